What follows belongs to an exercise in optimizing a design on an open flow for small area, a short achievable clock period and few clock cycles per item; a production flow would make more cautious choices. At most, simulation tests tie the RTL to the original design; equivalence was not proved. Runs are listed by start time; runs that overlapped did not see each other's results, and the first one shown may already differ from the original design. Some runs may be left out. An edit can pass the tests and still lose a function that they never use. For runs 1 to 3, 5 and 7, only the layout was checked, not whether the RTL still works.

==> flow/design.v <==
module bitcrush_levels_rom (
    input  wire [8:0]  drive,
    output reg  [15:0] lvl_m
);
    always @(*) begin
        case (drive)
            9'd0: lvl_m = 16'd65535;
            9'd1: lvl_m = 16'd65524;
            9'd2: lvl_m = 16'd65493;
            9'd3: lvl_m = 16'd65441;
            9'd4: lvl_m = 16'd65368;
            9'd5: lvl_m = 16'd65275;
            9'd6: lvl_m = 16'd65161;
            9'd7: lvl_m = 16'd65027;
            9'd8: lvl_m = 16'd64872;
            9'd9: lvl_m = 16'd64698;
            9'd10: lvl_m = 16'd64503;
            9'd11: lvl_m = 16'd64288;
            9'd12: lvl_m = 16'd64054;
            9'd13: lvl_m = 16'd63801;
            9'd14: lvl_m = 16'd63528;
            9'd15: lvl_m = 16'd63236;
            9'd16: lvl_m = 16'd62926;
            9'd17: lvl_m = 16'd62598;
            9'd18: lvl_m = 16'd62251;
            9'd19: lvl_m = 16'd61887;
            9'd20: lvl_m = 16'd61505;
            9'd21: lvl_m = 16'd61106;
            9'd22: lvl_m = 16'd60691;
            9'd23: lvl_m = 16'd60259;
            9'd24: lvl_m = 16'd59811;
            9'd25: lvl_m = 16'd59348;
            9'd26: lvl_m = 16'd58870;
            9'd27: lvl_m = 16'd58377;
            9'd28: lvl_m = 16'd57870;
            9'd29: lvl_m = 16'd57349;
            9'd30: lvl_m = 16'd56814;
            9'd31: lvl_m = 16'd56267;
            9'd32: lvl_m = 16'd55708;
            9'd33: lvl_m = 16'd55136;
            9'd34: lvl_m = 16'd54553;
            9'd35: lvl_m = 16'd53959;
            9'd36: lvl_m = 16'd53355;
            9'd37: lvl_m = 16'd52740;
            9'd38: lvl_m = 16'd52117;
            9'd39: lvl_m = 16'd51484;
            9'd40: lvl_m = 16'd50842;
            9'd41: lvl_m = 16'd50193;
            9'd42: lvl_m = 16'd49537;
            9'd43: lvl_m = 16'd48873;
            9'd44: lvl_m = 16'd48203;
            9'd45: lvl_m = 16'd47527;
            9'd46: lvl_m = 16'd46846;
            9'd47: lvl_m = 16'd46160;
            9'd48: lvl_m = 16'd45469;
            9'd49: lvl_m = 16'd44775;
            9'd50: lvl_m = 16'd44077;
            9'd51: lvl_m = 16'd43377;
            9'd52: lvl_m = 16'd42673;
            9'd53: lvl_m = 16'd41969;
            9'd54: lvl_m = 16'd41262;
            9'd55: lvl_m = 16'd40555;
            9'd56: lvl_m = 16'd39847;
            9'd57: lvl_m = 16'd39139;
            9'd58: lvl_m = 16'd38431;
            9'd59: lvl_m = 16'd37724;
            9'd60: lvl_m = 16'd37019;
            9'd61: lvl_m = 16'd36315;
            9'd62: lvl_m = 16'd35613;
            9'd63: lvl_m = 16'd34914;
            9'd64: lvl_m = 16'd34217;
            9'd65: lvl_m = 16'd33524;
            9'd66: lvl_m = 16'd32834;
            9'd67: lvl_m = 16'd32149;
            9'd68: lvl_m = 16'd31468;
            9'd69: lvl_m = 16'd30791;
            9'd70: lvl_m = 16'd30119;
            9'd71: lvl_m = 16'd29453;
            9'd72: lvl_m = 16'd28792;
            9'd73: lvl_m = 16'd28138;
            9'd74: lvl_m = 16'd27489;
            9'd75: lvl_m = 16'd26847;
            9'd76: lvl_m = 16'd26211;
            9'd77: lvl_m = 16'd25583;
            9'd78: lvl_m = 16'd24961;
            9'd79: lvl_m = 16'd24347;
            9'd80: lvl_m = 16'd23741;
            9'd81: lvl_m = 16'd23142;
            9'd82: lvl_m = 16'd22551;
            9'd83: lvl_m = 16'd21968;
            9'd84: lvl_m = 16'd21394;
            9'd85: lvl_m = 16'd20828;
            9'd86: lvl_m = 16'd20270;
            9'd87: lvl_m = 16'd19722;
            9'd88: lvl_m = 16'd19181;
            9'd89: lvl_m = 16'd18650;
            9'd90: lvl_m = 16'd18128;
            9'd91: lvl_m = 16'd17615;
            9'd92: lvl_m = 16'd17111;
            9'd93: lvl_m = 16'd16616;
            9'd94: lvl_m = 16'd16130;
            9'd95: lvl_m = 16'd15654;
            9'd96: lvl_m = 16'd15186;
            9'd97: lvl_m = 16'd14728;
            9'd98: lvl_m = 16'd14280;
            9'd99: lvl_m = 16'd13840;
            9'd100: lvl_m = 16'd13410;
            9'd101: lvl_m = 16'd12989;
            9'd102: lvl_m = 16'd12577;
            9'd103: lvl_m = 16'd12175;
            9'd104: lvl_m = 16'd11781;
            9'd105: lvl_m = 16'd11397;
            9'd106: lvl_m = 16'd11022;
            9'd107: lvl_m = 16'd10656;
            9'd108: lvl_m = 16'd10298;
            9'd109: lvl_m = 16'd9950;
            9'd110: lvl_m = 16'd9610;
            9'd111: lvl_m = 16'd9279;
            9'd112: lvl_m = 16'd8956;
            9'd113: lvl_m = 16'd8642;
            9'd114: lvl_m = 16'd8336;
            9'd115: lvl_m = 16'd8039;
            9'd116: lvl_m = 16'd7749;
            9'd117: lvl_m = 16'd7468;
            9'd118: lvl_m = 16'd7195;
            9'd119: lvl_m = 16'd6929;
            9'd120: lvl_m = 16'd6671;
            9'd121: lvl_m = 16'd6421;
            9'd122: lvl_m = 16'd6178;
            9'd123: lvl_m = 16'd5943;
            9'd124: lvl_m = 16'd5714;
            9'd125: lvl_m = 16'd5493;
            9'd126: lvl_m = 16'd5278;
            9'd127: lvl_m = 16'd5071;
            9'd128: lvl_m = 16'd4869;
            9'd129: lvl_m = 16'd4675;
            9'd130: lvl_m = 16'd4487;
            9'd131: lvl_m = 16'd4305;
            9'd132: lvl_m = 16'd4129;
            9'd133: lvl_m = 16'd3959;
            9'd134: lvl_m = 16'd3794;
            9'd135: lvl_m = 16'd3636;
            9'd136: lvl_m = 16'd3483;
            9'd137: lvl_m = 16'd3335;
            9'd138: lvl_m = 16'd3193;
            9'd139: lvl_m = 16'd3055;
            9'd140: lvl_m = 16'd2923;
            9'd141: lvl_m = 16'd2795;
            9'd142: lvl_m = 16'd2673;
            9'd143: lvl_m = 16'd2554;
            9'd144: lvl_m = 16'd2441;
            9'd145: lvl_m = 16'd2331;
            9'd146: lvl_m = 16'd2226;
            9'd147: lvl_m = 16'd2125;
            9'd148: lvl_m = 16'd2028;
            9'd149: lvl_m = 16'd1934;
            9'd150: lvl_m = 16'd1844;
            9'd151: lvl_m = 16'd1758;
            9'd152: lvl_m = 16'd1676;
            9'd153: lvl_m = 16'd1597;
            9'd154: lvl_m = 16'd1521;
            9'd155: lvl_m = 16'd1448;
            9'd156: lvl_m = 16'd1378;
            9'd157: lvl_m = 16'd1311;
            9'd158: lvl_m = 16'd1247;
            9'd159: lvl_m = 16'd1186;
            9'd160: lvl_m = 16'd1127;
            9'd161: lvl_m = 16'd1071;
            9'd162: lvl_m = 16'd1018;
            9'd163: lvl_m = 16'd966;
            9'd164: lvl_m = 16'd918;
            9'd165: lvl_m = 16'd871;
            9'd166: lvl_m = 16'd826;
            9'd167: lvl_m = 16'd784;
            9'd168: lvl_m = 16'd743;
            9'd169: lvl_m = 16'd704;
            9'd170: lvl_m = 16'd667;
            9'd171: lvl_m = 16'd632;
            9'd172: lvl_m = 16'd598;
            9'd173: lvl_m = 16'd567;
            9'd174: lvl_m = 16'd536;
            9'd175: lvl_m = 16'd507;
            9'd176: lvl_m = 16'd480;
            9'd177: lvl_m = 16'd453;
            9'd178: lvl_m = 16'd428;
            9'd179: lvl_m = 16'd405;
            9'd180: lvl_m = 16'd382;
            9'd181: lvl_m = 16'd361;
            9'd182: lvl_m = 16'd341;
            9'd183: lvl_m = 16'd321;
            9'd184: lvl_m = 16'd303;
            9'd185: lvl_m = 16'd286;
            9'd186: lvl_m = 16'd269;
            9'd187: lvl_m = 16'd254;
            9'd188: lvl_m = 16'd239;
            9'd189: lvl_m = 16'd225;
            9'd190: lvl_m = 16'd212;
            9'd191: lvl_m = 16'd199;
            9'd192: lvl_m = 16'd188;
            9'd193: lvl_m = 16'd176;
            9'd194: lvl_m = 16'd166;
            9'd195: lvl_m = 16'd156;
            9'd196: lvl_m = 16'd146;
            9'd197: lvl_m = 16'd137;
            9'd198: lvl_m = 16'd129;
            9'd199: lvl_m = 16'd121;
            9'd200: lvl_m = 16'd113;
            9'd201: lvl_m = 16'd106;
            9'd202: lvl_m = 16'd100;
            9'd203: lvl_m = 16'd93;
            9'd204: lvl_m = 16'd87;
            9'd205: lvl_m = 16'd82;
            9'd206: lvl_m = 16'd77;
            9'd207: lvl_m = 16'd72;
            9'd208: lvl_m = 16'd67;
            9'd209: lvl_m = 16'd63;
            9'd210: lvl_m = 16'd58;
            9'd211: lvl_m = 16'd55;
            9'd212: lvl_m = 16'd51;
            9'd213: lvl_m = 16'd48;
            9'd214: lvl_m = 16'd44;
            9'd215: lvl_m = 16'd41;
            9'd216: lvl_m = 16'd38;
            9'd217: lvl_m = 16'd36;
            9'd218: lvl_m = 16'd33;
            9'd219: lvl_m = 16'd31;
            9'd220: lvl_m = 16'd29;
            9'd221: lvl_m = 16'd27;
            9'd222: lvl_m = 16'd25;
            9'd223: lvl_m = 16'd23;
            9'd224: lvl_m = 16'd21;
            9'd225: lvl_m = 16'd20;
            9'd226: lvl_m = 16'd18;
            9'd227: lvl_m = 16'd17;
            9'd228: lvl_m = 16'd16;
            9'd229: lvl_m = 16'd14;
            9'd230: lvl_m = 16'd13;
            9'd231: lvl_m = 16'd12;
            9'd232: lvl_m = 16'd11;
            9'd233: lvl_m = 16'd10;
            9'd234: lvl_m = 16'd10;
            9'd235: lvl_m = 16'd9;
            9'd236: lvl_m = 16'd8;
            9'd237: lvl_m = 16'd7;
            9'd238: lvl_m = 16'd7;
            9'd239: lvl_m = 16'd6;
            9'd240: lvl_m = 16'd6;
            9'd241: lvl_m = 16'd5;
            9'd242: lvl_m = 16'd5;
            9'd243: lvl_m = 16'd4;
            9'd244: lvl_m = 16'd4;
            9'd245: lvl_m = 16'd3;
            9'd246: lvl_m = 16'd3;
            9'd247: lvl_m = 16'd3;
            9'd248: lvl_m = 16'd2;
            9'd249: lvl_m = 16'd2;
            9'd250: lvl_m = 16'd2;
            9'd251: lvl_m = 16'd1;
            9'd252: lvl_m = 16'd1;
            9'd253: lvl_m = 16'd1;
            9'd254: lvl_m = 16'd1;
            9'd255: lvl_m = 16'd1;
            9'd256: lvl_m = 16'd1;
            default: lvl_m = 16'd1;
        endcase
    end
endmodule
module bitcrush_core (
    input  wire        clk,
    input  wire        rst,
    input  wire        cmd_valid,
    output wire        cmd_ready,
    input  wire [31:0] cmd_data,
    output reg         rsp_valid,
    output reg  [31:0] rsp_data
);
    localparam [2:0] S_IDLE = 3'd0,
                     S_EXEC = 3'd1,
                     S_MUL  = 3'd2,
                     S_DIV  = 3'd3;
    localparam [31:0] RSP_ACK     = 32'h0000_0000;
    localparam [31:0] RSP_ILLEGAL = 32'hF000_0000;
    reg [2:0] state;
    reg [8:0]         drive_r;    
    reg [9:0]         gain_r;     
    reg signed [16:0] held_k;     
    reg [15:0]        held_m;     
    reg [4:0]         cnt;        
    reg [31:0] cmd_q;
    reg signed [16:0] op_k;
    reg [15:0]        op_m;
    reg               neg;
    reg [31:0]        dividend;
    reg [16:0]        rem;
    reg [15:0]        quo;
    reg [3:0]         div_cnt;
    assign cmd_ready = (state == S_IDLE);
    wire [3:0]  op   = cmd_q[31:28];
    wire [11:0] rsv  = cmd_q[27:16];
    wire [15:0] data = cmd_q[15:0];
    wire        data_zero = (data == 16'd0);
    wire is_nop      = (rsv == 12'd0) && (op == 4'h0) && data_zero;
    wire is_sample   = (rsv == 12'd0) && (op == 4'h1);
    wire is_setdrive = (rsv == 12'd0) && (op == 4'h2);
    wire is_setgain  = (rsv == 12'd0) && (op == 4'h3);
    wire is_getdrive = (rsv == 12'd0) && (op == 4'h4) && data_zero;
    wire is_getgain  = (rsv == 12'd0) && (op == 4'h5) && data_zero;
    wire signed [15:0] p = data;
    wire [8:0] drive_new = p[15] ? 9'd0 : (p > 16'sd256) ? 9'd256  : p[8:0];
    wire [9:0] gain_new  = p[15] ? 10'd0 : (p > 16'sd512) ? 10'd512 : p[9:0];
    wire [15:0] lvl_m;
    bitcrush_levels_rom u_rom (
        .drive (drive_r),
        .lvl_m (lvl_m)
    );
    wire signed [15:0] s    = data;
    wire signed [33:0] prod = s * $signed({1'b0, lvl_m});
    wire signed [33:0] kq   = (prod + 34'sd16384) >>> 15;
    wire signed [16:0] k    = kq[16:0];
    wire [22:0] drive_sq31 = 23'd31 * drive_r * drive_r;
    wire [5:0]  factor     = 6'd1 + {1'b0, drive_sq31[20:16]};
    wire [5:0]  c          = {1'b0, cnt} + 6'd1;
    wire        latch      = (c >= factor);
    wire [16:0] neg_k    = -op_k;
    wire [15:0] abs_k    = op_k[16] ? neg_k[15:0] : op_k[15:0];
    wire [25:0] kg       = abs_k * gain_r;
    wire [40:0] num      = {kg, 15'd0} - {15'd0, kg};
    wire [40:0] num_rnd  = num + {18'd0, op_m, 7'd0};
    wire [16:0] rem_sh  = {rem[15:0], dividend[31]};
    wire [16:0] rem_sub = rem_sh - {1'b0, op_m};
    wire        q_bit   = !rem_sub[16];
    wire [15:0] q_final = {quo[14:0], q_bit};
    wire [15:0] neg_q   = -q_final;
    reg  [15:0] v_out;
    always @(*) begin
        if (!neg)
            v_out = (q_final > 16'd32767) ? 16'h7FFF : q_final;
        else
            v_out = (q_final > 16'd32768) ? 16'h8000 : neg_q;
    end
    always @(posedge clk) begin
        if (rst) begin
            state     <= S_IDLE;
            drive_r   <= 9'd128;
            gain_r    <= 10'd256;
            held_k    <= 17'sd0;
            held_m    <= 16'd1;
            cnt       <= 5'd0;
            rsp_valid <= 1'b0;
        end else begin
            rsp_valid <= 1'b0;
            case (state)
                S_IDLE: begin
                    if (cmd_valid) begin
                        cmd_q <= cmd_data;
                        state <= S_EXEC;
                    end
                end
                S_EXEC: begin
                    if (is_sample) begin
                        if (latch) begin
                            held_k <= k;
                            held_m <= lvl_m;
                            cnt    <= 5'd0;
                            op_k   <= k;
                            op_m   <= lvl_m;
                        end else begin
                            cnt    <= c[4:0];
                            op_k   <= held_k;
                            op_m   <= held_m;
                        end
                        state <= S_MUL;
                    end else begin
                        if (is_setdrive)
                            drive_r <= drive_new;
                        if (is_setgain)
                            gain_r <= gain_new;
                        if (is_getdrive)
                            rsp_data <= {16'h2000, 7'd0, drive_r};
                        else if (is_getgain)
                            rsp_data <= {16'h2000, 6'd0, gain_r};
                        else if (is_nop || is_setdrive || is_setgain)
                            rsp_data <= RSP_ACK;
                        else
                            rsp_data <= RSP_ILLEGAL;
                        rsp_valid <= 1'b1;
                        state     <= S_IDLE;
                    end
                end
                S_MUL: begin
                    neg      <= op_k[16];
                    dividend <= {num_rnd[23:8], 16'd0};
                    rem      <= {1'b0, num_rnd[39:24]};
                    quo      <= 16'd0;
                    div_cnt  <= 4'd0;
                    state    <= S_DIV;
                end
                S_DIV: begin
                    rem      <= q_bit ? rem_sub : rem_sh;
                    quo      <= {quo[14:0], q_bit};
                    dividend <= {dividend[30:0], 1'b0};
                    div_cnt  <= div_cnt + 4'd1;
                    if (div_cnt == 4'd15) begin
                        rsp_data  <= {16'h1000, v_out};
                        rsp_valid <= 1'b1;
                        state     <= S_IDLE;
                    end
                end
                default: state <= S_IDLE;
            endcase
        end
    end
endmodule
==> flow/run.sh <==
#!/bin/bash
# synth_recipe.tcl (not shown) runs the flow's synth.tcl, then flattens the netlist and writes it again
# the make line also repeats each setting of config.mk as NAME=value (left out here)
make -C /OpenROAD-flow-scripts/flow DESIGN_CONFIG=/design/flow/config.mk WORK_HOME=/design/flow/orfs CLKGATE_MAP_FILE= SYNTH_SCRIPT=/design/flow/synth_recipe.tcl finish
==> flow/config.mk <==
export PLATFORM = sky130hd
export DESIGN_NAME = bitcrush_core
export DESIGN_NICKNAME = bitcrush_core
export VERILOG_FILES = /design/flow/design.v
export SDC_FILE = /design/flow/constraint.sdc
export NUM_CORES = 4
export LEC_CHECK = 0
export CAP_MARGIN = 20
export CORE_MARGIN = 2
export CORE_UTILIZATION = 40
export SLEW_MARGIN = 20
export SYNTH_MEMORY_MAX_BITS = 8192
==> flow/constraint.sdc <==
create_clock -name core_clock -period 12.0 [get_ports {clk}]
set_input_delay 2.4000 -clock core_clock [delete_from_list [all_inputs] [get_ports {clk}]]
set_output_delay 2.4000 -clock core_clock [all_outputs]
set_load 0.01 [all_outputs]
==> flow_summary.toml, run 1 <==
[die]
initial_utilization_pct = 40.50
die_area_um2 = 85720
die_h_um = 292.8
die_w_um = 292.8
rows = 105
io_pins = 69
core_area_um2 = 82370

[critical_path]
endpoint_kind = "flop"
critPathKind = "flop to flop"
crit_required_ns = 12.31
regToRegSetupSlack_ns = 1.20
cp_common_cell = "fa_1"
max_stage_delay_ns = 0.60
cp.arrival_ns = 11.10
critPathSlowestCell = "edfxtp_1"
cp_max_fo = 13
cp-start-kind = "flop"

[yosys]
synth-main-ff-cell = "edfxtp_1"
netlist_area_um2 = 33360
synth_top_area_cell = "fa_1"
ys_top_cells_by_area = "fa_1, edfxtp_1, ha_1"
syn_area_per_cell_um2 = 8.622
yosys.cell_types.count = 92
synth_seq_cells = 212
yosys_warnings = 2
netlist_instances = 3869
seq_area_frac_synth_pct = 16.80
async_reset_ff_share_pct = 0
yosys.area.top_type_share_pct = 24.91
synth_edf_count = 136

[sta]
grt_setup_unrepaired = "no"
fin_crit_sh_pct = 89.97
setup_tns_ns = 0
final_hold_viol_count = 0
tightest_slew_ns = 1.116
finClkSkew_ns = 0.02316
final-max-slew-violation-count = 0
fmax_mhz = 92.62
fin_crit_ns = 10.80
setup_viol = 0
max_slew_margin_pct = 23.70

[routing]
antenna_left = 0
drc_errors = 0
drt_pass1_iterations = 7
drtIter0Drc = 2522
drt-wirelength-per-cell_um = 20.75
vias = 28081
vias_per_cell = 5.713
drt-total-wl_um = 102000

[cts]
h-tree-depth = 1
clk_latency_ns = 0.57
cts_setup_buffers = 0
cts.repair.resized = 0
cts_buffer_depth = 3
cts-buffers-inserted = 26
cts_sinks = 212
cts_tree = "done"
cts-root-buf = "clkbuf_16"
cts_hold_buffers = 0
clk_pin_slew_ns = 0.07

[worst_hold_path]
hold_class = "flop to flop"

[grt]
grt_antenna_before_repair = 0
grt_max_degree = 73
grt_pass1_wl_um = 162800
overflow = 0
grt_pass1_vias = 28441
grt_use_total_pct = 23.98

[status]
status = "complete, no violations"

[place]
portBuffers = 56
place.gp.congestion = 0.9805
dp.final_hpwl_um = 73580

[cells_and_area]
area_delta_synth_final_pct = 7.723
postLayoutCoreUtil_pct = 43.62
layout-drive-gt1-share_pct = 5.488
nets = 4588
antennaDiodeCount = 0

[job]
maxCapViolCount = 0
placed cells by master (no fill, tap or decap), drive strengths merged, types with 22 or more instances in the layout:
master,Yosys,final
inv,552,555
nand2,442,442
fa,415,415
ha,313,313
nor2,224,224
and2,222,222
a21oi,213,213
o21ai,148,148
edfxtp,136,136
nor3,96,96
buf,67,85
xnor2,81,81
dfxtp,76,76
nand3,75,75
clkdlybuf4s50,0,55
a211oi,50,50
xor2,40,40
nand2b,37,37
a21o,36,36
clkbuf,156,33
a31oi,32,32
o211ai,30,30
mux2,29,29
and3,28,28
o31ai,26,26
or3,25,25
nor4,22,22
synthesized netlist by cell type (25+ instances only):
master / n
inv_1: 548
nand2_1: 440
fa_1: 415
ha_1: 313
nor2_1: 223
and2_1: 222
a21oi_1: 209
clkbuf_1: 156
o21ai_0: 142
edfxtp_1: 136
nor3_1: 91
xnor2_1: 81
dfxtp_1: 76
nand3_1: 73
a211oi_1: 50
xor2_1: 40
nand2b_1: 37
a21o_1: 36
a31oi_1: 32
o211ai_1: 30
mux2_2: 29
and3_1: 28
buf_2: 27
o31ai_1: 26
or3_1: 25
metal layers:
metal	track usage (%)	part of all wire (%)	routed length (um)	vias to the layer above
li1	-	-	-	12823
met1	34.13	45	45840	13750
met2	37.01	43	43800	1244
met3	4.674	8.6	8818	264
met4	6.792	3.5	3538	0
met5	0	0	0	-
logic make-up (layout without fill, tap and decap cells):
group / Yosys count / count (layout) / share of synthesized area (%)
buf+inv: 776 / 741 / 9.114
other cells: 1 / 12 / 0.01124
mux: 49 / 49 / 1.579
fa+ha+maj: 728 / 728 / 36.65
flops: 212 / 212 / 16.80
compound gates: 726 / 726 / 14.23
simple gates: 1254 / 1254 / 18.29
xor+xnor: 123 / 123 / 3.319
per-stage QoR:
| step | hold slack [ns] | area (um2) | std cells | setup WS (ns) |
|---|---|---|---|---|
| detailed placement | 0.4428 | 35030 | 4867 | 1.316 |
| finish | 0.4516 | 35930 | 4915 | 1.203 |
| global placement | 0.4407 | 35030 | 4867 | 1.523 |
| CTS | 0.4519 | 35920 | 4915 | 1.290 |
| floorplan | 0.4329 | 33400 | 3880 | 1.760 |
| global route | 0.4773 | 35930 | 4915 | 0.4935 |
state kept, by name, summed over array words and instances (netlist names), 17 cells and up:
| signal | cells |
|---|---|
| cmd_q | 32 |
| op_k | 17 |
| held_k | 17 |
| rsp_data | 19 |
cell type report:
class | instances | area [um2]
Fill cell | 8194 | 46440
Multi-Input combinational cell | 2892 | 24840
Sequential cell | 212 | 5605
Inverter | 553 | 2076
Tap cell | 1070 | 1339
Timing Repair Buffer | 140 | 1189
Clock buffer | 33 | 719.4
Clock inverter | 15 | 168.9
worst paths after layout:
kind,startpoint,endpoint,depth (start not counted)
worst min-delay path,held_k[1],held_k[1],2
worst max-delay path,op_k[0],rem[12],37
worst min register to register,held_k[1],held_k[1],2
worst max register to register,op_k[0],rem[12],37
critical path, delay by kind of cell, from the launching register on:
| kind | cells | cell delay [ns] |
|---|---|---|
| buf+inv | 5 | 0.37 |
| flops | 1 | 0.60 |
| simple gates | 8 | 2.24 |
| fa+ha+maj | 9 | 3.81 |
| compound gates | 11 | 2.73 |
| xor+xnor | 3 | 0.72 |
| mux | 1 | 0.08 |
Power of run 1 is not shown: the default activity estimate is doubtful for this run.
==> run 2: changes to the inputs <==
--- a/flow/design.v
+++ b/flow/design.v
@@ -270,143 +270,305 @@
     input  wire        rst,
     input  wire        cmd_valid,
-    output wire        cmd_ready,
+    output reg         cmd_ready,
     input  wire [31:0] cmd_data,
     output reg         rsp_valid,
-    output reg  [31:0] rsp_data
+    output wire [31:0] rsp_data
 );
-    localparam [2:0] S_IDLE = 3'd0,
-                     S_EXEC = 3'd1,
-                     S_MUL  = 3'd2,
-                     S_DIV  = 3'd3;
-    localparam [31:0] RSP_ACK     = 32'h0000_0000;
-    localparam [31:0] RSP_ILLEGAL = 32'hF000_0000;
-    reg [2:0] state;
-    reg [8:0]         drive_r;    
-    reg [9:0]         gain_r;     
-    reg signed [16:0] held_k;     
-    reg [15:0]        held_m;     
-    reg [4:0]         cnt;        
-    reg [31:0] cmd_q;
-    reg signed [16:0] op_k;
-    reg [15:0]        op_m;
-    reg               neg;
-    reg [31:0]        dividend;
-    reg [16:0]        rem;
-    reg [15:0]        quo;
-    reg [3:0]         div_cnt;
-    assign cmd_ready = (state == S_IDLE);
-    wire [3:0]  op   = cmd_q[31:28];
-    wire [11:0] rsv  = cmd_q[27:16];
-    wire [15:0] data = cmd_q[15:0];
-    wire        data_zero = (data == 16'd0);
-    wire is_nop      = (rsv == 12'd0) && (op == 4'h0) && data_zero;
-    wire is_sample   = (rsv == 12'd0) && (op == 4'h1);
-    wire is_setdrive = (rsv == 12'd0) && (op == 4'h2);
-    wire is_setgain  = (rsv == 12'd0) && (op == 4'h3);
-    wire is_getdrive = (rsv == 12'd0) && (op == 4'h4) && data_zero;
-    wire is_getgain  = (rsv == 12'd0) && (op == 4'h5) && data_zero;
-    wire signed [15:0] p = data;
-    wire [8:0] drive_new = p[15] ? 9'd0 : (p > 16'sd256) ? 9'd256  : p[8:0];
-    wire [9:0] gain_new  = p[15] ? 10'd0 : (p > 16'sd512) ? 10'd512 : p[9:0];
-    wire [15:0] lvl_m;
-    bitcrush_levels_rom u_rom (
-        .drive (drive_r),
-        .lvl_m (lvl_m)
-    );
-    wire signed [15:0] s    = data;
-    wire signed [33:0] prod = s * $signed({1'b0, lvl_m});
-    wire signed [33:0] kq   = (prod + 34'sd16384) >>> 15;
-    wire signed [16:0] k    = kq[16:0];
-    wire [22:0] drive_sq31 = 23'd31 * drive_r * drive_r;
-    wire [5:0]  factor     = 6'd1 + {1'b0, drive_sq31[20:16]};
-    wire [5:0]  c          = {1'b0, cnt} + 6'd1;
-    wire        latch      = (c >= factor);
-    wire [16:0] neg_k    = -op_k;
-    wire [15:0] abs_k    = op_k[16] ? neg_k[15:0] : op_k[15:0];
-    wire [25:0] kg       = abs_k * gain_r;
-    wire [40:0] num      = {kg, 15'd0} - {15'd0, kg};
-    wire [40:0] num_rnd  = num + {18'd0, op_m, 7'd0};
-    wire [16:0] rem_sh  = {rem[15:0], dividend[31]};
-    wire [16:0] rem_sub = rem_sh - {1'b0, op_m};
-    wire        q_bit   = !rem_sub[16];
-    wire [15:0] q_final = {quo[14:0], q_bit};
-    wire [15:0] neg_q   = -q_final;
-    reg  [15:0] v_out;
+    localparam [1:0] K_SAMP = 2'd0, K_ACK = 2'd1, K_ILL = 2'd2, K_GET = 2'd3;
+    reg         in_v;
+    reg  [3:0]  in_op;
+    reg         in_rz;        
+    reg  [15:0] in_dat;
+    reg  [8:0]  drive_r;
+    reg  [9:0]  gain_r;
+    reg  [4:0]  fm1_r;        
+    reg  [15:0] m_cur;        
+    reg  [15:0] held_s;       
+    reg  [15:0] held_m;       
+    reg  [4:0]  cnt;
+    reg         dirty;        
+    reg  [5:0]  rep_front;
+    reg  [6:0]  out_cnt;
+    wire [15:0] data   = in_dat;
+    wire        dz     = (data == 16'd0);
+    wire        is_samp = in_rz && (in_op == 4'h1);
+    wire        is_sd   = in_rz && (in_op == 4'h2);
+    wire        is_sg   = in_rz && (in_op == 4'h3);
+    wire        is_gd   = in_rz && (in_op == 4'h4) && dz;
+    wire        is_gg   = in_rz && (in_op == 4'h5) && dz;
+    wire        is_nop  = in_rz && (in_op == 4'h0) && dz;
+    wire        latch    = (cnt >= fm1_r);
+    wire        need_job = is_samp && (latch || dirty);
+    wire        need_rec = !is_samp || need_job;
+    wire [1:0]  rec_kind = is_samp ? K_SAMP :
+                           (is_gd || is_gg) ? K_GET :
+                           (is_nop || is_sd || is_sg) ? K_ACK : K_ILL;
+    wire [8:0]  drive_new = data[15] ? 9'd0  : (data > 16'd256) ? 9'd256  : data[8:0];
+    wire [9:0]  gain_new  = data[15] ? 10'd0 : (data > 16'd512) ? 10'd512 : data[9:0];
+    wire [17:0] dsq       = drive_new * drive_new;
+    wire [22:0] dsq31     = {dsq, 5'd0} - {5'd0, dsq};
+    wire [15:0] lvl_new;
+    bitcrush_levels_rom u_rom (.drive(drive_new), .lvl_m(lvl_new));
+    reg         v1, v2, v3, v4, v5;
+    reg  [1:0]  k1, k2, k3, k4, k5;
+    reg  [5:0]  p1, p2, p3, p4, p5;
+    reg  [1:0]  i1, i2, i3, i4;
+    reg  [15:0] s1;
+    reg         sp1;
+    reg  [15:0] m1;
+    reg  [9:0]  g1;
+    reg  [17:0] a1;
+    reg  [15:0] u2;
+    reg         n2;
+    reg  [11:0] g2;
+    reg         gp2;
+    reg  [18:0] a2;
+    reg  [15:0] m2;
+    reg  [15:0] r3, x3, m3;
+    reg         n3, z3;
+    reg  [15:0] r4, x4, m4;
+    reg         n4, z4;
+    reg  [15:0] val5;
+    reg  [15:0] cur_v;
+    reg  [3:0]  rsp_hi;
+    reg  [15:0] rsp_lo;
+    assign rsp_data = {rsp_hi, 12'd0, rsp_lo};
+    wire done1 = v1 && (k1 != K_SAMP || i1 == 2'd3);
+    wire done2 = v2 && (k2 != K_SAMP || i2 == 2'd3);
+    wire done3 = v3 && (k3 != K_SAMP || i3 == 2'd3);
+    wire done4 = v4 && (k4 != K_SAMP || i4 == 2'd3);
+    wire pop5  = v5 && (p5 == 6'd0);
+    wire take5 = !v5 || pop5;
+    wire xf4   = done4 && take5;
+    wire take4 = !v4 || xf4;
+    wire xf3   = done3 && take4;
+    wire take3 = !v3 || xf3;
+    wire xf2   = done2 && take3;
+    wire take2 = !v2 || xf2;
+    wire xf1   = done1 && take2;
+    wire take1 = !v1 || xf1;
+    wire consume = in_v && (!need_rec || take1);
+    wire load1   = in_v && need_rec && take1;
+    wire any_rec = v1 | v2 | v3 | v4 | v5;
+    wire h5 = v5;
+    wire h4 = v4 && !v5;
+    wire h3 = v3 && !v4 && !v5;
+    wire h2 = v2 && !v3 && !v4 && !v5;
+    wire h1 = v1 && !v2 && !v3 && !v4 && !v5;
+    wire d5 = h5 && (p5 != 6'd0);
+    wire d4 = h4 && (p4 != 6'd0);
+    wire d3 = h3 && (p3 != 6'd0);
+    wire d2 = h2 && (p2 != 6'd0);
+    wire d1 = h1 && (p1 != 6'd0);
+    wire df = !any_rec && (rep_front != 6'd0);
+    wire emit_rep = d1 | d2 | d3 | d4 | d5 | df;
+    wire emit     = emit_rep | pop5;
+    wire       acc_in   = cmd_valid && cmd_ready;
+    wire [4:0] cnt_nx   = (consume && is_samp) ? (latch ? 5'd0 : cnt + 5'd1) : cnt;
+    wire [4:0] fm1_nx   = (consume && is_sd) ? dsq31[20:16] : fm1_r;
+    wire       dirty_nx = (consume && is_sg) ? 1'b1 : (consume && need_job) ? 1'b0 : dirty;
+    wire       pred_job = (cnt_nx >= fm1_nx) || dirty_nx;
+    wire       in_samp  = (cmd_data[31:16] == 16'h1000);
+    wire       in_v_nx  = acc_in || (in_v && !consume);
+    wire       nrec_nx  = acc_in ? (!in_samp || pred_job) : need_rec;
+    wire       v1_nx    = load1 || (v1 && !xf1);
+    wire [6:0] out_nx   = out_cnt + {6'd0, acc_in} - {6'd0, emit};
+    function [2:0] booth;    
+        input [2:0] b;
+        case (b)
+            3'b000, 3'b111: booth = 3'b000;
+            3'b001, 3'b010: booth = 3'b001;
+            3'b011:         booth = 3'b010;
+            3'b100:         booth = 3'b110;
+            default:        booth = 3'b101;    
+        endcase
+    endfunction
+    wire [2:0]  bd10 = booth({s1[1:0], sp1});
+    wire [2:0]  bd11 = booth(s1[3:1]);
+    wire [16:0] pp10 = bd10[0] ? {1'b0, m1} : bd10[1] ? {m1, 1'b0} : 17'd0;
+    wire [16:0] pp11 = bd11[0] ? {1'b0, m1} : bd11[1] ? {m1, 1'b0} : 17'd0;
+    wire [18:0] t10  = {a1[17], a1} + ({19{bd10[2]}} ^ {2'b0, pp10}) + {18'd0, bd10[2]};
+    wire [17:0] a10  = {t10[18], t10[18:2]};
+    wire [18:0] t11  = {a10[17], a10} + ({19{bd11[2]}} ^ {2'b0, pp11}) + {18'd0, bd11[2]};
+    wire [17:0] a11  = {t11[18], t11[18:2]};
+    wire        kneg = a11[17];
+    wire [15:0] u_in = {a11[14:0], t11[1]} ^ {16{kneg}};
+    wire        c_in = t11[0] ^ kneg;
+    wire [2:0]  bd20 = booth({g2[1:0], gp2});
+    wire [2:0]  bd21 = booth(g2[3:1]);
+    wire [16:0] pp20 = bd20[0] ? {1'b0, u2} : bd20[1] ? {u2, 1'b0} : 17'd0;
+    wire [16:0] pp21 = bd21[0] ? {1'b0, u2} : bd21[1] ? {u2, 1'b0} : 17'd0;
+    wire [19:0] t20  = {a2[18], a2} + ({20{bd20[2]}} ^ {3'b0, pp20}) + {19'd0, bd20[2]};
+    wire [18:0] a20  = {t20[19], t20[19:2]};
+    wire [19:0] t21  = {a20[18], a20} + ({20{bd21[2]}} ^ {3'b0, pp21}) + {19'd0, bd21[2]};
+    wire [18:0] a21  = {t21[19], t21[19:2]};
+    wire [24:0] kg   = {a2[12:0], g2};
+    wire [26:0] mq   = {4'd0, m2, 7'd0};
+    wire [26:0] tx   = (n2 ? (27'd0 - mq) : mq) - {2'd0, kg};
+    wire [32:0] xp   = {1'b0, kg, 7'd0} + {{14{tx[26]}}, tx[26:8]};
+    wire [16:0] r30 = {r3, x3[15]};
+    wire [16:0] d30 = r30 - {1'b0, m3};
+    wire        q30 = !d30[16];
+    wire [15:0] r31i = q30 ? d30[15:0] : r30[15:0];
+    wire [16:0] r31 = {r31i, x3[14]};
+    wire [16:0] d31 = r31 - {1'b0, m3};
+    wire        q31 = !d31[16];
+    wire [15:0] r3n = q31 ? d31[15:0] : r31[15:0];
+    wire [15:0] x3n = {x3[13:0], q30, q31};
+    wire [16:0] r40 = {r4, x4[15]};
+    wire [16:0] d40 = r40 - {1'b0, m4};
+    wire        q40 = !d40[16];
+    wire [15:0] r41i = q40 ? d40[15:0] : r40[15:0];
+    wire [16:0] r41 = {r41i, x4[14]};
+    wire [16:0] d41 = r41 - {1'b0, m4};
+    wire        q41 = !d41[16];
+    wire [15:0] r4n = q41 ? d41[15:0] : r41[15:0];
+    wire [15:0] x4n = {x4[13:0], q40, q41};
+    reg  [15:0] vfin;
     always @(*) begin
-        if (!neg)
-            v_out = (q_final > 16'd32767) ? 16'h7FFF : q_final;
+        if (z4)
+            vfin = 16'd0;
+        else if (!n4)
+            vfin = x4n[15] ? 16'h7FFF : x4n;
         else
-            v_out = (q_final > 16'd32768) ? 16'h8000 : neg_q;
+            vfin = (x4n[15] || (&x4n[14:0])) ? 16'h8000 : ~x4n;
     end
     always @(posedge clk) begin
+        if (acc_in) begin
+            in_op  <= cmd_data[31:28];
+            in_rz  <= (cmd_data[27:16] == 12'd0);
+            in_dat <= cmd_data[15:0];
+        end
+        if (consume) begin
+            if (is_samp) begin
+                if (latch) begin
+                    cnt    <= 5'd0;
+                    held_s <= data;
+                    held_m <= m_cur;
+                end else begin
+                    cnt    <= cnt + 5'd1;
+                end
+            end
+            if (is_sd) begin
+                drive_r <= drive_new;
+                fm1_r   <= dsq31[20:16];
+                m_cur   <= lvl_new;
+            end
+            if (is_sg)
+                gain_r <= gain_new;
+        end
+        dirty <= dirty_nx;
+        if (load1) begin
+            s1  <= (is_samp && latch) ? data : held_s;
+            sp1 <= 1'b0;
+            m1  <= is_samp ? (latch ? m_cur : held_m) : (is_gd ? {7'd0, drive_r} : {6'd0, gain_r});
+            g1  <= gain_r;
+            a1  <= 18'd0;
+            i1  <= 2'd0;
+            k1  <= rec_kind;
+        end else if (v1 && !done1) begin
+            s1  <= {4'd0, s1[15:4]};
+            sp1 <= s1[3];
+            a1  <= a11;
+            i1  <= i1 + 2'd1;
+        end
+        if (xf1) begin
+            u2  <= u_in;
+            n2  <= kneg;
+            g2  <= {2'd0, g1};
+            gp2 <= 1'b0;
+            a2  <= c_in ? {9'd0, g1} : 19'd0;
+            m2  <= m1;
+            i2  <= 2'd0;
+            k2  <= k1;
+        end else if (v2 && !done2) begin
+            g2  <= {t21[1:0], t20[1:0], g2[11:4]};
+            gp2 <= g2[3];
+            a2  <= a21;
+            i2  <= i2 + 2'd1;
+        end
+        if (xf2) begin
+            r3 <= xp[31:16];
+            x3 <= xp[15:0];
+            z3 <= xp[32];
+            n3 <= n2;
+            m3 <= m2;
+            i3 <= 2'd0;
+            k3 <= k2;
+        end else if (v3 && !done3) begin
+            r3 <= r3n;
+            x3 <= x3n;
+            i3 <= i3 + 2'd1;
+        end
+        if (xf3) begin
+            r4 <= r3n;
+            x4 <= x3n;
+            z4 <= z3;
+            n4 <= n3;
+            m4 <= m3;
+            i4 <= 2'd0;
+            k4 <= k3;
+        end else if (v4 && !done4) begin
+            r4 <= r4n;
+            x4 <= x4n;
+            i4 <= i4 + 2'd1;
+        end
+        if (xf4) begin
+            val5 <= (k4 == K_SAMP) ? vfin : m4;
+            k5   <= k4;
+        end
+        if (load1)   p1 <= rep_front - {5'd0, df};
+        else if (d1) p1 <= p1 - 6'd1;
+        if (xf1)     p2 <= p1 - {5'd0, d1};
+        else if (d2) p2 <= p2 - 6'd1;
+        if (xf2)     p3 <= p2 - {5'd0, d2};
+        else if (d3) p3 <= p3 - 6'd1;
+        if (xf3)     p4 <= p3 - {5'd0, d3};
+        else if (d4) p4 <= p4 - 6'd1;
+        if (xf4)     p5 <= p4 - {5'd0, d4};
+        else if (d5) p5 <= p5 - 6'd1;
+        if (emit) begin
+            if (emit_rep) begin
+                rsp_hi <= 4'b0001;
+                rsp_lo <= cur_v;
+            end else begin
+                case (k5)
+                    K_SAMP:  begin rsp_hi <= 4'b0001; rsp_lo <= val5;  end
+                    K_GET:   begin rsp_hi <= 4'b0010; rsp_lo <= val5;  end
+                    K_ACK:   begin rsp_hi <= 4'b0000; rsp_lo <= 16'd0; end
+                    default: begin rsp_hi <= 4'b1111; rsp_lo <= 16'd0; end
+                endcase
+            end
+        end
+        if (pop5 && k5 == K_SAMP)
+            cur_v <= val5;
         if (rst) begin
-            state     <= S_IDLE;
+            in_v      <= 1'b0;
+            cmd_ready <= 1'b0;
+            v1 <= 1'b0; v2 <= 1'b0; v3 <= 1'b0; v4 <= 1'b0; v5 <= 1'b0;
+            rsp_valid <= 1'b0;
+            rep_front <= 6'd0;
+            out_cnt   <= 7'd0;
             drive_r   <= 9'd128;
             gain_r    <= 10'd256;
-            held_k    <= 17'sd0;
+            fm1_r     <= 5'd7;
+            m_cur     <= 16'd4869;
+            held_s    <= 16'd0;
             held_m    <= 16'd1;
             cnt       <= 5'd0;
-            rsp_valid <= 1'b0;
+            dirty     <= 1'b0;
+            cur_v     <= 16'd0;
         end else begin
-            rsp_valid <= 1'b0;
-            case (state)
-                S_IDLE: begin
-                    if (cmd_valid) begin
-                        cmd_q <= cmd_data;
-                        state <= S_EXEC;
-                    end
-                end
-                S_EXEC: begin
-                    if (is_sample) begin
-                        if (latch) begin
-                            held_k <= k;
-                            held_m <= lvl_m;
-                            cnt    <= 5'd0;
-                            op_k   <= k;
-                            op_m   <= lvl_m;
-                        end else begin
-                            cnt    <= c[4:0];
-                            op_k   <= held_k;
-                            op_m   <= held_m;
-                        end
-                        state <= S_MUL;
-                    end else begin
-                        if (is_setdrive)
-                            drive_r <= drive_new;
-                        if (is_setgain)
-                            gain_r <= gain_new;
-                        if (is_getdrive)
-                            rsp_data <= {16'h2000, 7'd0, drive_r};
-                        else if (is_getgain)
-                            rsp_data <= {16'h2000, 6'd0, gain_r};
-                        else if (is_nop || is_setdrive || is_setgain)
-                            rsp_data <= RSP_ACK;
-                        else
-                            rsp_data <= RSP_ILLEGAL;
-                        rsp_valid <= 1'b1;
-                        state     <= S_IDLE;
-                    end
-                end
-                S_MUL: begin
-                    neg      <= op_k[16];
-                    dividend <= {num_rnd[23:8], 16'd0};
-                    rem      <= {1'b0, num_rnd[39:24]};
-                    quo      <= 16'd0;
-                    div_cnt  <= 4'd0;
-                    state    <= S_DIV;
-                end
-                S_DIV: begin
-                    rem      <= q_bit ? rem_sub : rem_sh;
-                    quo      <= {quo[14:0], q_bit};
-                    dividend <= {dividend[30:0], 1'b0};
-                    div_cnt  <= div_cnt + 4'd1;
-                    if (div_cnt == 4'd15) begin
-                        rsp_data  <= {16'h1000, v_out};
-                        rsp_valid <= 1'b1;
-                        state     <= S_IDLE;
-                    end
-                end
-                default: state <= S_IDLE;
-            endcase
+            in_v      <= in_v_nx;
+            cmd_ready <= (!in_v_nx || !nrec_nx || !v1_nx) && (out_nx <= 7'd60);
+            v1 <= v1_nx;
+            v2 <= xf1 || (v2 && !xf2);
+            v3 <= xf2 || (v3 && !xf3);
+            v4 <= xf3 || (v4 && !xf4);
+            v5 <= xf4 || (v5 && !pop5);
+            rsp_valid <= emit;
+            rep_front <= load1 ? 6'd0 :
+                         rep_front + {5'd0, consume && !need_rec} - {5'd0, df};
+            out_cnt   <= out_nx;
         end
     end
==> flow_summary.toml, run 2 <==
[critical_path]
critPathSlowestCell = "edfxtp_1"
max_stage_delay_ns = 0.71
cp_max_fo = 27
endpoint_kind = "flop"
critPathKind = "flop to flop"
crit_required_ns = 12.53
cp-start-kind = "flop"
cp_common_cell = "fa_1"
cp.arrival_ns = 10.49

[grt]
grt_max_degree = 63
overflow = 0
grt_antenna_before_repair = 1
grt_pass1_wl_um = 178900
grt_use_total_pct = 24.87
grt_pass1_vias = 30584

[job]
maxCapViolCount = 0

[die]
rows = 109
die_area_um2 = 92080
die_h_um = 303.4
io_pins = 69
initial_utilization_pct = 40.46
core_area_um2 = 88650
die_w_um = 303.4

[sta]
tightest_slew_ns = 1.081
final_hold_viol_count = 0
max_slew_margin_pct = 27.47
setup_viol = 0
finClkSkew_ns = 0.05688
fin_crit_sh_pct = 83.02
final-max-slew-violation-count = 0
fin_crit_ns = 9.962
fmax_mhz = 100.4
setup_tns_ns = 0
grt_setup_unrepaired = "no"
worst_hold_slack_ns = 0.4391

[routing]
antenna_left = 0
vias_per_cell = 5.880
drc_errors = 0
drt-total-wl_um = 115700
vias = 31909
drt-wirelength-per-cell_um = 21.32
drt_pass1_iterations = 6
drtIter0Drc = 3085

[cts]
cts-buffers-inserted = 51
cts.repair.resized = 0
cts_tree = "done"
cts-root-buf = "clkbuf_16"
cts_hold_buffers = 0
clk_pin_slew_ns = 0.08
cts_setup_buffers = 0
cts_sinks = 443
cts_buffer_depth = 3
clk_latency_ns = 0.64
h-tree-depth = 2

[cells_and_area]
final_common_cell = "nand2_1"
area_delta_synth_final_pct = 10.33
reg_top3 = "a2: 18 flops, a1: 17 flops"
largest-register = "a2"
largest_register_ffs = 18
fillers = 8720
nets = 4585
layout-drive-gt1-share_pct = 6.266
final_cell_mix = "nand2_1, a21oi_1, nor2_1, edfxtp_1, o21ai_0"

[yosys]
ys_top_cells_by_area = "edfxtp_1, ha_1, dfxtp_1"
yosys.area.top_type_share_pct = 25.03
synth_commonest_cells = "nand2_1, a21oi_1, nor2_1, edfxtp_1, o21ai_0"
synth_seq_cells = 443
seq_area_frac_synth_pct = 33.07
yosys_warnings = 2
yosysMostFrequentCell = "nand2_1"
synth_edf_count = 299
yosys.cell_types.count = 100
synth_top_area_cell = "edfxtp_1"
synth-main-ff-cell = "edfxtp_1"
async_reset_ff_share_pct = 0
syn_area_per_cell_um2 = 8.471
netlist_instances = 4234
netlist_area_um2 = 35870

[status]
status = "complete, no violations"

[place]
dp.final_hpwl_um = 86950
portBuffers = 56
place.gp.congestion = 1.050

[worst_hold_path]
hold_class = "flop to flop"
## run 2: routing by layer
metal	share of wire [%]	vias up	global-route usage [%]	wire [um]
li1	-	15243	-	-
met1	42	15134	32.16	48450
met2	46	1205	40.90	53390
met3	7.3	327	4.319	8440
met4	4.7	0	10.64	5393
met5	0	-	0	0
## run 2: per-stage QoR
stage	instance area, um2	util (%)	worst slack, ns	cells
final	39570	44.64	2.038	5427
after global routing	39570	44.64	1.460	5426
after CTS	39540	44.60	2.174	5425
after detailed placement	37650	42.47	2.207	5329
after global placement	37650	42.47	2.394	5329
after floorplan	35950	-	3.117	4255
## run 2: worst max-delay path, delay by kind of cell (launching register included)
| family | cells | cell delay, ns |
|---|---|---|
| buf+inv | 7 | 1.45 |
| mux | 1 | 0.28 |
| xor+xnor | 2 | 0.28 |
| simple gates | 10 | 2.30 |
| fa+ha+maj | 7 | 2.80 |
| compound gates | 11 | 2.03 |
| flops | 1 | 0.71 |
## run 2: layout make-up
class / instances / area, um2 / share of cell area, %
timing repair buffer: 139 / 1189 / 3.004
antenna: 1 / 2.502 / 0.006324
clock buffer: 62 / 1410 / 3.563
inverter: 262 / 985.9 / 2.492
sequential: 443 / 11860 / 29.97
clock inverter: 34 / 478.0 / 1.208
multi-input combinational: 3321 / 22190 / 56.07
tap: 1165 / 1458 / 3.684
## run 2: logic make-up (layout without fill, tap and decap cells)
family                   after synthesis  count (layout)  share of synthesized area, %
AO/OA/AOI/OAI                       1219            1219                         21.54
XOR/XNOR                             307             307                         7.556
adder cells (fa/ha/maj)              335             335                         12.57
buffers and inverters                491             497                         5.526
flip-flops                           443             443                         33.07
multiplexers                          77              77                         2.240
other                                  2              24                       0.02094
AND/OR/NAND/NOR                     1360            1360                         17.48
## run 2: final timing paths
path                  start        end  slack [ns]  depth (start not counted)
hold / removal        k4[1]      k5[1]        0.44                          0
setup reg to reg  in_dat[2]  cmd_ready        2.04                         38
setup / recovery  in_dat[2]  cmd_ready        2.04                         38
hold reg to reg       k4[1]      k5[1]        0.44                          0
Power of run 2 is not shown: the default activity estimate is doubtful for this run.
==> run 3: changes to the inputs <==
--- a/flow/design.v
+++ b/flow/design.v
@@ -288,4 +288,5 @@
     reg  [4:0]  cnt;
     reg         dirty;        
+    reg         dpend;        
     reg  [5:0]  rep_front;
     reg  [6:0]  out_cnt;
@@ -306,8 +307,9 @@
     wire [8:0]  drive_new = data[15] ? 9'd0  : (data > 16'd256) ? 9'd256  : data[8:0];
     wire [9:0]  gain_new  = data[15] ? 10'd0 : (data > 16'd512) ? 10'd512 : data[9:0];
-    wire [17:0] dsq       = drive_new * drive_new;
+    wire [17:0] dsq       = drive_r * drive_r;
     wire [22:0] dsq31     = {dsq, 5'd0} - {5'd0, dsq};
-    wire [15:0] lvl_new;
-    bitcrush_levels_rom u_rom (.drive(drive_new), .lvl_m(lvl_new));
+    wire [4:0]  fm1_d     = dsq31[20:16];
+    wire [15:0] lvl_d;
+    bitcrush_levels_rom u_rom (.drive(drive_r), .lvl_m(lvl_d));
     reg         v1, v2, v3, v4, v5;
     reg  [1:0]  k1, k2, k3, k4, k5;
@@ -329,5 +331,6 @@
     reg  [15:0] r4, x4, m4;
     reg         n4, z4;
-    reg  [15:0] val5;
+    reg  [15:0] val5;         
+    reg         n5, z5;
     reg  [15:0] cur_v;
     reg  [3:0]  rsp_hi;
@@ -348,6 +351,7 @@
     wire xf1   = done1 && take2;
     wire take1 = !v1 || xf1;
-    wire consume = in_v && (!need_rec || take1);
-    wire load1   = in_v && need_rec && take1;
+    wire blk     = is_samp && dpend;
+    wire consume = in_v && !blk && (!need_rec || take1);
+    wire load1   = in_v && !blk && need_rec && take1;
     wire any_rec = v1 | v2 | v3 | v4 | v5;
     wire h5 = v5;
@@ -365,12 +369,17 @@
     wire emit     = emit_rep | pop5;
     wire       acc_in   = cmd_valid && cmd_ready;
-    wire [4:0] cnt_nx   = (consume && is_samp) ? (latch ? 5'd0 : cnt + 5'd1) : cnt;
-    wire [4:0] fm1_nx   = (consume && is_sd) ? dsq31[20:16] : fm1_r;
-    wire       dirty_nx = (consume && is_sg) ? 1'b1 : (consume && need_job) ? 1'b0 : dirty;
-    wire       pred_job = (cnt_nx >= fm1_nx) || dirty_nx;
+    wire       dirty_c  = is_sg ? 1'b1 : need_job ? 1'b0 : dirty;
+    wire       pj_cons  = dirty_c || (is_samp ? (latch ? (fm1_d == 5'd0) : ({1'b0, cnt} + 6'd1 >= {1'b0, fm1_d}))
+                                               : (cnt >= fm1_d));
+    wire       pj_stay  = dirty || (cnt >= fm1_d);
+    wire       pred_job = consume ? pj_cons : pj_stay;
+    wire       dirty_nx = consume ? dirty_c : dirty;
+    wire       dpend_nx = consume && is_sd;
     wire       in_samp  = (cmd_data[31:16] == 16'h1000);
     wire       in_v_nx  = acc_in || (in_v && !consume);
-    wire       nrec_nx  = acc_in ? (!in_samp || pred_job) : need_rec;
+    wire       samp_nx  = acc_in ? in_samp : is_samp;
+    wire       nrec_nx  = acc_in ? (!in_samp || pred_job) : (need_rec || dpend);
     wire       v1_nx    = load1 || (v1 && !xf1);
+    wire       ok_nx    = !(samp_nx && dpend_nx) && (!nrec_nx || !v1_nx);
     wire [6:0] out_nx   = out_cnt + {6'd0, acc_in} - {6'd0, emit};
     function [2:0] booth;    
@@ -427,10 +436,10 @@
     reg  [15:0] vfin;
     always @(*) begin
-        if (z4)
+        if (z5)
             vfin = 16'd0;
-        else if (!n4)
-            vfin = x4n[15] ? 16'h7FFF : x4n;
+        else if (!n5)
+            vfin = val5[15] ? 16'h7FFF : val5;
         else
-            vfin = (x4n[15] || (&x4n[14:0])) ? 16'h8000 : ~x4n;
+            vfin = (val5[15] || (&val5[14:0])) ? 16'h8000 : ~val5;
     end
     always @(posedge clk) begin
@@ -450,13 +459,13 @@
                 end
             end
-            if (is_sd) begin
+            if (is_sd)
                 drive_r <= drive_new;
-                fm1_r   <= dsq31[20:16];
-                m_cur   <= lvl_new;
-            end
             if (is_sg)
                 gain_r <= gain_new;
         end
         dirty <= dirty_nx;
+        dpend <= dpend_nx;
+        fm1_r <= fm1_d;
+        m_cur <= lvl_d;
         if (load1) begin
             s1  <= (is_samp && latch) ? data : held_s;
@@ -515,5 +524,7 @@
         end
         if (xf4) begin
-            val5 <= (k4 == K_SAMP) ? vfin : m4;
+            val5 <= (k4 == K_SAMP) ? x4n : m4;
+            n5   <= n4;
+            z5   <= z4;
             k5   <= k4;
         end
@@ -534,5 +545,5 @@
             end else begin
                 case (k5)
-                    K_SAMP:  begin rsp_hi <= 4'b0001; rsp_lo <= val5;  end
+                    K_SAMP:  begin rsp_hi <= 4'b0001; rsp_lo <= vfin;  end
                     K_GET:   begin rsp_hi <= 4'b0010; rsp_lo <= val5;  end
                     K_ACK:   begin rsp_hi <= 4'b0000; rsp_lo <= 16'd0; end
@@ -542,5 +553,5 @@
         end
         if (pop5 && k5 == K_SAMP)
-            cur_v <= val5;
+            cur_v <= vfin;
         if (rst) begin
             in_v      <= 1'b0;
@@ -558,8 +569,9 @@
             cnt       <= 5'd0;
             dirty     <= 1'b0;
+            dpend     <= 1'b0;
             cur_v     <= 16'd0;
         end else begin
             in_v      <= in_v_nx;
-            cmd_ready <= (!in_v_nx || !nrec_nx || !v1_nx) && (out_nx <= 7'd60);
+            cmd_ready <= (!in_v_nx || ok_nx) && (out_cnt <= 7'd58);
             v1 <= v1_nx;
             v2 <= xf1 || (v2 && !xf2);
--- a/flow/config.mk
+++ b/flow/config.mk
@@ -9,4 +9,5 @@
 export CORE_MARGIN = 2
 export CORE_UTILIZATION = 40
+export SETUP_SLACK_MARGIN = 5
 export SLEW_MARGIN = 20
 export SYNTH_MEMORY_MAX_BITS = 8192
==> flow_summary.toml, run 3 <==
[status]
status = "complete, no violations"

[routing]
vias = 31113
vias_per_cell = 5.741
drt_pass1_iterations = 7
antenna_left = 0
drc_errors = 0
drt-total-wl_um = 112200
drt-wirelength-per-cell_um = 20.70
drtIter0Drc = 3066

[sta]
final-max-slew-violation-count = 0
final_hold_viol_count = 0
setup_tns_ns = 0
fin_crit_sh_pct = 62.66
finClkSkew_ns = 0.04563
fin_crit_ns = 7.519
tightest_slew_ns = 1.091
grt_setup_unrepaired = "yes"
setup_viol = 0
max_slew_margin_pct = 26.99
fmax_mhz = 133.0

[cells_and_area]
multi_input_area_um2 = 22640
regArea_um2 = 11970
final_cell_mix = "nand2_1, nor2_1, a21oi_1, o21ai_0, edfxtp_1"
fillers = 8713
nets = 4587
antennaDiodeCount = 0
largest-register = "a2"
final_common_cell = "nand2_1"
largest_register_ffs = 18
layout-drive-gt1-share_pct = 8.202
area_delta_synth_final_pct = 12.50
reg_top3 = "a2: 18 flops, a1: 17 flops"

[yosys]
yosys.cell_types.count = 91
syn_area_per_cell_um2 = 8.567
async_reset_ff_share_pct = 0
netlist_instances = 4203
yosysMostFrequentCell = "nand2_1"
netlist_area_um2 = 36010
synth-main-ff-cell = "edfxtp_1"
synth_seq_cells = 446
synth_top_area_cell = "edfxtp_1"
seq_area_frac_synth_pct = 33.16
yosys.area.top_type_share_pct = 25.10
yosys_warnings = 2
synth_edf_count = 301
synth_commonest_cells = "nand2_1, nor2_1, a21oi_1, o21ai_0, ha_1"
ys_top_cells_by_area = "edfxtp_1, ha_1, dfxtp_1"

[die]
initial_utilization_pct = 40.19
rows = 110
die_h_um = 304.0
io_pins = 69
die_w_um = 304.0
core_area_um2 = 89600
die_area_um2 = 92440

[cts]
h-tree-depth = 2
clk_latency_ns = 0.62
clk_pin_slew_ns = 0.07
cts_hold_buffers = 0
cts-buffers-inserted = 49
cts-root-buf = "clkbuf_16"
cts_buffer_depth = 3
cts_sinks = 446
cts_tree = "done"

[critical_path]
cp-start-kind = "flop"
r2r_cells = 37
cp_common_cell = "fa_1"
crit_required_ns = 12.54
critPathKind = "flop to flop"
cp_max_fo = 10
endpoint_kind = "flop"
critPathSlowestCell = "fa_1"
max_stage_delay_ns = 0.57
cp.arrival_ns = 8.06

[job]
maxCapViolCount = 0

[grt]
overflow = 0
grt_antenna_before_repair = 0
grt_pass1_wl_um = 171100
grt_use_total_pct = 23.20
grt_pass1_vias = 29662
grt_max_degree = 83

[place]
place.gp.congestion = 0.9670
dp.final_hpwl_um = 79710
portBuffers = 56

[worst_hold_path]
hold_depth = 0
hold_class = "flop to flop"
run 3: cell count changes in the layout (fill, tap and decap cells not counted), moves of 21 or more:
cell      change
o221ai_1     -21
a31oi_1      -21
mux2i_1      +57
nor3_1       -31
nor2_1       +54
nand2_1      -35
run 3: what timing repair did:
item	in CTS	in global routing
setup buffers	39	22
cloned	6	3
pin swaps	29	41
setup endpoints to repair	9	36
gates resized for setup	55	49
run 3: worst max-delay path, delay by kind of cell (launching register included):
family | cells | cell delay (ns)
adder cells (fa/ha/maj) | 7 | 2.90
flip-flops | 1 | 0.38
AND/OR/NAND/NOR | 11 | 1.41
XOR/XNOR | 2 | 0.37
multiplexers | 1 | 0.14
buffers and inverters | 7 | 0.72
AO/OA/AOI/OAI | 9 | 1.49
run 3: cells by family (layout without fill, tap and decap cells):
group / after synthesis / after routing / share of synthesized area [%]
XOR/XNOR: 329 / 329 / 8.075
adder cells (fa/ha/maj): 352 / 352 / 13.16
AO/OA/AOI/OAI: 1154 / 1154 / 20.13
other: 1 / 12 / 0.01041
buffers and inverters: 494 / 523 / 5.320
flip-flops: 446 / 446 / 33.16
multiplexers: 144 / 144 / 4.347
AND/OR/NAND/NOR: 1283 / 1283 / 15.80
run 3: metrics by stage:
| stage | std cells | hold slack, ns | utilization (%) | area, um2 | worst slack [ns] |
|---|---|---|---|---|---|
| final | 5419 | 0.4283 | 45.21 | 40510 | 4.481 |
| after global routing | 5419 | 0.4306 | 45.21 | 40510 | 4.108 |
| after CTS | 5394 | 0.4212 | 44.63 | 39990 | 4.522 |
| after detailed placement | 5257 | 0.4065 | 41.98 | 37610 | 3.049 |
| after global placement | 5257 | 0.4112 | 41.98 | 37610 | 3.192 |
| after floorplan | 4214 | 0.4003 | - | 36300 | 4.764 |
run 3: area by class of cell:
cell class | instances | area share (%)
inverter | 258 | 2.517
sequential | 446 | 29.55
clock inverter | 29 | 0.8988
clock buffer | 63 | 3.206
multi-input combinational | 3274 | 55.89
tap | 1176 | 3.632
timing repair inverter | 3 | 0.03706
timing repair buffer | 170 | 4.272
run 3: final timing paths:
kind | to | slack (ns) | startpoint
setup / recovery | cmd_ready | 4.48 | drive_r[2]
hold / removal | z5 | 0.43 | z4
setup reg to reg | cmd_ready | 4.48 | drive_r[2]
hold reg to reg | z5 | 0.43 | z4
run 3: metal layers:
metal  wire length [um]  vias up  GRT usage, %
li1                   -    14989             -
met1              46750    14609         29.66
met2              51980     1179         38.90
met3               7669      336         3.440
met4               5756        0         10.12
met5                  0        -             0
Power of run 3 is not shown: the default activity estimate is doubtful for this run.
==> run 4: changes to the inputs <==
--- a/flow/design.v
+++ b/flow/design.v
@@ -266,4 +266,273 @@
     end
 endmodule
+module bitcrush_factor_rom (
+    input  wire [8:0] drive,
+    output wire [4:0] fm1
+);
+    function [4:0] fm1_of;
+        input [8:0] d;
+        case (d)
+            9'd0: fm1_of = 5'd0;
+            9'd1: fm1_of = 5'd0;
+            9'd2: fm1_of = 5'd0;
+            9'd3: fm1_of = 5'd0;
+            9'd4: fm1_of = 5'd0;
+            9'd5: fm1_of = 5'd0;
+            9'd6: fm1_of = 5'd0;
+            9'd7: fm1_of = 5'd0;
+            9'd8: fm1_of = 5'd0;
+            9'd9: fm1_of = 5'd0;
+            9'd10: fm1_of = 5'd0;
+            9'd11: fm1_of = 5'd0;
+            9'd12: fm1_of = 5'd0;
+            9'd13: fm1_of = 5'd0;
+            9'd14: fm1_of = 5'd0;
+            9'd15: fm1_of = 5'd0;
+            9'd16: fm1_of = 5'd0;
+            9'd17: fm1_of = 5'd0;
+            9'd18: fm1_of = 5'd0;
+            9'd19: fm1_of = 5'd0;
+            9'd20: fm1_of = 5'd0;
+            9'd21: fm1_of = 5'd0;
+            9'd22: fm1_of = 5'd0;
+            9'd23: fm1_of = 5'd0;
+            9'd24: fm1_of = 5'd0;
+            9'd25: fm1_of = 5'd0;
+            9'd26: fm1_of = 5'd0;
+            9'd27: fm1_of = 5'd0;
+            9'd28: fm1_of = 5'd0;
+            9'd29: fm1_of = 5'd0;
+            9'd30: fm1_of = 5'd0;
+            9'd31: fm1_of = 5'd0;
+            9'd32: fm1_of = 5'd0;
+            9'd33: fm1_of = 5'd0;
+            9'd34: fm1_of = 5'd0;
+            9'd35: fm1_of = 5'd0;
+            9'd36: fm1_of = 5'd0;
+            9'd37: fm1_of = 5'd0;
+            9'd38: fm1_of = 5'd0;
+            9'd39: fm1_of = 5'd0;
+            9'd40: fm1_of = 5'd0;
+            9'd41: fm1_of = 5'd0;
+            9'd42: fm1_of = 5'd0;
+            9'd43: fm1_of = 5'd0;
+            9'd44: fm1_of = 5'd0;
+            9'd45: fm1_of = 5'd0;
+            9'd46: fm1_of = 5'd1;
+            9'd47: fm1_of = 5'd1;
+            9'd48: fm1_of = 5'd1;
+            9'd49: fm1_of = 5'd1;
+            9'd50: fm1_of = 5'd1;
+            9'd51: fm1_of = 5'd1;
+            9'd52: fm1_of = 5'd1;
+            9'd53: fm1_of = 5'd1;
+            9'd54: fm1_of = 5'd1;
+            9'd55: fm1_of = 5'd1;
+            9'd56: fm1_of = 5'd1;
+            9'd57: fm1_of = 5'd1;
+            9'd58: fm1_of = 5'd1;
+            9'd59: fm1_of = 5'd1;
+            9'd60: fm1_of = 5'd1;
+            9'd61: fm1_of = 5'd1;
+            9'd62: fm1_of = 5'd1;
+            9'd63: fm1_of = 5'd1;
+            9'd64: fm1_of = 5'd1;
+            9'd65: fm1_of = 5'd1;
+            9'd66: fm1_of = 5'd2;
+            9'd67: fm1_of = 5'd2;
+            9'd68: fm1_of = 5'd2;
+            9'd69: fm1_of = 5'd2;
+            9'd70: fm1_of = 5'd2;
+            9'd71: fm1_of = 5'd2;
+            9'd72: fm1_of = 5'd2;
+            9'd73: fm1_of = 5'd2;
+            9'd74: fm1_of = 5'd2;
+            9'd75: fm1_of = 5'd2;
+            9'd76: fm1_of = 5'd2;
+            9'd77: fm1_of = 5'd2;
+            9'd78: fm1_of = 5'd2;
+            9'd79: fm1_of = 5'd2;
+            9'd80: fm1_of = 5'd3;
+            9'd81: fm1_of = 5'd3;
+            9'd82: fm1_of = 5'd3;
+            9'd83: fm1_of = 5'd3;
+            9'd84: fm1_of = 5'd3;
+            9'd85: fm1_of = 5'd3;
+            9'd86: fm1_of = 5'd3;
+            9'd87: fm1_of = 5'd3;
+            9'd88: fm1_of = 5'd3;
+            9'd89: fm1_of = 5'd3;
+            9'd90: fm1_of = 5'd3;
+            9'd91: fm1_of = 5'd3;
+            9'd92: fm1_of = 5'd4;
+            9'd93: fm1_of = 5'd4;
+            9'd94: fm1_of = 5'd4;
+            9'd95: fm1_of = 5'd4;
+            9'd96: fm1_of = 5'd4;
+            9'd97: fm1_of = 5'd4;
+            9'd98: fm1_of = 5'd4;
+            9'd99: fm1_of = 5'd4;
+            9'd100: fm1_of = 5'd4;
+            9'd101: fm1_of = 5'd4;
+            9'd102: fm1_of = 5'd4;
+            9'd103: fm1_of = 5'd5;
+            9'd104: fm1_of = 5'd5;
+            9'd105: fm1_of = 5'd5;
+            9'd106: fm1_of = 5'd5;
+            9'd107: fm1_of = 5'd5;
+            9'd108: fm1_of = 5'd5;
+            9'd109: fm1_of = 5'd5;
+            9'd110: fm1_of = 5'd5;
+            9'd111: fm1_of = 5'd5;
+            9'd112: fm1_of = 5'd5;
+            9'd113: fm1_of = 5'd6;
+            9'd114: fm1_of = 5'd6;
+            9'd115: fm1_of = 5'd6;
+            9'd116: fm1_of = 5'd6;
+            9'd117: fm1_of = 5'd6;
+            9'd118: fm1_of = 5'd6;
+            9'd119: fm1_of = 5'd6;
+            9'd120: fm1_of = 5'd6;
+            9'd121: fm1_of = 5'd6;
+            9'd122: fm1_of = 5'd7;
+            9'd123: fm1_of = 5'd7;
+            9'd124: fm1_of = 5'd7;
+            9'd125: fm1_of = 5'd7;
+            9'd126: fm1_of = 5'd7;
+            9'd127: fm1_of = 5'd7;
+            9'd128: fm1_of = 5'd7;
+            9'd129: fm1_of = 5'd7;
+            9'd130: fm1_of = 5'd7;
+            9'd131: fm1_of = 5'd8;
+            9'd132: fm1_of = 5'd8;
+            9'd133: fm1_of = 5'd8;
+            9'd134: fm1_of = 5'd8;
+            9'd135: fm1_of = 5'd8;
+            9'd136: fm1_of = 5'd8;
+            9'd137: fm1_of = 5'd8;
+            9'd138: fm1_of = 5'd9;
+            9'd139: fm1_of = 5'd9;
+            9'd140: fm1_of = 5'd9;
+            9'd141: fm1_of = 5'd9;
+            9'd142: fm1_of = 5'd9;
+            9'd143: fm1_of = 5'd9;
+            9'd144: fm1_of = 5'd9;
+            9'd145: fm1_of = 5'd9;
+            9'd146: fm1_of = 5'd10;
+            9'd147: fm1_of = 5'd10;
+            9'd148: fm1_of = 5'd10;
+            9'd149: fm1_of = 5'd10;
+            9'd150: fm1_of = 5'd10;
+            9'd151: fm1_of = 5'd10;
+            9'd152: fm1_of = 5'd10;
+            9'd153: fm1_of = 5'd11;
+            9'd154: fm1_of = 5'd11;
+            9'd155: fm1_of = 5'd11;
+            9'd156: fm1_of = 5'd11;
+            9'd157: fm1_of = 5'd11;
+            9'd158: fm1_of = 5'd11;
+            9'd159: fm1_of = 5'd11;
+            9'd160: fm1_of = 5'd12;
+            9'd161: fm1_of = 5'd12;
+            9'd162: fm1_of = 5'd12;
+            9'd163: fm1_of = 5'd12;
+            9'd164: fm1_of = 5'd12;
+            9'd165: fm1_of = 5'd12;
+            9'd166: fm1_of = 5'd13;
+            9'd167: fm1_of = 5'd13;
+            9'd168: fm1_of = 5'd13;
+            9'd169: fm1_of = 5'd13;
+            9'd170: fm1_of = 5'd13;
+            9'd171: fm1_of = 5'd13;
+            9'd172: fm1_of = 5'd13;
+            9'd173: fm1_of = 5'd14;
+            9'd174: fm1_of = 5'd14;
+            9'd175: fm1_of = 5'd14;
+            9'd176: fm1_of = 5'd14;
+            9'd177: fm1_of = 5'd14;
+            9'd178: fm1_of = 5'd14;
+            9'd179: fm1_of = 5'd15;
+            9'd180: fm1_of = 5'd15;
+            9'd181: fm1_of = 5'd15;
+            9'd182: fm1_of = 5'd15;
+            9'd183: fm1_of = 5'd15;
+            9'd184: fm1_of = 5'd16;
+            9'd185: fm1_of = 5'd16;
+            9'd186: fm1_of = 5'd16;
+            9'd187: fm1_of = 5'd16;
+            9'd188: fm1_of = 5'd16;
+            9'd189: fm1_of = 5'd16;
+            9'd190: fm1_of = 5'd17;
+            9'd191: fm1_of = 5'd17;
+            9'd192: fm1_of = 5'd17;
+            9'd193: fm1_of = 5'd17;
+            9'd194: fm1_of = 5'd17;
+            9'd195: fm1_of = 5'd17;
+            9'd196: fm1_of = 5'd18;
+            9'd197: fm1_of = 5'd18;
+            9'd198: fm1_of = 5'd18;
+            9'd199: fm1_of = 5'd18;
+            9'd200: fm1_of = 5'd18;
+            9'd201: fm1_of = 5'd19;
+            9'd202: fm1_of = 5'd19;
+            9'd203: fm1_of = 5'd19;
+            9'd204: fm1_of = 5'd19;
+            9'd205: fm1_of = 5'd19;
+            9'd206: fm1_of = 5'd20;
+            9'd207: fm1_of = 5'd20;
+            9'd208: fm1_of = 5'd20;
+            9'd209: fm1_of = 5'd20;
+            9'd210: fm1_of = 5'd20;
+            9'd211: fm1_of = 5'd21;
+            9'd212: fm1_of = 5'd21;
+            9'd213: fm1_of = 5'd21;
+            9'd214: fm1_of = 5'd21;
+            9'd215: fm1_of = 5'd21;
+            9'd216: fm1_of = 5'd22;
+            9'd217: fm1_of = 5'd22;
+            9'd218: fm1_of = 5'd22;
+            9'd219: fm1_of = 5'd22;
+            9'd220: fm1_of = 5'd22;
+            9'd221: fm1_of = 5'd23;
+            9'd222: fm1_of = 5'd23;
+            9'd223: fm1_of = 5'd23;
+            9'd224: fm1_of = 5'd23;
+            9'd225: fm1_of = 5'd23;
+            9'd226: fm1_of = 5'd24;
+            9'd227: fm1_of = 5'd24;
+            9'd228: fm1_of = 5'd24;
+            9'd229: fm1_of = 5'd24;
+            9'd230: fm1_of = 5'd25;
+            9'd231: fm1_of = 5'd25;
+            9'd232: fm1_of = 5'd25;
+            9'd233: fm1_of = 5'd25;
+            9'd234: fm1_of = 5'd25;
+            9'd235: fm1_of = 5'd26;
+            9'd236: fm1_of = 5'd26;
+            9'd237: fm1_of = 5'd26;
+            9'd238: fm1_of = 5'd26;
+            9'd239: fm1_of = 5'd27;
+            9'd240: fm1_of = 5'd27;
+            9'd241: fm1_of = 5'd27;
+            9'd242: fm1_of = 5'd27;
+            9'd243: fm1_of = 5'd27;
+            9'd244: fm1_of = 5'd28;
+            9'd245: fm1_of = 5'd28;
+            9'd246: fm1_of = 5'd28;
+            9'd247: fm1_of = 5'd28;
+            9'd248: fm1_of = 5'd29;
+            9'd249: fm1_of = 5'd29;
+            9'd250: fm1_of = 5'd29;
+            9'd251: fm1_of = 5'd29;
+            9'd252: fm1_of = 5'd30;
+            9'd253: fm1_of = 5'd30;
+            9'd254: fm1_of = 5'd30;
+            9'd255: fm1_of = 5'd30;
+            9'd256: fm1_of = 5'd31;
+            default: fm1_of = 5'd31;
+        endcase
+    endfunction
+    assign fm1 = fm1_of(drive);
+endmodule
 module bitcrush_core (
     input  wire        clk,
@@ -307,7 +576,6 @@
     wire [8:0]  drive_new = data[15] ? 9'd0  : (data > 16'd256) ? 9'd256  : data[8:0];
     wire [9:0]  gain_new  = data[15] ? 10'd0 : (data > 16'd512) ? 10'd512 : data[9:0];
-    wire [17:0] dsq       = drive_r * drive_r;
-    wire [22:0] dsq31     = {dsq, 5'd0} - {5'd0, dsq};
-    wire [4:0]  fm1_d     = dsq31[20:16];
+    wire [4:0]  fm1_d;
+    bitcrush_factor_rom u_from (.drive(drive_r), .fm1(fm1_d));
     wire [15:0] lvl_d;
     bitcrush_levels_rom u_rom (.drive(drive_r), .lvl_m(lvl_d));
@@ -370,8 +638,7 @@
     wire       acc_in   = cmd_valid && cmd_ready;
     wire       dirty_c  = is_sg ? 1'b1 : need_job ? 1'b0 : dirty;
-    wire       pj_cons  = dirty_c || (is_samp ? (latch ? (fm1_d == 5'd0) : ({1'b0, cnt} + 6'd1 >= {1'b0, fm1_d}))
-                                               : (cnt >= fm1_d));
-    wire       pj_stay  = dirty || (cnt >= fm1_d);
-    wire       pred_job = consume ? pj_cons : pj_stay;
+    wire       pj_cons  = dirty_c || (is_samp ? (latch ? (fm1_r == 5'd0) : ({1'b0, cnt} + 6'd1 >= {1'b0, fm1_r}))
+                                               : latch);
+    wire       pred_job = dpend || (consume ? pj_cons : (dirty || latch));
     wire       dirty_nx = consume ? dirty_c : dirty;
     wire       dpend_nx = consume && is_sd;
==> flow_summary.toml, run 4 <==
[place]
dp.final_hpwl_um = 70220
dp.cells = 4970
place.gp.congestion = 0.9597
placed_cell_area_um2 = 35440
portBuffers = 56
post-place-ws_ns = 4.304

[critical_path]
cp.arrival_ns = 7.11
cp-start-kind = "flop"
endpoint_kind = "flop"
critPathSlowestCell = "a222oi_1"
critPathKind = "flop to flop"
r2r_cells = 23
worstPathCellList = "inv_1 > ha_1 > inv_1 > fa_1 > a211oi_1 > o21ai_1 > o2111a_1 > or4_4 > and3_4 > nor3_2 > buf_4 > mux2_2 > ha_1 > nor2b_1 > o31a_1 > o21ai_0 > a21oi_1 > a211oi_1 > a21oi_1 > nand3_1 > a21oi_1 > a222oi_1 > mux2i_1"
cp_max_fo = 29
cp_common_cell = "a21oi_1"
crit_required_ns = 12.34
max_stage_delay_ns = 0.78

[cells_and_area]
antennaDiodeCount = 0
regArea_um2 = 11950
final_cell_mix = "nand2_1, nor2_1, a21oi_1, o21ai_0, edfxtp_1"
fillers = 8291
multi_input_area_um2 = 20510
layout-drive-gt1-share_pct = 5.133
reg_top3 = "a2: 18 flops, a1: 17 flops"
stdcell_area_um2 = 37220
largest-register = "a2"
largest_register_ffs = 18
final_common_cell = "nand2_1"
area_delta_synth_final_pct = 9.532
nets = 4203
fin_cells = 5069

[sta]
finClkSkew_ns = 0.04091
fmax_mhz = 147.6
max_slew_margin_pct = 28.44
final-max-slew-violation-count = 0
fin_crit_ns = 6.774
grt_setup_unrepaired = "yes"
setup_tns_ns = 0
setup_ws_ns = 5.226
final_hold_viol_count = 0
tightest_slew_ns = 1.070
setup_viol = 0
fin_crit_sh_pct = 56.45

[routing]
drtIter0Drc = 2840
vias = 28882
antenna_left = 0
drc_errors = 0
drt-wirelength-per-cell_um = 19.04
vias_per_cell = 5.698
drt-total-wl_um = 96490
drt_pass1_iterations = 7

[cts]
cts-buffers-inserted = 51
cts_sinks = 446
clk_latency_ns = 0.63
h-tree-depth = 2
cts_tree = "done"
cts-root-buf = "clkbuf_16"
clk_pin_slew_ns = 0.06
cts_buffer_depth = 3

[grt]
grt_max_degree = 85
overflow = 0
grt_pass1_wl_um = 151300
grt_antenna_before_repair = 1
grt_pass1_vias = 27294
grt_use_total_pct = 21.64

[yosys]
synth_comb_area_leader = "compound AO/OA/AOI/OAI gates"
synth-main-ff-cell = "edfxtp_1"
synthXorXnorAreaFrac_pct = 7.982
async_reset_ff_share_pct = 0
yosys.area.top_type_share_pct = 26.60
synth_top_area_cell = "edfxtp_1"
yosysMostFrequentCell = "nand2_1"
synthMuxAreaShare_pct = 4.079
synthSimpleGateAreaFrac_pct = 16.06
seq_area_frac_synth_pct = 35.14
syn_area_per_cell_um2 = 8.591
netlist_area_um2 = 33990
synthAdderAreaFrac_pct = 10.46
synth_seq_cells = 446
synth_compound_area_share_pct = 21.36
yosys.cell_types.count = 93
netlist_instances = 3956
synth_commonest_cells = "nand2_1, nor2_1, a21oi_1, o21ai_0, edfxtp_1"
synth_edf_count = 301
ys_top_cells_by_area = "edfxtp_1, ha_1, dfxtp_1"
yosys_warnings = 3

[die]
core_area_um2 = 83950
die_h_um = 295.5
io_pins = 69
die_w_um = 295.5
die_area_um2 = 87310
initial_utilization_pct = 40.48
rows = 106

[job]
maxCapViolCount = 0

[status]
status = "complete, no violations"

[worst_hold_path]
hold_depth = 0
hold_class = "flop to flop"
## run 4: logic make-up (layout without fill, tap and decap cells)
group / count (synthesis) / in the layout
flip-flops: 446 / 446
multiplexers: 126 / 126
XOR/XNOR: 308 / 308
buffers and inverters: 423 / 391
AO/OA/AOI/OAI: 1152 / 1152
adder cells (fa/ha/maj): 277 / 277
AND/OR/NAND/NOR: 1223 / 1223
other: 1 / 12
## run 4: layout make-up
class	instances	area share [%]
multi-input combinational	3098	55.11
sequential	446	32.11
clock buffer	80	4.057
tap	1134	3.812
clock inverter	16	0.4773
inverter	187	1.886
timing repair buffer	108	2.548
## run 4: what timing repair did
action	in CTS	in global routing
setup buffers	0	3
hold buffers	0	0
gates resized for setup	4	7
pin swaps	0	3
endpoints found under the setup margin	26	46
## run 4: per-stage QoR
step                hold slack (ns)  utilization (%)
detailed placement           0.4173            42.22
finish                       0.4320            44.34
CTS                          0.4314            44.26
floorplan                    0.4003                -
global placement             0.4088            42.22
global route                 0.4337            44.34
## run 4: path summary, 6_finish.rpt
kind	endpoint	start	slack (ns)
max	r4[6]	x3[15]	5.23
min	n4	n3	0.43
max reg2reg	r4[6]	x3[15]	5.23
min reg2reg	n4	n3	0.43
## run 4: critical path, delay by kind of cell (launching register included)
kind / cells / cell delay, ns
flops: 1 / 0.38
simple gates: 5 / 1.28
buf+inv: 3 / 0.44
compound gates: 10 / 2.95
fa+ha+maj: 3 / 0.88
mux: 2 / 0.54
## run 4: per-layer routing
layer | wire length, um | GRT usage (%) | part of all wire [%] | vias to the layer above
met1 | 42880 | 29.04 | 44 | 13584
met4 | 2941 | 6.896 | 3.0 | 0
li1 | - | - | - | 14167
met3 | 5933 | 2.842 | 6.1 | 176
met2 | 44740 | 36.07 | 46 | 955
met5 | 0 | 0 | 0 | -
Testbench counts for the RTL of run 4, summed over its fixed seeds: cycles 10,132, items 6,288.
Power of run 4 is not shown: the default activity estimate is doubtful for this run.
==> run 5: changes to the inputs <==
--- a/flow/design.v
+++ b/flow/design.v
@@ -552,5 +552,4 @@
     reg  [9:0]  gain_r;
     reg  [4:0]  fm1_r;        
-    reg  [15:0] m_cur;        
     reg  [15:0] held_s;       
     reg  [15:0] held_m;       
@@ -578,6 +577,6 @@
     wire [4:0]  fm1_d;
     bitcrush_factor_rom u_from (.drive(drive_r), .fm1(fm1_d));
-    wire [15:0] lvl_d;
-    bitcrush_levels_rom u_rom (.drive(drive_r), .lvl_m(lvl_d));
+    wire [15:0] m_cur;
+    bitcrush_levels_rom u_rom (.drive(drive_r), .lvl_m(m_cur));
     reg         v1, v2, v3, v4, v5;
     reg  [1:0]  k1, k2, k3, k4, k5;
@@ -596,6 +595,8 @@
     reg  [15:0] m2;
     reg  [15:0] r3, x3, m3;
+    reg  [17:0] t3;           
     reg         n3, z3;
     reg  [15:0] r4, x4, m4;
+    reg  [17:0] t4;
     reg         n4, z4;
     reg  [15:0] val5;         
@@ -664,41 +665,58 @@
     wire [16:0] pp10 = bd10[0] ? {1'b0, m1} : bd10[1] ? {m1, 1'b0} : 17'd0;
     wire [16:0] pp11 = bd11[0] ? {1'b0, m1} : bd11[1] ? {m1, 1'b0} : 17'd0;
-    wire [18:0] t10  = {a1[17], a1} + ({19{bd10[2]}} ^ {2'b0, pp10}) + {18'd0, bd10[2]};
-    wire [17:0] a10  = {t10[18], t10[18:2]};
-    wire [18:0] t11  = {a10[17], a10} + ({19{bd11[2]}} ^ {2'b0, pp11}) + {18'd0, bd11[2]};
-    wire [17:0] a11  = {t11[18], t11[18:2]};
-    wire        kneg = a11[17];
-    wire [15:0] u_in = {a11[14:0], t11[1]} ^ {16{kneg}};
-    wire        c_in = t11[0] ^ kneg;
+    wire [20:0] o10  = {{3{a1[17]}}, a1};
+    wire [20:0] o11  = {21{bd10[2]}} ^ {4'b0, pp10};
+    wire [20:0] o12  = ({21{bd11[2]}} ^ {4'b0, pp11}) << 2;
+    wire [20:0] o13  = {18'd0, bd11[2], 1'b0, bd10[2]};
+    wire [20:0] c1s  = o10 ^ o11 ^ o12;
+    wire [20:0] c1c  = ((o10 & o11) | (o10 & o12) | (o11 & o12)) << 1;
+    wire [20:0] c2s  = c1s ^ c1c ^ o13;
+    wire [20:0] c2c  = ((c1s & c1c) | (c1s & o13) | (c1c & o13)) << 1;
+    wire [20:0] t1   = c2s + c2c;
+    wire [17:0] a1n  = t1[20:4] | {t1[20], 17'd0};
+    wire        kneg = t1[20];
+    wire [15:0] u_in = t1[18:3] ^ {16{kneg}};
+    wire        c_in = t1[2] ^ kneg;
     wire [2:0]  bd20 = booth({g2[1:0], gp2});
     wire [2:0]  bd21 = booth(g2[3:1]);
     wire [16:0] pp20 = bd20[0] ? {1'b0, u2} : bd20[1] ? {u2, 1'b0} : 17'd0;
     wire [16:0] pp21 = bd21[0] ? {1'b0, u2} : bd21[1] ? {u2, 1'b0} : 17'd0;
-    wire [19:0] t20  = {a2[18], a2} + ({20{bd20[2]}} ^ {3'b0, pp20}) + {19'd0, bd20[2]};
-    wire [18:0] a20  = {t20[19], t20[19:2]};
-    wire [19:0] t21  = {a20[18], a20} + ({20{bd21[2]}} ^ {3'b0, pp21}) + {19'd0, bd21[2]};
-    wire [18:0] a21  = {t21[19], t21[19:2]};
+    wire [21:0] o20  = {{3{a2[18]}}, a2};
+    wire [21:0] o21  = {22{bd20[2]}} ^ {5'b0, pp20};
+    wire [21:0] o22  = ({22{bd21[2]}} ^ {5'b0, pp21}) << 2;
+    wire [21:0] o23  = {19'd0, bd21[2], 1'b0, bd20[2]};
+    wire [21:0] d1s  = o20 ^ o21 ^ o22;
+    wire [21:0] d1c  = ((o20 & o21) | (o20 & o22) | (o21 & o22)) << 1;
+    wire [21:0] d2s  = d1s ^ d1c ^ o23;
+    wire [21:0] d2c  = ((d1s & d1c) | (d1s & o23) | (d1c & o23)) << 1;
+    wire [21:0] t2   = d2s + d2c;
+    wire [18:0] a2n  = t2[21:4] | {t2[21], 18'd0};
     wire [24:0] kg   = {a2[12:0], g2};
-    wire [26:0] mq   = {4'd0, m2, 7'd0};
-    wire [26:0] tx   = (n2 ? (27'd0 - mq) : mq) - {2'd0, kg};
-    wire [32:0] xp   = {1'b0, kg, 7'd0} + {{14{tx[26]}}, tx[26:8]};
-    wire [16:0] r30 = {r3, x3[15]};
-    wire [16:0] d30 = r30 - {1'b0, m3};
-    wire        q30 = !d30[16];
-    wire [15:0] r31i = q30 ? d30[15:0] : r30[15:0];
-    wire [16:0] r31 = {r31i, x3[14]};
-    wire [16:0] d31 = r31 - {1'b0, m3};
-    wire        q31 = !d31[16];
-    wire [15:0] r3n = q31 ? d31[15:0] : r31[15:0];
-    wire [15:0] x3n = {x3[13:0], q30, q31};
-    wire [16:0] r40 = {r4, x4[15]};
-    wire [16:0] d40 = r40 - {1'b0, m4};
-    wire        q40 = !d40[16];
-    wire [15:0] r41i = q40 ? d40[15:0] : r40[15:0];
-    wire [16:0] r41 = {r41i, x4[14]};
-    wire [16:0] d41 = r41 - {1'b0, m4};
-    wire        q41 = !d41[16];
-    wire [15:0] r4n = q41 ? d41[15:0] : r41[15:0];
-    wire [15:0] x4n = {x4[13:0], q40, q41};
+    wire [7:0]  kr   = kg[7:0];
+    wire        mb   = m2[0];
+    wire [1:0]  cx   = !n2 ? {1'b0, (mb ? (kr > 8'd128) : (kr != 8'd0))}
+                           : (mb ? ((kr > 8'd128) ? 2'd2 : 2'd1) : {1'b0, (kr != 8'd0)});
+    wire [1:0]  kx   = 2'd1 + {1'b0, n2} - cx;      
+    wire [32:0] x0   = {1'b0, kg, 5'd0, kx};
+    wire [32:0] x1   = {16'hFFFF, ~kg[24:8]};
+    wire [32:0] x2   = {18'd0, m2[15:1]} ^ {33{n2}};
+    wire [32:0] xs   = x0 ^ x1 ^ x2;
+    wire [32:0] xc   = ((x0 & x1) | (x0 & x2) | (x1 & x2)) << 1;
+    wire [32:0] xp   = xs + xc;
+    wire [17:0] m3x  = {2'b0, m2} + {1'b0, m2, 1'b0};
+    wire [17:0] r3w = {r3, x3[15:14]};
+    wire [18:0] e31 = {1'b0, r3w} - {3'b0, m3};
+    wire [18:0] e32 = {1'b0, r3w} - {2'b0, m3, 1'b0};
+    wire [18:0] e33 = {1'b0, r3w} - {1'b0, t3};
+    wire [1:0]  q3  = !e33[18] ? 2'd3 : !e32[18] ? 2'd2 : !e31[18] ? 2'd1 : 2'd0;
+    wire [15:0] r3n = !e33[18] ? e33[15:0] : !e32[18] ? e32[15:0] : !e31[18] ? e31[15:0] : r3w[15:0];
+    wire [15:0] x3n = {x3[13:0], q3};
+    wire [17:0] r4w = {r4, x4[15:14]};
+    wire [18:0] e41 = {1'b0, r4w} - {3'b0, m4};
+    wire [18:0] e42 = {1'b0, r4w} - {2'b0, m4, 1'b0};
+    wire [18:0] e43 = {1'b0, r4w} - {1'b0, t4};
+    wire [1:0]  q4  = !e43[18] ? 2'd3 : !e42[18] ? 2'd2 : !e41[18] ? 2'd1 : 2'd0;
+    wire [15:0] r4n = !e43[18] ? e43[15:0] : !e42[18] ? e42[15:0] : !e41[18] ? e41[15:0] : r4w[15:0];
+    wire [15:0] x4n = {x4[13:0], q4};
     reg  [15:0] vfin;
     always @(*) begin
@@ -734,5 +752,4 @@
         dpend <= dpend_nx;
         fm1_r <= fm1_d;
-        m_cur <= lvl_d;
         if (load1) begin
             s1  <= (is_samp && latch) ? data : held_s;
@@ -746,5 +763,5 @@
             s1  <= {4'd0, s1[15:4]};
             sp1 <= s1[3];
-            a1  <= a11;
+            a1  <= a1n;
             i1  <= i1 + 2'd1;
         end
@@ -759,7 +776,7 @@
             k2  <= k1;
         end else if (v2 && !done2) begin
-            g2  <= {t21[1:0], t20[1:0], g2[11:4]};
+            g2  <= {t2[3:0], g2[11:4]};
             gp2 <= g2[3];
-            a2  <= a21;
+            a2  <= a2n;
             i2  <= i2 + 2'd1;
         end
@@ -770,4 +787,5 @@
             n3 <= n2;
             m3 <= m2;
+            t3 <= m3x;
             i3 <= 2'd0;
             k3 <= k2;
@@ -783,4 +801,5 @@
             n4 <= n3;
             m4 <= m3;
+            t4 <= t3;
             i4 <= 2'd0;
             k4 <= k3;
@@ -831,5 +850,4 @@
             gain_r    <= 10'd256;
             fm1_r     <= 5'd7;
-            m_cur     <= 16'd4869;
             held_s    <= 16'd0;
             held_m    <= 16'd1;
==> flow/flow/run.sh (new file) <==
#!/bin/bash
set -euo pipefail
bash standard.sh SETUP_SLACK_MARGIN=8 finish > standard.log 2>&1
==> flow/standard.sh (new file) <==
#!/bin/bash
# synth_recipe.tcl (not shown) runs the flow's synth.tcl, then flattens the netlist and writes it again
# the make line also repeats each setting of config.mk as NAME=value (left out here)
make -C /OpenROAD-flow-scripts/flow DESIGN_CONFIG=/design/flow/config.mk WORK_HOME=/design/flow/orfs CLKGATE_MAP_FILE= SYNTH_SCRIPT=/design/flow/synth_recipe.tcl "${@:-finish}"
--- a/flow/config.mk
+++ b/flow/config.mk
@@ -9,5 +9,4 @@
 export CORE_MARGIN = 2
 export CORE_UTILIZATION = 40
-export SETUP_SLACK_MARGIN = 5
 export SLEW_MARGIN = 20
 export SYNTH_MEMORY_MAX_BITS = 8192
removed: flow/run.sh
==> flow_summary.toml, run 5 <==
[status]
status = "complete, no violations"

[routing]
antenna_left = 0
vias_per_cell = 5.916
drtIter0Drc = 3606
vias = 35002
drt_pass1_iterations = 6
drt-total-wl_um = 134700
drt-wirelength-per-cell_um = 22.76
drc_errors = 0

[yosys]
yosysMostFrequentCell = "nand2_1"
synth_edf_count = 335
ys_top_cells_by_area = "edfxtp_1, ha_1, dfxtp_1"
yosys_warnings = 3
synth_seq_cells = 480
yosys.area.top_type_share_pct = 26.13
syn_area_per_cell_um2 = 8.710
netlist_area_um2 = 38510
netlist_instances = 4421
yosys.cell_types.count = 112
synth_commonest_cells = "nand2_1, nor2_1, edfxtp_1, a21oi_1, ha_1"
seq_area_frac_synth_pct = 33.66
synth_top_area_cell = "edfxtp_1"
async_reset_ff_share_pct = 0
synth-main-ff-cell = "edfxtp_1"

[cts]
h-tree-depth = 2
cts-root-buf = "clkbuf_16"
cts_tree = "done"
clk_latency_ns = 0.66
cts_sinks = 480
cts-buffers-inserted = 58
clk_pin_slew_ns = 0.06
cts_hold_buffers = 0
cts_buffer_depth = 3

[job]
maxCapViolCount = 0

[sta]
tightest_slew_ns = 1.063
fmax_mhz = 210.6
setup_viol = 0
fin_crit_sh_pct = 39.58
setup_tns_ns = 0
grt_setup_unrepaired = "yes"
fin_crit_ns = 4.749
final_hold_viol_count = 0
max_slew_margin_pct = 28.57
finClkSkew_ns = 0.03168
final-max-slew-violation-count = 0

[place]
placed_cell_area_um2 = 40310
dp.final_hpwl_um = 89750
place.gp.congestion = 0.9726
portBuffers = 56

[cells_and_area]
final_cell_mix = "nand2_1, edfxtp_1, nor2_1, ha_1, a21oi_1"
antennaDiodeCount = 0
layout-drive-gt1-share_pct = 18.88
stdcell_area_um2 = 47510
nets = 5026
final_common_cell = "nand2_1"
fillers = 8739
reg_top3 = "a2: 18 flops, t3: 18 flops, t4: 18 flops"
area_delta_synth_final_pct = 23.37

[critical_path]
cp-start-kind = "flop"
worst-path-buf-inv = 6
critPathSlowestCell = "fa_1"
startpoint = "s1[1]"
crit_required_ns = 12.35
cp_max_fo = 10
rr_startpoint = "s1[1]"
cp.arrival_ns = 5.10
critPathKind = "flop to flop"
endpoint_kind = "flop"
worst_path_dominant_cell_family = "compound AO/OA/AOI/OAI gates"
max_stage_delay_ns = 0.51
worstPathCellList = "buf_6 > buf_16 > buf_4 > xnor2_2 > o22ai_2 > a21oi_2 > fa_1 > inv_1 > ha_1 > ha_4 > o21a_1 > nor2_1 > o21a_1 > a311oi_2 > nand4b_1 > a31o_1 > a21oi_4 > xnor2_4 > buf_12 > xor2_4 > buf_12 > o32ai_1"

[grt]
overflow = 0
grt_max_degree = 75
grt_use_total_pct = 26.34
grt_antenna_before_repair = 2
grt_pass1_vias = 33230
grt_pass1_wl_um = 201400

[die]
die_h_um = 314.3
die_area_um2 = 98760
core_area_um2 = 95150
rows = 113
io_pins = 69
die_w_um = 314.3
initial_utilization_pct = 40.47

[worst_hold_path]
hold_class = "flop to flop"
hp-start = "n3"
==> run 5: changes by cell type in the layout (fill, tap and decap cells not counted), sizes merged, moves of 37 or more <==
cell	delta
ha	+62
nand2	+75
inv	+108
buf	+242
a22oi	-37
fa	+49
o21ai	-66
==> run 5: through the flow <==
stage	util, %	setup slack (ns)	std cells	hold slack [ns]
3_5_place_dp	42.37	5.245	5558	0.4045
5_1_grt	49.93	7.087	5916	0.4236
2_1_floorplan	-	7.150	4432	0.4003
6_report	49.93	7.251	5916	0.4178
4_1_cts	48.42	7.328	5851	0.4193
3_3_place_gp	42.37	5.245	5558	0.4003
==> run 5: cells by family (layout without fill, tap and decap cells) <==
| family | count (synthesis) | in the layout | synth area share (%) |
|---|---|---|---|
| other cells | 1 | 12 | 0.009739 |
| xor+xnor | 294 | 294 | 6.755 |
| flops | 480 | 480 | 33.66 |
| compound gates | 1230 | 1232 | 21.05 |
| mux | 91 | 91 | 2.509 |
| buf+inv | 559 | 774 | 5.998 |
| simple gates | 1379 | 1381 | 16.25 |
| fa+ha+maj | 387 | 387 | 13.76 |
==> run 5: final cells by class <==
type / instances / area (um2) / share of cell area, %
clock inverters: 39 / 505.5 / 1.064
multi-input cells: 3397 / 25830 / 54.37
flip-flops and latches: 480 / 12970 / 27.30
repair buffers: 363 / 3867 / 8.141
well taps: 1265 / 1583 / 3.332
inverters: 303 / 1217 / 2.563
repair inverters: 1 / 7.507 / 0.01580
clock buffers: 68 / 1530 / 3.221
==> run 5: timing repair <==
| item | 4_1_cts | 5_1_grt |
|---|---|---|
| pin swaps | 147 | 120 |
| gates resized for setup | 399 | 188 |
| setup endpoints to repair | 143 | 125 |
| setup buffers | 167 | 62 |
| gates cloned | 19 | 3 |
==> run 5: metal layers <==
layer	wire length [um]	GRT usage, %	vias to the layer above
met5	13	0	-
met4	8115	13.30	2
met3	11130	4.908	459
met2	60260	42.16	1645
met1	55150	34.04	16547
li1	-	-	16349
==> run 5: worst paths after layout <==
path | cells past startpoint | endpoint | slack, ns
worst max-delay path | 22 | a2[8] | 7.25
worst min-delay path | 0 | n4 | 0.42
worst max register to register | 22 | a2[8] | 7.25
worst min register to register | 0 | n4 | 0.42
Power of run 5 is not shown: the default activity estimate is doubtful for this run.
==> run 6: changes to the inputs <==
==> flow/design.v: back to that of run 4 <==
==> flow/flow/run.sh (replaced) <==
#!/bin/bash
set -euo pipefail
bash standard.sh SETUP_SLACK_MARGIN=7.5 finish > standard.log 2>&1
==> flow_summary.toml, run 6 <==
[yosys]
ys_top_cells_by_area = "edfxtp_1, ha_1, dfxtp_1"
synth-main-ff-cell = "edfxtp_1"
synth_seq_cells = 446
async_reset_ff_share_pct = 0
seq_area_frac_synth_pct = 35.14
synth_top_area_cell = "edfxtp_1"
syn_area_per_cell_um2 = 8.591
yosysMostFrequentCell = "nand2_1"
yosys.area.top_type_share_pct = 26.60
netlist_instances = 3956
yosys.cell_types.count = 93
synth_edf_count = 301
netlist_area_um2 = 33990
yosys_warnings = 3
synth_commonest_cells = "nand2_1, nor2_1, a21oi_1, o21ai_0, edfxtp_1"

[cts]
h-tree-depth = 2
cts-buffers-inserted = 49
cts-root-buf = "clkbuf_16"
cts_sinks = 446
clk_latency_ns = 0.63
clk_pin_slew_ns = 0.06
cts_tree = "done"
cts_buffer_depth = 3

[place]
post-place-ws_ns = 5.747
place.gp.congestion = 0.9719
dp.final_hpwl_um = 71390
portBuffers = 56

[critical_path]
regToRegEndpoint = "r4[1]"
critPathKind = "flop to flop"
cp.arrival_ns = 6.07
r2r_cells = 25
endpoint_kind = "flop"
cp_max_fo = 9
crit_required_ns = 12.45
rr_startpoint = "x3[15]"
cp-start-kind = "flop"
regToRegSetupSlack_ns = 6.38

[cells_and_area]
nets = 4390
regArea_um2 = 11960
layout-drive-gt1-share_pct = 14.85
antennaDiodeCount = 0
largest_register_ffs = 18
reg_top3 = "a2: 18 flops, a1: 17 flops"
area_delta_synth_final_pct = 18.97
fillers = 7991
largest-register = "a2"
postLayoutCoreUtil_pct = 48.16
final_common_cell = "nand2_1"
final_cell_mix = "nand2_1, nor2_1, edfxtp_1, a21oi_1, o21ai_0"
multi_input_area_um2 = 22060

[sta]
fmax_mhz = 178.0
final_hold_viol_count = 0
fin_crit_sh_pct = 46.82
max_slew_margin_pct = 28.41
fin_crit_ns = 5.618
setup_ws_ns = 6.382
setup_tns_ns = 0
tightest_slew_ns = 1.072
setup_viol = 0
finClkSkew_ns = 0.03117
grt_setup_unrepaired = "yes"
final-max-slew-violation-count = 0

[grt]
grt_pass1_wl_um = 160600
grt_antenna_before_repair = 1
overflow = 0
grt_pass1_vias = 28763
grt_max_degree = 76
grt_use_total_pct = 22.98

[routing]
drt_pass1_iterations = 6
antenna_left = 0
drt-met1-wl_um = 45150
drt-wirelength-per-cell_um = 19.76
vias_per_cell = 5.762
route.met3.wl_um = 5622
drtIter0Drc = 2758
drc_errors = 0
top_layer = "met4"
routed-wl-met2_um = 48810
drt-total-wl_um = 103800
vias = 30273

[die]
initial_utilization_pct = 40.48
io_pins = 69
rows = 106
core_area_um2 = 83950
die_w_um = 295.5
die_area_um2 = 87310
die_h_um = 295.5

[worst_hold_path]
hold_end = "n5"
hold_class = "flop to flop"
hp-start = "n4"
hold_depth = 0

[status]
status = "complete, no violations"

[job]
maxCapViolCount = 0
[run 6: cell types whose count changed in the layout (fill, tap and decap cells not counted), moves of 39 or more]
cell,change
o21ai_0,+76
mux2i_1,+39
inv_1,-99
fa_1,-49
ha_1,-57
nand2_1,-56
[run 6: routing by layer]
metal,vias up,GRT usage (%)
met5,-,0
met4,0,9.385
met3,261,2.481
met2,962,37.83
met1,14490,30.79
li1,14560,-
[run 6: area by class of cell]
cell class                 instances  share of cell area, %
tap                             1134                  3.509
timing repair buffer             293                  6.406
inverter                         187                  1.748
clock inverter                    33                  1.030
multi-input combinational       3102                  54.56
clock buffer                      59                  3.175
sequential                       446                  29.57
[run 6: cells by family after synthesis]
group | share of synthesized area [%]
xor gates and xnor gates | 7.982
and+or+nand+nor | 16.06
muxes | 4.079
AOI/OAI and AO/OA | 21.36
other | 0.01103
adders and majority gates | 10.46
buffers and inverters | 4.922
DFF | 35.14
[run 6: how the worst max path moves through the flow]
stage / end / startpoint
after detailed placement: a2[2] / sp1
after global placement: r4[7] / x4[15]
final: r4[1] / x3[15]
after global routing: r4[11] / x3[15]
after floorplan: a2[0] / s1[0]
after CTS: r4[1] / x3[15]
[run 6: repair_timing]
item	CTS	global route
cloned	7	1
pin swaps	103	161
resized for setup	141	150
setup buffers	121	66
setup endpoints to repair	118	116
hold buffers	0	0
[run 6: per-stage QoR]
stage / hold slack (ns) / cells / cell area, um2
final: 0.4432 / 5254 / 40430
after global routing: 0.4664 / 5254 / 40430
after CTS: 0.4532 / 5186 / 39280
after detailed placement: 0.4190 / 4966 / 35850
after global placement: 0.4172 / 4966 / 35840
after floorplan: 0.4003 / 3967 / 34540
[run 6: worst max-delay path: stages, from the launching register on]
cell and delay [ns]:
edfxtp_1 0.39, inv_1 0.08, ha_2 0.19, inv_2 0.04
fa_2 0.38, a211oi_4 0.25, o21ai_2 0.10, o2111a_1 0.18
or4_4 0.46, and3_4 0.19, nor3_4 0.20, buf_6 0.18
mux2_4 0.33, ha_4 0.22, nor2b_4 0.13, o31a_1 0.28
o21ai_2 0.20, a21oi_2 0.11, a211oi_4 0.25, a21oi_4 0.15
buf_12 0.15, xnor2_4 0.21, buf_12 0.18, buf_12 0.12
mux2_4 0.33, mux2i_1 0.15
Testbench counts for the RTL of run 6, summed over its fixed seeds: cycles 10,132, items 6,288.
Power of run 6 is not shown: the default activity estimate is doubtful for this run.
==> run 7: changes to the inputs <==
--- a/flow/design.v
+++ b/flow/design.v
@@ -552,5 +552,4 @@
     reg  [9:0]  gain_r;
     reg  [4:0]  fm1_r;        
-    reg  [15:0] m_cur;        
     reg  [15:0] held_s;       
     reg  [15:0] held_m;       
@@ -560,6 +559,6 @@
     reg  [5:0]  rep_front;
     reg  [6:0]  out_cnt;
-    wire [15:0] data   = in_dat;
-    wire        dz     = (data == 16'd0);
+    wire [15:0] data    = in_dat;
+    wire        dz      = (data == 16'd0);
     wire        is_samp = in_rz && (in_op == 4'h1);
     wire        is_sd   = in_rz && (in_op == 4'h2);
@@ -578,14 +577,11 @@
     wire [4:0]  fm1_d;
     bitcrush_factor_rom u_from (.drive(drive_r), .fm1(fm1_d));
-    wire [15:0] lvl_d;
-    bitcrush_levels_rom u_rom (.drive(drive_r), .lvl_m(lvl_d));
-    reg         v1, v2, v3, v4, v5;
-    reg  [1:0]  k1, k2, k3, k4, k5;
-    reg  [5:0]  p1, p2, p3, p4, p5;
-    reg  [1:0]  i1, i2, i3, i4;
-    reg  [15:0] s1;
-    reg         sp1;
-    reg  [15:0] m1;
-    reg  [9:0]  g1;
+    wire [15:0] m_cur;
+    bitcrush_levels_rom u_rom (.drive(drive_r), .lvl_m(m_cur));
+    reg         v1, v2, v3, v5;
+    reg  [1:0]  k1, k2, k3, k5;
+    reg  [5:0]  p1, p2, p3;
+    reg  [1:0]  i1, i2, i3;
+    reg         gs1;          
     reg  [17:0] a1;
     reg  [15:0] u2;
@@ -594,12 +590,11 @@
     reg         gp2;
     reg  [18:0] a2;
-    reg  [15:0] m2;
+    reg  [15:0] m2;           
     reg  [15:0] r3, x3, m3;
+    reg  [17:0] t3;           
     reg         n3, z3;
-    reg  [15:0] r4, x4, m4;
-    reg         n4, z4;
     reg  [15:0] val5;         
     reg         n5, z5;
-    reg  [15:0] cur_v;
+    reg  [9:0]  gp5;          
     reg  [3:0]  rsp_hi;
     reg  [15:0] rsp_lo;
@@ -608,10 +603,5 @@
     wire done2 = v2 && (k2 != K_SAMP || i2 == 2'd3);
     wire done3 = v3 && (k3 != K_SAMP || i3 == 2'd3);
-    wire done4 = v4 && (k4 != K_SAMP || i4 == 2'd3);
-    wire pop5  = v5 && (p5 == 6'd0);
-    wire take5 = !v5 || pop5;
-    wire xf4   = done4 && take5;
-    wire take4 = !v4 || xf4;
-    wire xf3   = done3 && take4;
+    wire xf3   = done3 && ((p3 == 6'd0) || ((p3 == 6'd1) && !v5));
     wire take3 = !v3 || xf3;
     wire xf2   = done2 && take3;
@@ -622,18 +612,14 @@
     wire consume = in_v && !blk && (!need_rec || take1);
     wire load1   = in_v && !blk && need_rec && take1;
-    wire any_rec = v1 | v2 | v3 | v4 | v5;
-    wire h5 = v5;
-    wire h4 = v4 && !v5;
-    wire h3 = v3 && !v4 && !v5;
-    wire h2 = v2 && !v3 && !v4 && !v5;
-    wire h1 = v1 && !v2 && !v3 && !v4 && !v5;
-    wire d5 = h5 && (p5 != 6'd0);
-    wire d4 = h4 && (p4 != 6'd0);
+    wire any_rec = v1 | v2 | v3 | v5;
+    wire h3 = v3 && !v5;
+    wire h2 = v2 && !v3 && !v5;
+    wire h1 = v1 && !v2 && !v3 && !v5;
     wire d3 = h3 && (p3 != 6'd0);
     wire d2 = h2 && (p2 != 6'd0);
     wire d1 = h1 && (p1 != 6'd0);
     wire df = !any_rec && (rep_front != 6'd0);
-    wire emit_rep = d1 | d2 | d3 | d4 | d5 | df;
-    wire emit     = emit_rep | pop5;
+    wire emit_rep = d1 | d2 | d3 | df;
+    wire emit     = emit_rep | v5;
     wire       acc_in   = cmd_valid && cmd_ready;
     wire       dirty_c  = is_sg ? 1'b1 : need_job ? 1'b0 : dirty;
@@ -645,9 +631,13 @@
     wire       in_samp  = (cmd_data[31:16] == 16'h1000);
     wire       in_v_nx  = acc_in || (in_v && !consume);
-    wire       samp_nx  = acc_in ? in_samp : is_samp;
-    wire       nrec_nx  = acc_in ? (!in_samp || pred_job) : (need_rec || dpend);
     wire       v1_nx    = load1 || (v1 && !xf1);
-    wire       ok_nx    = !(samp_nx && dpend_nx) && (!nrec_nx || !v1_nx);
-    wire [6:0] out_nx   = out_cnt + {6'd0, acc_in} - {6'd0, emit};
+    wire       rdy_stay = !(in_v && !consume) ||
+                          (!(is_samp && dpend_nx) && (!(need_rec || dpend) || !v1_nx));
+    wire       rdy_samp = !dpend_nx && (!pred_job || !v1_nx);
+    wire       rdy_oth  = !v1_nx;
+    wire       rdy_room = (out_cnt <= 7'd58);
+    wire       rdy_nx   = rdy_room && (acc_in ? (in_samp ? rdy_samp : rdy_oth) : rdy_stay);
+    wire [6:0] out_em   = out_cnt - {6'd0, emit};
+    wire [6:0] out_em1  = out_cnt + {6'd0, !emit};
     function [2:0] booth;    
         input [2:0] b;
@@ -660,45 +650,71 @@
         endcase
     endfunction
-    wire [2:0]  bd10 = booth({s1[1:0], sp1});
-    wire [2:0]  bd11 = booth(s1[3:1]);
-    wire [16:0] pp10 = bd10[0] ? {1'b0, m1} : bd10[1] ? {m1, 1'b0} : 17'd0;
-    wire [16:0] pp11 = bd11[0] ? {1'b0, m1} : bd11[1] ? {m1, 1'b0} : 17'd0;
-    wire [18:0] t10  = {a1[17], a1} + ({19{bd10[2]}} ^ {2'b0, pp10}) + {18'd0, bd10[2]};
-    wire [17:0] a10  = {t10[18], t10[18:2]};
-    wire [18:0] t11  = {a10[17], a10} + ({19{bd11[2]}} ^ {2'b0, pp11}) + {18'd0, bd11[2]};
-    wire [17:0] a11  = {t11[18], t11[18:2]};
-    wire        kneg = a11[17];
-    wire [15:0] u_in = {a11[14:0], t11[1]} ^ {16{kneg}};
-    wire        c_in = t11[0] ^ kneg;
+    reg  [4:0]  sw1;
+    always @(*) begin
+        case (i1)
+            2'd0:    sw1 = {held_s[3:0], 1'b0};
+            2'd1:    sw1 = held_s[7:3];
+            2'd2:    sw1 = held_s[11:7];
+            default: sw1 = held_s[15:11];
+        endcase
+    end
+    wire [2:0]  bd10 = booth(sw1[2:0]);
+    wire [2:0]  bd11 = booth(sw1[4:2]);
+    wire [16:0] pp10 = bd10[0] ? {1'b0, held_m} : bd10[1] ? {held_m, 1'b0} : 17'd0;
+    wire [16:0] pp11 = bd11[0] ? {1'b0, held_m} : bd11[1] ? {held_m, 1'b0} : 17'd0;
+    wire [20:0] o10  = {{3{a1[17]}}, a1};
+    wire [20:0] o11  = {21{bd10[2]}} ^ {4'b0, pp10};
+    wire [20:0] o12  = ({21{bd11[2]}} ^ {4'b0, pp11}) << 2;
+    wire [20:0] o13  = {18'd0, bd11[2], 1'b0, bd10[2]};
+    wire [20:0] c1s  = o10 ^ o11 ^ o12;
+    wire [20:0] c1c  = ((o10 & o11) | (o10 & o12) | (o11 & o12)) << 1;
+    wire [20:0] c2s  = c1s ^ c1c ^ o13;
+    wire [20:0] c2c  = ((c1s & c1c) | (c1s & o13) | (c1c & o13)) << 1;
+    wire [20:0] t1   = c2s + c2c;
+    wire [17:0] a1n  = t1[20:4] | {t1[20], 17'd0};
+    wire        kneg = t1[20];
+    wire [15:0] u_in = t1[18:3] ^ {16{kneg}};
+    wire        c_in = t1[2] ^ kneg;
     wire [2:0]  bd20 = booth({g2[1:0], gp2});
     wire [2:0]  bd21 = booth(g2[3:1]);
     wire [16:0] pp20 = bd20[0] ? {1'b0, u2} : bd20[1] ? {u2, 1'b0} : 17'd0;
     wire [16:0] pp21 = bd21[0] ? {1'b0, u2} : bd21[1] ? {u2, 1'b0} : 17'd0;
-    wire [19:0] t20  = {a2[18], a2} + ({20{bd20[2]}} ^ {3'b0, pp20}) + {19'd0, bd20[2]};
-    wire [18:0] a20  = {t20[19], t20[19:2]};
-    wire [19:0] t21  = {a20[18], a20} + ({20{bd21[2]}} ^ {3'b0, pp21}) + {19'd0, bd21[2]};
-    wire [18:0] a21  = {t21[19], t21[19:2]};
+    wire [21:0] o20  = {{3{a2[18]}}, a2};
+    wire [21:0] o21  = {22{bd20[2]}} ^ {5'b0, pp20};
+    wire [21:0] o22  = ({22{bd21[2]}} ^ {5'b0, pp21}) << 2;
+    wire [21:0] o23  = {19'd0, bd21[2], 1'b0, bd20[2]};
+    wire [21:0] d1s  = o20 ^ o21 ^ o22;
+    wire [21:0] d1c  = ((o20 & o21) | (o20 & o22) | (o21 & o22)) << 1;
+    wire [21:0] d2s  = d1s ^ d1c ^ o23;
+    wire [21:0] d2c  = ((d1s & d1c) | (d1s & o23) | (d1c & o23)) << 1;
+    wire [21:0] t2   = d2s + d2c;
+    wire [18:0] a2n  = t2[21:4] | {t2[21], 18'd0};
     wire [24:0] kg   = {a2[12:0], g2};
-    wire [26:0] mq   = {4'd0, m2, 7'd0};
-    wire [26:0] tx   = (n2 ? (27'd0 - mq) : mq) - {2'd0, kg};
-    wire [32:0] xp   = {1'b0, kg, 7'd0} + {{14{tx[26]}}, tx[26:8]};
-    wire [16:0] r30 = {r3, x3[15]};
-    wire [16:0] d30 = r30 - {1'b0, m3};
-    wire        q30 = !d30[16];
-    wire [15:0] r31i = q30 ? d30[15:0] : r30[15:0];
-    wire [16:0] r31 = {r31i, x3[14]};
-    wire [16:0] d31 = r31 - {1'b0, m3};
-    wire        q31 = !d31[16];
-    wire [15:0] r3n = q31 ? d31[15:0] : r31[15:0];
-    wire [15:0] x3n = {x3[13:0], q30, q31};
-    wire [16:0] r40 = {r4, x4[15]};
-    wire [16:0] d40 = r40 - {1'b0, m4};
-    wire        q40 = !d40[16];
-    wire [15:0] r41i = q40 ? d40[15:0] : r40[15:0];
-    wire [16:0] r41 = {r41i, x4[14]};
-    wire [16:0] d41 = r41 - {1'b0, m4};
-    wire        q41 = !d41[16];
-    wire [15:0] r4n = q41 ? d41[15:0] : r41[15:0];
-    wire [15:0] x4n = {x4[13:0], q40, q41};
+    wire [7:0]  kr   = kg[7:0];
+    wire        mb   = m2[0];
+    wire [1:0]  cx   = !n2 ? {1'b0, (mb ? (kr > 8'd128) : (kr != 8'd0))}
+                           : (mb ? ((kr > 8'd128) ? 2'd2 : 2'd1) : {1'b0, (kr != 8'd0)});
+    wire [1:0]  kx   = 2'd1 + {1'b0, n2} - cx;      
+    wire [32:0] x0   = {1'b0, kg, 5'd0, kx};
+    wire [32:0] x1   = {16'hFFFF, ~kg[24:8]};
+    wire [32:0] x2   = {18'd0, m2[15:1]} ^ {33{n2}};
+    wire [32:0] xs   = x0 ^ x1 ^ x2;
+    wire [32:0] xc   = ((x0 & x1) | (x0 & x2) | (x1 & x2)) << 1;
+    wire [32:0] xp   = xs + xc;
+    wire [17:0] m3x  = {2'b0, m2} + {1'b0, m2, 1'b0};
+    wire [17:0] r3w = {r3, x3[15:14]};
+    wire [18:0] e31 = {1'b0, r3w} - {3'b0, m3};
+    wire [18:0] e32 = {1'b0, r3w} - {2'b0, m3, 1'b0};
+    wire [18:0] e33 = {1'b0, r3w} - {1'b0, t3};
+    wire [1:0]  q3  = !e33[18] ? 2'd3 : !e32[18] ? 2'd2 : !e31[18] ? 2'd1 : 2'd0;
+    wire [15:0] r3m = !e33[18] ? e33[15:0] : !e32[18] ? e32[15:0] : !e31[18] ? e31[15:0] : r3w[15:0];
+    wire [15:0] x3m = {x3[13:0], q3};
+    wire [17:0] r4w = {r3m, x3m[15:14]};
+    wire [18:0] e41 = {1'b0, r4w} - {3'b0, m3};
+    wire [18:0] e42 = {1'b0, r4w} - {2'b0, m3, 1'b0};
+    wire [18:0] e43 = {1'b0, r4w} - {1'b0, t3};
+    wire [1:0]  q4  = !e43[18] ? 2'd3 : !e42[18] ? 2'd2 : !e41[18] ? 2'd1 : 2'd0;
+    wire [15:0] r3n = !e43[18] ? e43[15:0] : !e42[18] ? e42[15:0] : !e41[18] ? e41[15:0] : r4w[15:0];
+    wire [15:0] x3n = {x3m[13:0], q4};
     reg  [15:0] vfin;
     always @(*) begin
@@ -734,17 +750,11 @@
         dpend <= dpend_nx;
         fm1_r <= fm1_d;
-        m_cur <= lvl_d;
         if (load1) begin
-            s1  <= (is_samp && latch) ? data : held_s;
-            sp1 <= 1'b0;
-            m1  <= is_samp ? (latch ? m_cur : held_m) : (is_gd ? {7'd0, drive_r} : {6'd0, gain_r});
-            g1  <= gain_r;
             a1  <= 18'd0;
             i1  <= 2'd0;
             k1  <= rec_kind;
+            gs1 <= is_gd;
         end else if (v1 && !done1) begin
-            s1  <= {4'd0, s1[15:4]};
-            sp1 <= s1[3];
-            a1  <= a11;
+            a1  <= a1n;
             i1  <= i1 + 2'd1;
         end
@@ -752,14 +762,14 @@
             u2  <= u_in;
             n2  <= kneg;
-            g2  <= {2'd0, g1};
+            g2  <= {2'd0, gain_r};
             gp2 <= 1'b0;
-            a2  <= c_in ? {9'd0, g1} : 19'd0;
-            m2  <= m1;
+            a2  <= c_in ? {9'd0, gain_r} : 19'd0;
+            m2  <= (k1 == K_SAMP) ? held_m : gs1 ? {7'd0, drive_r} : {6'd0, gain_r};
             i2  <= 2'd0;
             k2  <= k1;
         end else if (v2 && !done2) begin
-            g2  <= {t21[1:0], t20[1:0], g2[11:4]};
+            g2  <= {t2[3:0], g2[11:4]};
             gp2 <= g2[3];
-            a2  <= a21;
+            a2  <= a2n;
             i2  <= i2 + 2'd1;
         end
@@ -770,4 +780,5 @@
             n3 <= n2;
             m3 <= m2;
+            t3 <= m3x;
             i3 <= 2'd0;
             k3 <= k2;
@@ -778,21 +789,11 @@
         end
         if (xf3) begin
-            r4 <= r3n;
-            x4 <= x3n;
-            z4 <= z3;
-            n4 <= n3;
-            m4 <= m3;
-            i4 <= 2'd0;
-            k4 <= k3;
-        end else if (v4 && !done4) begin
-            r4 <= r4n;
-            x4 <= x4n;
-            i4 <= i4 + 2'd1;
-        end
-        if (xf4) begin
-            val5 <= (k4 == K_SAMP) ? x4n : m4;
-            n5   <= n4;
-            z5   <= z4;
-            k5   <= k4;
+            k5 <= k3;
+            if (k3 == K_SAMP) begin
+                val5 <= x3n;
+                n5   <= n3;
+                z5   <= z3;
+            end
+            gp5 <= m3[9:0];
         end
         if (load1)   p1 <= rep_front - {5'd0, df};
@@ -802,16 +803,11 @@
         if (xf2)     p3 <= p2 - {5'd0, d2};
         else if (d3) p3 <= p3 - 6'd1;
-        if (xf3)     p4 <= p3 - {5'd0, d3};
-        else if (d4) p4 <= p4 - 6'd1;
-        if (xf4)     p5 <= p4 - {5'd0, d4};
-        else if (d5) p5 <= p5 - 6'd1;
         if (emit) begin
-            if (emit_rep) begin
+            if (emit_rep || k5 == K_SAMP) begin
                 rsp_hi <= 4'b0001;
-                rsp_lo <= cur_v;
+                rsp_lo <= vfin;
             end else begin
                 case (k5)
-                    K_SAMP:  begin rsp_hi <= 4'b0001; rsp_lo <= vfin;  end
-                    K_GET:   begin rsp_hi <= 4'b0010; rsp_lo <= val5;  end
+                    K_GET:   begin rsp_hi <= 4'b0010; rsp_lo <= {6'd0, gp5}; end
                     K_ACK:   begin rsp_hi <= 4'b0000; rsp_lo <= 16'd0; end
                     default: begin rsp_hi <= 4'b1111; rsp_lo <= 16'd0; end
@@ -819,10 +815,8 @@
             end
         end
-        if (pop5 && k5 == K_SAMP)
-            cur_v <= vfin;
         if (rst) begin
             in_v      <= 1'b0;
             cmd_ready <= 1'b0;
-            v1 <= 1'b0; v2 <= 1'b0; v3 <= 1'b0; v4 <= 1'b0; v5 <= 1'b0;
+            v1 <= 1'b0; v2 <= 1'b0; v3 <= 1'b0; v5 <= 1'b0;
             rsp_valid <= 1'b0;
             rep_front <= 6'd0;
@@ -831,5 +825,4 @@
             gain_r    <= 10'd256;
             fm1_r     <= 5'd7;
-            m_cur     <= 16'd4869;
             held_s    <= 16'd0;
             held_m    <= 16'd1;
@@ -837,17 +830,16 @@
             dirty     <= 1'b0;
             dpend     <= 1'b0;
-            cur_v     <= 16'd0;
+            z5        <= 1'b1;
         end else begin
             in_v      <= in_v_nx;
-            cmd_ready <= (!in_v_nx || ok_nx) && (out_cnt <= 7'd58);
+            cmd_ready <= rdy_nx;
             v1 <= v1_nx;
             v2 <= xf1 || (v2 && !xf2);
             v3 <= xf2 || (v3 && !xf3);
-            v4 <= xf3 || (v4 && !xf4);
-            v5 <= xf4 || (v5 && !pop5);
+            v5 <= xf3;
             rsp_valid <= emit;
             rep_front <= load1 ? 6'd0 :
                          rep_front + {5'd0, consume && !need_rec} - {5'd0, df};
-            out_cnt   <= out_nx;
+            out_cnt   <= acc_in ? out_em1 : out_em;
         end
     end
==> flow/flow/run.sh (replaced) <==
#!/bin/bash
set -euo pipefail
bash standard.sh SETUP_SLACK_MARGIN=8 finish > standard.log 2>&1
==> flow_summary.toml, run 7 <==
[sta]
fin_crit_ns = 5.727
tightest_slew_ns = 1.007
fmax_mhz = 174.6
setup_tns_ns = 0
max_slew_margin_pct = 32.27
final-max-slew-violation-count = 0
setup_ws_ns = 6.273
final_hold_viol_count = 0
grt_setup_unrepaired = "yes"
worst_hold_slack_ns = 0.4188
finClkSkew_ns = 0.01990
setup_viol = 0
fin_crit_sh_pct = 47.72

[routing]
vias_per_cell = 5.824
drc_errors = 0
drt_pass1_iterations = 6
drtIter0Drc = 2669
vias = 28661
antenna_left = 0
drt-wirelength-per-cell_um = 20.39
drt-total-wl_um = 100300

[cells_and_area]
final_cell_mix = "nand2_1, nor2_1, ha_1, a21oi_1, o21ai_0"
final_common_cell = "nand2_1"
layout-drive-gt1-share_pct = 17.80
area_delta_synth_final_pct = 21.95
nets = 4272
reg_top3 = "a2: 18 flops, t3: 18 flops, a1: 17 flops"
antennaDiodeCount = 0
fillers = 7323

[cts]
cts_hold_buffers = 0
clk_pin_slew_ns = 0.06
clk_latency_ns = 0.57
cts_buffer_depth = 3
h-tree-depth = 2
cts_tree = "done"
cts_sinks = 332
cts-buffers-inserted = 39
cts-root-buf = "clkbuf_16"

[critical_path]
cp-start-kind = "flop"
critPathKind = "flop to flop"
cp_max_fo = 6
crit_required_ns = 12.31
worst_path_dominant_cell_family = "compound AO/OA/AOI/OAI gates"
cp.arrival_ns = 6.04
endpoint_kind = "flop"
worst-path-buf-inv = 7
critPathSlowestCell = "fa_1"
cp_common_cell = "ha_4"
max_stage_delay_ns = 0.55

[job]
maxCapViolCount = 0

[yosys]
synth-main-ff-cell = "edfxtp_1"
netlist_instances = 3710
yosysMostFrequentCell = "nand2_1"
synth_edf_count = 222
seq_area_frac_synth_pct = 28.42
synth_top_area_cell = "edfxtp_1"
ys_top_cells_by_area = "edfxtp_1, ha_1, dfxtp_1"
synth_seq_cells = 332
async_reset_ff_share_pct = 0
yosys_warnings = 3
netlist_area_um2 = 31210
syn_area_per_cell_um2 = 8.412
synth_commonest_cells = "nand2_1, ha_1, a21oi_1, nor2_1, o21ai_0"
yosys.area.top_type_share_pct = 21.36
yosys.cell_types.count = 93

[die]
die_area_um2 = 80270
core_area_um2 = 77340
rows = 102
initial_utilization_pct = 40.35
die_w_um = 283.3
die_h_um = 283.3
io_pins = 69

[status]
status = "complete, no violations"

[place]
portBuffers = 56
post-place-ws_ns = 4.859
dp.final_hpwl_um = 71910
place.gp.congestion = 1.004

[grt]
grt_pass1_vias = 27151
overflow = 0
grt_max_degree = 89
grt_antenna_before_repair = 2
grt_use_total_pct = 23.97
grt_pass1_wl_um = 154600

[worst_hold_path]
hold_class = "flop to flop"
## run 7: changes by cell type in the layout (fill, tap and decap cells not counted), moves of 36 or more
cell and delta:
nand2_1 -99, ha_1 +36, mux2i_1 -62, edfxtp_1 -79, dfxtp_1 -36, fa_1 +47
## run 7: timing repair
item,CTS,global route
gates cloned,5,1
resized for setup,242,157
pin swaps,113,97
setup buffers,151,43
setup endpoints to repair,83,93
## run 7: kinds of logic (layout without fill, tap and decap cells)
kind of cell / count (synthesis) / in the layout / share of synthesized area [%]
compound gates: 1108 / 1108 / 22.71
xor+xnor: 290 / 290 / 8.223
fa+ha+maj: 385 / 385 / 16.89
buf+inv: 417 / 575 / 5.236
flops: 332 / 332 / 28.42
mux: 53 / 53 / 2.053
other cells: 1 / 12 / 0.01202
simple gates: 1124 / 1126 / 16.46
## run 7: through the flow
| step | cells | util [%] | cell area (um2) |
|---|---|---|---|
| after floorplan | 3721 | - | 31970 |
| after global placement | 4652 | 42.89 | 33170 |
| after detailed placement | 4652 | 42.89 | 33170 |
| after CTS | 4877 | 47.76 | 36940 |
| after global routing | 4921 | 49.21 | 38060 |
| final | 4921 | 49.21 | 38060 |
## run 7: area by class of cell
cell class / count / area (um2) / area share (%)
Clock inverter: 18 / 127.6 / 0.3353
Tap cell: 1040 / 1301 / 3.419
Clock buffer: 51 / 1084 / 2.847
Inverter: 215 / 845.8 / 2.222
Multi-Input combinational cell: 2974 / 23150 / 60.82
Timing Repair Buffer: 291 / 2664 / 6.999
Sequential cell: 332 / 8890 / 23.36
## run 7: path summary, 6_finish.rpt
path	start	to	slack (ns)	cells past startpoint
hold / removal	n3	n5	0.42	0
hold reg to reg	n3	n5	0.42	0
setup / recovery	i1[0]	u2[7]	6.27	26
setup reg to reg	i1[0]	u2[7]	6.27	26
## run 7: routing by layer
| layer | up-vias | wire, um | track usage, % |
|---|---|---|---|
| met4 | 0 | 3956 | 9.431 |
| met2 | 1057 | 46300 | 38.90 |
| met1 | 13655 | 43870 | 32.64 |
| met3 | 225 | 6198 | 2.673 |
| met5 | - | 0 | 0 |
| li1 | 13724 | - | - |
Power of run 7 is not shown: the default activity estimate is doubtful for this run.
==> run 8: changes to the inputs <==
--- a/flow/design.v
+++ b/flow/design.v
@@ -585,4 +585,5 @@
     reg         gs1;          
     reg  [17:0] a1;
+    reg  [2:0]  b10, b11;     
     reg  [15:0] u2;
     reg         n2;
@@ -650,15 +651,15 @@
         endcase
     endfunction
-    reg  [4:0]  sw1;
+    wire [15:0] s_ld = (is_samp && latch) ? data : held_s;
+    reg  [4:0]  swn;          
     always @(*) begin
         case (i1)
-            2'd0:    sw1 = {held_s[3:0], 1'b0};
-            2'd1:    sw1 = held_s[7:3];
-            2'd2:    sw1 = held_s[11:7];
-            default: sw1 = held_s[15:11];
+            2'd0:    swn = held_s[7:3];
+            2'd1:    swn = held_s[11:7];
+            default: swn = held_s[15:11];
         endcase
     end
-    wire [2:0]  bd10 = booth(sw1[2:0]);
-    wire [2:0]  bd11 = booth(sw1[4:2]);
+    wire [2:0]  bd10 = b10;
+    wire [2:0]  bd11 = b11;
     wire [16:0] pp10 = bd10[0] ? {1'b0, held_m} : bd10[1] ? {held_m, 1'b0} : 17'd0;
     wire [16:0] pp11 = bd11[0] ? {1'b0, held_m} : bd11[1] ? {held_m, 1'b0} : 17'd0;
@@ -673,5 +674,5 @@
     wire [20:0] t1   = c2s + c2c;
     wire [17:0] a1n  = t1[20:4] | {t1[20], 17'd0};
-    wire        kneg = t1[20];
+    wire        kneg = held_s[15];
     wire [15:0] u_in = t1[18:3] ^ {16{kneg}};
     wire        c_in = t1[2] ^ kneg;
@@ -755,7 +756,11 @@
             k1  <= rec_kind;
             gs1 <= is_gd;
+            b10 <= booth({s_ld[1:0], 1'b0});
+            b11 <= booth(s_ld[3:1]);
         end else if (v1 && !done1) begin
             a1  <= a1n;
             i1  <= i1 + 2'd1;
+            b10 <= booth(swn[2:0]);
+            b11 <= booth(swn[4:2]);
         end
         if (xf1) begin
==> flow_summary.toml, run 8 <==
[status]
status = "complete, no violations"

[critical_path]
r2r_cells = 24
regToRegSetupSlack_ns = 6.69
rr_startpoint = "t3[0]"
regToRegEndpoint = "r3[12]"
cp-start-kind = "flop"
critPathCapture = "r3[12]"
crit_required_ns = 12.30
startpoint = "t3[0]"
critPathKind = "flop to flop"
cp.arrival_ns = 5.61
cp_max_fo = 6
endpoint_kind = "flop"

[place]
portBuffers = 56
dp.final_hpwl_um = 71700
place.gp.congestion = 0.9715
post-place-ws_ns = 5.577

[cells_and_area]
area_delta_synth_final_pct = 19.01
reg_top3 = "a2: 18 flops, t3: 18 flops, a1: 17 flops"
layout-drive-gt1-share_pct = 15.38
fillers = 7462
nets = 4260
postLayoutCoreUtil_pct = 48.13
final_cell_mix = "nand2_1, nor2_1, ha_1, a21oi_1, o21ai_0"
final_common_cell = "nand2_1"
antennaDiodeCount = 0

[routing]
vias_per_cell = 5.801
drtIter0Drc = 2174
drc_errors = 0
antenna_left = 0
drt-wirelength-per-cell_um = 20.39
drt_pass1_iterations = 5
drt-total-wl_um = 100300
vias = 28551

[grt]
grt_antenna_before_repair = 0
grt_pass1_wl_um = 156000
grt_max_degree = 88
grt_pass1_vias = 27711
grt_use_total_pct = 24.00
overflow = 0

[die]
die_area_um2 = 80710
core_area_um2 = 77590
initial_utilization_pct = 40.44
die_w_um = 284.1
die_h_um = 284.1
rows = 102
io_pins = 69

[yosys]
yosysMostFrequentCell = "nand2_1"
synth-main-ff-cell = "edfxtp_1"
synth_commonest_cells = "nand2_1, ha_1, a21oi_1, nor2_1, o21ai_0"
ys_top_cells_by_area = "edfxtp_1, ha_1, dfxtp_1"
yosys.area.top_type_share_pct = 21.82
yosys.cell_types.count = 95
syn_area_per_cell_um2 = 8.427
netlist_area_um2 = 31380
synth_edf_count = 228
seq_area_frac_synth_pct = 28.83
synth_top_area_cell = "edfxtp_1"
netlist_instances = 3724
synth_seq_cells = 338
async_reset_ff_share_pct = 0
yosys_warnings = 3

[sta]
max_slew_margin_pct = 33.27
tightest_slew_ns = 0.9976
fmax_mhz = 188.3
grt_setup_unrepaired = "yes"
finClkSkew_ns = 0.02916
setup_ws_ns = 6.689
setup_viol = 0
setup_tns_ns = 0
final_hold_viol_count = 0
fin_crit_ns = 5.311
final-max-slew-violation-count = 0
fin_crit_sh_pct = 44.26

[cts]
cts-buffers-inserted = 40
cts_buffer_depth = 3
cts_hold_buffers = 0
cts_sinks = 338
clk_latency_ns = 0.58
clk_pin_slew_ns = 0.06
cts_tree = "done"
cts-root-buf = "clkbuf_16"
h-tree-depth = 2

[job]
maxCapViolCount = 0

[worst_hold_path]
hold_class = "flop to flop"
==> run 8: cell types whose count changed after synthesis, sizes merged, moves of 13 or more <==
cell,delta
o21ai,+28
nand2,+25
a21oi,-16
a21o,-15
a22oi,-28
o311ai,-13
a22o,+15
nor2,-18
==> run 8: critical path, stage by stage (launching register included) <==
cell	delay, ns
edfxtp_1	0.44
ha_4	0.21
fa_2	0.34
nand2b_4	0.16
a21oi_4	0.21
o2111ai_4	0.17
a21oi_2	0.22
nor2_2	0.09
buf_6	0.14
buf_4	0.15
a31o_4	0.26
ha_4	0.24
o21a_1	0.18
o31a_1	0.14
nor4_4	0.25
o31ai_4	0.11
a31o_4	0.24
a41o_1	0.23
a21o_1	0.19
a211oi_4	0.25
buf_6	0.18
nor3_4	0.05
buf_6	0.19
a221oi_2	0.27
o21ai_1	0.10
==> run 8: per-stage QoR <==
step                instance area [um2]  std cells  hold slack [ns]
global route                      37350       4922           0.4631
detailed placement                33190       4665           0.4322
finish                            37350       4922           0.4497
floorplan                         31950       3735           0.4003
CTS                               36490       4881           0.4374
global placement                  33180       4665           0.4302
==> run 8: layer usage <==
| metal | vias to the layer above | GRT usage (%) | routed length (um) |
|---|---|---|---|
| met4 | 0 | 10.86 | 4792 |
| met2 | 920 | 41.38 | 48260 |
| met5 | - | 0 | 0 |
| li1 | 13715 | - | - |
| met1 | 13650 | 30.09 | 42050 |
| met3 | 266 | 2.777 | 5239 |
==> run 8: kinds of logic after synthesis <==
logic type	synth area share, %
buffers and inverters	5.207
other	0.01195
AO/OA/AOI/OAI	22.57
XOR/XNOR	8.010
AND/OR/NAND/NOR	16.65
multiplexers	2.277
adder cells (fa/ha/maj)	16.43
flip-flops	28.83
==> run 8: layout make-up <==
type | instances | area, um2 | area share, %
Inverter | 208 | 808.3 | 2.164
Sequential cell | 338 | 9062 | 24.27
Clock inverter | 17 | 177.7 | 0.4757
Multi-Input combinational cell | 2983 | 22380 | 59.93
Timing Repair Buffer | 279 | 2459 | 6.583
Clock buffer | 57 | 1156 | 3.096
Tap cell | 1040 | 1301 | 3.484
==> run 8: what timing repair did <==
action	in CTS	in global routing
setup endpoints to repair	78	70
setup buffers	135	40
pin swaps	88	90
gates resized for setup	203	118
cloned	7	1
==> run 8: worst min path at each step <==
| stage | startpoint | to | slack, ns | cells past startpoint |
|---|---|---|---|---|
| global placement | m3[4] | gp5[4] | 0.43 | 0 |
| detailed placement | x3[4] | val5[8] | 0.43 | 0 |
| global route | m3[8] | gp5[8] | 0.46 | 0 |
| CTS | m3[7] | gp5[7] | 0.44 | 0 |
| finish | x3[4] | val5[8] | 0.45 | 0 |
| floorplan | n3 | n5 | 0.40 | 0 |
Testbench counts for the RTL of run 8, summed over its fixed seeds: cycles 10,121, items 6,288.
Power of run 8 is not shown: the default activity estimate is doubtful for this run.
==> run 9: changes to the inputs <==
--- a/flow/design.v
+++ b/flow/design.v
@@ -580,5 +580,5 @@
     bitcrush_levels_rom u_rom (.drive(drive_r), .lvl_m(m_cur));
     reg         v1, v2, v3, v5;
-    reg  [1:0]  k1, k2, k3, k5;
+    reg  [1:0]  k1, k2, k3;
     reg  [5:0]  p1, p2, p3;
     reg  [1:0]  i1, i2, i3;
@@ -597,5 +597,4 @@
     reg  [15:0] val5;         
     reg         n5, z5;
-    reg  [9:0]  gp5;          
     reg  [3:0]  rsp_hi;
     reg  [15:0] rsp_lo;
@@ -604,6 +603,7 @@
     wire done2 = v2 && (k2 != K_SAMP || i2 == 2'd3);
     wire done3 = v3 && (k3 != K_SAMP || i3 == 2'd3);
-    wire xf3   = done3 && ((p3 == 6'd0) || ((p3 == 6'd1) && !v5));
-    wire take3 = !v3 || xf3;
+    wire xf3   = done3 && (k3 == K_SAMP) && ((p3 == 6'd0) || ((p3 == 6'd1) && !v5));
+    wire pop3c = v3 && (k3 != K_SAMP) && (p3 == 6'd0) && !v5;
+    wire take3 = !v3 || xf3 || pop3c;
     wire xf2   = done2 && take3;
     wire take2 = !v2 || xf2;
@@ -622,5 +622,5 @@
     wire df = !any_rec && (rep_front != 6'd0);
     wire emit_rep = d1 | d2 | d3 | df;
-    wire emit     = emit_rep | v5;
+    wire emit     = emit_rep | v5 | pop3c;
     wire       acc_in   = cmd_valid && cmd_ready;
     wire       dirty_c  = is_sg ? 1'b1 : need_job ? 1'b0 : dirty;
@@ -794,11 +794,7 @@
         end
         if (xf3) begin
-            k5 <= k3;
-            if (k3 == K_SAMP) begin
-                val5 <= x3n;
-                n5   <= n3;
-                z5   <= z3;
-            end
-            gp5 <= m3[9:0];
+            val5 <= x3n;
+            n5   <= n3;
+            z5   <= z3;
         end
         if (load1)   p1 <= rep_front - {5'd0, df};
@@ -809,10 +805,10 @@
         else if (d3) p3 <= p3 - 6'd1;
         if (emit) begin
-            if (emit_rep || k5 == K_SAMP) begin
+            if (!pop3c) begin
                 rsp_hi <= 4'b0001;
                 rsp_lo <= vfin;
             end else begin
-                case (k5)
-                    K_GET:   begin rsp_hi <= 4'b0010; rsp_lo <= {6'd0, gp5}; end
+                case (k3)
+                    K_GET:   begin rsp_hi <= 4'b0010; rsp_lo <= {6'd0, m3[9:0]}; end
                     K_ACK:   begin rsp_hi <= 4'b0000; rsp_lo <= 16'd0; end
                     default: begin rsp_hi <= 4'b1111; rsp_lo <= 16'd0; end
@@ -841,5 +837,5 @@
             v1 <= v1_nx;
             v2 <= xf1 || (v2 && !xf2);
-            v3 <= xf2 || (v3 && !xf3);
+            v3 <= xf2 || (v3 && !xf3 && !pop3c);
             v5 <= xf3;
             rsp_valid <= emit;
==> flow/flow/run.sh (replaced) <==
#!/bin/bash
set -euo pipefail
bash standard.sh SETUP_SLACK_MARGIN=7 finish > standard.log 2>&1
==> flow_summary.toml, run 9 <==
[status]
status = "complete, no violations"

[grt]
grt_pass1_vias = 26749
grt_pass1_wl_um = 151000
grt_antenna_before_repair = 0
grt_use_total_pct = 23.47
grt_max_degree = 86
overflow = 0

[routing]
drt_pass1_iterations = 6
antenna_left = 0
vias_per_cell = 5.818
drt-wirelength-per-cell_um = 20.31
drtIter0Drc = 2642
vias = 28134
drt-total-wl_um = 98240
drc_errors = 0

[yosys]
yosys.cell_types.count = 99
async_reset_ff_share_pct = 0
yosysMostFrequentCell = "nand2_1"
yosys_warnings = 3
synth_edf_count = 216
synth_top_area_cell = "edfxtp_1"
ys_top_cells_by_area = "edfxtp_1, ha_1, dfxtp_1"
seq_area_frac_synth_pct = 27.86
synth_seq_cells = 326
synth_commonest_cells = "nand2_1, nor2_1, ha_1, o21ai_0, a21oi_1"
netlist_area_um2 = 31190
syn_area_per_cell_um2 = 8.358
synth-main-ff-cell = "edfxtp_1"
yosys.area.top_type_share_pct = 20.80
netlist_instances = 3732

[sta]
fin_crit_sh_pct = 46.54
grt_setup_unrepaired = "yes"
setup_viol = 0
finClkSkew_ns = 0.05596
setup_tns_ns = 0
fmax_mhz = 179.1
max_slew_margin_pct = 27.34
tightest_slew_ns = 1.087
final-max-slew-violation-count = 0
final_hold_viol_count = 0
fin_crit_ns = 5.584

[place]
place.gp.congestion = 0.9745
portBuffers = 56
dp.final_hpwl_um = 71920

[critical_path]
critPathKind = "flop to flop"
endpoint_kind = "flop"
cp.arrival_ns = 5.87
cp-start-kind = "flop"
regToRegEndpoint = "r3[11]"
r2r_cells = 24
crit_required_ns = 12.29
cp_max_fo = 7
regToRegSetupSlack_ns = 6.42
rr_startpoint = "t3[0]"

[worst_hold_path]
hold_class = "flop to flop"
hp-start = "x3[11]"
hold_depth = 0
hold_end = "val5[15]"

[die]
die_h_um = 283.2
die_w_um = 283.2
rows = 102
io_pins = 69
core_area_um2 = 77340
initial_utilization_pct = 40.33
die_area_um2 = 80230

[cts]
cts-buffers-inserted = 40
cts_sinks = 326
clk_latency_ns = 0.58
clk_pin_slew_ns = 0.06
h-tree-depth = 2
cts_buffer_depth = 3
cts-root-buf = "clkbuf_16"
cts_tree = "done"

[cells_and_area]
nets = 4175
multi_input_area_um2 = 21800
antennaDiodeCount = 0
layout-drive-gt1-share_pct = 10.54
final_cell_mix = "nand2_1, nor2_1, ha_1, o21ai_0, a21oi_1"
final_common_cell = "nand2_1"
reg_top3 = "a2: 18 flops, t3: 18 flops, a1: 17 flops"
fillers = 7651
postLayoutCoreUtil_pct = 46.02
area_delta_synth_final_pct = 14.12
regArea_um2 = 8703

[job]
maxCapViolCount = 0
## run 9: changes by cell type in the layout (fill, tap and decap cells not counted), sizes merged, moves of 21 or more
| cell | delta |
|---|---|
| buf | -91 |
| xor2 | -28 |
| nand2 | -45 |
| a21o | +21 |
| nor2 | +28 |
| xnor2 | +24 |
## run 9: layer usage
| layer | share of wire (%) | track usage (%) | vias up |
|---|---|---|---|
| met4 | 5.4 | 11.39 | 0 |
| met5 | 0 | 0 | - |
| met1 | 42 | 29.80 | 13222 |
| met2 | 47 | 39.75 | 1046 |
| met3 | 5.5 | 2.512 | 285 |
| li1 | - | - | 13581 |
## run 9: repair_timing
action                     in CTS  in global routing
pin swaps                      49                 60
setup buffers                  68                 27
gates cloned                    4                  2
hold buffers                    0                  0
setup endpoints to repair      49                 32
resized for setup             122                 76
## run 9: worst max path at each step
stage,start,endpoint,slack [ns],cells past startpoint
2_1_floorplan,t3[0],r3[11],6.69,24
3_3_place_gp,m3[1],r3[3],5.54,21
3_5_place_dp,m3[1],r3[11],5.48,22
4_1_cts,t3[0],r3[11],6.38,24
5_1_grt,t3[0],r3[11],6.16,24
6_report,t3[0],r3[11],6.42,24
## run 9: logic make-up (layout without fill, tap and decap cells)
family | Yosys count | after routing | share of synthesized area (%)
AOI/OAI and AO/OA | 1138 | 1138 | 23.41
and+or+nand+nor | 1130 | 1133 | 16.75
buffers and inverters | 421 | 471 | 5.311
adders and majority gates | 376 | 376 | 16.58
DFF | 326 | 326 | 27.86
xor gates and xnor gates | 283 | 283 | 7.947
muxes | 57 | 57 | 2.142
other | 1 | 12 | 0.01202
## run 9: cell type report
cell class / instances / share of cell area, %
Clock buffer: 54 / 3.100
Clock inverter: 20 / 0.5062
Inverter: 209 / 2.236
Multi-Input combinational cell: 2999 / 61.25
Sequential cell: 326 / 24.45
Tap cell: 1040 / 3.656
Timing Repair Buffer: 188 / 4.798
## run 9: through the flow
stage | worst slack (ns) | instances | area [um2] | hold slack [ns]
2_1_floorplan | 6.691 | 3743 | 31350 | 0.4003
3_3_place_gp | 5.539 | 4661 | 32590 | 0.4305
3_5_place_dp | 5.475 | 4661 | 32590 | 0.4312
4_1_cts | 6.380 | 4807 | 35000 | 0.4466
5_1_grt | 6.162 | 4836 | 35590 | 0.4608
6_report | 6.416 | 4836 | 35590 | 0.4495
## run 9: critical path, cell delays in order, from the launching register on
cell and delay [ns]:
edfxtp_1 0.44, ha_4 0.21, fa_2 0.36, and2b_2 0.25, o211ai_1 0.14, a31oi_2 0.26, o2111ai_2 0.16, a211o_4 0.40
and2_4 0.20, o21ai_4 0.19, nor2_2 0.08, a21oi_4 0.14, buf_6 0.12, ha_4 0.18, nor2b_4 0.12, o31a_1 0.27
o22ai_2 0.19, o21ai_2 0.10, o221ai_2 0.15, o211ai_1 0.18, a311oi_2 0.32, o21ai_2 0.13, nand2_4 0.13, mux2_4 0.31
a211o_1 0.25
Testbench counts for the RTL of run 9, summed over its fixed seeds: cycles 10,149, items 6,288.
Power of run 9 is not shown: the default activity estimate is doubtful for this run.
==> run 10: changes to the inputs <==
--- a/flow/config.mk
+++ b/flow/config.mk
@@ -8,5 +8,6 @@
 export CAP_MARGIN = 20
 export CORE_MARGIN = 2
-export CORE_UTILIZATION = 40
+export CORE_UTILIZATION = 60
+export PLACE_DENSITY = 0.75
 export SLEW_MARGIN = 20
 export SYNTH_MEMORY_MAX_BITS = 8192
==> flow_summary.toml, run 10 <==
[critical_path]
cp.arrival_ns = 5.82
rr_startpoint = "t3[0]"
max_stage_delay_ns = 0.45
regToRegEndpoint = "r3[13]"
regToRegSetupSlack_ns = 6.48
cp_max_fo = 6
endpoint_kind = "flop"
critPathSlowestCell = "edfxtp_1"
cp-start-kind = "flop"
worst-path-buf-inv = 3
critPathKind = "flop to flop"
crit_required_ns = 12.30
worst_path_dominant_cell_family = "compound AO/OA/AOI/OAI gates"
r2r_cells = 26

[die]
initial_utilization_pct = 60.68
die_h_um = 232
core_area_um2 = 51410
die_area_um2 = 53820
io_pins = 69
die_w_um = 232
rows = 83

[yosys]
netlist_instances = 3732
netlist_area_um2 = 31190
yosys.area.top_type_share_pct = 20.80
synth_edf_count = 216
synth_seq_cells = 326
synth_commonest_cells = "nand2_1, nor2_1, ha_1, o21ai_0, a21oi_1"
async_reset_ff_share_pct = 0
ys_top_cells_by_area = "edfxtp_1, ha_1, dfxtp_1"
yosys.cell_types.count = 99
yosys_warnings = 3
syn_area_per_cell_um2 = 8.358
synth_top_area_cell = "edfxtp_1"
seq_area_frac_synth_pct = 27.86
synth-main-ff-cell = "edfxtp_1"
yosysMostFrequentCell = "nand2_1"

[worst_hold_path]
hold_end = "n5"
hp-start = "n3"
hold_class = "flop to flop"
hold_depth = 0

[place]
portBuffers = 56
placed_cell_area_um2 = 32140
dp.final_hpwl_um = 72770
place.gp.congestion = 1.028

[sta]
fmax_mhz = 181.1
final_hold_viol_count = 0
finClkSkew_ns = 0.02957
tightest_slew_ns = 1.111
max_slew_margin_pct = 24.04
setup_tns_ns = 0
fin_crit_sh_pct = 46.01
final-max-slew-violation-count = 0
grt_setup_unrepaired = "yes"
setup_viol = 0
fin_crit_ns = 5.521

[cts]
cts-root-buf = "clkbuf_16"
cts_tree = "done"
clk_latency_ns = 0.59
clk_pin_slew_ns = 0.06
cts_sinks = 326
cts-buffers-inserted = 39
cts_buffer_depth = 3
h-tree-depth = 2

[grt]
grt_max_degree = 95
grt_pass1_vias = 27810
overflow = 0
grt_antenna_before_repair = 1
grt_pass1_wl_um = 154600
grt_use_total_pct = 36.36

[routing]
drtIter0Drc = 3278
drt-total-wl_um = 100600
drt-met1-wl_um = 41020
vias = 29400
drt-wirelength-per-cell_um = 22.40
top_layer = "met5"
route.met3.wl_um = 8117
routed-wl-met2_um = 46640
drc_errors = 0
drt_pass1_iterations = 6
antenna_left = 0
vias_per_cell = 6.549

[cells_and_area]
stdcell_area_um2 = 35370
final_cell_mix = "nand2_1, nor2_1, ha_1, o21ai_0, a21oi_1"
fillers = 4116
final_common_cell = "nand2_1"
reg_top3 = "a2: 18 flops, t3: 18 flops, a1: 17 flops"
antennaDiodeCount = 0
area_delta_synth_final_pct = 13.39
layout-drive-gt1-share_pct = 11.11
nets = 4189

[job]
maxCapViolCount = 0

[status]
status = "complete, no violations"
run 10: what timing repair did:
| item | 4_1_cts | 5_1_grt |
|---|---|---|
| hold buffers | 0 | 0 |
| setup buffers | 75 | 38 |
| endpoints found under the setup margin | 47 | 32 |
| pin swaps | 55 | 52 |
| cloned | 2 | 1 |
| resized for setup | 130 | 83 |
run 10: cell families (layout without fill, tap and decap cells):
kind of cell             Yosys count  in the layout  share of synthesized area, %
adder cells (fa/ha/maj)          376            376                         16.58
AO/OA/AOI/OAI                   1138           1138                         23.41
other                              1             12                       0.01202
multiplexers                      57             57                         2.142
buffers and inverters            421            485                         5.311
flip-flops                       326            326                         27.86
XOR/XNOR                         283            283                         7.947
AND/OR/NAND/NOR                 1130           1132                         16.75
run 10: routing by layer:
layer | global-route usage, % | vias to the layer above
li1 | - | 13617
met1 | 46.82 | 13972
met2 | 60.39 | 1494
met3 | 5.955 | 315
met4 | 15.54 | 2
met5 | 0 | -
run 10: worst max-delay path by stage:
stage | depth (start not counted) | endpoint | slack, ns | start
floorplan | 24 | r3[11] | 6.69 | t3[0]
global placement | 21 | r3[11] | 5.67 | m3[1]
detailed placement | 21 | r3[3] | 5.47 | m3[1]
CTS | 24 | r3[8] | 6.41 | t3[0]
global route | 26 | r3[13] | 6.22 | t3[0]
finish | 26 | r3[13] | 6.48 | t3[0]
run 10: stage by stage:
step,instances,util (%),hold WS (ns),setup WS [ns]
final,4489,68.80,0.4564,6.479
after global routing,4489,68.80,0.4617,6.224
after CTS,4449,67.47,0.4519,6.414
after detailed placement,4300,62.52,0.4399,5.466
after global placement,4300,62.52,0.4289,5.673
after floorplan,3743,-,0.4003,6.691
run 10: final cells by class:
cell class                      count  area (um2)  share of cell area, %
Clock inverter                     15       172.7                 0.4882
Timing Repair Buffer              204        1838                  5.197
Clock buffer                       57        1107                  3.131
Multi-Input combinational cell   2998       21890                  61.91
Tap cell                          680       850.8                  2.406
Sequential cell                   326        8705                  24.61
Inverter                          209       798.3                  2.257
run 10: worst reg2reg max path, cell delays in order (launching register included):
cell and delay (ns):
edfxtp_1 0.45, ha_4 0.22, fa_2 0.33, and2b_1 0.23, o211ai_1 0.15, a31oi_2 0.25, o2111ai_2 0.15, a211o_1 0.32
and2_4 0.19, o21ai_4 0.18, nor2_1 0.09, a21oi_2 0.18, buf_4 0.16, ha_4 0.20, nor2b_4 0.13, o31a_1 0.33
o21ai_2 0.21, o21bai_2 0.09, a311o_1 0.37, nand4_1 0.14, o2bb2ai_4 0.20, buf_6 0.15, buf_6 0.11, nor2_4 0.05
nand2_2 0.08, o31a_1 0.20, o31ai_2 0.10
Power of run 10 is not shown: the default activity estimate is doubtful for this run.
==> run 11: changes to the inputs <==
--- a/flow/design.v
+++ b/flow/design.v
@@ -580,5 +580,5 @@
     bitcrush_levels_rom u_rom (.drive(drive_r), .lvl_m(m_cur));
     reg         v1, v2, v3, v5;
-    reg  [1:0]  k1, k2, k3;
+    reg  [1:0]  k1, k2, k3, k5;
     reg  [5:0]  p1, p2, p3;
     reg  [1:0]  i1, i2, i3;
@@ -597,4 +597,5 @@
     reg  [15:0] val5;         
     reg         n5, z5;
+    reg  [9:0]  gp5;          
     reg  [3:0]  rsp_hi;
     reg  [15:0] rsp_lo;
@@ -603,7 +604,6 @@
     wire done2 = v2 && (k2 != K_SAMP || i2 == 2'd3);
     wire done3 = v3 && (k3 != K_SAMP || i3 == 2'd3);
-    wire xf3   = done3 && (k3 == K_SAMP) && ((p3 == 6'd0) || ((p3 == 6'd1) && !v5));
-    wire pop3c = v3 && (k3 != K_SAMP) && (p3 == 6'd0) && !v5;
-    wire take3 = !v3 || xf3 || pop3c;
+    wire xf3   = done3 && ((p3 == 6'd0) || ((p3 == 6'd1) && !v5));
+    wire take3 = !v3 || xf3;
     wire xf2   = done2 && take3;
     wire take2 = !v2 || xf2;
@@ -622,5 +622,5 @@
     wire df = !any_rec && (rep_front != 6'd0);
     wire emit_rep = d1 | d2 | d3 | df;
-    wire emit     = emit_rep | v5 | pop3c;
+    wire emit     = emit_rep | v5;
     wire       acc_in   = cmd_valid && cmd_ready;
     wire       dirty_c  = is_sg ? 1'b1 : need_job ? 1'b0 : dirty;
@@ -794,7 +794,11 @@
         end
         if (xf3) begin
-            val5 <= x3n;
-            n5   <= n3;
-            z5   <= z3;
+            k5 <= k3;
+            if (k3 == K_SAMP) begin
+                val5 <= x3n;
+                n5   <= n3;
+                z5   <= z3;
+            end
+            gp5 <= m3[9:0];
         end
         if (load1)   p1 <= rep_front - {5'd0, df};
@@ -805,10 +809,10 @@
         else if (d3) p3 <= p3 - 6'd1;
         if (emit) begin
-            if (!pop3c) begin
+            if (emit_rep || k5 == K_SAMP) begin
                 rsp_hi <= 4'b0001;
                 rsp_lo <= vfin;
             end else begin
-                case (k3)
-                    K_GET:   begin rsp_hi <= 4'b0010; rsp_lo <= {6'd0, m3[9:0]}; end
+                case (k5)
+                    K_GET:   begin rsp_hi <= 4'b0010; rsp_lo <= {6'd0, gp5}; end
                     K_ACK:   begin rsp_hi <= 4'b0000; rsp_lo <= 16'd0; end
                     default: begin rsp_hi <= 4'b1111; rsp_lo <= 16'd0; end
@@ -837,5 +841,5 @@
             v1 <= v1_nx;
             v2 <= xf1 || (v2 && !xf2);
-            v3 <= xf2 || (v3 && !xf3 && !pop3c);
+            v3 <= xf2 || (v3 && !xf3);
             v5 <= xf3;
             rsp_valid <= emit;
--- a/flow/config.mk
+++ b/flow/config.mk
@@ -8,6 +8,5 @@
 export CAP_MARGIN = 20
 export CORE_MARGIN = 2
-export CORE_UTILIZATION = 60
-export PLACE_DENSITY = 0.75
+export CORE_UTILIZATION = 40
 export SLEW_MARGIN = 20
 export SYNTH_MEMORY_MAX_BITS = 8192
==> flow_summary.toml, run 11 <==
[grt]
grt_use_total_pct = 23.83
grt_antenna_before_repair = 0
grt_pass1_wl_um = 153300
overflow = 0
grt_pass1_vias = 26795
grt_max_degree = 85

[place]
dp.final_hpwl_um = 71820
dp.cells = 4667
placed_cell_area_um2 = 32940
portBuffers = 56
place.gp.congestion = 1.006

[die]
die_w_um = 284.1
core_area_um2 = 77590
rows = 102
die_area_um2 = 80710
initial_utilization_pct = 40.44
io_pins = 69
die_h_um = 284.1

[cells_and_area]
final_common_cell = "nand2_1"
final_cell_mix = "nand2_1, nor2_1, ha_1, a21oi_1, o21ai_0"
nets = 4214
postLayoutCoreUtil_pct = 46.94
area_delta_synth_final_pct = 16.07
stdcell_area_um2 = 36420
layout-drive-gt1-share_pct = 12.12
fin_cells = 4877
reg_top3 = "a2: 18 flops, t3: 18 flops, a1: 17 flops"

[critical_path]
cp_max_fo = 7
rr_startpoint = "t3[0]"
regToRegSetupSlack_ns = 6.67
critPathKind = "flop to flop"
cp.arrival_ns = 5.67
endpoint_kind = "flop"
r2r_cells = 25
regToRegEndpoint = "r3[0]"
crit_required_ns = 12.34
cp-start-kind = "flop"

[worst_hold_path]
hold_class = "flop to flop"
hold_depth = 0
hp-start = "x3[7]"
hold_end = "val5[11]"

[yosys]
seq_area_frac_synth_pct = 28.83
yosys.cell_types.count = 95
synth_seq_cells = 338
syn_area_per_cell_um2 = 8.427
netlist_instances = 3724
synth_comb_area_leader = "compound AO/OA/AOI/OAI gates"
synthAdderAreaFrac_pct = 16.43
synth_compound_area_share_pct = 22.57
ys_top_cells_by_area = "edfxtp_1, ha_1, dfxtp_1"
synth_top_area_cell = "edfxtp_1"
yosys.area.top_type_share_pct = 21.82
synth_commonest_cells = "nand2_1, ha_1, a21oi_1, nor2_1, o21ai_0"
yosysMostFrequentCell = "nand2_1"
synth_edf_count = 228
netlist_area_um2 = 31380
synthMuxAreaShare_pct = 2.277
synth-main-ff-cell = "edfxtp_1"
async_reset_ff_share_pct = 0
synthSimpleGateAreaFrac_pct = 16.65
synthXorXnorAreaFrac_pct = 8.010
yosys_warnings = 3

[sta]
final-max-slew-violation-count = 0
setup_tns_ns = 0
finClkSkew_ns = 0.02234
final_hold_viol_count = 0
fin_crit_ns = 5.330
setup_viol = 0
max_slew_margin_pct = 25.21
fin_crit_sh_pct = 44.42
fmax_mhz = 187.6
tightest_slew_ns = 1.118
grt_setup_unrepaired = "yes"

[cts]
cts_buffer_depth = 3
clk_pin_slew_ns = 0.06
h-tree-depth = 2
clk_latency_ns = 0.60
cts_tree = "done"
cts_sinks = 338
cts-root-buf = "clkbuf_16"
cts-buffers-inserted = 42

[routing]
antenna_left = 0
drt-total-wl_um = 99950
drtIter0Drc = 2573
drt-wirelength-per-cell_um = 20.49
vias = 28373
vias_per_cell = 5.818
drt_pass1_iterations = 6
drc_errors = 0

[job]
maxCapViolCount = 0

[status]
status = "complete, no violations"
==> run 11: per-layer routing <==
layer | track usage, % | up-vias | wire [um]
li1 | - | 13632 | -
met1 | 31.72 | 13296 | 42500
met2 | 38.88 | 1153 | 45420
met3 | 3.170 | 292 | 7393
met4 | 9.987 | 0 | 4632
met5 | 0 | - | 0
==> run 11: kinds of logic (layout without fill, tap and decap cells) <==
group	after synthesis	count (layout)
AO/OA/AOI/OAI	1109	1109
flip-flops	338	338
buffers and inverters	416	515
other	1	13
AND/OR/NAND/NOR	1137	1139
adder cells (fa/ha/maj)	375	375
multiplexers	61	61
XOR/XNOR	287	287
==> run 11: layout make-up <==
class                      instances  area, um2
sequential                       338       9062
clock buffer                      59       1145
antenna                            1      2.502
tap                             1040       1301
multi-input combinational       2983      21800
timing repair buffer             231       2106
clock inverter                    17      206.4
inverter                         208      799.5
fill                            7642      41170
==> run 11: what timing repair did <==
action,4_1_cts,5_1_grt
resized for setup,130,101
pin swaps,54,56
hold endpoints to repair,0,0
hold buffers,0,0
cloned,7,3
setup buffers,72,51
setup endpoints to repair,40,33
==> run 11: critical path, cell delays in order, from the launching register on <==
cell and delay [ns]:
edfxtp_1 0.44, ha_4 0.21, fa_2 0.39, nor2b_2 0.14, o31a_1 0.23, o211ai_4 0.11, nand4_1 0.20, nand2_4 0.14
o21ai_4 0.26, nand2_2 0.10, o21ai_4 0.10, inv_4 0.07, ha_4 0.21, nor2b_4 0.12, o31a_1 0.36, nor4_4 0.23
o31ai_2 0.14, a31o_2 0.23, a41o_1 0.22, a21o_1 0.17, a211oi_2 0.27, buf_6 0.18, buf_12 0.12, a21oi_4 0.07
mux2i_1 0.12, mux2_4 0.26
==> run 11: worst max-delay path by stage <==
stage | startpoint | end | cells after the start
5_1_grt | t3[0] | r3[11] | 24
4_1_cts | t3[0] | r3[11] | 24
3_5_place_dp | t3[0] | r3[14] | 22
3_3_place_gp | t3[0] | r3[14] | 22
6_report | t3[0] | r3[0] | 25
2_1_floorplan | t3[0] | r3[0] | 25
==> run 11: per-stage QoR <==
stage	setup slack, ns	hold slack (ns)
2_1_floorplan	7.000	0.4003
3_3_place_gp	5.430	0.4303
3_5_place_dp	5.788	0.4320
4_1_cts	6.799	0.4431
5_1_grt	6.497	0.4600
6_report	6.670	0.4448
Testbench counts for the RTL of run 11, summed over its fixed seeds: cycles 10,121, items 6,288.
Power of run 11 is not shown: the default activity estimate is doubtful for this run.
==> run 12: changes to the inputs <==
--- a/flow/design.v
+++ b/flow/design.v
@@ -580,5 +580,5 @@
     bitcrush_levels_rom u_rom (.drive(drive_r), .lvl_m(m_cur));
     reg         v1, v2, v3, v5;
-    reg  [1:0]  k1, k2, k3, k5;
+    reg  [1:0]  k1, k2, k3;
     reg  [5:0]  p1, p2, p3;
     reg  [1:0]  i1, i2, i3;
@@ -597,5 +597,4 @@
     reg  [15:0] val5;         
     reg         n5, z5;
-    reg  [9:0]  gp5;          
     reg  [3:0]  rsp_hi;
     reg  [15:0] rsp_lo;
@@ -604,6 +603,7 @@
     wire done2 = v2 && (k2 != K_SAMP || i2 == 2'd3);
     wire done3 = v3 && (k3 != K_SAMP || i3 == 2'd3);
-    wire xf3   = done3 && ((p3 == 6'd0) || ((p3 == 6'd1) && !v5));
-    wire take3 = !v3 || xf3;
+    wire xf3   = done3 && (k3 == K_SAMP) && ((p3 == 6'd0) || ((p3 == 6'd1) && !v5));
+    wire pop3c = v3 && (k3 != K_SAMP) && (p3 == 6'd0) && !v5;
+    wire take3 = !v3 || xf3 || pop3c;
     wire xf2   = done2 && take3;
     wire take2 = !v2 || xf2;
@@ -622,5 +622,5 @@
     wire df = !any_rec && (rep_front != 6'd0);
     wire emit_rep = d1 | d2 | d3 | df;
-    wire emit     = emit_rep | v5;
+    wire emit     = emit_rep | v5 | pop3c;
     wire       acc_in   = cmd_valid && cmd_ready;
     wire       dirty_c  = is_sg ? 1'b1 : need_job ? 1'b0 : dirty;
@@ -794,11 +794,7 @@
         end
         if (xf3) begin
-            k5 <= k3;
-            if (k3 == K_SAMP) begin
-                val5 <= x3n;
-                n5   <= n3;
-                z5   <= z3;
-            end
-            gp5 <= m3[9:0];
+            val5 <= x3n;
+            n5   <= n3;
+            z5   <= z3;
         end
         if (load1)   p1 <= rep_front - {5'd0, df};
@@ -809,10 +805,10 @@
         else if (d3) p3 <= p3 - 6'd1;
         if (emit) begin
-            if (emit_rep || k5 == K_SAMP) begin
+            if (!pop3c) begin
                 rsp_hi <= 4'b0001;
                 rsp_lo <= vfin;
             end else begin
-                case (k5)
-                    K_GET:   begin rsp_hi <= 4'b0010; rsp_lo <= {6'd0, gp5}; end
+                case (k3)
+                    K_GET:   begin rsp_hi <= 4'b0010; rsp_lo <= {6'd0, m3[9:0]}; end
                     K_ACK:   begin rsp_hi <= 4'b0000; rsp_lo <= 16'd0; end
                     default: begin rsp_hi <= 4'b1111; rsp_lo <= 16'd0; end
@@ -841,5 +837,5 @@
             v1 <= v1_nx;
             v2 <= xf1 || (v2 && !xf2);
-            v3 <= xf2 || (v3 && !xf3);
+            v3 <= xf2 || (v3 && !xf3 && !pop3c);
             v5 <= xf3;
             rsp_valid <= emit;
--- a/flow/config.mk
+++ b/flow/config.mk
@@ -9,4 +9,5 @@
 export CORE_MARGIN = 2
 export CORE_UTILIZATION = 40
+export CTS_BUF_LIST = sky130_fd_sc_hd__clkbuf_4 sky130_fd_sc_hd__clkbuf_8
 export SLEW_MARGIN = 20
 export SYNTH_MEMORY_MAX_BITS = 8192
==> flow_summary.toml, run 12 <==
[cells_and_area]
regArea_um2 = 8703
fillers = 7673
final_common_cell = "nand2_1"
final_cell_mix = "nand2_1, nor2_1, ha_1, o21ai_0, a21oi_1"
reg_top3 = "a2: 18 flops, t3: 18 flops, a1: 17 flops"
nets = 4190
area_delta_synth_final_pct = 14.27
layout-drive-gt1-share_pct = 11.28
multi_input_area_um2 = 21760

[yosys]
yosys_warnings = 3
synth_top_area_cell = "edfxtp_1"
syn_area_per_cell_um2 = 8.358
seq_area_frac_synth_pct = 27.86
netlist_area_um2 = 31190
synth-main-ff-cell = "edfxtp_1"
synth_commonest_cells = "nand2_1, nor2_1, ha_1, o21ai_0, a21oi_1"
yosysMostFrequentCell = "nand2_1"
yosys.cell_types.count = 99
async_reset_ff_share_pct = 0
synth_edf_count = 216
netlist_instances = 3732
synth_seq_cells = 326
ys_top_cells_by_area = "edfxtp_1, ha_1, dfxtp_1"
yosys.area.top_type_share_pct = 20.80

[worst_hold_path]
hold_class = "flop to flop"

[sta]
final-max-slew-violation-count = 0
max_slew_margin_pct = 29.50
tightest_slew_ns = 1.055
setup_viol = 0
fin_crit_sh_pct = 46.50
setup_tns_ns = 0
fmax_mhz = 179.2
final_hold_viol_count = 0
finClkSkew_ns = 0.04960
fin_crit_ns = 5.580
grt_setup_unrepaired = "yes"

[die]
initial_utilization_pct = 40.33
die_area_um2 = 80230
io_pins = 69
core_area_um2 = 77340
die_w_um = 283.2
die_h_um = 283.2
rows = 102

[critical_path]
cp.arrival_ns = 5.99
cp_max_fo = 14
critPathSlowestCell = "edfxtp_1"
startpoint = "t3[0]"
rr_startpoint = "t3[0]"
regToRegEndpoint = "r3[11]"
cp-start-kind = "flop"
crit_required_ns = 12.41
r2r_cells = 22
regToRegSetupSlack_ns = 6.42
worstSetupPathDepth = 22
endpoint_kind = "flop"
max_stage_delay_ns = 0.44
worstPathCellList = "ha_4 > fa_1 > nand2b_1 > a21oi_2 > o221a_2 > nor2_1 > o31ai_2 > buf_4 > a21oi_1 > a32o_1 > ha_1 > a21oi_2 > nor2b_1 > o31ai_2 > o21ai_2 > o221ai_2 > o211ai_1 > a311oi_2 > o21ai_2 > nand2_4 > mux2_4 > a211o_1"
critPathKind = "flop to flop"
worst_path_dominant_cell_family = "compound AO/OA/AOI/OAI gates"
critPathCapture = "r3[11]"
worst-path-buf-inv = 1

[routing]
vias = 28218
drt-wirelength-per-cell_um = 20.18
drtIter0Drc = 2542
drt-total-wl_um = 98310
antenna_left = 0
vias_per_cell = 5.793
drt_pass1_iterations = 5
drc_errors = 0

[grt]
overflow = 0
grt_antenna_before_repair = 1
grt_max_degree = 86
grt_use_total_pct = 23.47
grt_pass1_wl_um = 151200
grt_pass1_vias = 26874

[cts]
cts_hold_buffers = 0
cts-buffers-inserted = 61
clk_pin_slew_ns = 0.06
cts_buffer_depth = 3
cts-root-buf = "clkbuf_8"
cts_tree = "done"
clk_latency_ns = 0.70
cts_sinks = 326
h-tree-depth = 2

[job]
maxCapViolCount = 0

[place]
dp.final_hpwl_um = 71920
place.gp.congestion = 0.9745
portBuffers = 56

[status]
status = "complete, no violations"
==> run 12: kinds of logic after synthesis <==
group	count (synthesis)	share of synthesized area, %
AOI/OAI and AO/OA	1138	23.41
and+or+nand+nor	1130	16.75
buffers and inverters	421	5.311
adders and majority gates	376	16.58
DFF	326	27.86
xor gates and xnor gates	283	7.947
muxes	57	2.142
other	1	0.01202
==> run 12: how the worst min path moves through the flow <==
stage            from  endpoint  slack (ns)  cells past startpoint
2_1_floorplan      n3        n5        0.40                      0
3_3_place_gp   x3[11]  val5[15]        0.43                      0
3_5_place_dp       n3        n5        0.43                      0
4_1_cts         k1[0]     k2[0]        0.44                      0
5_1_grt         k1[0]     k2[0]        0.45                      0
6_report       x3[11]  val5[15]        0.45                      0
==> run 12: cell type report <==
class | instances | share of cell area (%)
tap | 1040 | 3.651
multi-input combinational | 2999 | 61.05
clock buffer | 72 | 2.587
timing repair buffer | 182 | 4.529
clock inverter | 42 | 1.520
inverter | 209 | 2.233
antenna | 1 | 0.007021
sequential | 326 | 24.42
==> run 12: worst reg2reg max path: cells and delay by family (launching register included) <==
kind	cells	cell delay [ns]
fa+ha+maj	3	0.98
buf+inv	1	0.28
flops	1	0.44
simple gates	4	0.53
compound gates	13	2.76
mux	1	0.31
==> run 12: repair_timing <==
action | 4_1_cts | 5_1_grt
pin swaps | 40 | 57
cloned | 4 | 2
resized for setup | 111 | 70
endpoints found under the setup margin | 50 | 37
hold endpoints to repair | 0 | 0
setup buffers | 61 | 28
==> run 12: per-stage QoR <==
| step | worst slack, ns | util (%) | hold WS (ns) | std cells | area (um2) |
|---|---|---|---|---|---|
| 6_report | 6.420 | 46.08 | 0.4527 | 4871 | 35640 |
| 5_1_grt | 6.192 | 46.08 | 0.4549 | 4871 | 35640 |
| 4_1_cts | 6.407 | 45.33 | 0.4434 | 4840 | 35060 |
| 3_5_place_dp | 5.475 | 42.14 | 0.4312 | 4661 | 32590 |
| 3_3_place_gp | 5.539 | 42.14 | 0.4305 | 4661 | 32590 |
| 2_1_floorplan | 6.691 | - | 0.4003 | 3743 | 31350 |
==> run 12: per-layer routing <==
layer	track usage (%)	vias to the layer above	part of all wire, %
li1	-	13635	-
met1	29.75	13236	42
met2	39.83	1076	47
met3	2.681	271	5.7
met4	11.08	0	5.2
met5	0	-	0
Testbench counts for the RTL of run 12, summed over its fixed seeds: cycles 10,149, items 6,288.
Power of run 12 is not shown: the default activity estimate is doubtful for this run.
==> run 13: changes to the inputs <==
--- a/flow/config.mk
+++ b/flow/config.mk
@@ -9,5 +9,5 @@
 export CORE_MARGIN = 2
 export CORE_UTILIZATION = 40
-export CTS_BUF_LIST = sky130_fd_sc_hd__clkbuf_4 sky130_fd_sc_hd__clkbuf_8
 export SLEW_MARGIN = 20
 export SYNTH_MEMORY_MAX_BITS = 8192
+export TNS_END_PERCENT = 10
==> flow_summary.toml, run 13 <==
[cells_and_area]
stdcell_area_um2 = 34830
area_delta_synth_final_pct = 11.66
final_common_cell = "nand2_1"
layout-drive-gt1-share_pct = 8.059
postLayoutCoreUtil_pct = 45.03
reg_top3 = "a2: 18 flops, t3: 18 flops, a1: 17 flops"
regArea_um2 = 8703
antennaDiodeCount = 0
multi_input_area_um2 = 21410
nets = 4141
final_cell_mix = "nand2_1, nor2_1, ha_1, o21ai_0, a21oi_1"
fillers = 7734

[yosys]
synth_edf_count = 216
netlist_area_um2 = 31190
ys_top_cells_by_area = "edfxtp_1, ha_1, dfxtp_1"
synth_commonest_cells = "nand2_1, nor2_1, ha_1, o21ai_0, a21oi_1"
async_reset_ff_share_pct = 0
synth-main-ff-cell = "edfxtp_1"
seq_area_frac_synth_pct = 27.86
yosys.cell_types.count = 99
yosysMostFrequentCell = "nand2_1"
yosys.area.top_type_share_pct = 20.80
netlist_instances = 3732
yosys_warnings = 3
syn_area_per_cell_um2 = 8.358
synth_top_area_cell = "edfxtp_1"
synth_seq_cells = 326

[routing]
drt_pass1_iterations = 6
drtIter0Drc = 2565
drt-wirelength-per-cell_um = 20.20
drt-total-wl_um = 96950
antenna_left = 0
drc_errors = 0
vias_per_cell = 5.809
vias = 27881

[critical_path]
max_stage_delay_ns = 0.46
critPathSlowestCell = "o31a_4"
r2r_cells = 21
critPathKind = "flop to flop"
regToRegSetupSlack_ns = 6.42
worstPathCellList = "ha_4 > buf_4 > fa_1 > nand2b_1 > a21oi_2 > o221a_4 > nor2_1 > o31a_4 > o2bb2ai_1 > ha_1 > o21a_1 > o31a_1 > o22ai_4 > o21ai_2 > o221ai_2 > o211ai_1 > a311oi_2 > o21ai_2 > nand2_4 > mux2_4 > a211o_1"
worst-path-buf-inv = 1
endpoint_kind = "flop"
rr_startpoint = "t3[0]"
cp_max_fo = 11
regToRegEndpoint = "r3[8]"
cp-start-kind = "flop"
cp_common_cell = "o21ai_2"
crit_required_ns = 12.30
worst_path_dominant_cell_family = "compound AO/OA/AOI/OAI gates"
cp.arrival_ns = 5.88

[cts]
cts_tree = "done"
cts-root-buf = "clkbuf_16"
clk_pin_slew_ns = 0.06
cts-buffers-inserted = 38
h-tree-depth = 2
cts_sinks = 326
cts_buffer_depth = 3
clk_latency_ns = 0.57

[grt]
grt_pass1_wl_um = 151000
grt_antenna_before_repair = 1
overflow = 0
grt_pass1_vias = 26744
grt_max_degree = 94
grt_use_total_pct = 23.38

[die]
io_pins = 69
die_w_um = 283.2
die_h_um = 283.2
die_area_um2 = 80230
core_area_um2 = 77340
initial_utilization_pct = 40.33
rows = 102

[worst_hold_path]
hold_end = "val5[15]"
hold_class = "flop to flop"
hold_depth = 0
hp-start = "x3[11]"

[sta]
fin_crit_ns = 5.584
finClkSkew_ns = 0.02633
final-max-slew-violation-count = 0
setup_tns_ns = 0
fin_crit_sh_pct = 46.53
final_hold_viol_count = 0
fmax_mhz = 179.1
grt_setup_unrepaired = "yes"
max_slew_margin_pct = 27.74
worst_hold_slack_ns = 0.4460
setup_viol = 0
tightest_slew_ns = 1.067

[place]
place.gp.congestion = 0.9625
portBuffers = 56
placed_cell_area_um2 = 32570
dp.final_hpwl_um = 71160

[status]
status = "complete, no violations"

[job]
maxCapViolCount = 0
run 13: repair_timing:
item | 4_1_cts | 5_1_grt
pin swaps | 37 | 21
setup buffers | 50 | 14
resized for setup | 74 | 27
setup endpoints to repair | 52 | 48
hold buffers | 0 | 0
gates cloned | 3 | 1
run 13: cell type report:
| type | count | area share, % |
|---|---|---|
| multi-input cells | 3000 | 61.47 |
| flip-flops and latches | 326 | 24.99 |
| repair buffers | 155 | 3.898 |
| well taps | 1040 | 3.736 |
| clock buffers | 50 | 2.921 |
| inverters | 209 | 2.256 |
| clock inverters | 20 | 0.7293 |
run 13: per-layer routing:
layer	share of wire, %	global-route usage (%)	routed length (um)	vias up
met4	4.5	10.01	4326	2
met1	44	31.49	42480	13107
met5	0.013	0	13	-
met2	46	38.05	44350	1006
li1	-	-	-	13523
met3	6.0	2.496	5787	243
run 13: kinds of logic (layout without fill, tap and decap cells):
group	after synthesis	in the layout	share of synthesized area (%)
other	1	12	0.01202
xor gates and xnor gates	283	283	7.947
and+or+nand+nor	1130	1133	16.75
buffers and inverters	421	434	5.311
AOI/OAI and AO/OA	1138	1139	23.41
muxes	57	57	2.142
adders and majority gates	376	376	16.58
DFF	326	326	27.86
run 13: worst max-delay path by stage:
stage                     startpoint  endpoint  slack [ns]  cells after the start
final                          t3[0]     r3[8]        6.42                     21
after global routing           t3[0]     r3[8]        6.19                     24
after CTS                      g2[0]    r3[15]        6.37                     24
after detailed placement       m3[1]     r3[3]        5.46                     22
after global placement         m3[1]     r3[3]        5.57                     22
after floorplan                t3[0]    r3[11]        6.69                     24
run 13: through the flow:
stage / cells / worst slack, ns
after floorplan: 3743 / 6.691
after CTS: 4784 / 6.370
after global placement: 4661 / 5.570
final: 4800 / 6.416
after detailed placement: 4661 / 5.460
after global routing: 4800 / 6.194
run 13: worst register-to-register path, cell delays in order, from the launching register on:
cell	delay, ns
edfxtp_1	0.45
ha_4	0.21
buf_4	0.13
fa_1	0.39
nand2b_1	0.19
a21oi_2	0.25
o221a_4	0.28
nor2_1	0.13
o31a_4	0.46
o2bb2ai_1	0.39
ha_1	0.35
o21a_1	0.19
o31a_1	0.14
o22ai_4	0.15
o21ai_2	0.12
o221ai_2	0.16
o211ai_1	0.17
a311oi_2	0.33
o21ai_2	0.14
nand2_4	0.14
mux2_4	0.31
a211o_1	0.25
Power of run 13 is not shown: the default activity estimate is doubtful for this run.
==> run 14: changes to the inputs <==
--- a/flow/design.v
+++ b/flow/design.v
@@ -580,5 +580,5 @@
     bitcrush_levels_rom u_rom (.drive(drive_r), .lvl_m(m_cur));
     reg         v1, v2, v3, v5;
-    reg  [1:0]  k1, k2, k3;
+    reg  [1:0]  k1, k2, k3, k5;
     reg  [5:0]  p1, p2, p3;
     reg  [1:0]  i1, i2, i3;
@@ -597,4 +597,5 @@
     reg  [15:0] val5;         
     reg         n5, z5;
+    reg  [9:0]  gp5;          
     reg  [3:0]  rsp_hi;
     reg  [15:0] rsp_lo;
@@ -603,7 +604,6 @@
     wire done2 = v2 && (k2 != K_SAMP || i2 == 2'd3);
     wire done3 = v3 && (k3 != K_SAMP || i3 == 2'd3);
-    wire xf3   = done3 && (k3 == K_SAMP) && ((p3 == 6'd0) || ((p3 == 6'd1) && !v5));
-    wire pop3c = v3 && (k3 != K_SAMP) && (p3 == 6'd0) && !v5;
-    wire take3 = !v3 || xf3 || pop3c;
+    wire xf3   = done3 && ((p3 == 6'd0) || ((p3 == 6'd1) && !v5));
+    wire take3 = !v3 || xf3;
     wire xf2   = done2 && take3;
     wire take2 = !v2 || xf2;
@@ -622,5 +622,5 @@
     wire df = !any_rec && (rep_front != 6'd0);
     wire emit_rep = d1 | d2 | d3 | df;
-    wire emit     = emit_rep | v5 | pop3c;
+    wire emit     = emit_rep | v5;
     wire       acc_in   = cmd_valid && cmd_ready;
     wire       dirty_c  = is_sg ? 1'b1 : need_job ? 1'b0 : dirty;
@@ -794,7 +794,11 @@
         end
         if (xf3) begin
-            val5 <= x3n;
-            n5   <= n3;
-            z5   <= z3;
+            k5 <= k3;
+            if (k3 == K_SAMP) begin
+                val5 <= x3n;
+                n5   <= n3;
+                z5   <= z3;
+            end
+            gp5 <= m3[9:0];
         end
         if (load1)   p1 <= rep_front - {5'd0, df};
@@ -805,10 +809,10 @@
         else if (d3) p3 <= p3 - 6'd1;
         if (emit) begin
-            if (!pop3c) begin
+            if (emit_rep || k5 == K_SAMP) begin
                 rsp_hi <= 4'b0001;
                 rsp_lo <= vfin;
             end else begin
-                case (k3)
-                    K_GET:   begin rsp_hi <= 4'b0010; rsp_lo <= {6'd0, m3[9:0]}; end
+                case (k5)
+                    K_GET:   begin rsp_hi <= 4'b0010; rsp_lo <= {6'd0, gp5}; end
                     K_ACK:   begin rsp_hi <= 4'b0000; rsp_lo <= 16'd0; end
                     default: begin rsp_hi <= 4'b1111; rsp_lo <= 16'd0; end
@@ -837,5 +841,5 @@
             v1 <= v1_nx;
             v2 <= xf1 || (v2 && !xf2);
-            v3 <= xf2 || (v3 && !xf3 && !pop3c);
+            v3 <= xf2 || (v3 && !xf3);
             v5 <= xf3;
             rsp_valid <= emit;
==> flow_summary.toml, run 14 <==
[status]
status = "complete, no violations"

[critical_path]
cp.arrival_ns = 5.69
endpoint_kind = "flop"
cp_max_fo = 8
cp-start-kind = "flop"
critPathKind = "flop to flop"
crit_required_ns = 12.30

[cells_and_area]
nets = 4144
final_cell_mix = "nand2_1, nor2_1, ha_1, a21oi_1, o21ai_0"
multi_input_area_um2 = 21370
reg_top3 = "a2: 18 flops, t3: 18 flops, a1: 17 flops"
stdcell_area_um2 = 35400
antennaDiodeCount = 0
regArea_um2 = 9061
layout-drive-gt1-share_pct = 8.838
area_delta_synth_final_pct = 12.79
fillers = 7688
final_common_cell = "nand2_1"

[yosys]
synth_edf_count = 228
yosys_warnings = 3
ys_top_cells_by_area = "edfxtp_1, ha_1, dfxtp_1"
synth_top_area_cell = "edfxtp_1"
synth_compound_area_share_pct = 22.57
synthXorXnorAreaFrac_pct = 8.010
netlist_area_um2 = 31380
async_reset_ff_share_pct = 0
seq_area_frac_synth_pct = 28.83
yosys.area.top_type_share_pct = 21.82
synthAdderAreaFrac_pct = 16.43
yosysMostFrequentCell = "nand2_1"
synthSimpleGateAreaFrac_pct = 16.65
synth-main-ff-cell = "edfxtp_1"
syn_area_per_cell_um2 = 8.427
netlist_instances = 3724
synth_seq_cells = 338
synth_commonest_cells = "nand2_1, ha_1, a21oi_1, nor2_1, o21ai_0"
synthMuxAreaShare_pct = 2.277
yosys.cell_types.count = 95
synth_comb_area_leader = "compound AO/OA/AOI/OAI gates"

[die]
core_area_um2 = 77590
initial_utilization_pct = 40.44
die_h_um = 284.1
rows = 102
die_w_um = 284.1
io_pins = 69
die_area_um2 = 80710

[sta]
fin_crit_ns = 5.392
fin_crit_sh_pct = 44.93
setup_tns_ns = 0
final_hold_viol_count = 0
finClkSkew_ns = 0.02397
max_slew_margin_pct = 25.40
final-max-slew-violation-count = 0
setup_viol = 0
grt_setup_unrepaired = "yes"
tightest_slew_ns = 1.115
fmax_mhz = 185.5

[cts]
cts_sinks = 338
cts-root-buf = "clkbuf_16"
clk_pin_slew_ns = 0.06
cts-buffers-inserted = 42
h-tree-depth = 2
clk_latency_ns = 0.59
cts_buffer_depth = 3
cts_tree = "done"

[routing]
drt-total-wl_um = 96280
vias = 27981
drt-wirelength-per-cell_um = 20.02
antenna_left = 0
drtIter0Drc = 2767
vias_per_cell = 5.820
drc_errors = 0
drt_pass1_iterations = 8

[place]
dp.final_hpwl_um = 70830
placed_cell_area_um2 = 32910
place.gp.congestion = 0.9829
portBuffers = 56

[job]
maxCapViolCount = 0

[grt]
grt_pass1_vias = 26678
grt_max_degree = 80
grt_antenna_before_repair = 1
overflow = 0
grt_pass1_wl_um = 151600
grt_use_total_pct = 23.35

[worst_hold_path]
hold_class = "flop to flop"
[run 14: cell count changes after synthesis, sizes merged, moves of 12 or more]
| cell | previous run | this run |
|---|---|---|
| xnor2 | 175 | 151 |
| nand3 | 93 | 79 |
| edfxtp | 216 | 228 |
| and3 | 17 | 30 |
| o311ai | 19 | 7 |
| xor2 | 108 | 136 |
| nor2 | 326 | 298 |
| a21o | 71 | 50 |
| nand2 | 367 | 413 |
| a221oi | 9 | 22 |
| o21ai | 321 | 304 |
[run 14: kinds of logic (layout without fill, tap and decap cells)]
group	after synthesis	after routing
fa+ha+maj	375	375
simple gates	1137	1137
mux	61	61
other cells	1	12
compound gates	1109	1109
flops	338	338
xor+xnor	287	287
buf+inv	416	449
[run 14: metrics by stage]
step                instances  worst slack (ns)  hold WS, ns  util [%]
global placement         4664             5.865       0.4308     42.41
finish                   4808             6.608       0.4471     45.62
CTS                      4791             6.777       0.4435     45.36
detailed placement       4664             5.677       0.4299     42.41
floorplan                3735             6.997       0.4003         -
global route             4808             6.363       0.4675     45.62
[run 14: metal layers]
metal	global-route usage, %	up-vias	routed length (um)
li1	-	13502	-
met4	9.026	0	3844
met5	0	-	0
met1	31.88	13184	42530
met2	37.24	1078	43290
met3	3.451	217	6614
[run 14: layout make-up]
type / count / area share [%]
tap: 1040 / 3.676
inverter: 208 / 2.220
multi-input combinational: 2981 / 60.38
sequential: 338 / 25.60
clock buffer: 61 / 3.489
timing repair buffer: 163 / 3.949
clock inverter: 17 / 0.6858
[run 14: timing repair]
action | 4_1_cts | 5_1_grt
resized for setup | 95 | 20
setup buffers | 46 | 17
hold buffers | 0 | 0
endpoints found under the hold margin | 0 | 0
endpoints found under the setup margin | 37 | 37
pin swaps | 34 | 17
gates cloned | 3 | 0
[run 14: path summary, 6_finish.rpt]
| kind | startpoint | end | slack (ns) | cells past startpoint |
|---|---|---|---|---|
| min reg2reg | out_cnt[6] | cmd_ready | 0.45 | 1 |
| max reg2reg | t3[0] | r3[15] | 6.61 | 24 |
| max | t3[0] | r3[15] | 6.61 | 24 |
| min | out_cnt[6] | cmd_ready | 0.45 | 1 |
[run 14: worst max-delay path: stages (launching register included)]
cell and delay (ns):
edfxtp_1 0.47, ha_4 0.23, fa_2 0.41, nor2b_2 0.15, o31a_1 0.21, o211ai_2 0.12
nand4_1 0.18, nand2_4 0.13, o21ai_4 0.23, nand2_2 0.10, o21ai_4 0.10, inv_4 0.08
ha_4 0.23, nor2b_4 0.13, o31a_1 0.34, o31ai_4 0.24, a21oi_2 0.12, o21ai_2 0.20
o21ai_2 0.08, a211o_1 0.35, nor3_4 0.20, buf_6 0.16, and4bb_1 0.24, a211oi_2 0.27
a22oi_1 0.10
Testbench counts for the RTL of run 14, summed over its fixed seeds: cycles 10,121, items 6,288.
Power of run 14 is not shown: the default activity estimate is doubtful for this run.
==> run 15: changes to the inputs <==
--- a/flow/design.v
+++ b/flow/design.v
@@ -580,5 +580,5 @@
     bitcrush_levels_rom u_rom (.drive(drive_r), .lvl_m(m_cur));
     reg         v1, v2, v3, v5;
-    reg  [1:0]  k1, k2, k3, k5;
+    reg  [1:0]  k1, k2, k3;
     reg  [5:0]  p1, p2, p3;
     reg  [1:0]  i1, i2, i3;
@@ -597,5 +597,4 @@
     reg  [15:0] val5;         
     reg         n5, z5;
-    reg  [9:0]  gp5;          
     reg  [3:0]  rsp_hi;
     reg  [15:0] rsp_lo;
@@ -604,6 +603,7 @@
     wire done2 = v2 && (k2 != K_SAMP || i2 == 2'd3);
     wire done3 = v3 && (k3 != K_SAMP || i3 == 2'd3);
-    wire xf3   = done3 && ((p3 == 6'd0) || ((p3 == 6'd1) && !v5));
-    wire take3 = !v3 || xf3;
+    wire xf3   = done3 && (k3 == K_SAMP) && ((p3 == 6'd0) || ((p3 == 6'd1) && !v5));
+    wire pop3c = v3 && (k3 != K_SAMP) && (p3 == 6'd0) && !v5;
+    wire take3 = !v3 || xf3 || pop3c;
     wire xf2   = done2 && take3;
     wire take2 = !v2 || xf2;
@@ -622,5 +622,5 @@
     wire df = !any_rec && (rep_front != 6'd0);
     wire emit_rep = d1 | d2 | d3 | df;
-    wire emit     = emit_rep | v5;
+    wire emit     = emit_rep | v5 | pop3c;
     wire       acc_in   = cmd_valid && cmd_ready;
     wire       dirty_c  = is_sg ? 1'b1 : need_job ? 1'b0 : dirty;
@@ -794,11 +794,7 @@
         end
         if (xf3) begin
-            k5 <= k3;
-            if (k3 == K_SAMP) begin
-                val5 <= x3n;
-                n5   <= n3;
-                z5   <= z3;
-            end
-            gp5 <= m3[9:0];
+            val5 <= x3n;
+            n5   <= n3;
+            z5   <= z3;
         end
         if (load1)   p1 <= rep_front - {5'd0, df};
@@ -809,10 +805,10 @@
         else if (d3) p3 <= p3 - 6'd1;
         if (emit) begin
-            if (emit_rep || k5 == K_SAMP) begin
+            if (!pop3c) begin
                 rsp_hi <= 4'b0001;
                 rsp_lo <= vfin;
             end else begin
-                case (k5)
-                    K_GET:   begin rsp_hi <= 4'b0010; rsp_lo <= {6'd0, gp5}; end
+                case (k3)
+                    K_GET:   begin rsp_hi <= 4'b0010; rsp_lo <= {6'd0, m3[9:0]}; end
                     K_ACK:   begin rsp_hi <= 4'b0000; rsp_lo <= 16'd0; end
                     default: begin rsp_hi <= 4'b1111; rsp_lo <= 16'd0; end
@@ -841,5 +837,5 @@
             v1 <= v1_nx;
             v2 <= xf1 || (v2 && !xf2);
-            v3 <= xf2 || (v3 && !xf3);
+            v3 <= xf2 || (v3 && !xf3 && !pop3c);
             v5 <= xf3;
             rsp_valid <= emit;
--- a/flow/config.mk
+++ b/flow/config.mk
@@ -6,4 +6,5 @@
 export NUM_CORES = 4
 export LEC_CHECK = 0
+export ABC_AREA = 1
 export CAP_MARGIN = 20
 export CORE_MARGIN = 2
==> flow_summary.toml, run 15 <==
[status]
status = "complete, no violations"

[place]
dp.cells = 5009
place.gp.congestion = 1.078
portBuffers = 56
placed_cell_area_um2 = 31980
dp.final_hpwl_um = 81330

[grt]
grt_use_total_pct = 26.11
grt_antenna_before_repair = 0
grt_pass1_vias = 28107
grt_pass1_wl_um = 160300
overflow = 0
grt_max_degree = 69

[routing]
drt_pass1_iterations = 6
antenna_left = 0
drc_errors = 0
drt-total-wl_um = 104500
vias = 28884
drtIter0Drc = 2785
vias_per_cell = 5.632
drt-wirelength-per-cell_um = 20.38

[sta]
worst_hold_slack_ns = 0.4337
fmax_mhz = 206.9
grt_setup_unrepaired = "yes"
finClkSkew_ns = 0.04970
setup_viol = 0
fin_crit_ns = 4.834
final-max-slew-violation-count = 0
tightest_slew_ns = 1.062
fin_crit_sh_pct = 40.29
final_hold_viol_count = 0
max_slew_margin_pct = 27.34
setup_tns_ns = 0

[yosys]
seq_area_frac_synth_pct = 28.48
synth_seq_cells = 326
synth-main-ff-cell = "edfxtp_1"
syn_area_per_cell_um2 = 7.512
yosys_warnings = 3
synth_commonest_cells = "nand2_1, inv_1, nor2_1, a21oi_1, ha_1"
async_reset_ff_share_pct = 0
yosys.area.top_type_share_pct = 21.26
synth_edf_count = 216
synth_top_area_cell = "edfxtp_1"
netlist_instances = 4061
yosys.cell_types.count = 75
netlist_area_um2 = 30510
ys_top_cells_by_area = "edfxtp_1, ha_1, nand2_1"
yosysMostFrequentCell = "nand2_1"

[cells_and_area]
fin_cells = 5129
stdcell_area_um2 = 34300
area_delta_synth_final_pct = 12.43
antennaDiodeCount = 0
reg_top3 = "a2: 18 flops, t3: 18 flops, a1: 17 flops"
final_cell_mix = "nand2_1, inv_1, nor2_1, a21oi_1, ha_1"
final_common_cell = "nand2_1"
nets = 4529
layout-drive-gt1-share_pct = 7.251

[critical_path]
cp-start-kind = "flop"
cp_max_fo = 12
crit_required_ns = 12.35
critPathCapture = "r3[13]"
critPathSlowestCell = "edfxtp_1"
regToRegEndpoint = "r3[13]"
regToRegSetupSlack_ns = 7.17
endpoint_kind = "flop"
worst_path_dominant_cell_family = "compound AO/OA/AOI/OAI gates"
startpoint = "r3[2]"
worst-path-buf-inv = 2
cp_common_cell = "nand2_1"
critPathKind = "flop to flop"
max_stage_delay_ns = 0.46
r2r_cells = 25
cp.arrival_ns = 5.19
worstSetupPathDepth = 25
rr_startpoint = "r3[2]"

[die]
die_area_um2 = 78490
core_area_um2 = 75700
io_pins = 69
initial_utilization_pct = 40.30
rows = 101
die_h_um = 280.2
die_w_um = 280.2

[cts]
h-tree-depth = 2
clk_pin_slew_ns = 0.06
cts-root-buf = "clkbuf_16"
cts_buffer_depth = 3
cts_sinks = 326
clk_latency_ns = 0.61
cts_tree = "done"
cts-buffers-inserted = 41

[job]
maxCapViolCount = 0

[worst_hold_path]
hold_class = "flop to flop"
-- run 15: timing repair --
action / CTS / global route
endpoints found under the hold margin: 0 / 0
hold buffers: 0 / 0
pin swaps: 4 / 9
cloned: 3 / 0
resized for setup: 35 / 96
endpoints found under the setup margin: 31 / 31
setup buffers: 4 / 37
-- run 15: cells by family after synthesis --
kind of cell	share of synthesized area (%)
buf+inv	8.790
other cells	0.01229
mux	0.09844
fa+ha+maj	16.95
simple gates	20.33
compound gates	18.40
flops	28.48
xor+xnor	6.948
-- run 15: worst min-delay path by stage --
stage | start | to | slack (ns) | depth (start not counted)
after floorplan | n3 | n5 | 0.40 | 0
after global placement | n3 | n5 | 0.41 | 0
after detailed placement | n3 | n5 | 0.42 | 0
after CTS | n3 | n5 | 0.43 | 0
after global routing | n3 | n5 | 0.46 | 0
final | n3 | n5 | 0.43 | 0
-- run 15: area by class of cell --
| cell class | instances | area [um2] |
|---|---|---|
| clock buffer | 54 | 1177 |
| fill | 7665 | 41400 |
| inverter | 553 | 2120 |
| sequential | 326 | 8691 |
| multi-input combinational | 3065 | 19700 |
| clock inverter | 22 | 249.0 |
| timing repair buffer | 131 | 1142 |
| tap | 978 | 1224 |
-- run 15: metrics by stage --
| step | util (%) | setup slack, ns |
|---|---|---|
| 2_1_floorplan | - | 7.258 |
| 3_3_place_gp | 42.25 | 6.341 |
| 3_5_place_dp | 42.25 | 6.205 |
| 4_1_cts | 44.32 | 6.938 |
| 5_1_grt | 45.31 | 6.863 |
| 6_report | 45.31 | 7.166 |
-- run 15: worst reg2reg max path: cells and delay by family, from the launching register on --
kind / cells / cell delay (ns)
adders and majority gates: 2 / 0.87
AOI/OAI and AO/OA: 8 / 1.53
and+or+nand+nor: 13 / 1.45
buffers and inverters: 2 / 0.30
DFF: 1 / 0.46
-- run 15: metal layers --
layer  global-route usage, %  up-vias  wire length (um)
met2                   43.92     1178             48280
met5                       0        -                 0
li1                        -    13923                 -
met4                   12.81        0              6046
met1                   32.93    13447             43610
met3                   3.447      336              6580
Testbench counts for the RTL of run 15, summed over its fixed seeds: cycles 10,149, items 6,288.
Power of run 15 is not shown: the default activity estimate is doubtful for this run.
==> run 16: changes to the inputs <==
==> flow/flow/run.sh (replaced) <==
#!/bin/bash
set -euo pipefail
bash standard.sh SETUP_SLACK_MARGIN=8 finish > standard.log 2>&1
==> flow_summary.toml, run 16 <==
[cts]
cts-root-buf = "clkbuf_16"
clk_latency_ns = 0.59
cts_sinks = 326
cts_tree = "done"
cts_hold_buffers = 0
cts_buffer_depth = 3
h-tree-depth = 2
clk_pin_slew_ns = 0.07
cts-buffers-inserted = 42

[yosys]
synth_edf_count = 216
synth_commonest_cells = "nand2_1, inv_1, nor2_1, a21oi_1, ha_1"
synth-main-ff-cell = "edfxtp_1"
syn_area_per_cell_um2 = 7.512
yosys.cell_types.count = 75
yosys.area.top_type_share_pct = 21.26
yosysMostFrequentCell = "nand2_1"
ys_top_cells_by_area = "edfxtp_1, ha_1, nand2_1"
netlist_instances = 4061
async_reset_ff_share_pct = 0
synth_top_area_cell = "edfxtp_1"
seq_area_frac_synth_pct = 28.48
netlist_area_um2 = 30510
synth_seq_cells = 326
yosys_warnings = 3

[cells_and_area]
multi_input_area_um2 = 21440
nets = 4701
regArea_um2 = 8691
layout-drive-gt1-share_pct = 16.93
final_cell_mix = "nand2_1, inv_1, nor2_1, a21oi_1, o21ai_0"
area_delta_synth_final_pct = 23.01
antennaDiodeCount = 0
reg_top3 = "a2: 18 flops, t3: 18 flops, a1: 17 flops"
fillers = 7201
final_common_cell = "nand2_1"

[critical_path]
cp-start-kind = "flop"
worst-path-buf-inv = 12
r2r_cells = 33
cp.arrival_ns = 4.93
max_stage_delay_ns = 0.50
critPathSlowestCell = "edfxtp_1"
critPathKind = "flop to flop"
worst_path_dominant_cell_family = "buffers and inverters"
endpoint_kind = "flop"
regToRegEndpoint = "r3[6]"
cp_max_fo = 5
regToRegSetupSlack_ns = 7.52
worstSetupPathDepth = 33
crit_required_ns = 12.44
startpoint = "r3[3]"
rr_startpoint = "r3[3]"

[sta]
finClkSkew_ns = 0.03123
setup_viol = 0
fin_crit_ns = 4.484
fmax_mhz = 223.0
fin_crit_sh_pct = 37.37
final_hold_viol_count = 0
grt_setup_unrepaired = "yes"
tightest_slew_ns = 1.059
setup_tns_ns = 0
final-max-slew-violation-count = 0
max_slew_margin_pct = 29.16

[die]
core_area_um2 = 75700
die_h_um = 280.2
die_area_um2 = 78490
io_pins = 69
die_w_um = 280.2
rows = 101
initial_utilization_pct = 40.30

[worst_hold_path]
hp-start = "n3"
hold_class = "flop to flop"
hold_depth = 0
hold_end = "n5"

[place]
place.gp.congestion = 1.037
portBuffers = 56
dp.final_hpwl_um = 81480

[routing]
antenna_left = 0
drt-total-wl_um = 110700
vias = 30112
drt_pass1_iterations = 6
drt-wirelength-per-cell_um = 20.88
drtIter0Drc = 2884
drc_errors = 0
vias_per_cell = 5.679

[grt]
grt_antenna_before_repair = 1
grt_max_degree = 70
grt_pass1_vias = 29145
grt_pass1_wl_um = 167300
overflow = 0
grt_use_total_pct = 27.35

[job]
maxCapViolCount = 0

[status]
status = "complete, no violations"
==> run 16: cell counts after synthesis <==
Identical to the previous run, type by type.
==> run 16: metal layers <==
metal	vias up	global-route usage, %	wire length (um)
met5	-	0	0
met4	0	13.96	6531
met3	386	3.089	6845
met2	1255	46.52	51960
met1	14169	34.18	45360
li1	14302	-	-
==> run 16: cells by family (layout without fill, tap and decap cells) <==
family          after synthesis  count (layout)  share of synthesized area [%]
compound gates              958             958                          18.40
xor+xnor                    242             242                          6.948
fa+ha+maj                   376             376                          16.95
buf+inv                     684             929                          8.790
flops                       326             326                          28.48
mux                           3               3                        0.09844
other cells                   1              12                        0.01229
simple gates               1471            1478                          20.33
==> run 16: what timing repair did <==
item | CTS | global route
pin swaps | 98 | 99
resized for setup | 340 | 173
endpoints found under the setup margin | 137 | 198
hold endpoints to repair | 0 | 0
gates cloned | 9 | 0
setup buffers | 157 | 54
==> run 16: worst max-delay path by stage <==
stage,to,slack [ns]
after floorplan,a2[15],7.87
after global placement,r3[15],6.52
after detailed placement,r3[15],6.42
after CTS,a2[15],7.56
after global routing,r3[15],7.30
final,r3[6],7.52
==> run 16: final cells by class <==
class | instances | area share (%)
Timing Repair Buffer | 298 | 6.819
Inverter | 553 | 5.775
Clock buffer | 55 | 3.121
Sequential cell | 326 | 23.16
Multi-Input combinational cell | 3069 | 57.12
Tap cell | 978 | 3.261
Clock inverter | 23 | 0.7402
==> run 16: metrics by stage <==
step | std cells | hold slack, ns | instance area, um2 | worst slack, ns | utilization (%)
5_1_grt | 5302 | 0.4440 | 37520 | 7.297 | 49.57
3_3_place_gp | 5004 | 0.4337 | 32020 | 6.518 | 42.30
6_report | 5302 | 0.4494 | 37520 | 7.516 | 49.57
2_1_floorplan | 4072 | 0.4003 | 30650 | 7.867 | -
4_1_cts | 5248 | 0.4476 | 36300 | 7.565 | 47.96
3_5_place_dp | 5004 | 0.4360 | 32020 | 6.417 | 42.30
Power of run 16 is not shown: the default activity estimate is doubtful for this run.
==> run 17: changes to the inputs <==
==> flow/flow/run.sh (replaced) <==
#!/bin/bash
set -euo pipefail
bash standard.sh SETUP_SLACK_MARGIN=7 finish > standard.log 2>&1
--- a/flow/config.mk
+++ b/flow/config.mk
@@ -12,3 +12,2 @@
 export SLEW_MARGIN = 20
 export SYNTH_MEMORY_MAX_BITS = 8192
-export TNS_END_PERCENT = 10
==> flow_summary.toml, run 17 <==
[cts]
h-tree-depth = 2
cts-buffers-inserted = 41
cts_sinks = 326
clk_pin_slew_ns = 0.06
cts_hold_buffers = 0
clk_latency_ns = 0.60
cts_tree = "done"
cts_buffer_depth = 3
cts-root-buf = "clkbuf_16"

[job]
maxCapViolCount = 0

[sta]
final_hold_viol_count = 0
setup_viol = 0
max_slew_margin_pct = 26.19
setup_tns_ns = 0
fin_crit_ns = 4.809
finClkSkew_ns = 0.05115
tightest_slew_ns = 1.093
fin_crit_sh_pct = 40.08
fmax_mhz = 207.9
final-max-slew-violation-count = 0
grt_setup_unrepaired = "yes"

[grt]
grt_pass1_wl_um = 160300
grt_use_total_pct = 26.11
grt_max_degree = 69
overflow = 0
grt_antenna_before_repair = 0
grt_pass1_vias = 28109

[critical_path]
endpoint_kind = "flop"
r2r_cells = 26
regToRegEndpoint = "r3[11]"
cp.arrival_ns = 5.17
max_stage_delay_ns = 0.50
cp_common_cell = "nand2_1"
critPathSlowestCell = "edfxtp_1"
regToRegSetupSlack_ns = 7.19
crit_required_ns = 12.36
rr_startpoint = "t3[0]"
cp_max_fo = 14
cp-start-kind = "flop"
critPathKind = "flop to flop"

[yosys]
syn_area_per_cell_um2 = 7.512
synth_commonest_cells = "nand2_1, inv_1, nor2_1, a21oi_1, ha_1"
synth_edf_count = 216
ys_top_cells_by_area = "edfxtp_1, ha_1, nand2_1"
yosysMostFrequentCell = "nand2_1"
async_reset_ff_share_pct = 0
netlist_instances = 4061
synth_top_area_cell = "edfxtp_1"
yosys.area.top_type_share_pct = 21.26
synth-main-ff-cell = "edfxtp_1"
synth_seq_cells = 326
seq_area_frac_synth_pct = 28.48
yosys.cell_types.count = 75
netlist_area_um2 = 30510
yosys_warnings = 3

[die]
die_area_um2 = 78490
initial_utilization_pct = 40.30
die_h_um = 280.2
rows = 101
die_w_um = 280.2
core_area_um2 = 75700
io_pins = 69

[worst_hold_path]
hold_class = "flop to flop"
hold_depth = 0
hold_end = "n5"
hp-start = "n3"

[cells_and_area]
nets = 4527
reg_top3 = "a2: 18 flops, t3: 18 flops, a1: 17 flops"
antennaDiodeCount = 0
stdcell_area_um2 = 34290
fillers = 7666
final_cell_mix = "nand2_1, inv_1, nor2_1, a21oi_1, ha_1"
layout-drive-gt1-share_pct = 7.207
final_common_cell = "nand2_1"
area_delta_synth_final_pct = 12.41
fin_cells = 5127

[place]
dp.final_hpwl_um = 81330
place.gp.congestion = 1.078
dp.cells = 5009
placed_cell_area_um2 = 31980
portBuffers = 56

[routing]
drt-total-wl_um = 104600
drc_errors = 0
drt-wirelength-per-cell_um = 20.40
vias = 28807
antenna_left = 0
drtIter0Drc = 2703
vias_per_cell = 5.619
drt_pass1_iterations = 6

[status]
status = "complete, no violations"
==> run 17: changes by cell type in the layout (fill, tap and decap cells not counted), sizes merged <==
cell,delta
nand2,-3
buf,-169
clkinvlp,+2
clkbuf,-1
nand3,-1
bufinv,-1
clkinv,-2
==> run 17: worst max-delay path by stage <==
stage | start | endpoint | slack [ns] | cells past startpoint
global route | m3[9] | r3[13] | 6.93 | 27
CTS | m3[8] | r3[15] | 7.00 | 31
floorplan | g2[1] | a2[15] | 7.26 | 22
finish | t3[0] | r3[11] | 7.19 | 26
global placement | t3[0] | r3[15] | 6.34 | 30
detailed placement | t3[0] | r3[15] | 6.21 | 30
==> run 17: worst max-delay path: cells and delay by family (launching register included) <==
kind / cells / cell delay (ns)
adder cells (fa/ha/maj): 3 / 0.93
AO/OA/AOI/OAI: 6 / 1.18
flip-flops: 1 / 0.50
AND/OR/NAND/NOR: 14 / 1.46
buffers and inverters: 3 / 0.46
==> run 17: kinds of logic after synthesis <==
| family | after synthesis | synth area share [%] |
|---|---|---|
| multiplexers | 3 | 0.09844 |
| AND/OR/NAND/NOR | 1471 | 20.33 |
| flip-flops | 326 | 28.48 |
| AO/OA/AOI/OAI | 958 | 18.40 |
| XOR/XNOR | 242 | 6.948 |
| other | 1 | 0.01229 |
| adder cells (fa/ha/maj) | 376 | 16.95 |
| buffers and inverters | 684 | 8.790 |
==> run 17: cell type report <==
cell class	count	area [um2]	area share, %
Tap cell	978	1224	3.569
Timing Repair Buffer	129	1140	3.324
Clock inverter	22	249.0	0.7261
Sequential cell	326	8691	25.34
Multi-Input combinational cell	3065	19700	57.44
Inverter	553	2112	6.159
Clock buffer	54	1177	3.434
==> run 17: metrics by stage <==
step | hold slack [ns] | util (%) | worst slack [ns]
2_1_floorplan | 0.4003 | - | 7.258
3_3_place_gp | 0.4128 | 42.25 | 6.341
3_5_place_dp | 0.4191 | 42.25 | 6.205
4_1_cts | 0.4340 | 44.37 | 6.997
5_1_grt | 0.4606 | 45.30 | 6.927
6_report | 0.4361 | 45.30 | 7.191
==> run 17: repair_timing <==
item | in CTS | in global routing
endpoints found under the setup margin | 31 | 29
gates cloned | 3 | 0
gates resized for setup | 40 | 89
hold endpoints to repair | 0 | 0
setup buffers | 6 | 33
pin swaps | 5 | 10
==> run 17: layer usage <==
| metal | wire length, um | vias up | track usage (%) |
|---|---|---|---|
| li1 | - | 13913 | - |
| met4 | 6046 | 0 | 12.90 |
| met2 | 48290 | 1149 | 43.87 |
| met1 | 43740 | 13423 | 32.89 |
| met3 | 6500 | 322 | 3.522 |
| met5 | 0 | - | 0 |
Power of run 17 is not shown: the default activity estimate is doubtful for this run.
==> run 18: changes to the inputs <==
==> flow/flow/run.sh (replaced) <==
#!/bin/bash
set -euo pipefail
bash standard.sh SETUP_SLACK_MARGIN=6.5 finish > standard.log 2>&1
==> flow_summary.toml, run 18 <==
[cells_and_area]
fillers = 7732
final_common_cell = "nand2_1"
final_cell_mix = "nand2_1, inv_1, nor2_1, a21oi_1, ha_1"
layout-drive-gt1-share_pct = 4.959
fin_cells = 5092
stdcell_area_um2 = 33540
nets = 4492
antennaDiodeCount = 0
reg_top3 = "a2: 18 flops, t3: 18 flops, a1: 17 flops"
area_delta_synth_final_pct = 9.955

[yosys]
yosys.cell_types.count = 75
synth_top_area_cell = "edfxtp_1"
netlist_instances = 4061
syn_area_per_cell_um2 = 7.512
ys_top_cells_by_area = "edfxtp_1, ha_1, nand2_1"
synth_commonest_cells = "nand2_1, inv_1, nor2_1, a21oi_1, ha_1"
synth_edf_count = 216
async_reset_ff_share_pct = 0
netlist_area_um2 = 30510
seq_area_frac_synth_pct = 28.48
yosys.area.top_type_share_pct = 21.26
synth-main-ff-cell = "edfxtp_1"
yosys_warnings = 3
synth_seq_cells = 326
yosysMostFrequentCell = "nand2_1"

[routing]
vias_per_cell = 5.592
drt-wirelength-per-cell_um = 20.27
antenna_left = 0
drt-total-wl_um = 103200
drt_pass1_iterations = 8
drc_errors = 0
vias = 28472
drtIter0Drc = 2583

[place]
portBuffers = 56
placed_cell_area_um2 = 31980
place.gp.congestion = 1.078
dp.cells = 5009
dp.final_hpwl_um = 81330

[die]
die_w_um = 280.2
rows = 101
core_area_um2 = 75700
die_area_um2 = 78490
die_h_um = 280.2
initial_utilization_pct = 40.30
io_pins = 69

[sta]
grt_setup_unrepaired = "yes"
fin_crit_ns = 5.205
finClkSkew_ns = 0.05361
fmax_mhz = 192.1
worst_hold_slack_ns = 0.4345
setup_tns_ns = 0
final_hold_viol_count = 0
tightest_slew_ns = 1.109
max_slew_margin_pct = 25.60
setup_viol = 0
fin_crit_sh_pct = 43.37
final-max-slew-violation-count = 0

[status]
status = "complete, no violations"

[cts]
cts_sinks = 326
h-tree-depth = 2
cts_tree = "done"
clk_pin_slew_ns = 0.06
cts-root-buf = "clkbuf_16"
clk_latency_ns = 0.60
cts-buffers-inserted = 41
cts_buffer_depth = 3

[grt]
grt_pass1_vias = 27965
grt_antenna_before_repair = 0
grt_pass1_wl_um = 159300
grt_use_total_pct = 25.93
grt_max_degree = 69
overflow = 0

[critical_path]
cp_max_fo = 12
crit_required_ns = 12.35
cp.arrival_ns = 5.56
critPathKind = "flop to flop"
cp-start-kind = "flop"
endpoint_kind = "flop"

[job]
maxCapViolCount = 0

[worst_hold_path]
hold_class = "flop to flop"
## run 18: cell counts after synthesis
Identical to the previous run, type by type.
## run 18: worst paths after layout
path	slack [ns]	endpoint	depth (start not counted)	startpoint
worst max register to register	6.80	r3[13]	26	m3[5]
worst min-delay path	0.43	n5	0	n3
worst max-delay path	6.80	r3[13]	26	m3[5]
worst min register to register	0.43	n5	0	n3
## run 18: cell type report
cell class,count,area [um2],area share (%)
clock buffer,54,1177,3.510
timing repair buffer,95,848.3,2.529
inverter,553,2092,6.237
sequential,326,8691,25.91
tap,978,1224,3.648
clock inverter,22,249.0,0.7423
multi-input combinational,3064,19260,57.42
## run 18: logic make-up (layout without fill, tap and decap cells)
kind of cell / after synthesis / after routing / share of synthesized area [%]
compound gates: 958 / 958 / 18.40
xor+xnor: 242 / 242 / 6.948
fa+ha+maj: 376 / 376 / 16.95
buf+inv: 684 / 724 / 8.790
flops: 326 / 326 / 28.48
mux: 3 / 3 / 0.09844
other cells: 1 / 12 / 0.01229
simple gates: 1471 / 1473 / 20.33
## run 18: routing by layer
metal,part of all wire [%],track usage (%),wire [um]
met2,46,43.44,47560
met1,42,32.77,43330
met4,5.5,12.64,5699
met5,0,0,0
met3,6.4,3.564,6600
## run 18: what timing repair did
item / in CTS / in global routing
cloned: 0 / 2
hold buffers: 0 / 0
setup buffers: 0 / 5
pin swaps: 0 / 3
gates resized for setup: 5 / 25
endpoints found under the setup margin: 19 / 26
## run 18: worst max-delay path, cell delays in order, from the launching register on
cell and delay [ns]:
edfxtp_1 0.38, clkinvlp_4 0.22, ha_1 0.43, nand2_1 0.11, nor2_1 0.18, nand3_1 0.09, nand3_1 0.15, nand2_2 0.14
nand2_4 0.17, inv_1 0.15, o21ai_2 0.24, nand2_1 0.07, o21ai_1 0.24, inv_1 0.16, fa_1 0.47, o21ai_1 0.25
a21oi_1 0.11, o21bai_1 0.30, a21boi_0 0.21, o21ai_1 0.26, nand3_1 0.13, nand3_1 0.09, nand2_1 0.06, a21oi_1 0.12
nand2_1 0.07, nand2_1 0.06, nand2_1 0.08
## run 18: stage by stage
step | setup WS, ns | utilization (%)
floorplan | 7.258 | -
global placement | 6.341 | 42.25
CTS | 6.504 | 44.16
finish | 6.795 | 44.31
detailed placement | 6.205 | 42.25
global route | 6.469 | 44.31
Power of run 18 is not shown: the default activity estimate is doubtful for this run.
==> run 19: changes to the inputs <==
==> flow/flow/run.sh (replaced) <==
#!/bin/bash
set -euo pipefail
bash standard.sh SETUP_SLACK_MARGIN=7.5 finish > standard.log 2>&1
--- a/flow/config.mk
+++ b/flow/config.mk
@@ -12,2 +12,3 @@
 export SLEW_MARGIN = 20
 export SYNTH_MEMORY_MAX_BITS = 8192
+export TNS_END_PERCENT = 10
==> flow_summary.toml, run 19 <==
[cells_and_area]
antennaDiodeCount = 0
nets = 4596
layout-drive-gt1-share_pct = 11.88
final_cell_mix = "nand2_1, inv_1, nor2_1, a21oi_1, ha_1"
reg_top3 = "a2: 18 flops, t3: 18 flops, a1: 17 flops"
final_common_cell = "nand2_1"
area_delta_synth_final_pct = 17.15

[cts]
clk_latency_ns = 0.59
cts-root-buf = "clkbuf_16"
cts-buffers-inserted = 39
cts_hold_buffers = 0
cts_tree = "done"
clk_pin_slew_ns = 0.06
cts_sinks = 326
cts_buffer_depth = 3
h-tree-depth = 2

[sta]
final_hold_viol_count = 0
finClkSkew_ns = 0.01534
fin_crit_sh_pct = 37.69
fmax_mhz = 221.1
max_slew_margin_pct = 26.65
tightest_slew_ns = 1.096
final-max-slew-violation-count = 0
setup_tns_ns = 0
setup_viol = 0
grt_setup_unrepaired = "yes"
fin_crit_ns = 4.523

[die]
die_h_um = 280.2
die_area_um2 = 78490
core_area_um2 = 75700
die_w_um = 280.2
rows = 101
initial_utilization_pct = 40.30
io_pins = 69

[grt]
grt_pass1_wl_um = 164600
grt_use_total_pct = 27.03
grt_antenna_before_repair = 0
grt_pass1_vias = 28199
overflow = 0
grt_max_degree = 69

[critical_path]
cp-start-kind = "flop"
worst-path-buf-inv = 6
cp_common_cell = "nand2_1"
endpoint_kind = "flop"
critPathKind = "flop to flop"
regToRegEndpoint = "r3[8]"
crit_required_ns = 12.33
r2r_cells = 27
regToRegSetupSlack_ns = 7.48
max_stage_delay_ns = 0.54
cp_max_fo = 6
cp.arrival_ns = 4.85
critPathSlowestCell = "edfxtp_1"
rr_startpoint = "r3[4]"
worst_path_dominant_cell_family = "simple AND/OR/NAND/NOR gates"

[routing]
drt-total-wl_um = 109000
drt-wirelength-per-cell_um = 20.99
drc_errors = 0
drtIter0Drc = 2635
vias_per_cell = 5.624
antenna_left = 0
drt_pass1_iterations = 6
vias = 29210

[worst_hold_path]
hold_end = "k2[0]"
hold_class = "flop to flop"
hp-start = "k1[0]"
hold_depth = 0

[yosys]
async_reset_ff_share_pct = 0
yosys.area.top_type_share_pct = 21.26
seq_area_frac_synth_pct = 28.48
netlist_instances = 4061
yosysMostFrequentCell = "nand2_1"
netlist_area_um2 = 30510
synth_seq_cells = 326
synth_edf_count = 216
ys_top_cells_by_area = "edfxtp_1, ha_1, nand2_1"
yosys.cell_types.count = 75
syn_area_per_cell_um2 = 7.512
yosys_warnings = 3
synth_commonest_cells = "nand2_1, inv_1, nor2_1, a21oi_1, ha_1"
synth_top_area_cell = "edfxtp_1"
synth-main-ff-cell = "edfxtp_1"

[place]
portBuffers = 56
dp.final_hpwl_um = 83240
place.gp.congestion = 1.001

[job]
maxCapViolCount = 0

[status]
status = "complete, no violations"
-- run 19: worst reg2reg max path, cell delays in order, from the launching register on --
cell and delay, ns:
edfxtp_1 0.54, ha_4 0.36, nand2_1 0.12, nor2_2 0.20, nand2_1 0.13, nand3_4 0.13, nand2_8 0.10, nand2_8 0.10
clkinvlp_4 0.14, buf_4 0.17, nand2_1 0.05, nand2_1 0.04, o21bai_1 0.17, nand2_1 0.07, nand2_1 0.05, nand2_1 0.09
inv_2 0.09, ha_4 0.29, inv_1 0.08, nor3_4 0.18, nand2_2 0.10, or2_2 0.33, o311ai_4 0.10, buf_4 0.21
clkbuf_16 0.16, nand2_1 0.08, nand3_1 0.11, nand2_1 0.09
-- run 19: layout make-up --
type,count,area (um2)
sequential,326,8691
multi-input combinational,3068,20550
clock buffer,49,1044
clock inverter,23,360.3
tap,978,1224
timing repair buffer,197,1734
inverter,553,2136
fill,7512,39960
-- run 19: cell families after synthesis --
family                     count (synthesis)  synth area share (%)
other                                      1               0.01229
xor gates and xnor gates                 242                 6.948
and+or+nand+nor                         1471                 20.33
muxes                                      3               0.09844
adders and majority gates                376                 16.95
buffers and inverters                    684                 8.790
AOI/OAI and AO/OA                        958                 18.40
DFF                                      326                 28.48
-- run 19: metal layers --
metal  part of all wire, %  routed length, um  global-route usage (%)
met1                    41              44970                   34.06
met2                    46              50680                   44.97
met3                   6.3               6889                   3.756
met4                   5.9               6477                   14.10
met5                     0                  0                       0
-- run 19: what timing repair did --
| action | CTS | global route |
|---|---|---|
| pin swaps | 34 | 64 |
| setup endpoints to repair | 62 | 44 |
| cloned | 6 | 3 |
| setup buffers | 45 | 62 |
| gates resized for setup | 164 | 171 |
-- run 19: through the flow --
| stage | utilization (%) | instances | hold WS (ns) | setup WS (ns) | area [um2] |
|---|---|---|---|---|---|
| floorplan | - | 4072 | 0.4003 | 7.542 | 30550 |
| global placement | 42.24 | 5006 | 0.4296 | 6.405 | 31970 |
| detailed placement | 42.24 | 5006 | 0.4339 | 6.280 | 31970 |
| CTS | 45.53 | 5129 | 0.4486 | 7.447 | 34460 |
| global route | 47.21 | 5194 | 0.4638 | 7.298 | 35740 |
| finish | 47.21 | 5194 | 0.4477 | 7.477 | 35740 |
-- run 19: worst max path at each step --
stage / slack [ns] / startpoint / end / depth (start not counted)
global route: 7.30 / r3[11] / r3[8] / 30
CTS: 7.45 / g2[0] / a2[15] / 20
floorplan: 7.54 / g2[0] / a2[15] / 21
detailed placement: 6.28 / r3[9] / r3[11] / 23
finish: 7.48 / r3[4] / r3[8] / 27
global placement: 6.40 / t3[0] / r3[15] / 30
Power of run 19 is not shown: the default activity estimate is doubtful for this run.
==> run 20: changes to the inputs <==
--- a/flow/design.v
+++ b/flow/design.v
@@ -580,5 +580,5 @@
     bitcrush_levels_rom u_rom (.drive(drive_r), .lvl_m(m_cur));
     reg         v1, v2, v3, v5;
-    reg  [1:0]  k1, k2, k3;
+    reg  [1:0]  k1, k2, k3, k5;
     reg  [5:0]  p1, p2, p3;
     reg  [1:0]  i1, i2, i3;
@@ -597,4 +597,5 @@
     reg  [15:0] val5;         
     reg         n5, z5;
+    reg  [9:0]  gp5;          
     reg  [3:0]  rsp_hi;
     reg  [15:0] rsp_lo;
@@ -603,7 +604,6 @@
     wire done2 = v2 && (k2 != K_SAMP || i2 == 2'd3);
     wire done3 = v3 && (k3 != K_SAMP || i3 == 2'd3);
-    wire xf3   = done3 && (k3 == K_SAMP) && ((p3 == 6'd0) || ((p3 == 6'd1) && !v5));
-    wire pop3c = v3 && (k3 != K_SAMP) && (p3 == 6'd0) && !v5;
-    wire take3 = !v3 || xf3 || pop3c;
+    wire xf3   = done3 && ((p3 == 6'd0) || ((p3 == 6'd1) && !v5));
+    wire take3 = !v3 || xf3;
     wire xf2   = done2 && take3;
     wire take2 = !v2 || xf2;
@@ -622,5 +622,5 @@
     wire df = !any_rec && (rep_front != 6'd0);
     wire emit_rep = d1 | d2 | d3 | df;
-    wire emit     = emit_rep | v5 | pop3c;
+    wire emit     = emit_rep | v5;
     wire       acc_in   = cmd_valid && cmd_ready;
     wire       dirty_c  = is_sg ? 1'b1 : need_job ? 1'b0 : dirty;
@@ -794,7 +794,11 @@
         end
         if (xf3) begin
-            val5 <= x3n;
-            n5   <= n3;
-            z5   <= z3;
+            k5 <= k3;
+            if (k3 == K_SAMP) begin
+                val5 <= x3n;
+                n5   <= n3;
+                z5   <= z3;
+            end
+            gp5 <= m3[9:0];
         end
         if (load1)   p1 <= rep_front - {5'd0, df};
@@ -805,10 +809,10 @@
         else if (d3) p3 <= p3 - 6'd1;
         if (emit) begin
-            if (!pop3c) begin
+            if (emit_rep || k5 == K_SAMP) begin
                 rsp_hi <= 4'b0001;
                 rsp_lo <= vfin;
             end else begin
-                case (k3)
-                    K_GET:   begin rsp_hi <= 4'b0010; rsp_lo <= {6'd0, m3[9:0]}; end
+                case (k5)
+                    K_GET:   begin rsp_hi <= 4'b0010; rsp_lo <= {6'd0, gp5}; end
                     K_ACK:   begin rsp_hi <= 4'b0000; rsp_lo <= 16'd0; end
                     default: begin rsp_hi <= 4'b1111; rsp_lo <= 16'd0; end
@@ -837,5 +841,5 @@
             v1 <= v1_nx;
             v2 <= xf1 || (v2 && !xf2);
-            v3 <= xf2 || (v3 && !xf3 && !pop3c);
+            v3 <= xf2 || (v3 && !xf3);
             v5 <= xf3;
             rsp_valid <= emit;
==> flow_summary.toml, run 20 <==
[status]
status = "complete, no violations"

[grt]
grt_pass1_wl_um = 166000
overflow = 0
grt_max_degree = 70
grt_pass1_vias = 28679
grt_use_total_pct = 27.03
grt_antenna_before_repair = 1

[place]
place.gp.congestion = 0.9833
placed_cell_area_um2 = 32540
portBuffers = 56
dp.final_hpwl_um = 85290

[cells_and_area]
layout-drive-gt1-share_pct = 13.02
reg_top3 = "a2: 18 flops, t3: 18 flops, a1: 17 flops"
stdcell_area_um2 = 36940
antennaDiodeCount = 0
postLayoutCoreUtil_pct = 47.92
final_common_cell = "nand2_1"
fillers = 7636
nets = 4708
area_delta_synth_final_pct = 19.27
final_cell_mix = "nand2_1, inv_1, o21ai_0, nor2_1, a21oi_1"

[cts]
cts_tree = "done"
h-tree-depth = 2
clk_pin_slew_ns = 0.06
cts-root-buf = "clkbuf_16"
cts-buffers-inserted = 42
cts_buffer_depth = 3
clk_latency_ns = 0.59
cts_sinks = 338
cts_hold_buffers = 0

[routing]
drt-total-wl_um = 111400
vias_per_cell = 5.595
drc_errors = 0
antenna_left = 0
drt-wirelength-per-cell_um = 20.73
vias = 30053
drt_pass1_iterations = 7
drtIter0Drc = 2483

[critical_path]
max_stage_delay_ns = 0.53
cp_common_cell = "buf_4"
cp-start-kind = "flop"
worst-path-buf-inv = 12
crit_required_ns = 12.31
critPathKind = "flop to flop"
cp_max_fo = 3
r2r_cells = 28
critPathSlowestCell = "fa_1"
cp.arrival_ns = 4.90
endpoint_kind = "flop"
worstSetupPathDepth = 28
worst_path_dominant_cell_family = "buffers and inverters"

[job]
maxCapViolCount = 0

[yosys]
ys_top_cells_by_area = "edfxtp_1, ha_1, nand2_1"
async_reset_ff_share_pct = 0
synth_seq_cells = 338
yosys.cell_types.count = 65
yosys.area.top_type_share_pct = 22.11
synth-main-ff-cell = "edfxtp_1"
netlist_instances = 4123
syn_area_per_cell_um2 = 7.512
yosysMostFrequentCell = "nand2_1"
seq_area_frac_synth_pct = 29.22
synth_top_area_cell = "edfxtp_1"
synth_commonest_cells = "nand2_1, inv_1, o21ai_0, a21oi_1, nor2_1"
netlist_area_um2 = 30970
synth_edf_count = 228
yosys_warnings = 3

[sta]
final_hold_viol_count = 0
fin_crit_sh_pct = 38.23
tightest_slew_ns = 1.025
setup_viol = 0
fmax_mhz = 218.0
finClkSkew_ns = 0.03038
max_slew_margin_pct = 31.61
setup_tns_ns = 0
grt_setup_unrepaired = "yes"
fin_crit_ns = 4.587
final-max-slew-violation-count = 0

[die]
die_w_um = 282.3
initial_utilization_pct = 40.18
core_area_um2 = 77080
rows = 102
die_h_um = 282.3
io_pins = 69
die_area_um2 = 79670

[worst_hold_path]
hold_depth = 0
hold_class = "flop to flop"
run 20: cell count changes after synthesis, sizes merged, moves of 5 or more:
cell    change
o21ai      +58
o22ai      -31
inv        +16
nand2      +13
edfxtp     +12
o211ai      -8
nand3b      +7
nor2        -7
xor2        +6
o221ai      +5
or2         -5
run 20: what timing repair did:
item | 4_1_cts | 5_1_grt
resized for setup | 101 | 274
setup buffers | 60 | 98
pin swaps | 23 | 78
setup endpoints to repair | 45 | 88
cloned | 1 | 4
run 20: worst reg2reg max path, delay by kind of cell (launching register included):
| family | cells | cell delay (ns) |
|---|---|---|
| AO/OA/AOI/OAI | 4 | 0.37 |
| XOR/XNOR | 2 | 0.31 |
| flip-flops | 1 | 0.42 |
| AND/OR/NAND/NOR | 6 | 0.77 |
| buffers and inverters | 12 | 1.37 |
| adder cells (fa/ha/maj) | 4 | 1.09 |
run 20: cells by family after synthesis:
| group | synth area share [%] |
|---|---|
| compound gates | 18.27 |
| xor+xnor | 7.070 |
| fa+ha+maj | 16.65 |
| buf+inv | 8.706 |
| flops | 29.22 |
| mux | 0.09696 |
| other cells | 0.01211 |
| simple gates | 19.98 |
run 20: path summary, 6_finish.rpt:
| path | startpoint | end | slack (ns) |
|---|---|---|---|
| setup / recovery | g2[1] | x3[9] | 7.41 |
| hold / removal | n3 | n5 | 0.43 |
| setup reg to reg | g2[1] | x3[9] | 7.41 |
| hold reg to reg | n3 | n5 | 0.43 |
run 20: area by class of cell:
class,instances,area [um2],area share [%]
well taps,1040,1301,3.523
inverters,569,2211,5.985
multi-input cells,3100,20850,56.44
repair buffers,244,2128,5.762
flip-flops and latches,338,9050,24.50
clock buffers,57,1157,3.133
repair inverters,3,25.02,0.06774
clock inverters,20,219.0,0.5928
run 20: routing by layer:
metal	routed length, um	track usage [%]	vias up	share of wire, %
met5	13	0	-	0.012
met2	53270	46.37	1160	48
li1	-	-	14368	-
met3	6899	3.725	307	6.2
met4	5867	12.36	2	5.3
met1	45310	33.67	14216	41
run 20: stage by stage:
| stage | setup WS (ns) | hold WS (ns) | cells |
|---|---|---|---|
| 2_1_floorplan | 7.510 | 0.4003 | 4134 |
| 3_3_place_gp | 6.123 | 0.4162 | 5131 |
| 3_5_place_dp | 6.107 | 0.4253 | 5131 |
| 4_1_cts | 7.323 | 0.4388 | 5269 |
| 5_1_grt | 7.220 | 0.4396 | 5371 |
| 6_report | 7.413 | 0.4339 | 5371 |
Testbench counts for the RTL of run 20, summed over its fixed seeds: cycles 10,121, items 6,288.
Power of run 20 is not shown: the default activity estimate is doubtful for this run.

## separate check: timing with driven ports
The flow's constraints put no driver on any port. The routed layouts listed below were extracted and timed again, unchanged, in two steps.
Step 1 assumes that a clkbuf_16 drives the clock port and a buf_2 every other input.
Step 2 times the ports against the registers' clock, not the clock port: input delays grow and output delays shrink by t, the midpoint of the rising clock arrivals with the driver on.
Three values: ideal ports, drivers, drivers and shift; two values: the first two.
run | t, ns | setup slack, ns | clock arrival spread, ns
run 1 | 0.621 | 1.203 / 1.203 / 1.203 | 0.024 / 0.023
run 2 | 0.668 | 2.038 / 2.038 / 2.038 | 0.066 / 0.066
run 3 | 0.666 | 4.481 / 4.481 / 4.481 | 0.047 / 0.046
run 4 | 0.666 | 5.226 / 5.226 / 5.226 | 0.042 / 0.043
run 5 | 0.714 | 7.251 / 7.251 / 6.792 | 0.039 / 0.039
run 6 | 0.670 | 6.382 / 6.382 / 6.382 | 0.039 / 0.039
run 7 | 0.624 | 6.273 / 6.273 / 6.273 | 0.020 / 0.020
run 8 | 0.623 | 6.689 / 6.689 / 6.689 | 0.030 / 0.030
run 9 | 0.617 | 6.416 / 6.416 / 6.416 | 0.059 / 0.059
run 10 | 0.635 | 6.479 / 6.479 / 6.479 | 0.034 / 0.034
run 11 | 0.653 | 6.670 / 6.670 / 6.670 | 0.023 / 0.023
run 12 | 0.732 | 6.420 / 6.420 / 6.420 | 0.054 / 0.054
run 13 | 0.625 | 6.416 / 6.416 / 6.416 | 0.027 / 0.028
run 14 | 0.651 | 6.608 / 6.608 / 6.608 | 0.024 / 0.024
run 15 | 0.647 | 7.166 / 7.166 / 6.993 | 0.055 / 0.055
run 16 | 0.647 | 7.516 / 7.516 / 7.062 | 0.031 / 0.031
run 17 | 0.645 | 7.191 / 7.191 / 6.996 | 0.056 / 0.055
run 18 | 0.645 | 6.795 / 6.795 / 6.795 | 0.059 / 0.059
run 19 | 0.645 | 7.477 / 7.477 / 6.981 | 0.017 / 0.017
run 20 | 0.630 | 7.413 / 7.413 / 6.917 | 0.031 / 0.030
After both steps setup and hold are still met in every run listed.
